Context: an optimization exercise on an open-source flow, tuned for small area. The choices shown serve that exercise and are no tape-out recipe. Where RTL was checked, it was by simulation tests only, not by an equivalence proof against the original. Runs are listed by start time; runs that overlapped did not see each other's results, and the first one shown may already differ from the original design. Not every run is shown, and edits may drop behaviour that the tests do not exercise. Function not checked in runs 7, 10 and 14: the RTL went through the layout flow alone. The clock port is modelled as an ideal driver; clocking choices that lean on that would not hold on a real chip. Power is estimated from default activity; no workload was simulated.

File: design/flow/design.v
module bst_msg_dec (
    input  wire [103:0] hdr,         
    input  wire [10:0]  flen,        
    output reg          is_msg,      
    output reg  [2:0]   err_kind,    
    output reg  [7:0]   tag,
    output reg  [2:0]   prio,
    output reg  [7:0]   pdus,
    output reg  [7:0]   pduf,
    output reg  [1:0]   dp,
    output reg  [7:0]   dst,
    output reg          dst_valid,
    output reg  [7:0]   src,
    output reg  [31:0]  ts,
    output reg  [1:0]   trc,
    output reg          dir,
    output reg  [7:0]   dpp,
    output reg  [7:0]   ctrl,
    output reg  [17:0]  pgn,
    output reg  [10:0]  dlen,
    output reg  [2:0]   field,
    output reg  [7:0]   id,
    output reg          id_valid,
    output reg  [15:0]  declared,
    output reg  [15:0]  actual
);
    localparam [2:0] K_UNKNOWN = 3'd4;
    localparam [2:0] K_LAYOUT  = 3'd5;
    localparam [2:0] F_HEADER = 3'd0;
    localparam [2:0] F_L      = 3'd1;
    localparam [2:0] F_DL     = 3'd2;
    localparam [2:0] F_LL     = 3'd3;
    localparam [2:0] F_DATA   = 3'd4;
    wire [7:0] b0  = hdr[  7:  0];
    wire [7:0] b1  = hdr[ 15:  8];
    wire [7:0] b2  = hdr[ 23: 16];
    wire [7:0] b3  = hdr[ 31: 24];
    wire [7:0] b4  = hdr[ 39: 32];
    wire [7:0] b5  = hdr[ 47: 40];
    wire [7:0] b6  = hdr[ 55: 48];
    wire [7:0] b7  = hdr[ 63: 56];
    wire [7:0] b8  = hdr[ 71: 64];
    wire [7:0] b9  = hdr[ 79: 72];
    wire [7:0] b10 = hdr[ 87: 80];
    wire [7:0] b11 = hdr[ 95: 88];
    wire [7:0] b12 = hdr[103: 96];
    wire [15:0] n16 = {5'd0, flen};
    wire [15:0] ll  = {b2, b1};
    function [17:0] pgn_of(input [1:0] d, input [7:0] pf, input [7:0] ps);
        pgn_of = {d, pf, (pf < 8'd240) ? 8'd0 : ps};
    endfunction
    always @* begin
        is_msg    = 1'b0;
        err_kind  = K_LAYOUT;
        tag       = b0;
        prio      = 3'd0;
        pdus      = 8'd0;
        pduf      = 8'd0;
        dp        = 2'd0;
        dst       = 8'd0;
        dst_valid = 1'b0;
        src       = 8'd0;
        ts        = 32'd0;
        trc       = 2'd0;
        dir       = 1'b0;
        dpp       = 8'd0;
        ctrl      = 8'd0;
        pgn       = 18'd0;
        dlen      = 11'd0;
        field     = F_HEADER;
        id        = b0;
        id_valid  = 1'b1;
        declared  = 16'd0;
        actual    = 16'd0;
        if (flen == 11'd0) begin
            id_valid = 1'b0;
            id       = 8'd0;
            field    = F_HEADER;
            declared = 16'd1;
            actual   = 16'd0;
        end else if (b0 == 8'h93 || b0 == 8'h94) begin
            if (flen < 11'd8) begin
                field    = F_HEADER;
                declared = 16'd8;
                actual   = n16;
            end else if ({8'd0, b1} != n16 - 16'd2) begin
                field    = F_L;
                declared = {8'd0, b1};
                actual   = n16 - 16'd2;
            end else if ({8'd0, b7} != n16 - 16'd8) begin
                field    = F_DL;
                declared = {8'd0, b7};
                actual   = n16 - 16'd8;
            end else begin
                is_msg    = 1'b1;
                prio      = b2[2:0];
                pdus      = b3;
                pduf      = b4;
                dp        = b5[1:0];
                dst       = b6;
                dst_valid = 1'b1;
                pgn       = pgn_of(b5[1:0], b4, b3);
                dlen      = flen - 11'd8;
            end
        end else if (b0 == 8'h95) begin
            if (flen < 11'd8) begin
                field    = F_HEADER;
                declared = 16'd8;
                actual   = n16;
            end else if ({8'd0, b1} != n16 - 16'd2) begin
                field    = F_L;
                declared = {8'd0, b1};
                actual   = n16 - 16'd2;
            end else if (n16 - 16'd8 > 16'd8) begin
                field    = F_DATA;
                declared = 16'd8;
                actual   = n16 - 16'd8;
            end else begin
                is_msg    = 1'b1;
                ts        = {16'd0, b3, b2};
                src       = b4;
                pdus      = b5;
                pduf      = b6;
                trc       = b7[6:5];
                dp        = b7[1:0];
                prio      = b7[4:2];
                dir       = b7[7];
                dst       = b5;
                dst_valid = (b6 < 8'd240);
                pgn       = pgn_of(b7[1:0], b6, b5);
                dlen      = flen - 11'd8;
            end
        end else if (b0 == 8'hD0) begin
            if (flen < 11'd13) begin
                field    = F_HEADER;
                declared = 16'd13;
                actual   = n16;
            end else if (ll > 16'd1785) begin
                field    = F_DATA;
                declared = 16'd1785;
                actual   = ll;
            end else if (ll != n16 - 16'd13) begin
                field    = F_LL;
                declared = ll;
                actual   = n16 - 16'd13;
            end else begin
                is_msg    = 1'b1;
                dst       = b3;
                dst_valid = 1'b1;
                src       = b4;
                pdus      = b5;
                pduf      = b6;
                dpp       = b7;
                ctrl      = b8;
                ts        = {b12, b11, b10, b9};
                dp        = b7[1:0];
                prio      = b7[4:2];
                pgn       = pgn_of(b7[1:0], b6, b5);
                dlen      = flen - 11'd13;
            end
        end else begin
            err_kind = K_UNKNOWN;
            actual   = n16;
        end
    end
endmodule
module bst_rx #(
    parameter MAX_FRAME = 1798
) (
    input  wire         clk,
    input  wire         rst,             
    input  wire         in_valid,
    input  wire [7:0]   in_byte,
    output reg          dat_valid,
    output reg  [7:0]   dat_byte,
    output reg  [10:0]  dat_idx,
    output reg          evt_valid,
    output reg  [2:0]   evt_kind,
    output reg  [7:0]   msg_tag,
    output reg  [2:0]   msg_prio,
    output reg  [7:0]   msg_pdus,
    output reg  [7:0]   msg_pduf,
    output reg  [1:0]   msg_dp,
    output reg  [7:0]   msg_dst,
    output reg          msg_dst_valid,
    output reg  [7:0]   msg_src,
    output reg  [31:0]  msg_ts,
    output reg  [1:0]   msg_trc,
    output reg          msg_dir,
    output reg  [7:0]   msg_dpp,
    output reg  [7:0]   msg_ctrl,
    output reg  [17:0]  msg_pgn,
    output reg  [10:0]  msg_dlen,
    output reg  [10:0]  err_len,
    output reg  [7:0]   err_byte,
    output reg  [7:0]   err_expected,
    output reg          err_cks_valid,
    output reg  [7:0]   err_id,
    output reg          err_id_valid,
    output reg  [2:0]   err_field,
    output reg  [15:0]  err_declared,
    output reg  [15:0]  err_actual
);
    localparam [7:0] DLE = 8'h10;
    localparam [7:0] STX = 8'h02;
    localparam [7:0] ETX = 8'h03;
    localparam [1:0] S_SCAN     = 2'd0;
    localparam [1:0] S_SCAN_DLE = 2'd1;
    localparam [1:0] S_BODY     = 2'd2;
    localparam [1:0] S_BODY_ESC = 2'd3;
    localparam [2:0] K_MSG      = 3'd0;
    localparam [2:0] K_CHECKSUM = 3'd1;
    localparam [2:0] K_UNESC    = 3'd2;
    localparam [2:0] K_TOOLARGE = 3'd3;
    localparam [10:0] BUF_MAX = MAX_FRAME + 1;
    reg  [1:0]   state;
    reg  [10:0]  blen;       
    reg  [7:0]   bsum;       
    reg  [7:0]   blast;      
    reg  [103:0] hdr;        
    wire [10:0] flen = blen - 11'd1;
    wire        md_is_msg;
    wire [2:0]  md_err_kind;
    wire [7:0]  md_tag, md_pdus, md_pduf, md_dst, md_src, md_dpp, md_ctrl, md_id;
    wire [2:0]  md_prio, md_field;
    wire [1:0]  md_dp, md_trc;
    wire        md_dst_valid, md_dir, md_id_valid;
    wire [31:0] md_ts;
    wire [17:0] md_pgn;
    wire [10:0] md_dlen;
    wire [15:0] md_declared, md_actual;
    bst_msg_dec u_msg (
        .hdr(hdr), .flen(flen),
        .is_msg(md_is_msg), .err_kind(md_err_kind),
        .tag(md_tag), .prio(md_prio), .pdus(md_pdus), .pduf(md_pduf), .dp(md_dp),
        .dst(md_dst), .dst_valid(md_dst_valid), .src(md_src), .ts(md_ts),
        .trc(md_trc), .dir(md_dir), .dpp(md_dpp), .ctrl(md_ctrl), .pgn(md_pgn),
        .dlen(md_dlen), .field(md_field), .id(md_id), .id_valid(md_id_valid),
        .declared(md_declared), .actual(md_actual)
    );
    reg          append;         
    reg  [7:0]   append_byte;
    reg          clear;          
    reg  [1:0]   next_state;
    reg          ev;             
    reg  [2:0]   ev_kind;
    wire buf_full = (blen == BUF_MAX);
    always @* begin
        append      = 1'b0;
        append_byte = in_byte;
        clear       = 1'b0;
        next_state  = state;
        ev          = 1'b0;
        ev_kind     = K_MSG;
        case (state)
            S_SCAN: begin
                if (in_byte == DLE) next_state = S_SCAN_DLE;
            end
            S_SCAN_DLE: begin
                if (in_byte == STX) begin
                    next_state = S_BODY;
                    clear      = 1'b1;
                end else if (in_byte != DLE) begin
                    next_state = S_SCAN;
                end
            end
            S_BODY: begin
                if (in_byte == DLE) begin
                    next_state = S_BODY_ESC;
                end else if (buf_full) begin
                    ev         = 1'b1;
                    ev_kind    = K_TOOLARGE;
                    clear      = 1'b1;
                    next_state = S_SCAN;
                end else begin
                    append = 1'b1;
                end
            end
            S_BODY_ESC: begin
                if (in_byte == DLE) begin
                    if (buf_full) begin
                        ev         = 1'b1;
                        ev_kind    = K_TOOLARGE;
                        clear      = 1'b1;
                        next_state = S_SCAN;
                    end else begin
                        append     = 1'b1;
                        next_state = S_BODY;
                    end
                end else if (in_byte == ETX) begin
                    ev         = 1'b1;
                    clear      = 1'b1;
                    next_state = S_SCAN;
                    if (blen != 11'd0 && bsum == 8'd0) begin
                        ev_kind   = md_is_msg ? K_MSG : md_err_kind;
                    end else begin
                        ev_kind   = K_CHECKSUM;
                    end
                end else if (in_byte == STX) begin
                    ev         = 1'b1;
                    ev_kind    = K_UNESC;
                    clear      = 1'b1;
                    next_state = S_BODY;
                end else begin
                    ev         = 1'b1;
                    ev_kind    = K_UNESC;
                    clear      = 1'b1;
                    next_state = S_SCAN;
                end
            end
        endcase
    end
    always @(posedge clk) begin
        if (rst) begin
            state <= S_SCAN;
            blen  <= 11'd0;
            bsum  <= 8'd0;
        end else if (in_valid) begin
            state <= next_state;
            if (clear) begin
                blen  <= 11'd0;
                bsum  <= 8'd0;
            end else if (append) begin
                blen  <= blen + 11'd1;
                bsum  <= bsum + append_byte;
                blast <= append_byte;
                if (blen < 11'd13)
                    hdr[8*blen +: 8] <= append_byte;
            end
        end
    end
    always @(posedge clk) begin
        if (rst) begin
            dat_valid <= 1'b0;
            evt_valid <= 1'b0;
        end else begin
            dat_valid <= in_valid && append;
            evt_valid <= in_valid && ev;
        end
    end
    always @(posedge clk) begin
        if (in_valid && append) begin
            dat_byte <= append_byte;
            dat_idx  <= blen;
        end
        if (in_valid && ev) begin
            evt_kind <= ev_kind;
            msg_tag       <= md_tag;
            msg_prio      <= md_prio;
            msg_pdus      <= md_pdus;
            msg_pduf      <= md_pduf;
            msg_dp        <= md_dp;
            msg_dst       <= md_dst;
            msg_dst_valid <= md_dst_valid;
            msg_src       <= md_src;
            msg_ts        <= md_ts;
            msg_trc       <= md_trc;
            msg_dir       <= md_dir;
            msg_dpp       <= md_dpp;
            msg_ctrl      <= md_ctrl;
            msg_pgn       <= md_pgn;
            msg_dlen      <= md_dlen;
            err_field     <= md_field;
            err_id        <= md_id;
            err_id_valid  <= md_id_valid;
            err_declared  <= md_declared;
            err_actual    <= md_actual;
            if (ev_kind == K_CHECKSUM) begin
                err_cks_valid <= (blen != 11'd0);
                err_len       <= (blen != 11'd0) ? flen : 11'd0;
                err_byte      <= blast;
                err_expected  <= blast - bsum;
            end else if (ev_kind == K_UNESC) begin
                err_cks_valid <= 1'b0;
                err_len       <= blen;
                err_byte      <= in_byte;
                err_expected  <= 8'd0;
            end else begin
                err_cks_valid <= 1'b0;
                err_len       <= flen;
                err_byte      <= 8'd0;
                err_expected  <= 8'd0;
            end
        end
    end
endmodule
File: design/flow/run.sh
#!/bin/bash
# synth_recipe.tcl (not shown) runs the flow's synth.tcl, then flattens the netlist and writes it again
# the make line also repeats each setting of config.mk as NAME=value (left out here)
make -C /OpenROAD-flow-scripts/flow DESIGN_CONFIG=/design/flow/config.mk WORK_HOME=/design/flow/orfs CLKGATE_MAP_FILE= SYNTH_SCRIPT=/design/flow/synth_recipe.tcl finish
File: design/flow/config.mk
export PLATFORM = sky130hd
export DESIGN_NAME = bst_rx
export DESIGN_NICKNAME = bst_rx
export VERILOG_FILES = /design/flow/design.v
export SDC_FILE = /design/flow/constraint.sdc
export NUM_CORES = 4
export LEC_CHECK = 0
export CAP_MARGIN = 20
export CORE_MARGIN = 2
export CORE_UTILIZATION = 40
export PLACE_DENSITY = 0.6
export SLEW_MARGIN = 20
File: design/flow/constraint.sdc
create_clock -name core_clock -period 7.0 [get_ports {clk}]
set_input_delay 1.4000 -clock core_clock [delete_from_list [all_inputs] [get_ports {clk}]]
set_output_delay 1.4000 -clock core_clock [all_outputs]
set_load 0.01 [all_outputs]
==> impl_results.md, run 1 <==
* Vert. Die Dim at 212 um
* Core Util, Final at 0.498
* Drt total wl at 52700 um
* Later-pin clock latency in the skew report at 0.56 ns
* Leading area contributor after synthesis: edfxtp_1
* Reg area at 10100 um^2
* CTS tree: done
* Peak Freq at 189 MHz
* Slew Limit Headroom at 0.292
* Final setup fails at 0
* Clk pin slew, worst setup/hold paths at 0.06 ns
* Critical path endpoint: err_actual[4]
* CTS Hold Buffers Added at 0
* CP arrival at 5.57 ns
* Gr usage total at 0.236
* Final nets at 1632
* Synth top area share at 0.561
* Setup crit end kind: flop
* Die extent in x at 212 um
* Ys async rst share at 0
* Post-synth top cells: edfxtp_1 (322), mux2_2 (98), nor2_1 (91)
* CP startpoint: blen[0]
* Critical path launch point type: flop
* Post-synth EDFFs at 322
* Final slew viol count at 0
* Multi-input gate area at 6580 um^2
* Reg2reg end: err_actual[4]
* R2r setup slk at 1.70 ns
* Layout Cells excl Fill at 2170
* H-tree Lvls at 2
* Setup TNS at 0 ns
* Top-count cell post-synth: edfxtp_1
* Syn avg cell area at 12.5 um^2
* Vias in the first global route at 12100
* Pre-CTS setup slack at 1.71 ns
* Share of cells above drive strength 1 at 0.140
* Initial DRC Count at 1082
* Diode count at 0
* Routed length per instance at 24.3 um
* Hold Vio Cnt, Final at 0
* Die area at 44800 um^2
* Setup Fix Bufs, Post-CTS at 0
* Worst r2r src: blen[0]
* PnR worst setup slack at 1.70 ns
* Clk sinks at 345
* Unrepaired setup endpoints after global routing: false
* Largest net degree at the start of global routing at 156
* Max Cap Viol at 0
* Area contributors post-synth: edfxtp_1 (56%), mux2_2 (6.4%), a22o_1 (2.8%)
* Clock Skews at 0.0173 ns
* Number of distinct library cells after synthesis at 92
* Initial Util at 0.403
* Synth Instances at 1374
* Initial antenna violation count at 0
* Root buf cell: clkbuf_16
* Total gr overflow at 0
* Yosys warnings at 2
* Via count at 12400
* Seq/Total Area, Yosys at 0.588
* #FFs+latches synth at 345
* Cell Rows at 76
* Worst-path fanout max at 12
* Fillers at 3789
* Post-synthesis cell area at 17200 um^2
* Global-route wire length before repair at 78600 um
* Worst slew pin tran at 1.05 ns
* CTS max path bufs at 3
* Drt via density at 5.71
* Post-route DRC at 0
* WP data required at 7.27 ns
* Post-route minimum period at 5.30 ns
* Area growth from synthesis to layout at 23.8%
* Hold Crit Class: reg -> reg
* CTS Buf Count at 38
* Placed cells at 2102
* Port bufs at 232
* Dpl hpwl at 36300 um
* Core ar. at 42800 um^2
* Prevailing post-synth register cell: edfxtp_1
* Post-route ant nets at 0
* Worst-case reg-to-reg path depth at 15
* IO Count at 233
* Status: finished clean
* # resized after CTS at 0
* GP Congestion at 0.889
* Tcrit/Tclk final at 0.757
* 1st-pass router iterations at 5
* WS Path Type: reg -> reg
==> layout by cell type, fill, tap and decap left out, types with 9 or more instances in the layout <==
cell	instances
xor2_1	18
and3_1	16
clkinv_1	10
edfxtp_1	322
xnor2_1	48
mux2_2	98
a31oi_1	11
dfxtp_1	23
clkdlybuf4s50_1	232
clkbuf_16	39
nand2_1	74
a22o_1	55
nand4_1	12
ha_1	23
a21o_1	11
o21ai_0	54
nor3_1	27
nand2b_1	9
a21oi_1	54
buf_4	36
o22ai_1	9
o211ai_1	9
and2_1	57
clkbuf_1	9
nand3_1	36
nor2_1	91
inv_1	37
==> cell type report <==
class,count,area share
flip-flops and latches,345,0.475
multi-input cells,901,0.309
repair buffers,270,0.123
clock buffers,50,0.0486
well taps,546,0.0320
inverters,40,0.00704
clock inverters,18,0.00516
==> worst max-delay path, stage by stage, from the launching register on <==
cell	delay, ns
dfxtp_1	0.33
clkinv_1	0.24
ha_1	0.31
buf_4	0.18
xor2_2	0.24
ha_1	0.35
or4_1	0.48
a21oi_1	0.15
a21oi_1	0.09
xnor3_1	0.20
nor4_1	0.72
nand4_1	0.37
nor2_1	0.48
nor2_1	0.20
a2111oi_0	0.49
nor3_1	0.16
==> cells by family after synthesis <==
family | count (synthesis) | synth area share
flops | 345 | 0.588
mux | 100 | 0.0652
fa+ha+maj | 26 | 0.0196
buf+inv | 132 | 0.0335
compound gates | 296 | 0.123
xor+xnor | 76 | 0.0459
other cells | 1 | 0.000218
simple gates | 398 | 0.125
==> registers in the layout, indices dropped and copies added (netlist names), 9 cells and up <==
signal / flops
blen: 11
dat_idx: 11
err_actual: 16
err_declared: 16
err_len: 11
hdr: 104
msg_dlen: 11
msg_pgn: 9
msg_ts: 32
==> routing by layer <==
metal / GRT usage / vias to the layer above / wire length (um)
met5: 0 / - / 0
met4: 0.0782 / 0 / 1540
met3: 0.0383 / 91 / 2990
met2: 0.377 / 411 / 24700
met1: 0.327 / 6231 / 23500
li1: - / 5652 / -
==> how the worst min path moves through the flow <==
stage                     startpoint    endpoint  depth (start not counted)
after detailed placement     bsum[6]     bsum[6]                          2
after global placement       bsum[5]     bsum[5]                          2
after floorplan              blen[6]  dat_idx[6]                          0
final                        bsum[6]     bsum[6]                          2
after CTS                    bsum[6]     bsum[6]                          2
after global routing         bsum[2]     bsum[2]                          2
==> per-stage QoR <==
stage | hold WS, ns | area [um^2]
finish | 0.513 | 21300
detailed placement | 0.520 | 20200
global route | 0.560 | 21300
floorplan | 0.406 | 17300
CTS | 0.528 | 21300
global placement | 0.508 | 20200
Power of run 1 is not shown: the default activity estimate is doubtful for this run.
==> inputs of run 2 (changes only) <==
==> design/flow/design.v (replaced) <==
module bst_msg_dec (
    input  wire [10:0]  n,           
    input  wire         is_a,        
    input  wire         is_b,        
    input  wire [7:0]   s_tag,
    input  wire [7:0]   s_l,
    input  wire [7:0]   s_h2,
    input  wire [7:0]   s_pdus,
    input  wire [7:0]   s_pduf,
    input  wire [7:0]   s_c,
    input  wire [7:0]   s_ctrl,
    output wire [2:0]   kind,        
    output wire [2:0]   prio,
    output wire         dst_valid,
    output wire [17:0]  pgn,
    output wire [10:0]  dlen,
    output reg  [2:0]   field,
    output wire         id_valid,
    output reg  [15:0]  declared,
    output reg  [15:0]  actual
);
    localparam [2:0] F_HEADER = 3'd0;
    localparam [2:0] F_L      = 3'd1;
    localparam [2:0] F_DL     = 3'd2;
    localparam [2:0] F_LL     = 3'd3;
    localparam [2:0] F_DATA   = 3'd4;
    wire is_d = (s_tag == 8'hD0);
    wire [15:0] ll = {s_h2, s_l};
    wire [10:0] n2  = n - 11'd2;
    wire [10:0] n8  = n - 11'd8;
    wire [10:0] n13 = n - 11'd13;
    wire nz       = (n != 11'd0);
    wire short8   = (n < 11'd8);
    wire short13  = (n < 11'd13);
    wire l_ok     = ({3'd0, s_l} == n2);
    wire dl_ok    = ({3'd0, s_ctrl} == n8);
    wire data_ok  = (n <= 11'd16);
    wire ll_big   = (ll > 16'd1785);
    wire ll_ok    = (ll == {5'd0, n13});
    wire ok_a = !short8 && l_ok && dl_ok;
    wire ok_b = !short8 && l_ok && data_ok;
    wire ok_d = !short13 && !ll_big && ll_ok;
    wire msg  = nz && ((is_a && ok_a) || (is_b && ok_b) || (is_d && ok_d));
    wire unk  = nz && !is_a && !is_b && !is_d;
    assign kind      = msg ? 3'd0 : (unk ? 3'd4 : 3'd5);
    assign prio      = is_a ? s_h2[2:0] : s_c[4:2];
    assign dst_valid = !is_b || (s_pduf[7:4] != 4'hF);
    assign pgn       = {s_c[1:0], s_pduf, (s_pduf[7:4] == 4'hF) ? s_pdus : 8'd0};
    assign dlen      = is_d ? n13 : n8;
    assign id_valid  = nz;
    always @* begin
        field    = F_HEADER;
        declared = 16'd8;
        actual   = {5'd0, n};
        if (!nz) begin
            declared = 16'd1;
        end else if (!is_d) begin
            if (short8) begin
                field    = F_HEADER;
            end else if (!l_ok) begin
                field    = F_L;
                declared = {8'd0, s_l};
                actual   = {5'd0, n2};
            end else if (is_b) begin
                field    = F_DATA;
                actual   = {5'd0, n8};
            end else begin
                field    = F_DL;
                declared = {8'd0, s_ctrl};
                actual   = {5'd0, n8};
            end
        end else begin
            if (short13) begin
                declared = 16'd13;
            end else if (ll_big) begin
                field    = F_DATA;
                declared = 16'd1785;
                actual   = ll;
            end else begin
                field    = F_LL;
                declared = ll;
                actual   = {5'd0, n13};
            end
        end
    end
endmodule
module bst_rx #(
    parameter MAX_FRAME = 1798
) (
    input  wire         clk,
    input  wire         rst,             
    input  wire         in_valid,
    input  wire [7:0]   in_byte,
    output reg          dat_valid,
    output wire [7:0]   dat_byte,
    output wire [10:0]  dat_idx,
    output reg          evt_valid,
    output wire [2:0]   evt_kind,
    output wire [7:0]   msg_tag,
    output wire [2:0]   msg_prio,
    output wire [7:0]   msg_pdus,
    output wire [7:0]   msg_pduf,
    output wire [1:0]   msg_dp,
    output wire [7:0]   msg_dst,
    output wire         msg_dst_valid,
    output wire [7:0]   msg_src,
    output wire [31:0]  msg_ts,
    output wire [1:0]   msg_trc,
    output wire         msg_dir,
    output wire [7:0]   msg_dpp,
    output wire [7:0]   msg_ctrl,
    output wire [17:0]  msg_pgn,
    output wire [10:0]  msg_dlen,
    output wire [10:0]  err_len,
    output wire [7:0]   err_byte,
    output wire [7:0]   err_expected,
    output wire         err_cks_valid,
    output wire [7:0]   err_id,
    output wire         err_id_valid,
    output wire [2:0]   err_field,
    output wire [15:0]  err_declared,
    output wire [15:0]  err_actual
);
    localparam [7:0] DLE = 8'h10;
    localparam [7:0] STX = 8'h02;
    localparam [7:0] ETX = 8'h03;
    localparam [1:0] S_SCAN     = 2'd0;
    localparam [1:0] S_SCAN_DLE = 2'd1;
    localparam [1:0] S_BODY     = 2'd2;
    localparam [1:0] S_BODY_ESC = 2'd3;
    localparam [1:0] E_FRAME    = 2'd0;
    localparam [1:0] E_CHECKSUM = 2'd1;
    localparam [1:0] E_UNESC    = 2'd2;
    localparam [1:0] E_TOOLARGE = 2'd3;
    reg  [1:0]   state;
    reg          empty;      
    reg  [10:0]  idx;        
    reg  [7:0]   nsum;       
    reg  [7:0]   blast;      
    reg  [1:0]   ek;         
    reg          cks_nz;     
    reg  [7:0]   s_tag, s_l, s_h2, s_pdus, s_pduf, s_src, s_dst, s_c, s_ctrl;
    reg  [7:0]   s_ts0, s_ts1, s_ts2, s_ts3;
    wire is_a = (s_tag == 8'h93) || (s_tag == 8'h94);
    wire is_b = (s_tag == 8'h95);
    wire b_dle = (in_byte == DLE);
    wire b_stx = (in_byte == STX);
    wire b_etx = (in_byte == ETX);
    wire buf_full = !empty && (idx == MAX_FRAME);
    reg          append;         
    reg          unesc;          
    reg          fend;           
    reg          clear;          
    reg  [1:0]   next_state;
    reg          ev;             
    reg  [1:0]   ev_class;
    always @* begin
        append     = 1'b0;
        unesc      = 1'b0;
        fend       = 1'b0;
        clear      = 1'b0;
        next_state = state;
        ev         = 1'b0;
        ev_class   = E_TOOLARGE;
        case (state)
            S_SCAN: begin
                if (b_dle) next_state = S_SCAN_DLE;
            end
            S_SCAN_DLE: begin
                if (b_stx) begin
                    next_state = S_BODY;
                    clear      = 1'b1;
                end else if (!b_dle) begin
                    next_state = S_SCAN;
                end
            end
            S_BODY: begin
                if (b_dle) begin
                    next_state = S_BODY_ESC;
                end else if (buf_full) begin
                    ev         = 1'b1;
                    clear      = 1'b1;
                    next_state = S_SCAN;
                end else begin
                    append = 1'b1;
                end
            end
            S_BODY_ESC: begin
                if (b_dle) begin
                    if (buf_full) begin
                        ev         = 1'b1;
                        clear      = 1'b1;
                        next_state = S_SCAN;
                    end else begin
                        append     = 1'b1;
                        next_state = S_BODY;
                    end
                end else if (b_etx) begin
                    ev         = 1'b1;
                    fend       = 1'b1;
                    clear      = 1'b1;
                    next_state = S_SCAN;
                    ev_class   = (!empty && nsum == blast) ? E_FRAME : E_CHECKSUM;
                end else begin
                    ev         = 1'b1;
                    unesc      = 1'b1;
                    clear      = 1'b1;
                    ev_class   = E_UNESC;
                    next_state = b_stx ? S_BODY : S_SCAN;
                end
            end
        endcase
    end
    wire [12:0] pos;
    genvar p;
    generate
        for (p = 0; p < 13; p = p + 1) begin : g_pos
            if (p == 0) begin : g0
                assign pos[p] = empty;
            end else begin : gn
                assign pos[p] = !empty && (idx == p - 1);
            end
        end
    endgenerate
    wire        wr = in_valid && (append || unesc);
    always @(posedge clk) begin
        if (rst) begin
            state <= S_SCAN;
            empty <= 1'b1;
        end else if (in_valid) begin
            state <= next_state;
            if (clear)
                empty <= 1'b1;
            else if (append)
                empty <= 1'b0;
        end
    end
    always @(posedge clk) begin
        if (in_valid && (append || unesc || fend))
            idx <= empty ? 11'd0 : idx + {10'd0, !fend};
        if (wr) begin
            nsum  <= empty ? 8'd0 : nsum - blast;
            blast <= in_byte;
        end
        if (wr && pos[0])                              s_tag  <= in_byte;
        if (wr && pos[1])                              s_l    <= in_byte;
        if (wr && pos[2])                              s_h2   <= in_byte;
        if (wr && (pos[3] || (pos[5] && !is_a)))       s_pdus <= in_byte;
        if (wr && (pos[4] || (pos[6] && !is_a)))       s_pduf <= in_byte;
        if (wr && pos[4])                              s_src  <= in_byte;
        if (wr && (pos[3] || (pos[5] && is_b) || (pos[6] && is_a)))
                                                       s_dst  <= in_byte;
        if (wr && (pos[5] || (pos[7] && !is_a)))       s_c    <= in_byte;
        if (wr && (pos[7] || (pos[8] && !is_a)))       s_ctrl <= in_byte;
        if (wr && (pos[2] || (pos[9] && !is_b)))       s_ts0  <= in_byte;
        if (wr && (pos[3] || (pos[10] && !is_b)))      s_ts1  <= in_byte;
        if (wr && pos[11])                             s_ts2  <= in_byte;
        if (wr && pos[12])                             s_ts3  <= in_byte;
    end
    always @(posedge clk) begin
        if (rst) begin
            dat_valid <= 1'b0;
            evt_valid <= 1'b0;
        end else begin
            dat_valid <= in_valid && append;
            evt_valid <= in_valid && ev;
        end
        ek     <= ev_class;
        cks_nz <= !empty;
    end
    assign dat_byte = blast;
    assign dat_idx  = idx;
    wire [2:0] md_kind;
    bst_msg_dec u_msg (
        .n(idx), .is_a(is_a), .is_b(is_b),
        .s_tag(s_tag), .s_l(s_l), .s_h2(s_h2), .s_pdus(s_pdus), .s_pduf(s_pduf),
        .s_c(s_c), .s_ctrl(s_ctrl),
        .kind(md_kind), .prio(msg_prio), .dst_valid(msg_dst_valid), .pgn(msg_pgn),
        .dlen(msg_dlen), .field(err_field), .id_valid(err_id_valid),
        .declared(err_declared), .actual(err_actual)
    );
    assign evt_kind = (ek == E_FRAME) ? md_kind : {1'b0, ek};
    assign msg_tag  = s_tag;
    assign msg_pdus = s_pdus;
    assign msg_pduf = s_pduf;
    assign msg_dp   = s_c[1:0];
    assign msg_dst  = s_dst;
    assign msg_src  = s_src;
    assign msg_ts   = {is_b ? 16'd0 : {s_ts3, s_ts2}, s_ts1, s_ts0};
    assign msg_trc  = s_c[6:5];
    assign msg_dir  = s_c[7];
    assign msg_dpp  = s_c;
    assign msg_ctrl = s_ctrl;
    assign err_len       = idx;
    assign err_byte      = blast;
    assign err_expected  = nsum;
    assign err_cks_valid = cks_nz;
    assign err_id        = s_tag;
endmodule
==> impl_results.md, run 2 <==
* Via count at 6629
* Max Cap Viol at 0
* WP data required at 5.60 ns
* Clock Skews at 0.00816 ns
* #FFs+latches synth at 139
* Reg2reg end: nsum[6]
* CTS Buf Count at 17
* WS Path Type: reg -> out
* Synth top area share at 0.503
* Critical path launch point type: flop
* Post-synth top cells: edfxtp_1 (131), nor2_1 (70), nand2_1 (52)
* Unrepaired setup endpoints after global routing: false
* Seq/Total Area, Yosys at 0.523
* Share of cells above drive strength 1 at 0.0863
* Port bufs at 227
* Initial DRC Count at 471
* Hold path depth at 2
* Cell Rows at 51
* Later-pin clock latency in the skew report at 0.43 ns
* Vias in the first global route at 6532
* Hold Vio Cnt, Final at 0
* Clk sinks at 139
* CP arrival at 4.57 ns
* Synth Instances at 738
* Drt total wl at 27600 um
* CTS max path bufs at 2
* Root buf cell: clkbuf_16
* CTS Hold Buffers Added at 0
* Most common cell after layout, fill and taps aside: clkdlybuf4s50_1
* H-tree Lvls at 4
* Initial antenna violation count at 0
* Status: finished clean
* Post-route ant nets at 0
* Post-route minimum period at 5.97 ns
* Die area at 20700 um^2
* Worst-path fanout max at 21
* Slew Limit Headroom at 0.337
* Tcrit/Tclk final at 0.853
* Worst slew pin tran at 0.986 ns
* R2r setup slk at 3.32 ns
* CTS tree: done
* Final slew viol count at 0
* Number of distinct library cells after synthesis at 69
* IO Count at 233
* Leading area contributor after synthesis: edfxtp_1
* Top-count cell post-synth: edfxtp_1
* Setup crit end kind: primary output
* Layout Cells excl Fill at 1204
* Yosys warnings at 2
* Dpl hpwl at 20300 um
* Worst-case reg-to-reg path depth at 5
* Diode count at 0
* Post-synthesis cell area at 7820 um^2
* GP Congestion at 0.941
* Global-route wire length before repair at 40500 um
* Hold Path End: state[0]
* Setup TNS at 0 ns
* Peak Freq at 167 MHz
* Clk pin slew, worst setup/hold paths at 0.06 ns
* Final nets at 960
* Area contributors post-synth: edfxtp_1 (50%), buf_4 (4.5%), xnor2_1 (3.6%)
* Hold Slack at 0.569 ns
* Most frequent cells in the layout: clkdlybuf4s50_1 (227), edfxtp_1 (131), nor2_1 (70), nand2_1 (52), xnor2_1 (32)
* Area growth from synthesis to layout at 37.6%
* Final setup fails at 0
* Routed length per instance at 22.9 um
* Setup Fix Bufs, Post-CTS at 0
* Vert. Die Dim at 144 um
* Hold Crit Class: reg -> reg
* HP Start: state[0]
* Placed cells at 1172
* Biggest register: idx
* Post-route DRC at 0
* Ys async rst share at 0
* Gr usage total at 0.267
* Core ar. at 19300 um^2
* Drt via density at 5.51
* Syn avg cell area at 10.6 um^2
* Worst r2r src: idx[5]
* Largest net degree at the start of global routing at 26
* Total gr overflow at 0
* Initial Util at 0.405
* Max FFs per register at 11
* # resized after CTS at 0
* Die extent in x at 144 um
* Prevailing post-synth register cell: edfxtp_1
* Post-synth EDFFs at 131
* 1st-pass router iterations at 5
## run 2: changes by cell type after synthesis, sizes merged, moves of 18 or more
| cell | before | now |
|---|---|---|
| a22o | 55 | 1 |
| edfxtp | 322 | 131 |
| buf | 33 | 57 |
| nand2 | 74 | 52 |
| nor2 | 92 | 70 |
| mux2 | 98 | 3 |
| o21ai | 59 | 28 |
| a21oi | 54 | 31 |
| clkbuf | 59 | 35 |
| and2 | 57 | 11 |
| nand3 | 36 | 18 |
## run 2: final cells by class
cell class,count,area (um^2)
fillers,1672,8580
flip-flops and latches,139,4090
multi-input cells,489,3140
repair buffers,257,2500
clock buffers,17,425
well taps,265,332
clock inverters,15,184
inverters,22,82.6
## run 2: worst max path at each step
stage | startpoint | endpoint | slack [ns] | cells past startpoint
detailed placement | in_byte[5] | s_ts3[7] | 1.39 | 8
finish | idx[4] | err_declared[2] | 1.03 | 12
global route | idx[4] | err_declared[4] | 0.76 | 12
CTS | idx[4] | err_declared[2] | 1.05 | 12
floorplan | idx[3] | err_declared[4] | 2.07 | 12
global placement | in_byte[5] | s_ts3[1] | 1.63 | 8
## run 2: worst max-delay path, cell delays in order, from the launching register on
cell             delay (ns)
edfxtp_1               0.35
buf_4                  0.22
inv_1                  0.18
ha_1                   0.39
nor3b_2                0.56
a21oi_1                0.12
o22ai_1                0.33
nor4_2                 0.09
buf_4                  0.18
nor2_1                 0.62
a221oi_1               0.21
nor3_1                 0.27
clkdlybuf4s50_1        0.60
## run 2: cell families after synthesis
kind of cell,Yosys count,share of synthesized area
fa+ha+maj,23,0.0378
buf+inv,114,0.0779
flops,139,0.523
compound gates,122,0.101
mux,6,0.00816
xor+xnor,58,0.0667
other cells,1,0.000479
simple gates,275,0.185
## run 2: per-stage QoR
step | setup WS (ns) | utilization | instance area (um^2)
6_report | 1.03 | 0.556 | 10800
5_1_grt | 0.756 | 0.556 | 10800
4_1_cts | 1.05 | 0.556 | 10800
3_5_place_dp | 1.39 | 0.525 | 10100
3_3_place_gp | 1.63 | 0.525 | 10100
2_1_floorplan | 2.07 | - | 7840
## run 2: per-layer routing
metal	track usage	share of wire	vias up
met5	0	0	-
met4	0.0939	0.027	0
met3	0.0580	0.069	49
met2	0.454	0.50	316
met1	0.337	0.41	3270
li1	-	-	2994
Power of run 2 is not shown: the default activity estimate is doubtful for this run.
==> inputs of run 3 (changes only) <==
==> design/flow/flow/run.sh (new file) <==
#!/bin/bash
# Standard layout, with the port buffers built from the smallest buffer cell
# and a clock tree of mid-size buffers without dummy loads.
set -euo pipefail
export BUFFER_PORTS_ARGS="-buffer_cell sky130_fd_sc_hd__buf_1"
export CTS_ARGS="-sink_clustering_enable -repair_clock_nets -dont_use_dummy_load -buf_list sky130_fd_sc_hd__clkbuf_8 -sink_clustering_size 20"
bash standard.sh finish > make_finish.log 2>&1
==> design/flow/standard.sh (new file) <==
#!/bin/bash
# synth_recipe.tcl (not shown) runs the flow's synth.tcl, then flattens the netlist and writes it again
# the make line also repeats each setting of config.mk as NAME=value (left out here)
make -C /OpenROAD-flow-scripts/flow DESIGN_CONFIG=/design/flow/config.mk WORK_HOME=/design/flow/orfs CLKGATE_MAP_FILE= SYNTH_SCRIPT=/design/flow/synth_recipe.tcl "${@:-finish}"
removed: design/flow/run.sh
==> impl_results.md, run 3 <==
* Status: finished clean
* CTS Buf Count at 17
* H-tree Lvls at 4
* Cell family with most CP delay: simple AND/OR/NAND/NOR gates
* Post-route ant nets at 0
* Worst slew pin tran at 0.982 ns
* Synth top area share at 0.503
* Setup crit end kind: primary output
* Ys async rst share at 0
* Hold Vio Cnt, Final at 0
* Global-route met3 utilization at 0.0573
* Most frequent cells in the layout: buf_1 (227), edfxtp_1 (131), nor2_1 (70), nand2_1 (52), xnor2_1 (32)
* Syn avg cell area at 10.6 um^2
* Met2 GRT Util at 0.380
* Area growth from synthesis to layout at 14.4%
* Final nets at 955
* CP arrival at 4.02 ns
* Later-pin clock latency in the skew report at 0.44 ns
* Global-route wire length before repair at 36000 um
* Post-route cell area at 8950 um^2
* Setup TNS at 0 ns
* Most Frequent Cell on Critical Path: buf_4
* Core ar. at 19300 um^2
* Global route hottest layer: met2
* XOR/XNOR share of the synthesized area at 0.0667
* M1 GR Usage at 0.321
* Setup Fix Bufs, Post-CTS at 0
* Initial DRC Count at 540
* Total gr overflow at 0
* Largest family of logic cells by synthesized area: simple AND/OR/NAND/NOR gates
* Fillers at 1869
* Post-synth EDFFs at 131
* Slew Limit Headroom at 0.345
* Post-synthesis cell area at 7820 um^2
* Routed length per instance at 20.8 um
* Post-synthesis adder-cell area fraction at 0.0378
* Synth Instances at 738
* #FFs+latches synth at 139
* Prevailing post-synth register cell: edfxtp_1
* Vert. Die Dim at 144 um
* Diode count at 0
* Peak Freq at 185 MHz
* Drt total wl at 24600 um
* Tcrit/Tclk final at 0.774
* Clock Skews at 0.0342 ns
* Via count at 6449
* WS Path Type: reg -> out
* Max FFs per register at 11
* Hold Crit Class: reg -> reg
* Post-synth top cells: edfxtp_1 (131), nor2_1 (70), nand2_1 (52)
* Critical-path cell list: buf_4, inv_1, ha_1, xnor3_1, and3_1, o211ai_1, nor4_2, buf_4, nor2_1, a221oi_1, nor3_1, buf_1
* Gr usage total at 0.236
* 1st-pass router iterations at 5
* Yosys warnings at 2
* Buf/Inv on CP at 4
* Critical path launch point type: flop
* CTS Hold Buffers Added at 0
* Worst-path fanout max at 21
* CTS max path bufs at 2
* Largest net degree at the start of global routing at 27
* Critical Path Max Stage Delay at 0.70 ns
* Initial antenna violation count at 0
* Post-route minimum period at 5.42 ns
* Final slew viol count at 0
* Number of distinct library cells after synthesis at 69
* Seq/Total Area, Yosys at 0.523
* Top-count cell post-synth: edfxtp_1
* CTS tree: done
* Port bufs at 227
* WP data required at 5.60 ns
* IO Count at 233
* Clk sinks at 139
* Cell Rows at 51
* Placed Area at 8690 um^2
* Die extent in x at 144 um
* # resized after CTS at 0
* Biggest register: idx
* Post-synthesis mux area share at 0.00816
* Share of cells above drive strength 1 at 0.0707
* Most common cell after layout, fill and taps aside: buf_1
* Initial Util at 0.405
* Final setup fails at 0
* Post-synthesis compound-gate area fraction at 0.101
* Area share of and/or/nand/nor cells after synthesis at 0.185
* Post-route DRC at 0
* Max Cap Viol at 0
* GP Congestion at 0.969
* Vias in the first global route at 6015
* Crit path max-delay cell type: nor2_1
* Unrepaired setup endpoints after global routing: false
* Root buf cell: clkbuf_8
* Area contributors post-synth: edfxtp_1 (50%), buf_4 (4.5%), xnor2_1 (3.6%)
* Drt via density at 5.45
* Leading area contributor after synthesis: edfxtp_1
* Die area at 20700 um^2
* Clk pin slew, worst setup/hold paths at 0.07 ns
* Dpl hpwl at 17700 um
## run 3: worst paths after layout
kind              cells past startpoint  slack [ns]  startpoint         endpoint
setup / recovery                     12        1.58      idx[4]  err_declared[2]
hold / removal                        2        0.54    state[0]         state[0]
setup reg to reg                      6        3.35      idx[8]         s_dst[4]
hold reg to reg                       2        0.54    state[0]         state[0]
## run 3: cells by family (layout without fill, tap and decap cells)
kind of cell,after synthesis,in the layout
other,1,5
AND/OR/NAND/NOR,275,275
AO/OA/AOI/OAI,122,122
XOR/XNOR,58,58
adder cells (fa/ha/maj),23,23
multiplexers,6,6
buffers and inverters,114,291
flip-flops,139,139
## run 3: through the flow
stage               utilization  hold slack (ns)  instances  setup WS (ns)
floorplan                     -            0.489        742           2.07
global placement          0.450            0.518       1167           1.93
detailed placement        0.450            0.534       1167           1.74
CTS                       0.462            0.543       1184           1.59
global route              0.463            0.577       1184           1.39
finish                    0.463            0.545       1184           1.58
## run 3: tightest hold or removal path, stage by stage, from the launching register on
cell and delay, ns:
dfxtp_1 0.35, nand2b_1 0.09, a21oi_1 0.06
## run 3: layout make-up
type | count | area [um^2] | share of cell area
Sequential cell | 139 | 4090 | 0.458
Tap cell | 265 | 332 | 0.0371
Inverter | 22 | 82.6 | 0.00923
Multi-Input combinational cell | 489 | 3160 | 0.354
Clock buffer | 17 | 234 | 0.0262
Timing Repair Buffer | 252 | 1040 | 0.116
## run 3: layer usage
layer | vias to the layer above | wire length [um]
li1 | 2961 | -
met1 | 3098 | 10200
met2 | 361 | 11900
met3 | 29 | 2200
met4 | 0 | 334
met5 | - | 0
Power of run 3 is not shown: the default activity estimate is doubtful for this run.
==> inputs of run 4 (changes only) <==
--- a/design/flow/design.v
+++ b/design/flow/design.v
@@ -3,11 +3,11 @@
     input  wire         is_a,        
     input  wire         is_b,        
-    input  wire [7:0]   s_tag,
+    input  wire         is_d,        
     input  wire [7:0]   s_l,
+    input  wire [7:0]   s_x,
     input  wire [7:0]   s_h2,
     input  wire [7:0]   s_pdus,
     input  wire [7:0]   s_pduf,
     input  wire [7:0]   s_c,
-    input  wire [7:0]   s_ctrl,
     output wire [2:0]   kind,        
     output wire [2:0]   prio,
@@ -18,5 +18,5 @@
     output wire         id_valid,
     output reg  [15:0]  declared,
-    output reg  [15:0]  actual
+    output wire [15:0]  actual
 );
     localparam [2:0] F_HEADER = 3'd0;
@@ -25,20 +25,20 @@
     localparam [2:0] F_LL     = 3'd3;
     localparam [2:0] F_DATA   = 3'd4;
-    wire is_d = (s_tag == 8'hD0);
-    wire [15:0] ll = {s_h2, s_l};
-    wire [10:0] n2  = n - 11'd2;
-    wire [10:0] n8  = n - 11'd8;
-    wire [10:0] n13 = n - 11'd13;
-    wire nz       = (n != 11'd0);
-    wire short8   = (n < 11'd8);
-    wire short13  = (n < 11'd13);
-    wire l_ok     = ({3'd0, s_l} == n2);
-    wire dl_ok    = ({3'd0, s_ctrl} == n8);
-    wire data_ok  = (n <= 11'd16);
-    wire ll_big   = (ll > 16'd1785);
-    wire ll_ok    = (ll == {5'd0, n13});
-    wire ok_a = !short8 && l_ok && dl_ok;
+    wire [15:0] ll = {s_h2, s_x};
+    wire nz      = (n != 11'd0);
+    wire short8  = (n < 11'd8);
+    wire short13 = (n < 11'd13);
+    wire short   = is_d ? short13 : short8;
+    wire data_ok = (n <= 11'd16);
+    wire ll_big  = (ll > 16'd1785);
+    wire [8:0] l_plus2 = {1'b0, s_l} + 9'd2;
+    wire       l_ok    = (n == {2'd0, l_plus2});
+    wire [3:0]  c = short ? 4'd0 : (is_d ? 4'd13 : (l_ok ? 4'd8 : 4'd2));
+    wire [10:0] d = n - {7'd0, c};
+    wire [15:0] t    = {is_d ? s_h2 : 8'd0, s_x};
+    wire        t_ok = (t == {5'd0, d});
+    wire ok_a = !short8 && l_ok && t_ok;
     wire ok_b = !short8 && l_ok && data_ok;
-    wire ok_d = !short13 && !ll_big && ll_ok;
+    wire ok_d = !short13 && !ll_big && t_ok;
     wire msg  = nz && ((is_a && ok_a) || (is_b && ok_b) || (is_d && ok_d));
     wire unk  = nz && !is_a && !is_b && !is_d;
@@ -47,39 +47,23 @@
     assign dst_valid = !is_b || (s_pduf[7:4] != 4'hF);
     assign pgn       = {s_c[1:0], s_pduf, (s_pduf[7:4] == 4'hF) ? s_pdus : 8'd0};
-    assign dlen      = is_d ? n13 : n8;
+    assign dlen      = d;
     assign id_valid  = nz;
+    assign actual    = (is_d && !short && ll_big) ? ll : {5'd0, d};
     always @* begin
-        field    = F_HEADER;
-        declared = 16'd8;
-        actual   = {5'd0, n};
-        if (!nz) begin
-            declared = 16'd1;
-        end else if (!is_d) begin
-            if (short8) begin
-                field    = F_HEADER;
-            end else if (!l_ok) begin
-                field    = F_L;
-                declared = {8'd0, s_l};
-                actual   = {5'd0, n2};
-            end else if (is_b) begin
-                field    = F_DATA;
-                actual   = {5'd0, n8};
-            end else begin
-                field    = F_DL;
-                declared = {8'd0, s_ctrl};
-                actual   = {5'd0, n8};
-            end
+        if (!nz || short) begin
+            field    = F_HEADER;
+            declared = !nz ? 16'd1 : (is_d ? 16'd13 : 16'd8);
+        end else if (is_d) begin
+            field    = ll_big ? F_DATA : F_LL;
+            declared = ll_big ? 16'd1785 : t;
+        end else if (!l_ok) begin
+            field    = F_L;
+            declared = {8'd0, s_l};
+        end else if (is_b) begin
+            field    = F_DATA;
+            declared = 16'd8;
         end else begin
-            if (short13) begin
-                declared = 16'd13;
-            end else if (ll_big) begin
-                field    = F_DATA;
-                declared = 16'd1785;
-                actual   = ll;
-            end else begin
-                field    = F_LL;
-                declared = ll;
-                actual   = {5'd0, n13};
-            end
+            field    = F_DL;
+            declared = t;
         end
     end
@@ -140,12 +124,13 @@
     reg  [1:0]   ek;         
     reg          cks_nz;     
-    reg  [7:0]   s_tag, s_l, s_h2, s_pdus, s_pduf, s_src, s_dst, s_c, s_ctrl;
+    reg  [7:0]   s_tag, s_l, s_x, s_h2, s_pdus, s_pduf, s_src, s_dst, s_c;
     reg  [7:0]   s_ts0, s_ts1, s_ts2, s_ts3;
     wire is_a = (s_tag == 8'h93) || (s_tag == 8'h94);
     wire is_b = (s_tag == 8'h95);
+    wire is_d = (s_tag == 8'hD0);
     wire b_dle = (in_byte == DLE);
     wire b_stx = (in_byte == STX);
     wire b_etx = (in_byte == ETX);
-    wire buf_full = !empty && (idx == MAX_FRAME);
+    wire buf_full = !empty && idx[10] && idx[9] && idx[8] && idx[2] && idx[1];
     reg          append;         
     reg          unesc;          
@@ -244,5 +229,6 @@
         end
         if (wr && pos[0])                              s_tag  <= in_byte;
-        if (wr && pos[1])                              s_l    <= in_byte;
+        if (wr && (pos[1] || (pos[8] && is_d)))        s_l    <= in_byte;
+        if (wr && (pos[1] || (pos[7] && is_a)))        s_x    <= in_byte;
         if (wr && pos[2])                              s_h2   <= in_byte;
         if (wr && (pos[3] || (pos[5] && !is_a)))       s_pdus <= in_byte;
@@ -252,5 +238,4 @@
                                                        s_dst  <= in_byte;
         if (wr && (pos[5] || (pos[7] && !is_a)))       s_c    <= in_byte;
-        if (wr && (pos[7] || (pos[8] && !is_a)))       s_ctrl <= in_byte;
         if (wr && (pos[2] || (pos[9] && !is_b)))       s_ts0  <= in_byte;
         if (wr && (pos[3] || (pos[10] && !is_b)))      s_ts1  <= in_byte;
@@ -273,7 +258,6 @@
     wire [2:0] md_kind;
     bst_msg_dec u_msg (
-        .n(idx), .is_a(is_a), .is_b(is_b),
-        .s_tag(s_tag), .s_l(s_l), .s_h2(s_h2), .s_pdus(s_pdus), .s_pduf(s_pduf),
-        .s_c(s_c), .s_ctrl(s_ctrl),
+        .n(idx), .is_a(is_a), .is_b(is_b), .is_d(is_d),
+        .s_l(s_l), .s_x(s_x), .s_h2(s_h2), .s_pdus(s_pdus), .s_pduf(s_pduf), .s_c(s_c),
         .kind(md_kind), .prio(msg_prio), .dst_valid(msg_dst_valid), .pgn(msg_pgn),
         .dlen(msg_dlen), .field(err_field), .id_valid(err_id_valid),
@@ -291,5 +275,5 @@
     assign msg_dir  = s_c[7];
     assign msg_dpp  = s_c;
-    assign msg_ctrl = s_ctrl;
+    assign msg_ctrl = s_l;
     assign err_len       = idx;
     assign err_byte      = blast;
==> design/flow/flow/run.sh (replaced) <==
#!/bin/bash
# Standard layout with three changes: synthesis's pass-through buffers are
# removed before placement (as the timing-driven placement does), the port
# buffers use the smallest buffer cell, and the clock tree uses mid-size
# buffers without dummy loads.
set -euo pipefail
export PRE_GLOBAL_PLACE_TCL="$PWD/flow/pre_global_place.tcl"
export BUFFER_PORTS_ARGS="-buffer_cell sky130_fd_sc_hd__buf_1"
export CTS_ARGS="-sink_clustering_enable -repair_clock_nets -dont_use_dummy_load -buf_list sky130_fd_sc_hd__clkbuf_8 -sink_clustering_size 20"
bash standard.sh finish > make_finish.log 2>&1
==> design/flow/flow/pre_global_place.tcl (new file) <==
# Remove synthesis's buffers; global_place.tcl then buffers the ports.
remove_buffers
--- a/design/flow/config.mk
+++ b/design/flow/config.mk
@@ -9,4 +9,5 @@
 export CORE_MARGIN = 2
 export CORE_UTILIZATION = 40
+export GPL_TIMING_DRIVEN = 0
 export PLACE_DENSITY = 0.6
 export SLEW_MARGIN = 20
==> impl_results.md, run 4 <==
* Multi-input gate area at 2600 um^2
* Worst r2r src: empty
* Peak Freq at 149 MHz
* Clock Skews at 0.0231 ns
* Number of distinct library cells after synthesis at 71
* Total gr overflow at 0
* Critical path launch point type: flop
* Clk pin slew, worst setup/hold paths at 0.06 ns
* Reg area at 4090 um^2
* Most frequent cells in the layout: buf_1 (227), edfxtp_1 (131), nor2_1 (47), and2_1 (33), nand2_1 (29)
* Clk sinks at 139
* Vias in the first global route at 4989
* Post-synth EDFFs at 131
* Yosys warnings at 2
* Fillers at 1722
* Buf/Inv on CP at 2
* Gr usage total at 0.202
* Initial DRC Count at 246
* Post-route ant nets at 0
* Tcrit/Tclk final at 0.959
* Final slew viol count at 0
* R2r setup slk at 3.07 ns
* Largest net degree at the start of global routing at 27
* Initial antenna violation count at 0
* Critical-path cell list: ha_1, and2_1, a211o_1, a31oi_1, a311oi_4, or2_1, nor2_4, inv_2, fa_1, a21o_1, a211o_1, xor2_1, a21oi_1, or4b_1, a41oi_1, o21ai_0, buf_1
* Post-route DRC at 0
* Port bufs at 227
* Post-synthesis cell area at 7200 um^2
* CP arrival at 5.31 ns
* Cell family with most CP delay: compound AO/OA/AOI/OAI gates
* Synth Instances at 614
* 1st-pass router iterations at 4
* Drt via density at 5.26
* Die area at 19100 um^2
* Slew Limit Headroom at 0.259
* IO Count at 233
* Max FFs per register at 11
* Critical Path Max Stage Delay at 0.54 ns
* Setup crit end kind: primary output
* Biggest register: idx
* Initial Util at 0.404
* WP data required at 5.60 ns
* Later-pin clock latency in the skew report at 0.44 ns
* Root buf cell: clkbuf_8
* Top-count cell post-synth: edfxtp_1
* Hold Vio Cnt, Final at 0
* Final nets at 826
* Post-route minimum period at 6.71 ns
* WS Path Type: reg -> out
* Most Frequent Cell on Critical Path: a211o_1
* Dpl hpwl at 13500 um
* Setup TNS at 0 ns
* Prevailing post-synth register cell: edfxtp_1
* Max Cap Viol at 0
* Diode count at 0
* Area contributors post-synth: edfxtp_1 (55%), buf_4 (4.9%), and2_1 (3.0%)
* Drt total wl at 19500 um
* Ys async rst share at 0
* Worst-path fanout max at 8
* Core ar. at 17800 um^2
* Routed length per instance at 19.0 um
* CTS tree: done
* #FFs+latches synth at 139
* CP startpoint: s_l[1]
* Die extent in x at 138 um
* Global-route wire length before repair at 29400 um
* Hold Crit Class: reg -> reg
* HP Start: state[1]
* Final setup fails at 0
* Post-synth top cells: edfxtp_1 (131), buf_4 (47), nor2_1 (47)
* Leading area contributor after synthesis: edfxtp_1
* Syn avg cell area at 11.7 um^2
* Unrepaired setup endpoints after global routing: false
* Via count at 5400
* Status: finished clean
* GP Congestion at 0.857
* Seq/Total Area, Yosys at 0.569
* Vert. Die Dim at 138 um
* Area growth from synthesis to layout at 14.4%
* CTS max path bufs at 2
* Crit path max-delay cell type: edfxtp_1
* H-tree Lvls at 4
* Worst slew pin tran at 1.11 ns
* Synth top area share at 0.546
* CTS Buf Count at 17
* Cell Rows at 49
* CTS Hold Buffers Added at 0
* Most common cell after layout, fill and taps aside: buf_1
* Share of cells above drive strength 1 at 0.0790
run 4: layout make-up:
type                    instances  area share
flip-flops and latches        139       0.497
multi-input cells             379       0.316
repair buffers                237       0.112
well taps                     229      0.0348
clock buffers                  17      0.0284
inverters                      25      0.0114
run 4: final timing paths:
kind,to,depth (start not counted)
worst max-delay path,evt_kind[0],17
worst min-delay path,state[1],2
worst max register to register,s_x[0],8
worst min register to register,state[1],2
run 4: what timing repair did:
action | 4_1_cts | 5_1_grt
hold endpoints to repair | 0 | 0
setup endpoints to repair | 0 | 1
setup buffers | 0 | 8
gates resized for setup | 0 | 1
run 4: logic make-up after synthesis:
| logic type | share of synthesized area |
|---|---|
| and+or+nand+nor | 0.171 |
| DFF | 0.569 |
| buffers and inverters | 0.0787 |
| AOI/OAI and AO/OA | 0.0791 |
| xor gates and xnor gates | 0.0481 |
| adders and majority gates | 0.0313 |
| muxes | 0.0228 |
| other | 0.000521 |
run 4: layer usage:
layer  vias up  global-route usage  wire length, um  part of all wire
met5         -                   0                0                 0
met4         0              0.0569              263             0.013
met3        19              0.0655             1670             0.085
met2       239               0.306             8720              0.45
met1      2611               0.280             8850              0.45
li1       2531                   -                -                 -
run 4: metrics by stage:
step	cell area (um^2)	util	hold WS [ns]	std cells	worst slack, ns
finish	8230	0.462	0.641	1026	0.290
global route	8230	0.462	0.693	1026	0.0420
CTS	8170	0.458	0.629	1018	0.152
detailed placement	7930	0.445	0.622	1001	0.645
global placement	7880	0.442	0.615	999	0.686
floorplan	7220	-	0.439	618	1.26
run 4: worst register-to-register path, stage by stage (launching register included):
cell and delay, ns:
dfxtp_1 0.96, inv_1 0.37, and4_1 0.27, nand3_1 0.13
mux2i_1 0.09, a211o_1 0.48, or3_1 0.51, nor4b_2 0.56
buf_2 0.27
Power of run 4 is not shown: the default activity estimate is doubtful for this run.
==> inputs of run 5 (changes only) <==
--- a/design/flow/config.mk
+++ b/design/flow/config.mk
@@ -6,8 +6,8 @@
 export NUM_CORES = 4
 export LEC_CHECK = 0
-export CAP_MARGIN = 20
+export CAP_MARGIN = 0
 export CORE_MARGIN = 2
 export CORE_UTILIZATION = 40
 export GPL_TIMING_DRIVEN = 0
 export PLACE_DENSITY = 0.6
-export SLEW_MARGIN = 20
+export SLEW_MARGIN = 0
==> impl_results.md, run 5 <==
* Initial Util at 0.404
* Via count at 5292
* 1st-pass router iterations at 6
* Post-route minimum period at 6.70 ns
* Most frequent cells in the layout: buf_1 (227), edfxtp_1 (131), nor2_1 (47), and2_1 (34), nand2_1 (29)
* Multi-input gate area at 2570 um^2
* Peak Freq at 149 MHz
* Initial DRC Count at 243
* Yosys warnings at 2
* Share of cells above drive strength 1 at 0.0668
* Area growth from synthesis to layout at 13.6%
* CTS tree: done
* Clk sinks at 139
* Post-route ant nets at 0
* Diode count at 0
* Hold Vio Cnt, Final at 0
* Post-route DRC at 0
* CTS Hold Buffers Added at 0
* Vert. Die Dim at 138 um
* Number of distinct library cells after synthesis at 71
* Clock Skews at 0.0267 ns
* #FFs+latches synth at 139
* Reg area at 4090 um^2
* Worst-path fanout max at 9
* Drt total wl at 19300 um
* Synth Instances at 614
* Total gr overflow at 0
* Setup crit end kind: primary output
* Prevailing post-synth register cell: edfxtp_1
* Later-pin clock latency in the skew report at 0.44 ns
* Max Cap Viol at 0
* Leading area contributor after synthesis: edfxtp_1
* Worst slew pin tran at 1.25 ns
* WS Path Type: reg -> out
* Slew Limit Headroom at 0.159
* Fillers at 1725
* Post-synth EDFFs at 131
* Syn avg cell area at 11.7 um^2
* Drt via density at 5.18
* Final setup fails at 0
* Area contributors post-synth: edfxtp_1 (55%), buf_4 (4.9%), and2_1 (3.0%)
* Port bufs at 227
* CTS max path bufs at 2
* Biggest register: idx
* Top-count cell post-synth: edfxtp_1
* Post-synth top cells: edfxtp_1 (131), buf_4 (47), nor2_1 (47)
* Final nets at 822
* Core ar. at 17800 um^2
* Global-route wire length before repair at 29400 um
* Unrepaired setup endpoints after global routing: false
* CTS Buf Count at 17
* Synth top area share at 0.546
* Die area at 19100 um^2
* Routed length per instance at 18.9 um
* Tcrit/Tclk final at 0.957
* GP Congestion at 0.857
* CP arrival at 5.30 ns
* Status: finished clean
* Root buf cell: clkbuf_8
* Gr usage total at 0.200
* Most common cell after layout, fill and taps aside: buf_1
* Dpl hpwl at 13400 um
* IO Count at 233
* Post-synthesis cell area at 7200 um^2
* Hold Crit Class: reg -> reg
* Clk pin slew, worst setup/hold paths at 0.06 ns
* Seq/Total Area, Yosys at 0.569
* Cell Rows at 49
* Die extent in x at 138 um
* Critical path launch point type: flop
* WP data required at 5.60 ns
* Ys async rst share at 0
* Vias in the first global route at 4995
* Max FFs per register at 11
* Setup TNS at 0 ns
* Final slew viol count at 0
* Largest net degree at the start of global routing at 27
* Initial antenna violation count at 0
* H-tree Lvls at 4
[run 5: final timing paths]
check | slack [ns] | startpoint | to | cells after the start
worst max-delay path | 0.30 | s_l[1] | evt_kind[0] | 15
worst min register to register | 0.64 | state[1] | state[1] | 2
worst min-delay path | 0.64 | state[1] | state[1] | 2
worst max register to register | 2.95 | empty | s_pdus[7] | 7
[run 5: kinds of logic (layout without fill, tap and decap cells)]
logic type,Yosys count,in the layout,share of synthesized area
simple gates,221,221,0.171
flops,139,139,0.569
buf+inv,100,275,0.0787
compound gates,83,83,0.0791
xor+xnor,38,38,0.0481
fa+ha+maj,17,17,0.0313
mux,15,15,0.0228
other cells,1,5,0.000521
[run 5: worst max-delay path: stages, from the launching register on]
cell	delay (ns)
edfxtp_1	0.53
ha_2	0.35
a21oi_2	0.07
or4b_4	0.49
a311oi_4	0.48
or2_1	0.34
or2b_1	0.27
ha_1	0.19
or2_2	0.31
a211o_1	0.34
xor2_1	0.35
a21oi_1	0.07
or4b_1	0.52
a41oi_1	0.21
o21ai_0	0.18
buf_1	0.17
[run 5: cell type report]
| class | count | share of cell area |
|---|---|---|
| clock buffer | 17 | 0.0286 |
| inverter | 25 | 0.0115 |
| multi-input combinational | 379 | 0.315 |
| sequential | 139 | 0.501 |
| tap | 229 | 0.0350 |
| timing repair buffer | 233 | 0.109 |
[run 5: through the flow]
stage                     hold WS (ns)  cell area [um^2]  setup slack, ns   util  cells
after floorplan                  0.439              7220             1.26      -    618
after global placement           0.615              7880            0.686  0.442    999
after detailed placement         0.624              7900            0.668  0.443   1000
after CTS                        0.632              8140            0.188  0.456   1017
after global routing             0.693              8180           0.0269  0.458   1022
final                            0.642              8180            0.299  0.458   1022
[run 5: metal layers]
metal / up-vias / track usage / share of wire
met4: 0 / 0.0580 / 0.013
met5: - / 0 / 0
li1: 2520 / - / -
met3: 19 / 0.0669 / 0.079
met1: 2544 / 0.278 / 0.46
met2: 209 / 0.303 / 0.45
[run 5: what timing repair did]
| action | in CTS | in global routing |
|---|---|---|
| resized for setup | 0 | 1 |
| setup endpoints to repair | 0 | 1 |
| setup buffers | 0 | 4 |
Power of run 5 is not shown: the default activity estimate is doubtful for this run.
==> inputs of run 6 (changes only) <==
--- a/design/flow/flow/run.sh
+++ b/design/flow/flow/run.sh
@@ -7,4 +7,4 @@
 export PRE_GLOBAL_PLACE_TCL="$PWD/flow/pre_global_place.tcl"
 export BUFFER_PORTS_ARGS="-buffer_cell sky130_fd_sc_hd__buf_1"
-export CTS_ARGS="-sink_clustering_enable -repair_clock_nets -dont_use_dummy_load -buf_list sky130_fd_sc_hd__clkbuf_8 -sink_clustering_size 20"
+export CTS_ARGS="-sink_clustering_enable -repair_clock_nets -dont_use_dummy_load -buf_list {sky130_fd_sc_hd__clkbuf_4 sky130_fd_sc_hd__clkbuf_8} -sink_clustering_size 30 -sink_clustering_max_diameter 150"
 bash standard.sh finish > make_finish.log 2>&1
==> impl_results.md, run 6 <==
* Global-route wire length before repair at 29400 um
* Post-synth EDFFs at 131
* Slew Limit Headroom at 0.159
* Cell Rows at 49
* Hold Crit Class: reg -> reg
* Vias in the first global route at 4995
* Hold path depth at 2
* Unrepaired setup endpoints after global routing: false
* Drt total wl at 19300 um
* Post-synth top cells: edfxtp_1 (131), buf_4 (47), nor2_1 (47)
* HP Start: state[1]
* Post-route minimum period at 6.70 ns
* Top-count cell post-synth: edfxtp_1
* CTS Buf Count at 17
* Syn avg cell area at 11.7 um^2
* Initial DRC Count at 243
* CTS max path bufs at 2
* Diode count at 0
* R2r setup slk at 2.95 ns
* Peak Freq at 149 MHz
* Number of distinct library cells after synthesis at 71
* Hold Vio Cnt, Final at 0
* Area growth from synthesis to layout at 13.6%
* Post-route DRC at 0
* Share of cells above drive strength 1 at 0.0668
* Clk pin slew, worst setup/hold paths at 0.06 ns
* Later-pin clock latency in the skew report at 0.44 ns
* IO Count at 233
* Drt via density at 5.18
* Routed length per instance at 18.9 um
* Crit path max-delay cell type: edfxtp_1
* Worst r2r src: empty
* Most frequent cells in the layout: buf_1 (227), edfxtp_1 (131), nor2_1 (47), and2_1 (34), nand2_1 (29)
* Port bufs at 227
* Dpl hpwl at 13400 um
* Reg2reg end: s_pdus[7]
* Die area at 19100 um^2
* Worst-path fanout max at 9
* Core ar. at 17800 um^2
* Most common cell after layout, fill and taps aside: buf_1
* Pre-CTS setup slack at 0.668 ns
* Vert. Die Dim at 138 um
* Worst slew pin tran at 1.25 ns
* Critical-path cell list: ha_2, a21oi_2, or4b_4, a311oi_4, or2_1, or2b_1, ha_1, or2_2, a211o_1, xor2_1, a21oi_1, or4b_1, a41oi_1, o21ai_0, buf_1
* 1st-pass router iterations at 6
* Status: finished clean
* Post-synthesis cell area at 7200 um^2
* Tcrit/Tclk final at 0.957
* Max Cap Viol at 0
* Initial Util at 0.404
* Worst-case reg-to-reg path depth at 7
* Synth top area share at 0.546
* GP Congestion at 0.857
* Total gr overflow at 0
* Largest net degree at the start of global routing at 27
* Setup crit end kind: primary output
* CP arrival at 5.30 ns
* Initial antenna violation count at 0
* WS Path Type: reg -> out
* Die extent in x at 138 um
* Hold Slack at 0.642 ns
* Leading area contributor after synthesis: edfxtp_1
* Clk sinks at 139
* Final nets at 822
* Post-route ant nets at 0
* Area contributors post-synth: edfxtp_1 (55%), buf_4 (4.9%), and2_1 (3.0%)
* Final slew viol count at 0
* Prevailing post-synth register cell: edfxtp_1
* Final setup fails at 0
* H-tree Lvls at 4
* CTS tree: done
* Critical path launch point type: flop
* Seq/Total Area, Yosys at 0.569
* Gr usage total at 0.200
* Post-route cell area at 8180 um^2
* #FFs+latches synth at 139
* Ys async rst share at 0
* Critical Path Max Stage Delay at 0.53 ns
* PnR worst setup slack at 0.299 ns
* Synth Instances at 614
* Via count at 5292
* Root buf cell: clkbuf_8
* Hold Path End: state[1]
* Biggest register: idx
* Max FFs per register at 11
* Clock Skews at 0.0267 ns
* Yosys warnings at 2
* WP data required at 5.60 ns
* Setup TNS at 0 ns
* Placed Area at 7900 um^2
* CTS Hold Buffers Added at 0
[run 6: kinds of logic (layout without fill, tap and decap cells)]
logic type,Yosys count,after routing,share of synthesized area
AND/OR/NAND/NOR,221,221,0.171
flip-flops,139,139,0.569
adder cells (fa/ha/maj),17,17,0.0313
AO/OA/AOI/OAI,83,83,0.0791
buffers and inverters,100,275,0.0787
other,1,5,0.000521
XOR/XNOR,38,38,0.0481
multiplexers,15,15,0.0228
[run 6: worst max-delay path by stage]
| stage | startpoint | end | slack [ns] | cells after the start |
|---|---|---|---|---|
| finish | s_l[1] | evt_kind[0] | 0.30 | 15 |
| global route | s_l[1] | evt_kind[0] | 0.03 | 15 |
| CTS | s_l[1] | evt_kind[0] | 0.19 | 15 |
| detailed placement | s_l[1] | evt_kind[0] | 0.67 | 15 |
| global placement | s_l[1] | evt_kind[0] | 0.69 | 15 |
| floorplan | s_l[1] | evt_kind[0] | 1.26 | 18 |
[run 6: routing by layer]
metal | GRT usage | vias up | part of all wire
met5 | 0 | - | 0
met3 | 0.0669 | 19 | 0.079
li1 | - | 2520 | -
met1 | 0.278 | 2544 | 0.46
met4 | 0.0580 | 0 | 0.013
met2 | 0.303 | 209 | 0.45
[run 6: repair_timing]
item	in CTS	in global routing
setup buffers	0	4
gates resized for setup	0	1
setup endpoints to repair	0	1
[run 6: worst max-delay path, delay by kind of cell, from the launching register on]
kind                       cells  cell delay [ns]
xor gates and xnor gates       1             0.35
buffers and inverters          1             0.17
and+or+nand+nor                5             1.93
adders and majority gates      2             0.54
AOI/OAI and AO/OA              6             1.35
DFF                            1             0.53
[run 6: metrics by stage]
step / instances / util
after floorplan: 618 / -
after global placement: 999 / 0.442
after detailed placement: 1000 / 0.443
after CTS: 1017 / 0.456
after global routing: 1022 / 0.458
final: 1022 / 0.458
[run 6: area by class of cell]
type                            count  area, um^2
Fill cell                        1725        9660
Sequential cell                   139        4090
Multi-Input combinational cell    379        2570
Timing Repair Buffer              233         895
Tap cell                          229         287
Clock buffer                       17         234
Inverter                           25        93.8
Power of run 6 is not shown: the default activity estimate is doubtful for this run.
==> inputs of run 7 (changes only) <==
--- a/design/flow/design.v
+++ b/design/flow/design.v
@@ -132,4 +132,5 @@
     wire b_stx = (in_byte == STX);
     wire b_etx = (in_byte == ETX);
+    wire [7:0]   nsum_all = nsum - blast;
     wire buf_full = !empty && idx[10] && idx[9] && idx[8] && idx[2] && idx[1];
     reg          append;         
@@ -186,5 +187,5 @@
                     clear      = 1'b1;
                     next_state = S_SCAN;
-                    ev_class   = (!empty && nsum == blast) ? E_FRAME : E_CHECKSUM;
+                    ev_class   = (!empty && nsum_all == 8'd0) ? E_FRAME : E_CHECKSUM;
                 end else begin
                     ev         = 1'b1;
@@ -225,5 +226,5 @@
             idx <= empty ? 11'd0 : idx + {10'd0, !fend};
         if (wr) begin
-            nsum  <= empty ? 8'd0 : nsum - blast;
+            nsum  <= empty ? 8'd0 : nsum_all;
             blast <= in_byte;
         end
==> design/flow/flow/run.sh (replaced) <==
#!/bin/bash
# Standard layout with four changes: ABC maps the logic with an area-oriented
# script (flow/area.abc), synthesis's pass-through buffers are removed before
# placement (as the timing-driven placement does), the port buffers use the
# smallest buffer cell, and the clock tree uses mid-size buffers without
# dummy loads.
set -euo pipefail
export AREA_ABC_SCRIPT="$PWD/flow/area.abc"
export PRE_GLOBAL_PLACE_TCL="$PWD/flow/pre_global_place.tcl"
export BUFFER_PORTS_ARGS="-buffer_cell sky130_fd_sc_hd__buf_1"
export CTS_ARGS="-sink_clustering_enable -repair_clock_nets -dont_use_dummy_load -buf_list sky130_fd_sc_hd__clkbuf_8 -sink_clustering_size 20"
bash standard.sh SYNTH_SCRIPT="$PWD/flow/synth.tcl" finish > make_finish.log 2>&1
==> design/flow/flow/area.abc (new file) <==
strash
&get -n
&st
&syn2
&dch -f
&nf -p -R 1000
&st
&syn2
&dch -f
&nf -p -R 1000
&put
==> design/flow/flow/synth.tcl (new file) <==
# The standard synthesis (synth_recipe.tcl), with ABC run on an
# area-oriented script in place of ORFS's; the registers are mapped before
# ABC runs, so they come out as in the standard synthesis.
proc synth {args} { yosys synth -nofsm -noshare {*}$args }
proc abc {args} {
  set i [lsearch -exact $args -script]
  if { $i >= 0 } { set args [lreplace $args [expr {$i + 1}] [expr {$i + 1}] $::env(AREA_ABC_SCRIPT)] }
  yosys abc {*}$args
}
source $::env(SCRIPTS_DIR)/synth.tcl
# left out here: clear keep_hierarchy, flatten, clean up, hide names made inside functions, write 1_2_yosys.v
==> impl_results.md, run 7 <==
* Root buf cell: clkbuf_8
* Leakage at 2.64 nW
* M1 GR Usage at 0.283
* Yosys warnings at 2
* Hold Vio Cnt, Final at 0
* CP startpoint: idx[8]
* Final setup fails at 0
* Post-synthesis adder-cell area fraction at 0.0318
* Prevailing post-synth register cell: edfxtp_1
* Share of cells above drive strength 1 at 0.0653
* Initial Util at 0.409
* 1st-pass router iterations at 5
* Post-synthesis mux area share at 0.0163
* Ys async rst share at 0
* Layout Cells excl Fill at 1001
* Die area at 18000 um^2
* Largest net degree at the start of global routing at 24
* Number of distinct library cells after synthesis at 52
* GP Congestion at 0.871
* CTS tree: done
* Cell Rows at 47
* Unrepaired setup endpoints after global routing: false
* Post-synth top cells: edfxtp_1 (131), nor2_1 (60), buf_4 (47)
* Pwr dens at 174 nW/um^2
* Worst slew pin tran at 1.24 ns
* Final nets at 810
* Largest family of logic cells by synthesized area: simple AND/OR/NAND/NOR gates
* Peak Freq at 149 MHz
* Total gr overflow at 0
* Post-synthesis cell area at 6760 um^2
* WP data required at 5.60 ns
* Most frequent cells in the layout: buf_1 (227), edfxtp_1 (131), nor2_1 (59), nand2_1 (31)
* Reg area at 4090 um^2
* Top-count cell post-synth: edfxtp_1
* Fillers at 1543
* PnR worst setup slack at 0.280 ns
* WS Path Type: reg -> out
* Post-synth EDFFs at 131
* Drt total wl at 19500 um
* Area contributors post-synth: edfxtp_1 (58%), buf_4 (5.2%), nor2_1 (3.3%)
* Global route hottest layer: met2
* Met2 GRT Util at 0.353
* Hold Crit Class: reg -> reg
* Global-route met3 utilization at 0.0639
* Initial DRC Count at 366
* Leading area contributor after synthesis: edfxtp_1
* Via count at 5379
* Later-pin clock latency in the skew report at 0.43 ns
* Vert. Die Dim at 134 um
* Synth Instances at 560
* Multi-input gate area at 2340 um^2
* Placed Area at 7590 um^2
* Vias in the first global route at 5071
* Worst-path fanout max at 8
* Max IR drop VDD at 0.136 mV
* CTS Hold Buffers Added at 0
* Max FFs per register at 11
* #FFs+latches synth at 139
* Overall power at 1.40 mW
* Tcrit/Tclk final at 0.960
* Max Cap Viol at 0
* Post-route ant nets at 0
* XOR/XNOR share of the synthesized area at 0.0453
* Placed cells at 966
* Seq/Total Area, Yosys at 0.605
* Core ar. at 16500 um^2
* Status: finished clean
* Port bufs at 227
* Pre-CTS setup slack at -0.222 ns
* Area growth from synthesis to layout at 18.7%
* Clk pin slew, worst setup/hold paths at 0.07 ns
* Initial antenna violation count at 0
* CTS max path bufs at 2
* Worst r2r src: empty
* Post-route DRC at 0
* Diode count at 0
* Post-synthesis compound-gate area fraction at 0.0762
* Post-route cell area at 8030 um^2
* H-tree Lvls at 4
* IO Count at 233
* CTS Buf Count at 17
* Most common cell after layout, fill and taps aside: buf_1
* Gr usage total at 0.217
* CP arrival at 5.32 ns
* Clock Skews at 0.0207 ns
* Post-route minimum period at 6.72 ns
* Global-route wire length before repair at 29200 um
* Critical path launch point type: flop
* Syn avg cell area at 12.1 um^2
* Die extent in x at 134 um
* Clk sinks at 139
* Slew Limit Headroom at 0.168
* HP Start: state[1]
* Biggest register: idx
* Area share of and/or/nand/nor cells after synthesis at 0.161
* Dpl hpwl at 13100 um
* Drt via density at 5.37
* Final slew viol count at 0
* Routed length per instance at 19.4 um
* Hold Slack at 0.605 ns
* Setup crit end kind: primary output
* Synth top area share at 0.582
run 7: cell count changes after synthesis, sizes merged, moves of 5 or more:
cell and delta:
nand2b +5, clkinv +19, nand3 -7, and3 +6
buf -6, nor2 +12, a21oi -6, inv -25
and2 -13, clkbuf -21
run 7: area by class of cell:
class,count,share of cell area
Clock buffer,17,0.0292
Inverter,19,0.00889
Tap cell,220,0.0343
Sequential cell,139,0.510
Timing Repair Buffer,248,0.126
Multi-Input combinational cell,358,0.292
run 7: cell families after synthesis:
family,count (synthesis)
and+or+nand+nor,213
DFF,139
AOI/OAI and AO/OA,79
buffers and inverters,67
xor gates and xnor gates,35
adders and majority gates,16
muxes,10
other,1
run 7: final timing paths:
check           endpoint  slack, ns  cells past startpoint
max reg2reg     s_ts0[6]       2.53                      8
min reg2reg     state[1]       0.60                      2
min             state[1]       0.60                      2
max          evt_kind[0]       0.28                     21
run 7: where the power goes:
part           total, mW  switching, mW  internal, mW
Combinational     0.0239         0.0204       0.00354
Clock              0.465          0.251         0.213
Sequential         0.908       0.000794         0.907
Total               1.40          0.273          1.12
run 7: timing repair:
item,CTS,global route
endpoints found under the hold margin,0,0
pin swaps,2,3
setup buffers,16,2
setup endpoints to repair,2,2
resized for setup,8,7
gates cloned,0,0
run 7: per-layer routing:
| layer | vias up | routed length (um) |
|---|---|---|
| met1 | 2619 | 8180 |
| met3 | 28 | 1780 |
| met4 | 0 | 280 |
| li1 | 2429 | - |
| met2 | 303 | 9220 |
| met5 | - | 0 |
run 7: worst max-delay path, stage by stage, from the launching register on:
cell       delay, ns
edfxtp_1        0.45
or3_1           0.40
or4_1           0.48
or2_0           0.26
a31o_1          0.28
nand2_1         0.18
inv_2           0.09
nor2_4          0.10
nor3_2          0.07
inv_2           0.12
ha_1            0.23
a21o_1          0.15
a21o_1          0.20
a211o_1         0.37
xor2_2          0.23
o22ai_1         0.11
a2111oi_1       0.36
nand3_1         0.15
o21ai_1         0.20
a21oi_1         0.05
or2_0           0.25
buf_1           0.15
run 7: through the flow:
step            util  setup TNS [ns]
2_1_floorplan      -               0
3_3_place_gp   0.457          -26.95
3_5_place_dp   0.459          -0.242
5_1_grt        0.486               0
4_1_cts        0.483               0
6_report       0.486               0
==> inputs of run 8 (changes only) <==
--- a/design/flow/design.v
+++ b/design/flow/design.v
@@ -1,3 +1,4 @@
 module bst_msg_dec (
+    input  wire         clk,
     input  wire [10:0]  n,           
     input  wire         is_a,        
@@ -33,5 +34,7 @@
     wire ll_big  = (ll > 16'd1785);
     wire [8:0] l_plus2 = {1'b0, s_l} + 9'd2;
-    wire       l_ok    = (n == {2'd0, l_plus2});
+    wire       l_ok_now = (n == {2'd0, l_plus2});
+    reg        l_ok;
+    reg  [1:0] kind_r;       
     wire [3:0]  c = short ? 4'd0 : (is_d ? 4'd13 : (l_ok ? 4'd8 : 4'd2));
     wire [10:0] d = n - {7'd0, c};
@@ -43,5 +46,9 @@
     wire msg  = nz && ((is_a && ok_a) || (is_b && ok_b) || (is_d && ok_d));
     wire unk  = nz && !is_a && !is_b && !is_d;
-    assign kind      = msg ? 3'd0 : (unk ? 3'd4 : 3'd5);
+    always @(posedge clk) begin
+        l_ok   <= l_ok_now;
+        kind_r <= msg ? 2'd0 : (unk ? 2'd2 : 2'd3);
+    end
+    assign kind      = {kind_r[1], 1'b0, kind_r[0]};
     assign prio      = is_a ? s_h2[2:0] : s_c[4:2];
     assign dst_valid = !is_b || (s_pduf[7:4] != 4'hF);
@@ -259,5 +266,5 @@
     wire [2:0] md_kind;
     bst_msg_dec u_msg (
-        .n(idx), .is_a(is_a), .is_b(is_b), .is_d(is_d),
+        .clk(clk), .n(idx), .is_a(is_a), .is_b(is_b), .is_d(is_d),
         .s_l(s_l), .s_x(s_x), .s_h2(s_h2), .s_pdus(s_pdus), .s_pduf(s_pduf), .s_c(s_c),
         .kind(md_kind), .prio(msg_prio), .dst_valid(msg_dst_valid), .pgn(msg_pgn),
==> impl_results.md, run 8 <==
* Core ar. at 16600 um^2
* GP Congestion at 0.877
* Later-pin clock latency in the skew report at 0.44 ns
* Setup crit end kind: primary output
* Hold Crit Class: reg -> reg
* Total gr overflow at 0
* Max FFs per register at 11
* Worst slew pin tran at 1.14 ns
* CTS Buf Count at 17
* Max Cap Viol at 0
* Synth Instances at 567
* Post-route ant nets at 0
* Clk sinks at 142
* Most common cell after layout, fill and taps aside: buf_1
* Root buf cell: clkbuf_8
* Initial DRC Count at 358
* Critical path launch point type: flop
* CTS Hold Buffers Added at 0
* CTS max path bufs at 2
* Prevailing post-synth register cell: edfxtp_1
* Drt via density at 5.26
* Post-route cell area at 7910 um^2
* Leading area contributor after synthesis: edfxtp_1
* CTS tree: done
* CP arrival at 4.92 ns
* Post-synthesis adder-cell area fraction at 0.0314
* Most Frequent Cell on Critical Path: nor2_1
* Biggest register: idx
* Global-route wire length before repair at 29200 um
* Fillers at 1571
* Peak Freq at 158 MHz
* Post-route DRC at 0
* Vias in the first global route at 5123
* Core Util, Final at 0.475
* XOR/XNOR share of the synthesized area at 0.0473
* Vert. Die Dim at 135 um
* Unrepaired setup endpoints after global routing: false
* Post-synthesis mux area share at 0.0164
* Most frequent cells in the layout: buf_1 (227), edfxtp_1 (131), nor2_1 (48), nand2_1 (37), a21oi_1 (26)
* Area growth from synthesis to layout at 15.5%
* Initial Util at 0.411
* Syn avg cell area at 12.1 um^2
* Post-synthesis compound-gate area fraction at 0.0797
* Cell Rows at 47
* Routed length per instance at 19.6 um
* Crit path max-delay cell type: edfxtp_1
* Clock Skews at 0.0201 ns
* Final nets at 799
* #FFs+latches synth at 142
* Placed Area at 7660 um^2
* Status: finished clean
* Met2 WL at 8950 um
* Number of distinct library cells after synthesis at 48
* H-tree Lvls at 4
* Dpl hpwl at 13700 um
* Critical Path Max Stage Delay at 0.82 ns
* Area share of and/or/nand/nor cells after synthesis at 0.154
* Largest family of logic cells by synthesized area: simple AND/OR/NAND/NOR gates
* Final slew viol count at 0
* WS Path Type: reg -> out
* Share of cells above drive strength 1 at 0.0312
* Critical-path cell list: nor2_1, o21bai_1, a21oi_1, nor2_1, ha_1, clkinv_1, fa_1, a21oi_1, nor2b_1, nor2_1, nand3b_1, nor3_1, xor2_1, mux2_1, buf_1
* Yosys warnings at 2
* Post-synthesis cell area at 6850 um^2
* Post-synth EDFFs at 131
* Worst-path fanout max at 14
* Setup TNS at 0 ns
* Initial antenna violation count at 0
* Slew Limit Headroom at 0.234
* Seq/Total Area, Yosys at 0.607
* Post-route minimum period at 6.32 ns
* Hold Slack at 0.591 ns
* IO Count at 233
* Diode count at 0
* Hold Vio Cnt, Final at 0
* Setup Fix Bufs, Post-CTS at 0
* Port bufs at 227
* Wl on met1 at 8450 um
* Clk pin slew, worst setup/hold paths at 0.06 ns
* Drt total wl at 19400 um
* Area contributors post-synth: edfxtp_1 (57%), buf_4 (5.2%), dfxtp_1 (3.2%)
* Gr usage total at 0.216
* 1st-pass router iterations at 5
* Final setup fails at 0
* Post-synth top cells: edfxtp_1 (131), nor2_1 (48), buf_4 (47)
* Top-count cell post-synth: edfxtp_1
* Met3 wire len at 1680 um
* Largest net degree at the start of global routing at 23
* # resized after CTS at 0
* Synth top area share at 0.574
* Via count at 5208
* Top Metal Used: met4
* Die extent in x at 135 um
* Die area at 18200 um^2
* WP data required at 5.60 ns
* Ys async rst share at 0
* Tcrit/Tclk final at 0.904
[run 8: critical path, delay by kind of cell (launching register included)]
kind                     cells  cell delay, ns
AND/OR/NAND/NOR              6            1.37
flip-flops                   1            0.82
AO/OA/AOI/OAI                3            0.72
adder cells (fa/ha/maj)      2            0.66
XOR/XNOR                     1            0.46
buffers and inverters        2            0.24
multiplexers                 1            0.22
[run 8: kinds of logic (layout without fill, tap and decap cells)]
family          Yosys count  in the layout
simple gates            203            203
flops                   142            142
compound gates           88             88
buf+inv                  70            269
xor+xnor                 37             37
fa+ha+maj                16             16
mux                      10             10
other cells               1              5
[run 8: through the flow]
step           std cells  worst slack [ns]
2_1_floorplan        571              2.13
3_3_place_gp         970             0.533
3_5_place_dp         972              1.21
4_1_cts              989             0.729
5_1_grt              990             0.255
6_report             990             0.675
[run 8: final timing paths]
path / startpoint / end / slack, ns / cells past startpoint
max reg2reg: idx[1] / u_msg.kind_r[0] / 1.83 / 17
min: state[0] / state[0] / 0.59 / 2
max: idx[1] / err_actual[10] / 0.68 / 15
min reg2reg: state[0] / state[0] / 0.59 / 2
[run 8: cell type report]
type | instances | area, um^2 | area share
multi-input combinational | 359 | 2290 | 0.290
inverter | 22 | 82.6 | 0.0104
tap | 220 | 275 | 0.0348
clock buffer | 17 | 234 | 0.0296
timing repair buffer | 230 | 875 | 0.111
sequential | 142 | 4150 | 0.525
[run 8: routing by layer]
| metal | vias up | global-route usage |
|---|---|---|
| li1 | 2409 | - |
| met5 | - | 0 |
| met4 | 0 | 0.0743 |
| met2 | 265 | 0.334 |
| met3 | 28 | 0.0668 |
| met1 | 2506 | 0.288 |
Power of run 8 is not shown: the default activity estimate is doubtful for this run.
==> inputs of run 9 (changes only) <==
--- a/design/flow/flow/run.sh
+++ b/design/flow/flow/run.sh
@@ -9,4 +9,4 @@
 export PRE_GLOBAL_PLACE_TCL="$PWD/flow/pre_global_place.tcl"
 export BUFFER_PORTS_ARGS="-buffer_cell sky130_fd_sc_hd__buf_1"
-export CTS_ARGS="-sink_clustering_enable -repair_clock_nets -dont_use_dummy_load -buf_list sky130_fd_sc_hd__clkbuf_8 -sink_clustering_size 20"
+export CTS_ARGS="-sink_clustering_enable -repair_clock_nets -dont_use_dummy_load -root_buf sky130_fd_sc_hd__clkbuf_8 -buf_list sky130_fd_sc_hd__clkbuf_4 -sink_clustering_size 8 -sink_clustering_max_diameter 40"
 bash standard.sh SYNTH_SCRIPT="$PWD/flow/synth.tcl" finish > make_finish.log 2>&1
==> impl_results.md, run 9 <==
* Status: finished clean
* Global-route wire length before repair at 29200 um
* Critical-path cell list: nor2_1, o21bai_1, a21oi_1, nor2_1, ha_1, clkinv_1, fa_1, a21oi_1, nor2b_1, nor2_1, nand3b_1, nor3_1, xor2_1, mux2_1, buf_1
* Hold Crit Class: reg -> reg
* Synth top area share at 0.574
* Setup TNS at 0 ns
* Most frequent cells in the layout: buf_1 (227), edfxtp_1 (131), nor2_1 (48), nand2_1 (37), a21oi_1 (26)
* # resized after CTS at 0
* Met2 WL at 8890 um
* Port bufs at 227
* Core Util, Final at 0.469
* Synth Instances at 567
* Clk sinks at 142
* Cell Rows at 47
* WP data required at 5.60 ns
* Most Frequent Cell on Critical Path: nor2_1
* CTS Buf Count at 17
* Drt via density at 5.28
* Post-route ant nets at 0
* Crit path max-delay cell type: edfxtp_1
* Drt total wl at 19400 um
* Diode count at 0
* Max FFs per register at 11
* Syn avg cell area at 12.1 um^2
* GP Congestion at 0.877
* CTS tree: done
* Setup crit end kind: primary output
* Critical path launch point type: flop
* Yosys warnings at 2
* Post-synthesis cell area at 6850 um^2
* Die area at 18200 um^2
* Final nets at 799
* Initial DRC Count at 366
* Initial antenna violation count at 0
* CTS Hold Buffers Added at 0
* Slew Limit Headroom at 0.217
* H-tree Lvls at 4
* Total gr overflow at 0
* Hold Slack at 0.599 ns
* PnR worst setup slack at 0.686 ns
* Top Metal Used: met4
* Largest net degree at the start of global routing at 23
* WS Path Type: reg -> out
* Final slew viol count at 0
* Peak Freq at 158 MHz
* Setup Fix Bufs, Post-CTS at 0
* Post-synth EDFFs at 131
* CP arrival at 4.91 ns
* Max Cap Viol at 0
* Area growth from synthesis to layout at 14.1%
* Pre-CTS setup slack at 1.21 ns
* Unrepaired setup endpoints after global routing: false
* Final setup fails at 0
* Leading area contributor after synthesis: edfxtp_1
* Hold Vio Cnt, Final at 0
* Fillers at 1584
* Core ar. at 16600 um^2
* Prevailing post-synth register cell: edfxtp_1
* Worst-path fanout max at 14
* Root buf cell: clkbuf_8
* Initial Util at 0.411
* Dpl hpwl at 13700 um
* CTS max path bufs at 2
* Critical Path Max Stage Delay at 0.83 ns
* IO Count at 233
* Share of cells above drive strength 1 at 0.0312
* Met3 wire len at 1630 um
* Number of distinct library cells after synthesis at 48
* Post-route DRC at 0
* Gr usage total at 0.216
* Area contributors post-synth: edfxtp_1 (57%), buf_4 (5.2%), dfxtp_1 (3.2%)
* Clock Skews at 0.0308 ns
* Later-pin clock latency in the skew report at 0.43 ns
* Vias in the first global route at 5141
* Top-count cell post-synth: edfxtp_1
* #FFs+latches synth at 142
* Via count at 5223
* Wl on met1 at 8510 um
* Vert. Die Dim at 135 um
* Most common cell after layout, fill and taps aside: buf_1
* Seq/Total Area, Yosys at 0.607
* Post-synth top cells: edfxtp_1 (131), nor2_1 (48), buf_4 (47)
* Biggest register: idx
* Tcrit/Tclk final at 0.902
* Worst slew pin tran at 1.17 ns
* Die extent in x at 135 um
* Clk pin slew, worst setup/hold paths at 0.09 ns
* Routed length per instance at 19.6 um
* Post-route minimum period at 6.31 ns
* 1st-pass router iterations at 5
* Ys async rst share at 0
[run 9: layer usage]
layer | up-vias | track usage
li1 | 2414 | -
met1 | 2527 | 0.287
met2 | 254 | 0.334
met3 | 28 | 0.0668
met4 | 0 | 0.0778
met5 | - | 0
[run 9: cells by family (layout without fill, tap and decap cells)]
family,count (synthesis),count (layout),share of synthesized area
XOR/XNOR,37,37,0.0473
buffers and inverters,70,269,0.0641
AND/OR/NAND/NOR,203,203,0.154
AO/OA/AOI/OAI,88,88,0.0797
multiplexers,10,10,0.0164
other,1,5,0.000548
flip-flops,142,142,0.607
adder cells (fa/ha/maj),16,16,0.0314
[run 9: final timing paths]
path | cells after the start | from | to | slack [ns]
min reg2reg | 2 | state[0] | state[0] | 0.60
max | 15 | idx[1] | err_actual[10] | 0.69
max reg2reg | 17 | idx[1] | u_msg.kind_r[0] | 1.84
min | 2 | state[0] | state[0] | 0.60
[run 9: through the flow]
step	cells	cell area, um^2
final	990	7810
after global routing	990	7810
after CTS	989	7790
after detailed placement	972	7660
after global placement	970	7630
after floorplan	571	6860
[run 9: critical path: cells and delay by family (launching register included)]
family	cells	cell delay [ns]
xor gates and xnor gates	1	0.46
and+or+nand+nor	6	1.37
DFF	1	0.83
buffers and inverters	2	0.24
muxes	1	0.22
adders and majority gates	2	0.67
AOI/OAI and AO/OA	3	0.71
[run 9: area by class of cell]
class,instances,area (um^2),area share
sequential,142,4150,0.532
multi-input combinational,359,2290,0.293
timing repair buffer,230,875,0.112
tap,220,275,0.0352
clock buffer,17,134,0.0171
inverter,22,82.6,0.0106
Power of run 9 is not shown: the default activity estimate is doubtful for this run.
==> inputs of run 10 (changes only) <==
--- a/design/flow/design.v
+++ b/design/flow/design.v
@@ -36,9 +36,10 @@
     wire       l_ok_now = (n == {2'd0, l_plus2});
     reg        l_ok;
-    reg  [1:0] kind_r;       
+    always @(posedge clk)
+        l_ok <= l_ok_now;
     wire [3:0]  c = short ? 4'd0 : (is_d ? 4'd13 : (l_ok ? 4'd8 : 4'd2));
     wire [10:0] d = n - {7'd0, c};
     wire [15:0] t    = {is_d ? s_h2 : 8'd0, s_x};
-    wire        t_ok = (t == {5'd0, d});
+    wire        t_ok = (t[10:0] == d);
     wire ok_a = !short8 && l_ok && t_ok;
     wire ok_b = !short8 && l_ok && data_ok;
@@ -46,9 +47,5 @@
     wire msg  = nz && ((is_a && ok_a) || (is_b && ok_b) || (is_d && ok_d));
     wire unk  = nz && !is_a && !is_b && !is_d;
-    always @(posedge clk) begin
-        l_ok   <= l_ok_now;
-        kind_r <= msg ? 2'd0 : (unk ? 2'd2 : 2'd3);
-    end
-    assign kind      = {kind_r[1], 1'b0, kind_r[0]};
+    assign kind      = msg ? 3'd0 : (unk ? 3'd4 : 3'd5);
     assign prio      = is_a ? s_h2[2:0] : s_c[4:2];
     assign dst_valid = !is_b || (s_pduf[7:4] != 4'hF);
@@ -87,5 +84,5 @@
     output wire [10:0]  dat_idx,
     output reg          evt_valid,
-    output wire [2:0]   evt_kind,
+    output reg  [2:0]   evt_kind,
     output wire [7:0]   msg_tag,
     output wire [2:0]   msg_prio,
@@ -129,5 +126,4 @@
     reg  [7:0]   nsum;       
     reg  [7:0]   blast;      
-    reg  [1:0]   ek;         
     reg          cks_nz;     
     reg  [7:0]   s_tag, s_l, s_x, s_h2, s_pdus, s_pduf, s_src, s_dst, s_c;
@@ -141,4 +137,5 @@
     wire [7:0]   nsum_all = nsum - blast;
     wire buf_full = !empty && idx[10] && idx[9] && idx[8] && idx[2] && idx[1];
+    wire [2:0] md_kind;      
     reg          append;         
     reg          unesc;          
@@ -259,10 +256,9 @@
             evt_valid <= in_valid && ev;
         end
-        ek     <= ev_class;
+        evt_kind <= (ev_class == E_FRAME) ? md_kind : {1'b0, ev_class};
         cks_nz <= !empty;
     end
     assign dat_byte = blast;
     assign dat_idx  = idx;
-    wire [2:0] md_kind;
     bst_msg_dec u_msg (
         .clk(clk), .n(idx), .is_a(is_a), .is_b(is_b), .is_d(is_d),
@@ -272,5 +268,4 @@
         .declared(err_declared), .actual(err_actual)
     );
-    assign evt_kind = (ek == E_FRAME) ? md_kind : {1'b0, ek};
     assign msg_tag  = s_tag;
     assign msg_pdus = s_pdus;
==> design/flow/flow/run.sh (replaced) <==
#!/bin/bash
# Standard layout with these changes:
# - synthesis maps the logic with ABC on each of four area-oriented scripts
#   (flow/area*.abc) and keeps the smallest result (flow/synth.tcl);
# - synthesis's pass-through buffers are removed before placement, as the
#   timing-driven placement does (flow/pre_global_place.tcl);
# - the port buffers use the smallest buffer cell;
# - the clock tree uses small leaf buffers without dummy loads, and leaf
#   buffers whose flip-flops would see a slow clock edge are upsized
#   (flow/post_cts.tcl).
set -euo pipefail
F="$PWD/flow"
export AREA_ABC_SCRIPTS="$F/area1.abc $F/area2.abc $F/area3.abc $F/area4.abc"
export PRE_GLOBAL_PLACE_TCL="$F/pre_global_place.tcl"
export POST_CTS_TCL="$F/post_cts.tcl"
export BUFFER_PORTS_ARGS="-buffer_cell sky130_fd_sc_hd__buf_1"
export CTS_ARGS="-sink_clustering_enable -repair_clock_nets -dont_use_dummy_load -root_buf sky130_fd_sc_hd__clkbuf_8 -buf_list sky130_fd_sc_hd__clkbuf_4 -sink_clustering_size 8 -sink_clustering_max_diameter 40"
bash standard.sh SYNTH_SCRIPT="$F/synth.tcl" finish > make_finish.log 2>&1
==> design/flow/flow/area1.abc (new file) <==
strash
&get -n
&st
&dc2
&syn2
&dch -f
&nf -p -R 1000 -C 32
&st
&dc2
&syn2
&dch -f
&nf -p -R 1000 -C 32
&put
==> design/flow/flow/area2.abc (new file) <==
strash
&get -n
&st
&dc2
&syn3
&dch -f
&nf -p -R 1000 -C 32
&st
&dc2
&syn3
&dch -f
&nf -p -R 1000 -C 32
&put
==> design/flow/flow/area3.abc (new file) <==
strash
&get -n
&st
&syn2
&dch -f
&nf -p -R 1000
&st
&syn2
&dch -f
&nf -p -R 1000
&put
==> design/flow/flow/area4.abc (new file) <==
strash
&get -n
&st
&dc2
&syn2
&dch -f
&nf -p -R 1000 -C 32 -F 8 -A 8 -a
&st
&dc2
&syn2
&dch -f
&nf -p -R 1000 -C 32 -F 8 -A 8 -a
&put
==> design/flow/flow/post_cts.tcl (new file) <==
# Upsize each leaf clock buffer whose flip-flops would see a slow clock edge,
# then legalize the placement again.
estimate_parasitics -placement
set upsized 0
foreach inst [get_cells clkbuf*] {
  if { [get_property $inst ref_name] ne "sky130_fd_sc_hd__clkbuf_4" } { continue }
  set net [get_nets -of_objects [get_pins [get_name $inst]/X]]
  set worst 0
  foreach p [get_pins -of_objects $net] {
    if { [get_property $p direction] eq "input" } {
      set s [get_property $p slew_max]
      if { $s > $worst } { set worst $s }
    }
  }
  if { $worst > 0.115 } {
    puts "post-CTS: [get_name $inst] drives a clock slew of $worst ns; upsizing"
    replace_cell $inst sky130_fd_sc_hd__clkbuf_8
    incr upsized
  }
}
puts "post-CTS: upsized $upsized clock buffers"
if { $upsized > 0 } {
  detailed_placement
  check_placement -verbose
  estimate_parasitics -placement
}
==> design/flow/flow/synth.tcl (replaced) <==
# The standard synthesis (synth_recipe.tcl), with ABC run on each of the
# area-oriented scripts listed in AREA_ABC_SCRIPTS in place of ORFS's script;
# the mapping with the smallest cell area is kept. The registers are mapped
# before ABC runs, so they come out as in the standard synthesis.
proc synth {args} { yosys synth -nofsm -noshare {*}$args }
proc abc {args} {
  set i [lsearch -exact $args -script]
  set libs {}
  for {set j 0} {$j < [llength $args]} {incr j} {
    if { [lindex $args $j] eq "-liberty" } { lappend libs -liberty [lindex $args [expr {$j + 1}]] }
  }
  set stat_file $::env(OBJECTS_DIR)/abc_choice_stat.txt
  yosys design -save before_abc
  set best_area -1
  set best_k -1
  set k 0
  foreach script $::env(AREA_ABC_SCRIPTS) {
    yosys design -load before_abc
    set a $args
    if { $i >= 0 } { set a [lreplace $a [expr {$i + 1}] [expr {$i + 1}] $script] }
    yosys abc {*}$a
    yosys tee -q -o $stat_file stat {*}$libs
    set f [open $stat_file r]
    set txt [read $f]
    close $f
    if { [regexp {Chip area for module[^:]*:\s*([0-9.eE+]+)} $txt -> area] } {
      puts "ABC script $script: cell area $area"
      if { $best_area < 0 || $area < $best_area } {
        set best_area $area
        set best_k $k
      }
    }
    yosys design -save after_abc_$k
    incr k
  }
  puts "ABC: keeping script [lindex $::env(AREA_ABC_SCRIPTS) $best_k] (cell area $best_area)"
  yosys design -load after_abc_$best_k
}
source $::env(SCRIPTS_DIR)/synth.tcl
# left out here: clear keep_hierarchy, flatten, clean up, hide names made inside functions, write 1_2_yosys.v
removed: design/flow/flow/area.abc
==> impl_results.md, run 10 <==
* Dpl hpwl at 13000 um
* Number of distinct library cells after synthesis at 48
* Fillers at 1607
* Hold Slack at 0.515 ns
* Share of cells above drive strength 1 at 0.0257
* Critical Path Max Stage Delay at 0.79 ns
* Yosys warnings at 2
* Crit path max-delay cell type: edfxtp_1
* Prevailing post-synth register cell: edfxtp_1
* Routed length per instance at 19.3 um
* Setup TNS at 0 ns
* Core Util, Final at 0.464
* Global-route wire length before repair at 27400 um
* Critical path launch point type: flop
* Vert. Die Dim at 133 um
* GP Congestion at 0.881
* Post-synthesis compound-gate area fraction at 0.0630
* Most common cell after layout, fill and taps aside: buf_1
* Post-route ant nets at 0
* Max Cap Viol at 0
* Via count at 4939
* Largest family of logic cells by synthesized area: simple AND/OR/NAND/NOR gates
* Die area at 17800 um^2
* Hold Crit Class: reg -> reg
* Clk pin slew, worst setup/hold paths at 0.11 ns
* Synth top area share at 0.588
* Most Frequent Cell on Critical Path: clkinv_1
* WP data required at 5.60 ns
* Worst-path fanout max at 15
* Post-synthesis adder-cell area fraction at 0.0322
* Hold Vio Cnt, Final at 0
* Gr usage total at 0.205
* CP arrival at 4.61 ns
* Area growth from synthesis to layout at 14.0%
* Vias in the first global route at 4755
* Post-route minimum period at 6.01 ns
* Post-synth top cells: edfxtp_1 (131), buf_4 (47), nor2_1 (41)
* Drt via density at 5.15
* Post-synth EDFFs at 131
* Port bufs at 227
* Status: finished clean
* XOR/XNOR share of the synthesized area at 0.0576
* CTS tree: done
* IO Count at 233
* 1st-pass router iterations at 4
* Post-route DRC at 0
* Total gr overflow at 0
* Cell Rows at 47
* Area contributors post-synth: edfxtp_1 (59%), buf_4 (5.3%), dfxtp_1 (3.0%)
* Synth Instances at 537
* Die extent in x at 133 um
* Post-synthesis cell area at 6690 um^2
* Critical-path cell list: or2_0, a31o_1, nand2_1, clkinv_1, ha_1, clkinv_1, fa_1, a21o_1, a21oi_1, nor3b_1, nand2_1, nor3_1, xnor2_1, clkinv_1, buf_1
* Post-synthesis mux area share at 0.0151
* Clock Skews at 0.0354 ns
* Final nets at 768
* Max FFs per register at 11
* Core ar. at 16500 um^2
* Largest net degree at the start of global routing at 26
* Syn avg cell area at 12.5 um^2
* Biggest register: idx
* Initial DRC Count at 364
* Final slew viol count at 0
* Area share of and/or/nand/nor cells after synthesis at 0.150
* Later-pin clock latency in the skew report at 0.44 ns
* Unrepaired setup endpoints after global routing: false
* Slew Limit Headroom at 0.171
* Drt total wl at 18500 um
* Initial Util at 0.406
* Most frequent cells in the layout: buf_1 (227), edfxtp_1 (131), nor2_1 (41), nand2_1 (39), nor2b_1 (29)
* Initial antenna violation count at 0
* Diode count at 0
* Setup crit end kind: primary output
* WS Path Type: reg -> out
* Reg area at 4130 um^2
* Worst slew pin tran at 1.24 ns
* Final setup fails at 0
* Ys async rst share at 0
* #FFs+latches synth at 141
* Peak Freq at 166 MHz
* Multi-input gate area at 2150 um^2
* Seq/Total Area, Yosys at 0.618
* Tcrit/Tclk final at 0.859
* Top-count cell post-synth: edfxtp_1
* Clk sinks at 141
* Leading area contributor after synthesis: edfxtp_1
==> run 10: cell count changes after synthesis, moves of 5 or more <==
cell	before	now
a21oi_1	26	21
and2_0	21	11
and3_1	10	4
nor2_1	48	41
nor2b_1	19	29
o21ai_0	25	9
or2_0	1	6
==> run 10: cell families after synthesis <==
logic type,after synthesis
mux,9
simple gates,194
fa+ha+maj,16
flops,141
xor+xnor,44
buf+inv,67
compound gates,65
other cells,1
==> run 10: metrics by stage <==
| step | instance area, um^2 | instances | setup slack (ns) |
|---|---|---|---|
| finish | 7630 | 959 | 0.990 |
| global route | 7630 | 959 | 0.714 |
| detailed placement | 7480 | 941 | 0.758 |
| global placement | 7480 | 941 | 0.914 |
| floorplan | 6710 | 541 | 2.24 |
==> run 10: final cells by class <==
| cell class | count | area share |
|---|---|---|
| tap | 220 | 0.0361 |
| sequential | 141 | 0.542 |
| multi-input combinational | 333 | 0.282 |
| inverter | 20 | 0.00984 |
| clock buffer | 17 | 0.0184 |
| timing repair buffer | 228 | 0.112 |
==> run 10: path summary, 6_finish.rpt <==
kind | from | endpoint | slack (ns) | cells past startpoint
hold reg to reg | state[1] | state[1] | 0.52 | 2
hold / removal | state[1] | state[1] | 0.52 | 2
setup / recovery | idx[1] | msg_dlen[10] | 0.99 | 15
setup reg to reg | idx[1] | evt_kind[0] | 1.63 | 21
==> run 10: routing by layer <==
layer	vias to the layer above	wire, um	GRT usage
li1	2289	-	-
met4	0	326	0.0709
met5	-	0	0
met3	21	1530	0.0616
met1	2393	7930	0.272
met2	236	8690	0.323
==> run 10: worst max-delay path: cells and delay by family (launching register included) <==
family / cells / cell delay (ns)
buffers and inverters: 4 / 0.58
XOR/XNOR: 1 / 0.27
adder cells (fa/ha/maj): 2 / 0.58
flip-flops: 1 / 0.79
AND/OR/NAND/NOR: 5 / 1.25
AO/OA/AOI/OAI: 3 / 0.70
Power of run 10 is not shown: the default activity estimate is doubtful for this run.
==> inputs of run 11 (changes only) <==
--- a/design/flow/design.v
+++ b/design/flow/design.v
@@ -227,6 +227,6 @@
     end
     always @(posedge clk) begin
-        if (in_valid && (append || unesc || fend))
-            idx <= empty ? 11'd0 : idx + {10'd0, !fend};
+        idx <= (in_valid && (append || unesc || fend) && empty) ? 11'd0
+             : idx + {10'd0, in_valid && (append || unesc)};
         if (wr) begin
             nsum  <= empty ? 8'd0 : nsum_all;
==> impl_results.md, run 11 <==
* Prevailing post-synth register cell: edfxtp_1
* Critical path launch point type: flop
* Hold Crit Class: reg -> reg
* Ys async rst share at 0
* Hold Vio Cnt, Final at 0
* Die extent in x at 133 um
* WP data required at 5.60 ns
* Most frequent cells in the layout: buf_1 (227), edfxtp_1 (120), nor2_1 (58), nand2_1 (33), nor2b_1 (30)
* Drt via density at 5.18
* Worst slew pin tran at 1.31 ns
* Total gr overflow at 0
* CP arrival at 4.60 ns
* Initial Util at 0.413
* Post-route ant nets at 0
* Worst-case reg-to-reg path depth at 20
* Initial antenna violation count at 0
* 1st-pass router iterations at 5
* Reg2reg end: evt_kind[0]
* Diode count at 0
* R2r setup slk at 1.51 ns
* Yosys warnings at 2
* Post-synthesis cell area at 6610 um^2
* Cell Rows at 46
* Cell family with most CP delay: simple AND/OR/NAND/NOR gates
* Most common cell after layout, fill and taps aside: buf_1
* Buf/Inv on CP at 2
* Clock Skews at 0.0421 ns
* Seq/Total Area, Yosys at 0.609
* Peak Freq at 167 MHz
* Worst-path fanout max at 9
* Number of distinct library cells after synthesis at 46
* Reg area at 4020 um^2
* Critical Path Max Stage Delay at 0.78 ns
* Via count at 5005
* Area growth from synthesis to layout at 14.4%
* Status: finished clean
* Port bufs at 227
* Largest net degree at the start of global routing at 24
* Vias in the first global route at 4988
* Clk sinks at 141
* Hold Path End: empty
* Multi-input gate area at 2160 um^2
* Vert. Die Dim at 133 um
* Setup crit end kind: primary output
* Crit path max-delay cell type: nor4_1
* Clk pin slew, worst setup/hold paths at 0.09 ns
* Synth Instances at 547
* Post-route DRC at 0
* Biggest register: idx
* Critical-path cell list: nor4_1, nand3_1, or3_1, o21ai_0, nor2_1, clkinv_1, ha_1, a21o_1, a21oi_1, nand2_1, or4_1, xor2_1, a21oi_1, buf_1
* HP Start: state[1]
* Top-count cell post-synth: edfxtp_1
* Dpl hpwl at 13200 um
* Worst r2r src: idx[7]
* Unrepaired setup endpoints after global routing: false
* WS Path Type: reg -> out
* Tcrit/Tclk final at 0.857
* Post-route minimum period at 6.00 ns
* Gr usage total at 0.210
* Leading area contributor after synthesis: edfxtp_1
* Fillers at 1548
* Final nets at 779
* #FFs+latches synth at 141
* Drt total wl at 18200 um
* GP Congestion at 0.876
* Max Cap Viol at 0
* Share of cells above drive strength 1 at 0.0253
* Final setup fails at 0
* Setup TNS at 0 ns
* Post-synth EDFFs at 120
* Global-route wire length before repair at 27900 um
* Post-synth top cells: edfxtp_1 (120), nor2_1 (58), buf_4 (47)
* IO Count at 233
* Max FFs per register at 11
* Routed length per instance at 18.9 um
* Syn avg cell area at 12.1 um^2
* Most Frequent Cell on Critical Path: a21oi_1
* Hold path depth at 1
* Core ar. at 16000 um^2
* Die area at 17600 um^2
* Area contributors post-synth: edfxtp_1 (55%), dfxtp_1 (6.4%), buf_4 (5.3%)
* Final slew viol count at 0
* Slew Limit Headroom at 0.116
* Initial DRC Count at 261
* CTS tree: done
* Synth top area share at 0.545
* Later-pin clock latency in the skew report at 0.43 ns
-- run 11: metrics by stage --
step	setup slack (ns)	instance area [um^2]	utilization	hold slack, ns	std cells
detailed placement	1.36	7400	0.462	0.527	948
global placement	0.856	7390	0.462	0.514	947
global route	0.577	7560	0.473	0.552	966
floorplan	2.22	6620	-	0.503	551
finish	1.00	7560	0.473	0.522	966
-- run 11: area by class of cell --
type                            count  area share
Multi-Input combinational cell    340       0.286
Timing Repair Buffer              229       0.114
Tap cell                          216      0.0357
Clock buffer                       17      0.0210
Sequential cell                   141       0.532
Inverter                           23      0.0114
-- run 11: worst max-delay path by stage --
stage,from,depth (start not counted),endpoint,slack (ns)
final,idx[7],14,err_actual[8],1.00
after global routing,idx[8],14,err_actual[8],0.58
after detailed placement,in_byte[4],10,s_ts1[5],1.36
after global placement,in_byte[4],9,s_dst[2],0.86
after floorplan,idx[7],13,err_actual[8],2.22
-- run 11: layer usage --
layer	vias to the layer above	share of wire	GRT usage
met5	-	0	0
met3	19	0.095	0.0789
met1	2424	0.42	0.267
li1	2326	-	-
met2	236	0.47	0.334
met4	0	0.013	0.0627
-- run 11: logic make-up (layout without fill, tap and decap cells) --
kind of cell,Yosys count,count (layout),synth area share
compound gates,73,73,0.0676
other cells,1,5,0.000567
buf+inv,70,269,0.0665
flops,141,141,0.609
simple gates,193,193,0.149
fa+ha+maj,16,16,0.0326
xor+xnor,40,40,0.0530
mux,13,13,0.0220
-- run 11: worst reg2reg max path: stages (launching register included) --
cell	delay [ns]
dfxtp_1	0.44
nor4_1	0.79
nand3_1	0.29
or3_1	0.50
o21ai_0	0.16
nor2_1	0.13
clkinv_1	0.11
ha_1	0.26
a21o_1	0.20
a21oi_1	0.21
nand2_1	0.13
or4_1	0.43
xor2_1	0.24
clkinv_1	0.13
a21oi_1	0.15
nand4_1	0.08
or4_1	0.50
o21ai_0	0.22
a21oi_1	0.15
o31ai_1	0.09
o21ai_0	0.16
Power of run 11 is not shown: the default activity estimate is doubtful for this run.
==> inputs of run 12 (changes only) <==
--- a/design/flow/flow/post_cts.tcl
+++ b/design/flow/flow/post_cts.tcl
@@ -13,5 +13,5 @@
     }
   }
-  if { $worst > 0.115 } {
+  if { $worst > 0.105 } {
     puts "post-CTS: [get_name $inst] drives a clock slew of $worst ns; upsizing"
     replace_cell $inst sky130_fd_sc_hd__clkbuf_8
==> impl_results.md, run 12 <==
* Final nets at 779
* Largest net degree at the start of global routing at 24
* Slew Limit Headroom at 0.119
* Leading area contributor after synthesis: edfxtp_1
* Port bufs at 227
* Die extent in x at 133 um
* Area share of and/or/nand/nor cells after synthesis at 0.149
* Hold Path End: empty
* Core ar. at 16000 um^2
* Gr usage total at 0.210
* Post-route ant nets at 0
* Area contributors post-synth: edfxtp_1 (55%), dfxtp_1 (6.4%), buf_4 (5.3%)
* Reg2reg end: evt_kind[0]
* Post-route minimum period at 6.01 ns
* Peak Freq at 167 MHz
* Final slew viol count at 0
* Hold path depth at 1
* XOR/XNOR share of the synthesized area at 0.0530
* IO Count at 233
* Status: finished clean
* Ys async rst share at 0
* Hold Crit Class: reg -> reg
* Syn avg cell area at 12.1 um^2
* Post-route DRC at 0
* Most common cell after layout, fill and taps aside: buf_1
* Unrepaired setup endpoints after global routing: false
* Synth Instances at 547
* Vias in the first global route at 4986
* Post-synthesis adder-cell area fraction at 0.0326
* Drt via density at 5.19
* Synth top area share at 0.545
* Clk sinks at 141
* Vert. Die Dim at 133 um
* CP startpoint: idx[7]
* WS Path Type: reg -> out
* Worst r2r src: idx[7]
* Cell Rows at 46
* Diode count at 0
* Most frequent cells in the layout: buf_1 (227), edfxtp_1 (120), nor2_1 (58), nand2_1 (33), nor2b_1 (30)
* #FFs+latches synth at 141
* Final setup fails at 0
* 1st-pass router iterations at 5
* Clk pin slew, worst setup/hold paths at 0.09 ns
* Dpl hpwl at 13200 um
* Total gr overflow at 0
* Seq/Total Area, Yosys at 0.609
* Biggest register: idx
* Fillers at 1548
* Worst-case reg-to-reg path depth at 20
* Die area at 17600 um^2
* Yosys warnings at 2
* GP Congestion at 0.876
* WP data required at 5.60 ns
* Hold Vio Cnt, Final at 0
* Max FFs per register at 11
* Setup crit end kind: primary output
* Post-synthesis compound-gate area fraction at 0.0676
* Initial Util at 0.413
* Worst-path fanout max at 9
* Max Cap Viol at 0
* Clock Skews at 0.0254 ns
* Routed length per instance at 18.9 um
* R2r setup slk at 1.50 ns
* Initial antenna violation count at 0
* Number of distinct library cells after synthesis at 46
* Post-synthesis cell area at 6610 um^2
* Critical path launch point type: flop
* Post-synthesis mux area share at 0.0220
* Later-pin clock latency in the skew report at 0.43 ns
* Worst slew pin tran at 1.31 ns
* CP arrival at 4.61 ns
* Area growth from synthesis to layout at 14.6%
* Global-route wire length before repair at 27900 um
* Post-synth top cells: edfxtp_1 (120), nor2_1 (58), buf_4 (47)
* Share of cells above drive strength 1 at 0.0253
* Prevailing post-synth register cell: edfxtp_1
* Tcrit/Tclk final at 0.858
* CTS tree: done
* Drt total wl at 18200 um
* Initial DRC Count at 257
* Top-count cell post-synth: edfxtp_1
* Setup TNS at 0 ns
* Largest family of logic cells by synthesized area: simple AND/OR/NAND/NOR gates
* Via count at 5012
* Post-synth EDFFs at 120
* HP Start: state[1]
run 12: changes by cell type in the layout (fill, tap and decap cells not counted):
cell	delta
clkbuf_8	+2
clkbuf_4	-2
run 12: critical path, cell delays in order (launching register included):
cell      delay (ns)
dfxtp_1         0.44
nor4_1          0.78
nand3_1         0.29
or3_1           0.50
o21ai_0         0.16
nor2_1          0.13
clkinv_1        0.11
ha_1            0.26
a21o_1          0.20
a21oi_1         0.21
nand2_1         0.13
or4_1           0.43
xor2_1          0.18
a21oi_1         0.19
buf_1           0.17
run 12: final cells by class:
class / instances / area, um^2 / share of cell area
Sequential cell: 141 / 4020 / 0.531
Multi-Input combinational cell: 340 / 2160 / 0.285
Timing Repair Buffer: 229 / 862 / 0.114
Tap cell: 216 / 270 / 0.0357
Clock buffer: 17 / 171 / 0.0226
Inverter: 23 / 86.3 / 0.0114
run 12: per-stage QoR:
step / util / setup WS, ns / hold slack, ns / instance area, um^2 / std cells
after floorplan: - / 2.22 / 0.503 / 6620 / 551
after global placement: 0.462 / 0.856 / 0.514 / 7390 / 947
after detailed placement: 0.462 / 1.36 / 0.527 / 7400 / 948
after global routing: 0.473 / 0.572 / 0.552 / 7570 / 966
final: 0.473 / 0.995 / 0.522 / 7570 / 966
run 12: cells by family after synthesis:
family / Yosys count
flip-flops: 141
AND/OR/NAND/NOR: 193
other: 1
AO/OA/AOI/OAI: 73
multiplexers: 13
buffers and inverters: 70
adder cells (fa/ha/maj): 16
XOR/XNOR: 40
run 12: worst max path at each step:
stage / end / slack (ns) / cells after the start
5_1_grt: err_actual[8] / 0.57 / 14
6_report: err_actual[8] / 0.99 / 14
3_3_place_gp: s_dst[2] / 0.86 / 9
3_5_place_dp: s_ts1[5] / 1.36 / 10
2_1_floorplan: err_actual[8] / 2.22 / 13
run 12: routing by layer:
metal	up-vias	wire, um	global-route usage
li1	2327	-	-
met1	2431	7820	0.267
met2	232	8480	0.334
met3	22	1660	0.0789
met4	0	254	0.0627
met5	-	0	0
Power of run 12 is not shown: the default activity estimate is doubtful for this run.
==> inputs of run 13 (changes only) <==
--- a/design/flow/config.mk
+++ b/design/flow/config.mk
@@ -8,6 +8,6 @@
 export CAP_MARGIN = 0
 export CORE_MARGIN = 2
-export CORE_UTILIZATION = 40
+export CORE_UTILIZATION = 65
 export GPL_TIMING_DRIVEN = 0
-export PLACE_DENSITY = 0.6
+export PLACE_DENSITY = 0.75
 export SLEW_MARGIN = 0
==> impl_results.md, run 13 <==
* Biggest register: idx
* CP arrival at 4.64 ns
* Status: finished clean
* Area growth from synthesis to layout at 12.9%
* #FFs+latches synth at 141
* Hold path depth at 1
* Cell Rows at 36
* Area contributors post-synth: edfxtp_1 (55%), dfxtp_1 (6.4%), buf_4 (5.3%)
* Worst-path fanout max at 9
* Prevailing post-synth register cell: edfxtp_1
* Seq/Total Area, Yosys at 0.609
* Syn avg cell area at 12.1 um^2
* Post-route minimum period at 6.04 ns
* Initial Util at 0.673
* Tcrit/Tclk final at 0.863
* Reg2reg end: evt_kind[0]
* Total gr overflow at 0
* Via count at 5035
* Post-route DRC at 0
* Max Cap Viol at 0
* Clk sinks at 141
* Clk pin slew, worst setup/hold paths at 0.09 ns
* Worst slew pin tran at 1.19 ns
* Top-count cell post-synth: edfxtp_1
* Largest net degree at the start of global routing at 24
* Diode count at 0
* Core ar. at 9820 um^2
* Hold Vio Cnt, Final at 0
* Dpl hpwl at 12000 um
* R2r setup slk at 1.54 ns
* Final slew viol count at 0
* WS Path Type: reg -> out
* Final setup fails at 0
* Post-synth top cells: edfxtp_1 (120), nor2_1 (58), buf_4 (47)
* Leading area contributor after synthesis: edfxtp_1
* Final nets at 778
* Critical path launch point type: flop
* CP startpoint: idx[7]
* Later-pin clock latency in the skew report at 0.40 ns
* Unrepaired setup endpoints after global routing: false
* Post-synth EDFFs at 120
* HP Start: state[1]
* Vias in the first global route at 4812
* Peak Freq at 166 MHz
* Setup TNS at 0 ns
* Clock Skews at 0.0256 ns
* Port bufs at 227
* Drt via density at 5.71
* Number of distinct library cells after synthesis at 46
* Post-route ant nets at 0
* Initial antenna violation count at 0
* Post-synthesis cell area at 6610 um^2
* Die extent in x at 105 um
* Most frequent cells in the layout: buf_1 (227), edfxtp_1 (120), nor2_1 (58), nand2_1 (33), nor2b_1 (30)
* 1st-pass router iterations at 5
* Hold Crit Class: reg -> reg
* Gr usage total at 0.309
* Die area at 11000 um^2
* Initial DRC Count at 435
* Routed length per instance at 19.1 um
* Vert. Die Dim at 105 um
* CTS tree: done
* Global-route wire length before repair at 25800 um
* Most common cell after layout, fill and taps aside: buf_1
* Worst r2r src: idx[7]
* Max FFs per register at 11
* Drt total wl at 16800 um
* Share of cells above drive strength 1 at 0.0254
* Ys async rst share at 0
* IO Count at 233
* Synth Instances at 547
* Slew Limit Headroom at 0.197
* Setup crit end kind: primary output
* WP data required at 5.60 ns
* Synth top area share at 0.545
* Worst-case reg-to-reg path depth at 20
* Hold Path End: empty
* GP Congestion at 0.976
* Yosys warnings at 2
==> run 13: changes by cell type in the layout (fill, tap and decap cells not counted) <==
cell / change
o32ai_1: -1
clkbuf_4: +2
o32ai_2: +1
clkbuf_8: -2
buf_2: -1
==> run 13: per-stage QoR <==
stage | instance area, um^2 | worst slack [ns] | utilization | instances | hold WS [ns]
floorplan | 6620 | 2.22 | - | 551 | 0.503
global placement | 7290 | 1.39 | 0.742 | 864 | 0.516
detailed placement | 7290 | 1.47 | 0.743 | 865 | 0.543
global route | 7460 | 0.593 | 0.760 | 882 | 0.623
finish | 7460 | 0.961 | 0.760 | 882 | 0.572
==> run 13: cells by family (layout without fill, tap and decap cells) <==
group,Yosys count,count (layout),share of synthesized area
AO/OA/AOI/OAI,73,73,0.0676
XOR/XNOR,40,40,0.0530
adder cells (fa/ha/maj),16,16,0.0326
buffers and inverters,70,268,0.0665
flip-flops,141,141,0.609
multiplexers,13,13,0.0220
other,1,5,0.000567
AND/OR/NAND/NOR,193,193,0.149
==> run 13: critical path: stages (launching register included) <==
cell and delay [ns]:
dfxtp_1 0.43, nor4_1 0.73, nand3_1 0.32, or3_1 0.53, o21ai_0 0.17, nor2_1 0.13
clkinv_1 0.10, ha_1 0.26, a21o_1 0.19, a21oi_1 0.22, nand2_1 0.12, or4_1 0.42
xor2_1 0.33, clkinv_1 0.15, buf_1 0.15
==> run 13: layer usage <==
metal | track usage | up-vias | wire length, um
met5 | 0 | - | 0
met4 | 0.0867 | 0 | 233
met3 | 0.104 | 22 | 1720
met2 | 0.500 | 298 | 8310
met1 | 0.400 | 2385 | 6560
li1 | - | 2330 | -
==> run 13: cell type report <==
class	count	area (um^2)
inverters	23	86.3
repair buffers	228	857
fillers	661	2360
clock buffers	17	159
multi-input cells	340	2170
well taps	133	166
flip-flops and latches	141	4020
==> run 13: worst max-delay path by stage <==
stage / end / slack (ns) / cells past startpoint
after floorplan: err_actual[8] / 2.22 / 13
after global placement: s_dst[6] / 1.39 / 9
after global routing: msg_dlen[8] / 0.59 / 14
final: msg_dlen[8] / 0.96 / 14
after detailed placement: msg_dlen[8] / 1.47 / 14
Power of run 13 is not shown: the default activity estimate is doubtful for this run.
==> inputs of run 14 (changes only) <==
--- a/design/flow/design.v
+++ b/design/flow/design.v
@@ -1,4 +1,3 @@
 module bst_msg_dec (
-    input  wire         clk,
     input  wire [10:0]  n,           
     input  wire         is_a,        
@@ -31,11 +30,8 @@
     wire short13 = (n < 11'd13);
     wire short   = is_d ? short13 : short8;
-    wire data_ok = (n <= 11'd16);
+    wire data_ok = (s_l <= 8'd14);      
     wire ll_big  = (ll > 16'd1785);
     wire [8:0] l_plus2 = {1'b0, s_l} + 9'd2;
-    wire       l_ok_now = (n == {2'd0, l_plus2});
-    reg        l_ok;
-    always @(posedge clk)
-        l_ok <= l_ok_now;
+    wire       l_ok    = (n == {2'd0, l_plus2});
     wire [3:0]  c = short ? 4'd0 : (is_d ? 4'd13 : (l_ok ? 4'd8 : 4'd2));
     wire [10:0] d = n - {7'd0, c};
@@ -127,9 +123,11 @@
     reg  [7:0]   blast;      
     reg          cks_nz;     
-    reg  [7:0]   s_tag, s_l, s_x, s_h2, s_pdus, s_pduf, s_src, s_dst, s_c;
+    reg  [7:0]   s_l, s_x, s_h2, s_pdus, s_pduf, s_src, s_dst, s_c;
     reg  [7:0]   s_ts0, s_ts1, s_ts2, s_ts3;
-    wire is_a = (s_tag == 8'h93) || (s_tag == 8'h94);
-    wire is_b = (s_tag == 8'h95);
-    wire is_d = (s_tag == 8'hD0);
+    reg          t_lo, t_hi, t_d;
+    wire is_a  = t_lo ^ t_hi;
+    wire is_b  = t_lo && t_hi;
+    wire is_d  = t_d;
+    wire known = t_lo || t_hi || t_d;
     wire b_dle = (in_byte == DLE);
     wire b_stx = (in_byte == STX);
@@ -233,5 +231,9 @@
             blast <= in_byte;
         end
-        if (wr && pos[0])                              s_tag  <= in_byte;
+        if (wr && pos[0]) begin
+            t_lo <= (in_byte == 8'h93) || (in_byte == 8'h95);
+            t_hi <= (in_byte == 8'h94) || (in_byte == 8'h95);
+            t_d  <= (in_byte == 8'hD0);
+        end
         if (wr && (pos[1] || (pos[8] && is_d)))        s_l    <= in_byte;
         if (wr && (pos[1] || (pos[7] && is_a)))        s_x    <= in_byte;
@@ -246,5 +248,5 @@
         if (wr && (pos[3] || (pos[10] && !is_b)))      s_ts1  <= in_byte;
         if (wr && pos[11])                             s_ts2  <= in_byte;
-        if (wr && pos[12])                             s_ts3  <= in_byte;
+        if (wr && (pos[0] || (pos[12] && known)))      s_ts3  <= in_byte;
     end
     always @(posedge clk) begin
@@ -262,5 +264,5 @@
     assign dat_idx  = idx;
     bst_msg_dec u_msg (
-        .clk(clk), .n(idx), .is_a(is_a), .is_b(is_b), .is_d(is_d),
+        .n(idx), .is_a(is_a), .is_b(is_b), .is_d(is_d),
         .s_l(s_l), .s_x(s_x), .s_h2(s_h2), .s_pdus(s_pdus), .s_pduf(s_pduf), .s_c(s_c),
         .kind(md_kind), .prio(msg_prio), .dst_valid(msg_dst_valid), .pgn(msg_pgn),
@@ -268,5 +270,7 @@
         .declared(err_declared), .actual(err_actual)
     );
-    assign msg_tag  = s_tag;
+    wire [7:0] tag = known ? {1'b1, t_d, 1'b0, 1'b1, 1'b0, t_hi, t_lo && !t_hi, t_lo}
+                           : s_ts3;
+    assign msg_tag  = tag;
     assign msg_pdus = s_pdus;
     assign msg_pduf = s_pduf;
@@ -283,4 +287,4 @@
     assign err_expected  = nsum;
     assign err_cks_valid = cks_nz;
-    assign err_id        = s_tag;
+    assign err_id        = tag;
 endmodule
--- a/design/flow/config.mk
+++ b/design/flow/config.mk
@@ -8,6 +8,6 @@
 export CAP_MARGIN = 0
 export CORE_MARGIN = 2
-export CORE_UTILIZATION = 65
+export CORE_UTILIZATION = 40
 export GPL_TIMING_DRIVEN = 0
-export PLACE_DENSITY = 0.75
+export PLACE_DENSITY = 0.6
 export SLEW_MARGIN = 0
==> impl_results.md, run 14 <==
* Status: finished clean
* Post-synth top cells: edfxtp_1 (115), nor2_1 (65), buf_4 (47)
* Total gr overflow at 0
* Routed length per instance at 18.8 um
* Final setup fails at 0
* Critical path launch point type: flop
* Post-route DRC at 0
* GP Congestion at 0.913
* Area growth from synthesis to layout at 14.9%
* Number of distinct library cells after synthesis at 50
* PnR worst setup slack at 0.311 ns
* Leading area contributor after synthesis: edfxtp_1
* Peak Freq at 149 MHz
* Largest net degree at the start of global routing at 24
* XOR/XNOR share of the synthesized area at 0.0587
* CP startpoint: idx[2]
* Critical path endpoint: err_actual[10]
* Clk sinks at 135
* Die extent in x at 132 um
* Initial DRC Count at 349
* Drt total wl at 18400 um
* Setup TNS at 0 ns
* WP data required at 5.60 ns
* Drt via density at 5.23
* Worst r2r src: idx[2]
* Diode count at 0
* Port bufs at 227
* Max IR drop VDD at 0.163 mV
* Prevailing post-synth register cell: edfxtp_1
* Post-synthesis cell area at 6570 um^2
* Pre-CTS setup slack at 0.741 ns
* Placed Area at 7370 um^2
* CP arrival at 5.29 ns
* Post-synthesis mux area share at 0.0204
* Initial antenna violation count at 0
* WS Path Type: reg -> out
* Unrepaired setup endpoints after global routing: false
* Yosys warnings at 2
* Post-synthesis adder-cell area fraction at 0.0400
* 1st-pass router iterations at 5
* Hold Vio Cnt, Final at 0
* Vert. Die Dim at 132 um
* Worst-path fanout max at 11
* Area share of and/or/nand/nor cells after synthesis at 0.164
* Post-synthesis compound-gate area fraction at 0.0612
* Seq/Total Area, Yosys at 0.587
* Global-route wire length before repair at 28100 um
* Post-route ant nets at 0
* Tcrit/Tclk final at 0.956
* Final nets at 793
* Worst slew pin tran at 1.25 ns
* R2r setup slk at 1.66 ns
* Max Cap Viol at 0
* Via count at 5111
* Hold path depth at 2
* Biggest register: idx
* Share of cells above drive strength 1 at 0.0263
* Slew Limit Headroom at 0.162
* Setup crit end kind: primary output
* Vias in the first global route at 4949
* #FFs+latches synth at 135
* Ys async rst share at 0
* Die area at 17500 um^2
* Clk pin slew, worst setup/hold paths at 0.07 ns
* Clock Skews at 0.0320 ns
* IO Count at 233
* Most common cell after layout, fill and taps aside: buf_1
* Post-route cell area at 7540 um^2
* Most frequent cells in the layout: buf_1 (227), edfxtp_1 (115), nor2_1 (65), nand2_1 (37), nor2b_1 (34)
* CTS tree: done
* Synth top area share at 0.526
* Final slew viol count at 0
* Initial Util at 0.412
* Later-pin clock latency in the skew report at 0.42 ns
* Synth Instances at 559
* Core ar. at 15900 um^2
* Largest family of logic cells by synthesized area: simple AND/OR/NAND/NOR gates
* Reg2reg end: evt_kind[0]
* Dpl hpwl at 12900 um
* Post-synth EDFFs at 115
* Hold Crit Class: reg -> reg
* Worst-case reg-to-reg path depth at 16
* Post-route minimum period at 6.69 ns
* Leakage at 2.53 nW
* Pwr dens at 171 nW/um^2
* Top-count cell post-synth: edfxtp_1
* Syn avg cell area at 11.7 um^2
* Cell Rows at 46
* Max FFs per register at 11
* Gr usage total at 0.208
* Area contributors post-synth: edfxtp_1 (53%), dfxtp_1 (6.1%), buf_4 (5.4%)
[run 14: per-stage QoR]
step                       util  cells  hold WS [ns]  power [mW]
after floorplan               -    563         0.511       0.898
after global placement    0.461    959         0.548       0.917
after detailed placement  0.462    960         0.559       0.918
after global routing      0.473    977         0.619        1.34
final                     0.473    977         0.586        1.29
[run 14: layout make-up]
type	instances	area, um^2
fillers	1507	8400
flip-flops and latches	135	3850
multi-input cells	356	2290
repair buffers	228	860
well taps	216	270
clock buffers	17	171
inverters	25	93.8
[run 14: worst min-delay path by stage]
stage	startpoint	to
floorplan	state[1]	evt_valid
finish	state[1]	evt_valid
detailed placement	state[1]	evt_valid
global route	state[1]	evt_valid
global placement	state[1]	evt_valid
[run 14: power by group]
group	leakage (nW)	total (mW)	switching, mW	internal (mW)
Sequential	1.20	0.871	0.00166	0.869
Combinational	1.24	0.0281	0.0235	0.00461
Clock	0.0963	0.393	0.238	0.155
Total	2.53	1.29	0.263	1.03
[run 14: critical path, stage by stage, from the launching register on]
cell	delay, ns
dfxtp_1	0.62
clkinv_1	0.23
a221oi_1	0.36
nand4_1	0.13
nor4_1	0.70
nor2_1	0.34
or2_0	0.33
ha_1	0.35
nand2_1	0.10
nand3b_1	0.12
nor3_1	0.22
or3b_1	0.41
nor3_1	0.19
xor2_1	0.42
mux2_1	0.21
buf_1	0.15
[run 14: logic make-up (layout without fill, tap and decap cells)]
kind of cell | Yosys count | count (layout)
other cells | 1 | 5
compound gates | 59 | 59
xor+xnor | 44 | 44
simple gates | 216 | 216
fa+ha+maj | 20 | 20
flops | 135 | 135
mux | 12 | 12
buf+inv | 72 | 270
[run 14: layer usage]
| layer | share of wire | global-route usage |
|---|---|---|
| met5 | 0 | 0 |
| met4 | 0.014 | 0.0622 |
| met3 | 0.078 | 0.0554 |
| met2 | 0.49 | 0.343 |
| met1 | 0.42 | 0.269 |
==> inputs of run 15 (changes only) <==
--- a/design/flow/design.v
+++ b/design/flow/design.v
@@ -1,3 +1,4 @@
 module bst_msg_dec (
+    input  wire         clk,
     input  wire [10:0]  n,           
     input  wire         is_a,        
@@ -33,5 +34,8 @@
     wire ll_big  = (ll > 16'd1785);
     wire [8:0] l_plus2 = {1'b0, s_l} + 9'd2;
-    wire       l_ok    = (n == {2'd0, l_plus2});
+    wire       l_ok_now = (n == {2'd0, l_plus2});
+    reg        l_ok;
+    always @(posedge clk)
+        l_ok <= l_ok_now;
     wire [3:0]  c = short ? 4'd0 : (is_d ? 4'd13 : (l_ok ? 4'd8 : 4'd2));
     wire [10:0] d = n - {7'd0, c};
@@ -264,5 +268,5 @@
     assign dat_idx  = idx;
     bst_msg_dec u_msg (
-        .n(idx), .is_a(is_a), .is_b(is_b), .is_d(is_d),
+        .clk(clk), .n(idx), .is_a(is_a), .is_b(is_b), .is_d(is_d),
         .s_l(s_l), .s_x(s_x), .s_h2(s_h2), .s_pdus(s_pdus), .s_pduf(s_pduf), .s_c(s_c),
         .kind(md_kind), .prio(msg_prio), .dst_valid(msg_dst_valid), .pgn(msg_pgn),
==> impl_results.md, run 15 <==
* Setup crit end kind: flop
* Worst r2r src: idx[8]
* Vert. Die Dim at 132 um
* R2r setup slk at 1.76 ns
* Most Frequent Cell on Critical Path: nor2_1
* Seq/Total Area, Yosys at 0.589
* Crit path max-delay cell type: clkinv_1
* Max FFs per register at 11
* Unrepaired setup endpoints after global routing: false
* GP Congestion at 0.920
* Die area at 17500 um^2
* CP arrival at 6.49 ns
* Drt total wl at 18900 um
* Vias in the first global route at 5060
* Port bufs at 227
* Worst slew pin tran at 1.14 ns
* Prevailing post-synth register cell: edfxtp_1
* Most frequent cells in the layout: buf_1 (227), edfxtp_1 (115), nor2_1 (57), nor2b_1 (43), nand2_1 (42)
* Post-synthesis adder-cell area fraction at 0.0365
* Cell Rows at 46
* Hold Slack at 0.590 ns
* Synth Instances at 567
* Clock Skews at 0.0255 ns
* Post-synth EDFFs at 115
* Most common cell after layout, fill and taps aside: buf_1
* Post-synth top cells: edfxtp_1 (115), nor2_1 (57), buf_4 (47)
* Leading area contributor after synthesis: edfxtp_1
* Diode count at 0
* Largest family of logic cells by synthesized area: simple AND/OR/NAND/NOR gates
* IO Count at 233
* Critical-path cell list: buf_1, or4_1, or4_1, nor2_1, nor2_1, o21bai_1, or2_0, clkinv_1, ha_1, ha_1, and3_1, nand3_1, nor2_1, nand3_1, xor2_1, nor2_1
* WP data required at 7.27 ns
* Synth top area share at 0.525
* Dpl hpwl at 13200 um
* Final nets at 800
* Post-route DRC at 0
* Number of distinct library cells after synthesis at 47
* Area contributors post-synth: edfxtp_1 (52%), dfxtp_1 (6.4%), buf_4 (5.4%)
* Post-route ant nets at 0
* Initial antenna violation count at 0
* Area share of and/or/nand/nor cells after synthesis at 0.171
* Die extent in x at 132 um
* Reg2reg end: evt_kind[0]
* Final slew viol count at 0
* Initial DRC Count at 279
* Setup TNS at 0 ns
* Post-route minimum period at 6.23 ns
* HP Start: state[1]
* Reg area at 3870 um^2
* Largest net degree at the start of global routing at 24
* Top-count cell post-synth: edfxtp_1
* XOR/XNOR share of the synthesized area at 0.0559
* Hold Vio Cnt, Final at 0
* Ys async rst share at 0
* Initial Util at 0.411
* 1st-pass router iterations at 5
* Clk pin slew, worst setup/hold paths at 0.08 ns
* Crit path depth at 16
* Tcrit/Tclk final at 0.890
* Slew Limit Headroom at 0.240
* Max Cap Viol at 0
* Fillers at 1556
* Worst-path fanout max at 19
* Worst-case reg-to-reg path depth at 17
* Critical Path Max Stage Delay at 0.78 ns
* Status: finished clean
* CTS tree: done
* Gr usage total at 0.214
* Post-synthesis compound-gate area fraction at 0.0664
* #FFs+latches synth at 136
* Drt via density at 5.16
* Hold Path End: state[1]
* Buf/Inv on CP at 2
* Total gr overflow at 0
* Multi-input gate area at 2300 um^2
* Post-synthesis cell area at 6580 um^2
* Via count at 5082
* Area growth from synthesis to layout at 14.5%
* Cell family with most CP delay: simple AND/OR/NAND/NOR gates
* Hold Crit Class: reg -> reg
* Clk sinks at 136
* Peak Freq at 161 MHz
* Hold path depth at 2
* Final setup fails at 0
* Global-route wire length before repair at 28400 um
* Syn avg cell area at 11.6 um^2
* Biggest register: idx
* Core ar. at 16000 um^2
* Critical path launch point type: primary input
* Share of cells above drive strength 1 at 0.0247
* Post-synthesis mux area share at 0.0152
* Routed length per instance at 19.2 um
* Yosys warnings at 2
* WS Path Type: in -> reg
* Later-pin clock latency in the skew report at 0.42 ns
-- run 15: cell families after synthesis --
family                     Yosys count
other                                1
AOI/OAI and AO/OA                   72
and+or+nand+nor                    221
xor gates and xnor gates            42
buffers and inverters               68
DFF                                136
muxes                                9
adders and majority gates           18
-- run 15: worst min-delay path: stages (launching register included) --
cell and delay, ns:
dfxtp_1 0.39, nand2_1 0.10, a21oi_1 0.05
-- run 15: per-layer routing --
layer / global-route usage / routed length (um)
met1: 0.277 / 8060
met2: 0.345 / 9100
met3: 0.0654 / 1410
met4: 0.0687 / 337
met5: 0 / 0
-- run 15: worst max path at each step --
stage,startpoint,to
3_3_place_gp,in_byte[0],idx[10]
2_1_floorplan,in_byte[1],idx[10]
5_1_grt,in_byte[0],idx[10]
6_report,in_byte[0],idx[10]
3_5_place_dp,in_byte[0],idx[10]
-- run 15: through the flow --
| step | util | worst slack, ns | instances | area, um^2 |
|---|---|---|---|---|
| final | 0.471 | 0.772 | 985 | 7530 |
| after global routing | 0.471 | 0.311 | 985 | 7530 |
| after detailed placement | 0.461 | 0.273 | 968 | 7380 |
| after global placement | 0.460 | 0.538 | 967 | 7360 |
| after floorplan | - | 1.89 | 571 | 6600 |
-- run 15: area by class of cell --
type                       count  area share
clock buffer                  17      0.0211
inverter                      21      0.0105
multi-input combinational    367       0.305
sequential                   136       0.514
tap                          216      0.0359
timing repair buffer         228       0.114
Power of run 15 is not shown: the default activity estimate is doubtful for this run.
==> inputs of run 16 (changes only) <==
--- a/design/flow/flow/run.sh
+++ b/design/flow/flow/run.sh
@@ -1,5 +1,5 @@
 #!/bin/bash
 # Standard layout with these changes:
-# - synthesis maps the logic with ABC on each of four area-oriented scripts
+# - synthesis maps the logic with ABC on each of six area-oriented scripts
 #   (flow/area*.abc) and keeps the smallest result (flow/synth.tcl);
 # - synthesis's pass-through buffers are removed before placement, as the
@@ -11,5 +11,5 @@
 set -euo pipefail
 F="$PWD/flow"
-export AREA_ABC_SCRIPTS="$F/area1.abc $F/area2.abc $F/area3.abc $F/area4.abc"
+export AREA_ABC_SCRIPTS="$F/area1.abc $F/area2.abc $F/area3.abc $F/area4.abc $F/area5.abc $F/area6.abc"
 export PRE_GLOBAL_PLACE_TCL="$F/pre_global_place.tcl"
 export POST_CTS_TCL="$F/post_cts.tcl"
==> design/flow/flow/area5.abc (new file) <==
strash
&get -n
&st
&dc2
&syn3
&dch -f
&nf -p -R 1000 -C 32
&st
&dc2
&syn3
&dch -f
&nf -p -R 1000 -C 32
&st
&dc2
&syn3
&dch -f
&nf -p -R 1000 -C 32
&put
==> design/flow/flow/area6.abc (new file) <==
strash
&get -n
&st
&dc2
&syn3
&dch -f
&nf -p -R 1000 -C 32 -E 50
&st
&dc2
&syn3
&dch -f
&nf -p -R 1000 -C 32 -E 50
&put
==> impl_results.md, run 16 <==
* Via count at 4986
* IO Count at 233
* Clk pin slew, worst setup/hold paths at 0.08 ns
* Post-route ant nets at 0
* Routed length per instance at 18.8 um
* Number of distinct library cells after synthesis at 46
* Reg2reg end: evt_kind[0]
* Die extent in x at 132 um
* Yosys warnings at 2
* Ys async rst share at 0
* Max Cap Viol at 0
* Most common cell after layout, fill and taps aside: buf_1
* PnR worst setup slack at 1.34 ns
* Hold Vio Cnt, Final at 0
* Clock Skews at 0.0296 ns
* Initial DRC Count at 295
* CP arrival at 4.26 ns
* Clk sinks at 136
* Worst r2r src: idx[1]
* Hold Crit Class: reg -> reg
* Pre-CTS setup slack at 1.09 ns
* 1st-pass router iterations at 5
* Leading area contributor after synthesis: edfxtp_1
* Worst-path fanout max at 15
* Area contributors post-synth: edfxtp_1 (53%), dfxtp_1 (6.4%), buf_4 (5.4%)
* Hold path depth at 2
* Post-synth top cells: edfxtp_1 (115), nor2_1 (53), buf_4 (47)
* Setup TNS at 0 ns
* Fillers at 1502
* Core ar. at 15900 um^2
* Syn avg cell area at 11.8 um^2
* Die area at 17500 um^2
* Share of cells above drive strength 1 at 0.0277
* Later-pin clock latency in the skew report at 0.42 ns
* Worst-case reg-to-reg path depth at 17
* Final setup fails at 0
* Status: finished clean
* Final nets at 789
* Area growth from synthesis to layout at 14.9%
* Hold Path End: state[1]
* Port bufs at 227
* Critical path launch point type: flop
* Total gr overflow at 0
* Seq/Total Area, Yosys at 0.590
* #FFs+latches synth at 136
* Initial antenna violation count at 0
* Post-route minimum period at 5.66 ns
* Vias in the first global route at 4907
* WS Path Type: reg -> out
* Vert. Die Dim at 132 um
* Slew Limit Headroom at 0.121
* Max FFs per register at 11
* Gr usage total at 0.210
* R2r setup slk at 2.15 ns
* Biggest register: idx
* Unrepaired setup endpoints after global routing: false
* Final slew viol count at 0
* WP data required at 5.60 ns
* Worst slew pin tran at 1.31 ns
* Drt total wl at 18300 um
* CTS tree: done
* Largest net degree at the start of global routing at 23
* Tcrit/Tclk final at 0.808
* Initial Util at 0.412
* Diode count at 0
* Drt via density at 5.12
* Post-synth EDFFs at 115
* Post-route DRC at 0
* Prevailing post-synth register cell: edfxtp_1
* Setup crit end kind: primary output
* Synth top area share at 0.526
* Most frequent cells in the layout: buf_1 (227), edfxtp_1 (115), nor2_1 (53), nor2b_1 (41), nand2_1 (34)
* Dpl hpwl at 13000 um
* GP Congestion at 0.897
* Synth Instances at 555
* Peak Freq at 177 MHz
* HP Start: state[1]
* Cell Rows at 46
* Post-synthesis cell area at 6570 um^2
* Top-count cell post-synth: edfxtp_1
* Global-route wire length before repair at 28000 um
## run 16: cell count changes in the layout (fill, tap and decap cells not counted), moves of 3 or more
cell and delta:
xor2_1 +3, o21ai_0 +4, nand2b_1 -3, nand2_1 -8, nand3_1 -10, nor2_1 -4
a22oi_1 -4, nor3_1 +10, mux2i_1 +4
## run 16: worst max-delay path, stage by stage, from the launching register on
cell	delay (ns)
dfxtp_1	0.73
nor2_1	0.24
o21bai_1	0.28
nand2_1	0.32
o21ai_0	0.22
o21ai_0	0.23
ha_1	0.30
or3_1	0.37
nand2b_1	0.19
nor3_1	0.19
xor2_1	0.42
mux2_1	0.21
buf_1	0.15
## run 16: worst max-delay path by stage
stage | slack (ns) | cells past startpoint | to | startpoint
2_1_floorplan | 2.61 | 11 | err_actual[10] | idx[1]
3_3_place_gp | 0.79 | 9 | s_c[7] | in_byte[4]
5_1_grt | 1.05 | 11 | err_actual[8] | idx[1]
3_5_place_dp | 1.09 | 16 | idx[10] | in_byte[4]
6_report | 1.34 | 12 | err_actual[10] | idx[1]
## run 16: per-stage QoR
step	area (um^2)	cells	utilization	hold slack, ns
3_3_place_gp	7350	955	0.461	0.491
3_5_place_dp	7380	957	0.463	0.519
5_1_grt	7540	974	0.473	0.556
6_report	7540	974	0.473	0.526
2_1_floorplan	6580	559	-	0.469
## run 16: cells by family after synthesis
| kind of cell | after synthesis | share of synthesized area |
|---|---|---|
| AND/OR/NAND/NOR | 201 | 0.157 |
| flip-flops | 136 | 0.590 |
| AO/OA/AOI/OAI | 70 | 0.0638 |
| buffers and inverters | 68 | 0.0658 |
| XOR/XNOR | 46 | 0.0614 |
| adder cells (fa/ha/maj) | 18 | 0.0366 |
| multiplexers | 15 | 0.0248 |
| other | 1 | 0.000571 |
## run 16: layer usage
metal,GRT usage,part of all wire
met5,0,0
met2,0.342,0.48
met1,0.273,0.43
met4,0.0489,0.013
met3,0.0665,0.076
## run 16: layout make-up
type / instances / area (um^2) / share of cell area
Sequential cell: 136 / 3870 / 0.514
Inverter: 21 / 78.8 / 0.0105
Timing Repair Buffer: 229 / 867 / 0.115
Tap cell: 216 / 270 / 0.0358
Multi-Input combinational cell: 355 / 2290 / 0.303
Clock buffer: 17 / 165 / 0.0219
Power of run 16 is not shown: the default activity estimate is doubtful for this run.
==> inputs of run 17 (changes only) <==
--- a/design/flow/design.v
+++ b/design/flow/design.v
@@ -1,4 +1,3 @@
 module bst_msg_dec (
-    input  wire         clk,
     input  wire [10:0]  n,           
     input  wire         is_a,        
@@ -11,4 +10,6 @@
     input  wire [7:0]   s_pduf,
     input  wire [7:0]   s_c,
+    input  wire         l_ok,        
+    output wire         l_ok_now,    
     output wire [2:0]   kind,        
     output wire [2:0]   prio,
@@ -34,8 +35,5 @@
     wire ll_big  = (ll > 16'd1785);
     wire [8:0] l_plus2 = {1'b0, s_l} + 9'd2;
-    wire       l_ok_now = (n == {2'd0, l_plus2});
-    reg        l_ok;
-    always @(posedge clk)
-        l_ok <= l_ok_now;
+    assign     l_ok_now = (n == {2'd0, l_plus2});
     wire [3:0]  c = short ? 4'd0 : (is_d ? 4'd13 : (l_ok ? 4'd8 : 4'd2));
     wire [10:0] d = n - {7'd0, c};
@@ -140,4 +138,6 @@
     wire buf_full = !empty && idx[10] && idx[9] && idx[8] && idx[2] && idx[1];
     wire [2:0] md_kind;      
+    wire       l_ok_now;     
+    reg        l_ok;
     reg          append;         
     reg          unesc;          
@@ -264,10 +264,11 @@
         evt_kind <= (ev_class == E_FRAME) ? md_kind : {1'b0, ev_class};
         cks_nz <= !empty;
+        l_ok   <= l_ok_now;
     end
     assign dat_byte = blast;
     assign dat_idx  = idx;
     bst_msg_dec u_msg (
-        .clk(clk), .n(idx), .is_a(is_a), .is_b(is_b), .is_d(is_d),
-        .s_l(s_l), .s_x(s_x), .s_h2(s_h2), .s_pdus(s_pdus), .s_pduf(s_pduf), .s_c(s_c),
+        .n(idx), .is_a(is_a), .is_b(is_b), .is_d(is_d),
+        .s_l(s_l), .s_x(s_x), .s_h2(s_h2), .s_pdus(s_pdus), .s_pduf(s_pduf), .s_c(s_c), .l_ok(l_ok), .l_ok_now(l_ok_now),
         .kind(md_kind), .prio(msg_prio), .dst_valid(msg_dst_valid), .pgn(msg_pgn),
         .dlen(msg_dlen), .field(err_field), .id_valid(err_id_valid),
--- a/design/flow/flow/run.sh
+++ b/design/flow/flow/run.sh
@@ -2,5 +2,7 @@
 # Standard layout with these changes:
 # - synthesis maps the logic with ABC on each of six area-oriented scripts
-#   (flow/area*.abc) and keeps the smallest result (flow/synth.tcl);
+#   (flow/area*.abc) and keeps the smallest result (flow/synth.tcl), with
+#   adders left to ABC as plain logic rather than mapped to adder cells and
+#   carry chains built as ripple rather than Kogge-Stone trees;
 # - synthesis's pass-through buffers are removed before placement, as the
 #   timing-driven placement does (flow/pre_global_place.tcl);
@@ -16,3 +18,3 @@
 export BUFFER_PORTS_ARGS="-buffer_cell sky130_fd_sc_hd__buf_1"
 export CTS_ARGS="-sink_clustering_enable -repair_clock_nets -dont_use_dummy_load -root_buf sky130_fd_sc_hd__clkbuf_8 -buf_list sky130_fd_sc_hd__clkbuf_4 -sink_clustering_size 8 -sink_clustering_max_diameter 40"
-bash standard.sh SYNTH_SCRIPT="$F/synth.tcl" finish > make_finish.log 2>&1
+bash standard.sh SYNTH_SCRIPT="$F/synth.tcl" ADDER_MAP_FILE= SYNTH_OPERATIONS_ARGS=-flatten finish > make_finish.log 2>&1
==> impl_results.md, run 17 <==
* CTS tree: done
* Leakage at 2.36 nW
* Logic pwr share at 0.018
* Hold Crit Class: reg -> reg
* HP Start: state[1]
* Number of distinct library cells after synthesis at 47
* Vert. Die Dim at 130 um
* Post-synthesis mux area share at 0.0124
* R2r setup slk at 2.26 ns
* Internal cell power at 1.02 mW
* Worst-case reg-to-reg path depth at 14
* Drt via density at 5.12
* Via count at 4914
* Initial DRC Count at 357
* Worst r2r src: idx[2]
* Critical path launch point type: primary input
* Post-route DRC at 0
* Final slew viol count at 0
* Ys async rst share at 0
* Post-synthesis compound-gate area fraction at 0.0816
* Post-synthesis adder-cell area fraction at 0.00157
* IO Count at 233
* Initial antenna violation count at 0
* Worst-path fanout max at 18
* Clk sinks at 136
* Cell Rows at 46
* Yosys warnings at 2
* Dpl hpwl at 12600 um
* Routed length per instance at 18.4 um
* Port bufs at 227
* Unrepaired setup endpoints after global routing: false
* Fillers at 1509
* Hold Vio Cnt, Final at 0
* CP arrival at 5.92 ns
* Hold path depth at 2
* Overall power at 1.27 mW
* Tcrit/Tclk final at 0.804
* WS Path Type: in -> reg
* Clk pin slew, worst setup/hold paths at 0.10 ns
* Final nets at 757
* Top-count cell post-synth: edfxtp_1
* Setup crit end kind: flop
* Leading area contributor after synthesis: edfxtp_1
* Status: finished clean
* Critical Path Max Stage Delay at 0.71 ns
* Switching pwr at 259 uW
* Largest family of logic cells by synthesized area: simple AND/OR/NAND/NOR gates
* Core Util, Final at 0.468
* Most common cell after layout, fill and taps aside: buf_1
* Area growth from synthesis to layout at 15.5%
* Max Cap Viol at 0
* Peak Freq at 178 MHz
* Post-route minimum period at 5.63 ns
* Most Frequent Cell on Critical Path: and3_1
* Vias in the first global route at 4711
* Area share of and/or/nand/nor cells after synthesis at 0.177
* Total gr overflow at 0
* Seq/Total Area, Yosys at 0.609
* Core ar. at 15700 um^2
* Share of cells above drive strength 1 at 0.0323
* Die area at 16900 um^2
* Hold Path End: state[1]
* #FFs+latches synth at 136
* Flop pwr share at 0.687
* 1st-pass router iterations at 5
* Clk pwr share at 0.295
* Slew Limit Headroom at 0.171
* Synth top area share at 0.543
* Area contributors post-synth: edfxtp_1 (54%), dfxtp_1 (6.6%), buf_4 (5.5%)
* Pwr dens at 173 nW/um^2
* Post-synthesis cell area at 6360 um^2
* Most frequent cells in the layout: buf_1 (227), edfxtp_1 (115), nor2_1 (52), nand2_1 (34), a21oi_1 (28)
* Global-route wire length before repair at 26400 um
* GP Congestion at 0.854
* Setup TNS at 0 ns
* Later-pin clock latency in the skew report at 0.41 ns
* Clock Skews at 0.0270 ns
* Syn avg cell area at 11.8 um^2
* Post-synth EDFFs at 115
* Synth Instances at 541
* Max FFs per register at 11
* Sw Ratio at 0.203
* Final setup fails at 0
* Worst slew pin tran at 1.23 ns
* Initial Util at 0.405
* Reg area at 3870 um^2
* Post-synth top cells: edfxtp_1 (115), nor2_1 (52), buf_4 (47)
* Reg2reg end: idx[10]
* Critical-path cell list: buf_1, nand2_1, nor4_1, nand2_1, and3_1, nor2b_1, o21ai_0, clkinv_1, and2_0, and3_1, and3_1, and3_1, and2_0, nand2_1, xor2_1, nor2_1
* Drt total wl at 17700 um
* Prevailing post-synth register cell: edfxtp_1
* Multi-input gate area at 2140 um^2
* Die extent in x at 130 um
* Biggest register: idx
* Diode count at 0
* Max IR drop VDD at 0.179 mV
* XOR/XNOR share of the synthesized area at 0.0564
* Post-route ant nets at 0
* Crit path max-delay cell type: buf_1
* WP data required at 7.29 ns
* Gr usage total at 0.210
* Largest net degree at the start of global routing at 20
run 17: cell types whose count changed in the layout (fill, tap and decap cells not counted), sizes merged, moves of 5 or more:
cell    change
ha         -16
clkinv     -10
nor4        +5
mux2i       -5
and2       +17
nand2b      +9
nor3b       +6
a22oi       +7
nor2b      -17
run 17: power groups by stage:
stage / Clock (mW) / Sequential, mW / Combinational [mW]
after floorplan: 0 / 0.894 / 0.00712
after global routing: 0.419 / 0.876 / 0.0254
final: 0.376 / 0.876 / 0.0227
after global placement: 0 / 0.894 / 0.0228
after detailed placement: 0 / 0.894 / 0.0231
run 17: stage by stage:
| step | std cells | worst slack (ns) | cell area [um^2] | hold WS, ns |
|---|---|---|---|---|
| final | 960 | 1.37 | 7350 | 0.537 |
| after global routing | 960 | 0.921 | 7350 | 0.567 |
| after detailed placement | 943 | 0.902 | 7190 | 0.525 |
| after global placement | 941 | 0.110 | 7150 | 0.497 |
| after floorplan | 545 | 2.04 | 6380 | 0.476 |
run 17: worst max-delay path by stage:
| stage | from | endpoint | slack, ns | cells past startpoint |
|---|---|---|---|---|
| detailed placement | in_byte[4] | idx[10] | 0.90 | 16 |
| finish | in_byte[4] | idx[10] | 1.37 | 16 |
| global route | in_byte[4] | idx[10] | 0.92 | 16 |
| global placement | in_byte[4] | s_pduf[0] | 0.11 | 13 |
| floorplan | in_byte[3] | s_pduf[0] | 2.04 | 13 |
run 17: critical path: cells and delay by family:
family,cells,cell delay [ns]
xor+xnor,1,0.15
simple gates,12,2.54
compound gates,1,0.43
buf+inv,2,1.39
run 17: cell type report:
| cell class | count | area share |
|---|---|---|
| Timing Repair Buffer | 229 | 0.118 |
| Inverter | 11 | 0.00562 |
| Clock buffer | 17 | 0.0208 |
| Sequential cell | 136 | 0.527 |
| Tap cell | 216 | 0.0368 |
| Multi-Input combinational cell | 351 | 0.292 |
run 17: layer usage:
layer | global-route usage | vias up | share of wire
met4 | 0.0506 | 0 | 0.010
met2 | 0.337 | 216 | 0.48
met1 | 0.272 | 2364 | 0.42
met5 | 0 | - | 0
met3 | 0.0779 | 17 | 0.086
li1 | - | 2317 | -
run 17: cells by family after synthesis:
group / count (synthesis)
xor+xnor: 41
mux: 7
simple gates: 216
fa+ha+maj: 1
buf+inv: 58
compound gates: 81
flops: 136
other cells: 1
==> inputs of run 18 (changes only) <==
--- a/design/flow/flow/run.sh
+++ b/design/flow/flow/run.sh
@@ -1,5 +1,5 @@
 #!/bin/bash
 # Standard layout with these changes:
-# - synthesis maps the logic with ABC on each of six area-oriented scripts
+# - synthesis maps the logic with ABC on each of eight area-oriented scripts
 #   (flow/area*.abc) and keeps the smallest result (flow/synth.tcl), with
 #   adders left to ABC as plain logic rather than mapped to adder cells and
@@ -13,5 +13,5 @@
 set -euo pipefail
 F="$PWD/flow"
-export AREA_ABC_SCRIPTS="$F/area1.abc $F/area2.abc $F/area3.abc $F/area4.abc $F/area5.abc $F/area6.abc"
+export AREA_ABC_SCRIPTS="$(ls "$F"/area*.abc | tr "\n" " ")"
 export PRE_GLOBAL_PLACE_TCL="$F/pre_global_place.tcl"
 export POST_CTS_TCL="$F/post_cts.tcl"
==> design/flow/flow/area1.abc (replaced) <==
strash
&get -n
&st
&dc2
&syn3
&dch -f
&nf -p -R 1000 -C 32
&st
&dc2
&syn3
&dch -f
&nf -p -R 1000 -C 32
&put
==> design/flow/flow/area2.abc (replaced) <==
strash
&get -n
&st
&dc2
&syn3
&dch -f
&nf -p -R 1000 -C 32
&st
&dc2
&syn3
&dch -f
&nf -p -R 1000 -C 32
&st
&dc2
&syn3
&dch -f
&nf -p -R 1000 -C 32
&put
==> design/flow/flow/area3.abc (replaced) <==
strash
&get -n
&st
&dc2
&syn3
&dch
&nf -p -R 1000 -C 32
&st
&dc2
&syn3
&dch
&nf -p -R 1000 -C 32
&put
==> design/flow/flow/area4.abc (replaced) <==
strash
&get -n
&st
&dc2
&syn3
&dch -f
&nf -p -R 1000 -C 32 -E 50
&st
&dc2
&syn3
&dch -f
&nf -p -R 1000 -C 32 -E 50
&put
==> design/flow/flow/area5.abc (replaced) <==
strash
&get -n
&st
&dc2
&syn3
&dch
&nf -p -R 1000 -C 32
&st
&dc2
&syn3
&dch
&nf -p -R 1000 -C 32
&st
&dc2
&syn3
&dch
&nf -p -R 1000 -C 32
&put
==> design/flow/flow/area6.abc (replaced) <==
strash
&get -n
&st
&dc2
&syn3
&dch
&nf -p -R 1000
&st
&dc2
&syn3
&dch
&nf -p -R 1000
&put
==> design/flow/flow/area7.abc (new file) <==
strash
&get -n
&st
&dc2
&syn3
&dch
&nf -p -R 1000 -C 32 -F 6 -A 4
&st
&dc2
&syn3
&dch
&nf -p -R 1000 -C 32 -F 6 -A 4
&put
==> design/flow/flow/area8.abc (new file) <==
strash
&get -n
&st
&dc2
&syn3
&dch -f
&nf -p -R 1000 -C 32 -k
&st
&dc2
&syn3
&dch -f
&nf -p -R 1000 -C 32 -k
&put
==> impl_results.md, run 18 <==
* Status: finished clean
* Area contributors post-synth: edfxtp_1 (55%), dfxtp_1 (6.6%), buf_4 (5.6%)
* Syn avg cell area at 11.8 um^2
* Largest net degree at the start of global routing at 20
* Clock Skews at 0.0256 ns
* Initial Util at 0.413
* CTS tree: done
* Prevailing post-synth register cell: edfxtp_1
* Gr usage total at 0.208
* Most frequent cells in the layout: buf_1 (227), edfxtp_1 (115), nor2_1 (60), nand2_1 (32), and2_0 (29)
* Pwr dens at 176 nW/um^2
* Later-pin clock latency in the skew report at 0.43 ns
* CP startpoint: idx[4]
* Worst r2r src: idx[4]
* WP data required at 5.60 ns
* Synth Instances at 538
* Worst-path fanout max at 11
* Post-synth top cells: edfxtp_1 (115), nor2_1 (60), buf_4 (47)
* Hold Vio Cnt, Final at 0
* Drt via density at 5.24
* WS Path Type: reg -> out
* Post-synthesis cell area at 6330 um^2
* Die area at 16800 um^2
* Post-synth EDFFs at 115
* Drt total wl at 17500 um
* Leading area contributor after synthesis: edfxtp_1
* Final slew viol count at 0
* Vert. Die Dim at 130 um
* Port bufs at 227
* Top-count cell post-synth: edfxtp_1
* Ys async rst share at 0
* Hold Slack at 0.590 ns
* Yosys warnings at 2
* Initial DRC Count at 333
* Synth top area share at 0.546
* PnR worst setup slack at 0.445 ns
* Share of cells above drive strength 1 at 0.0284
* Post-route ant nets at 0
* Max Cap Viol at 0
* Tcrit/Tclk final at 0.936
* Number of distinct library cells after synthesis at 51
* Hold path depth at 1
* IO Count at 233
* Max FFs per register at 11
* Clk sinks at 136
* Worst-case reg-to-reg path depth at 13
* Die extent in x at 130 um
* Worst slew pin tran at 1.25 ns
* Most common cell after layout, fill and taps aside: buf_1
* Cell Rows at 45
* Global-route wire length before repair at 25900 um
* Reg area at 3870 um^2
* Critical path launch point type: flop
* CP arrival at 5.15 ns
* Setup crit end kind: primary output
* Vias in the first global route at 4692
* Leakage at 2.33 nW
* Post-route minimum period at 6.55 ns
* Pre-CTS setup slack at 0.987 ns
* Total gr overflow at 0
* GP Congestion at 0.947
* Dpl hpwl at 12400 um
* #FFs+latches synth at 136
* Unrepaired setup endpoints after global routing: false
* Slew Limit Headroom at 0.157
* Biggest register: idx
* Area growth from synthesis to layout at 15.2%
* Seq/Total Area, Yosys at 0.612
* Initial antenna violation count at 0
* HP Start: state[1]
* Max IR drop VDD at 0.152 mV
* Core ar. at 15300 um^2
* Via count at 4987
* Routed length per instance at 18.4 um
* Post-route DRC at 0
* Hold Crit Class: reg -> reg
* Setup TNS at 0 ns
* Multi-input gate area at 2080 um^2
* Peak Freq at 153 MHz
* Diode count at 0
* Clk pin slew, worst setup/hold paths at 0.08 ns
* Fillers at 1499
* 1st-pass router iterations at 4
* Final setup fails at 0
* Final nets at 753
-- run 18: changes by cell type in the layout (fill, tap and decap cells not counted), moves of 3 or more --
cell / before / now
a221oi_1: 0 / 5
a22oi_1: 7 / 1
a31oi_1: 3 / 7
and2_0: 25 / 29
clkinv_1: 11 / 15
nand2b_1: 17 / 12
nor2_1: 52 / 60
nor2b_1: 24 / 13
or3_1: 4 / 1
xnor2_1: 22 / 19
-- run 18: final cells by class --
type,instances,share of cell area
multi-input combinational,344,0.285
inverter,15,0.00772
timing repair buffer,228,0.118
tap,211,0.0362
clock buffer,17,0.0218
sequential,136,0.531
-- run 18: routing by layer --
metal  global-route usage  wire (um)  vias up
met4               0.0670        278        0
li1                     -          -     2303
met1                0.267       7160     2386
met2                0.329       8300      269
met5                    0          0        -
met3               0.0767       1790       29
-- run 18: metrics by stage --
step	total power [mW]	util	instance area, um^2	std cells
finish	1.28	0.476	7290	951
global placement	0.917	0.464	7100	933
floorplan	0.901	-	6340	542
global route	1.32	0.476	7290	951
detailed placement	0.918	0.465	7120	934
-- run 18: cells by family (layout without fill, tap and decap cells) --
group	Yosys count	after routing	share of synthesized area
AO/OA/AOI/OAI	81	81	0.0825
XOR/XNOR	39	39	0.0540
adder cells (fa/ha/maj)	3	3	0.00475
buffers and inverters	62	260	0.0647
flip-flops	136	136	0.612
multiplexers	8	8	0.0142
other	1	5	0.000593
AND/OR/NAND/NOR	208	208	0.167
-- run 18: path summary, 6_finish.rpt --
kind                        end  slack, ns
setup / recovery  err_actual[7]       0.45
hold / removal        evt_valid       0.59
setup reg to reg    evt_kind[0]       1.73
hold reg to reg       evt_valid       0.59
-- run 18: critical path, stage by stage, from the launching register on --
cell and delay, ns:
dfxtp_1 0.43, or4_1 0.62, nor4_1 0.69, nand2b_1 0.48, o21ai_0 0.86, nor2_1 0.15, nor3_1 0.23, a21o_1 0.31
or3_1 0.18, or2_0 0.13, xor2_1 0.35, a21oi_1 0.14, buf_1 0.16
-- run 18: power breakdown --
part / total [mW] / internal, mW / switching, mW / leakage, nW
Combinational: 0.0233 / 0.00336 / 0.0199 / 1.03
Sequential: 0.876 / 0.875 / 0.000863 / 1.20
Clock: 0.381 / 0.143 / 0.238 / 0.0912
==> inputs of run 19 (changes only) <==
--- a/design/flow/design.v
+++ b/design/flow/design.v
@@ -127,9 +127,8 @@
     reg  [7:0]   s_l, s_x, s_h2, s_pdus, s_pduf, s_src, s_dst, s_c;
     reg  [7:0]   s_ts0, s_ts1, s_ts2, s_ts3;
-    reg          t_lo, t_hi, t_d;
-    wire is_a  = t_lo ^ t_hi;
-    wire is_b  = t_lo && t_hi;
+    reg          t_d;
+    wire is_a  = !t_d && ((s_ts3 == 8'h93) || (s_ts3 == 8'h94));
+    wire is_b  = !t_d && (s_ts3 == 8'h95);
     wire is_d  = t_d;
-    wire known = t_lo || t_hi || t_d;
     wire b_dle = (in_byte == DLE);
     wire b_stx = (in_byte == STX);
@@ -235,9 +234,5 @@
             blast <= in_byte;
         end
-        if (wr && pos[0]) begin
-            t_lo <= (in_byte == 8'h93) || (in_byte == 8'h95);
-            t_hi <= (in_byte == 8'h94) || (in_byte == 8'h95);
-            t_d  <= (in_byte == 8'hD0);
-        end
+        if (wr && pos[0])                              t_d    <= (in_byte == 8'hD0);
         if (wr && (pos[1] || (pos[8] && is_d)))        s_l    <= in_byte;
         if (wr && (pos[1] || (pos[7] && is_a)))        s_x    <= in_byte;
@@ -252,5 +247,5 @@
         if (wr && (pos[3] || (pos[10] && !is_b)))      s_ts1  <= in_byte;
         if (wr && pos[11])                             s_ts2  <= in_byte;
-        if (wr && (pos[0] || (pos[12] && known)))      s_ts3  <= in_byte;
+        if (wr && (pos[0] || (pos[12] && t_d)))        s_ts3  <= in_byte;
     end
     always @(posedge clk) begin
@@ -275,6 +270,5 @@
         .declared(err_declared), .actual(err_actual)
     );
-    wire [7:0] tag = known ? {1'b1, t_d, 1'b0, 1'b1, 1'b0, t_hi, t_lo && !t_hi, t_lo}
-                           : s_ts3;
+    wire [7:0] tag = t_d ? 8'hD0 : s_ts3;
     assign msg_tag  = tag;
     assign msg_pdus = s_pdus;
==> impl_results.md, run 19 <==
* R2r setup slk at 2.10 ns
* Syn avg cell area at 11.4 um^2
* Cell Rows at 45
* IO Count at 233
* Final nets at 763
* CTS tree: done
* Vias in the first global route at 4632
* Leading area contributor after synthesis: edfxtp_1
* Final setup fails at 0
* Routed length per instance at 18.5 um
* Most Frequent Cell on Critical Path: a21oi_1
* Tcrit/Tclk final at 0.823
* Via count at 5143
* Number of distinct library cells after synthesis at 45
* Die extent in x at 129 um
* Worst-case reg-to-reg path depth at 19
* Top-count cell post-synth: edfxtp_1
* Critical path launch point type: flop
* HP Start: state[1]
* Worst r2r src: idx[6]
* Reg2reg end: evt_kind[0]
* GP Congestion at 0.937
* Post-synth top cells: edfxtp_1 (113), nor2_1 (65), buf_4 (47)
* Most common cell after layout, fill and taps aside: buf_1
* 1st-pass router iterations at 5
* Clock Skews at 0.0318 ns
* Fillers at 1444
* Top Metal Used: met4
* Later-pin clock latency in the skew report at 0.42 ns
* Met2 WL at 8510 um
* Clk pin slew, worst setup/hold paths at 0.09 ns
* Synth Instances at 553
* CP arrival at 4.36 ns
* Status: finished clean
* Ys async rst share at 0
* Global-route wire length before repair at 26200 um
* Worst slew pin tran at 1.21 ns
* Max Cap Viol at 0
* Post-synthesis cell area at 6290 um^2
* Core Util, Final at 0.471
* Post-route ant nets at 0
* Hold Vio Cnt, Final at 0
* Post-synth EDFFs at 113
* Worst-path fanout max at 10
* Unrepaired setup endpoints after global routing: false
* Area contributors post-synth: edfxtp_1 (54%), dfxtp_1 (6.7%), buf_4 (5.6%)
* Wl on met1 at 7630 um
* Biggest register: idx
* Peak Freq at 174 MHz
* Clk sinks at 134
* Post-route minimum period at 5.76 ns
* Setup TNS at 0 ns
* Hold path depth at 1
* Max FFs per register at 11
* Layout Cells excl Fill at 961
* Critical Path Max Stage Delay at 0.61 ns
* Dpl hpwl at 12400 um
* Total gr overflow at 0
* Port bufs at 227
* Seq/Total Area, Yosys at 0.606
* Slew Limit Headroom at 0.184
* Final slew viol count at 0
* Critical-path cell list: nor3_1, nand2_1, nor2_1, nor3_1, a21oi_1, a21oi_1, a21oi_1, maj3_1, or3_1, nor2_1, nand2_1, o21ai_0, a21oi_1, buf_1
* Setup crit end kind: primary output
* Met3 wire len at 1490 um
* Yosys warnings at 2
* Drt via density at 5.35
* Hold Path End: empty
* Initial Util at 0.411
* Die area at 16800 um^2
* WS Path Type: reg -> out
* Crit path max-delay cell type: nor3_1
* Initial DRC Count at 487
* Synth top area share at 0.539
* Drt total wl at 17800 um
* Diode count at 0
* Vert. Die Dim at 129 um
* Area growth from synthesis to layout at 14.6%
* Hold Crit Class: reg -> reg
* Most frequent cells in the layout: buf_1 (227), edfxtp_1 (113), nor2_1 (65), a21oi_1 (40), nand2_1 (30)
* Post-route DRC at 0
* #FFs+latches synth at 134
* Share of cells above drive strength 1 at 0.0253
* Gr usage total at 0.211
* WP data required at 5.60 ns
* Initial antenna violation count at 0
* Placed cells at 944
* Prevailing post-synth register cell: edfxtp_1
* Core ar. at 15300 um^2
* Hold Slack at 0.603 ns
* Largest net degree at the start of global routing at 28
==> run 19: area by class of cell <==
cell class	count	area, um^2	area share
flip-flops and latches	134	3810	0.528
multi-input cells	356	2080	0.288
repair buffers	227	852	0.118
well taps	211	264	0.0366
clock buffers	17	146	0.0203
inverters	16	60.1	0.00832
==> run 19: cell families after synthesis <==
family,count (synthesis),synth area share
simple gates,213,0.172
mux,6,0.0105
flops,134,0.606
fa+ha+maj,1,0.00159
compound gates,96,0.0924
xor+xnor,35,0.0487
buf+inv,67,0.0680
other cells,1,0.000596
==> run 19: how the worst max path moves through the flow <==
stage,start,to,slack (ns),depth (start not counted)
6_report,idx[6],err_actual[10],1.24,14
3_5_place_dp,in_byte[4],s_ts1[4],0.98,8
3_3_place_gp,in_byte[4],s_ts1[4],1.16,8
5_1_grt,idx[4],err_actual[10],0.86,14
2_1_floorplan,idx[6],msg_dlen[10],2.48,13
==> run 19: worst max-delay path, delay by kind of cell, from the launching register on <==
kind                       cells  cell delay [ns]
buffers and inverters          1             0.16
DFF                            1             0.59
AOI/OAI and AO/OA              5             1.12
and+or+nand+nor                7             1.64
adders and majority gates      1             0.44
==> run 19: through the flow <==
step / instance area [um^2] / worst slack (ns)
3_3_place_gp: 7060 / 1.16
3_5_place_dp: 7060 / 0.979
2_1_floorplan: 6310 / 2.48
6_report: 7220 / 1.24
5_1_grt: 7220 / 0.858
==> run 19: metal layers <==
layer,vias to the layer above,global-route usage
li1,2360,-
met1,2481,0.279
met2,283,0.338
met3,19,0.0599
met4,0,0.0658
met5,-,0
Power of run 19 is not shown: the default activity estimate is doubtful for this run.
==> inputs of run 20 (changes only) <==
--- a/design/flow/design.v
+++ b/design/flow/design.v
@@ -10,6 +10,5 @@
     input  wire [7:0]   s_pduf,
     input  wire [7:0]   s_c,
-    input  wire         l_ok,        
-    output wire         l_ok_now,    
+    output wire         l_ok,        
     output wire [2:0]   kind,        
     output wire [2:0]   prio,
@@ -35,5 +34,5 @@
     wire ll_big  = (ll > 16'd1785);
     wire [8:0] l_plus2 = {1'b0, s_l} + 9'd2;
-    assign     l_ok_now = (n == {2'd0, l_plus2});
+    assign     l_ok    = (n == {2'd0, l_plus2});
     wire [3:0]  c = short ? 4'd0 : (is_d ? 4'd13 : (l_ok ? 4'd8 : 4'd2));
     wire [10:0] d = n - {7'd0, c};
@@ -137,6 +136,5 @@
     wire buf_full = !empty && idx[10] && idx[9] && idx[8] && idx[2] && idx[1];
     wire [2:0] md_kind;      
-    wire       l_ok_now;     
-    reg        l_ok;
+    wire       l_ok;         
     reg          append;         
     reg          unesc;          
@@ -259,5 +257,4 @@
         evt_kind <= (ev_class == E_FRAME) ? md_kind : {1'b0, ev_class};
         cks_nz <= !empty;
-        l_ok   <= l_ok_now;
     end
     assign dat_byte = blast;
@@ -265,5 +262,5 @@
     bst_msg_dec u_msg (
         .n(idx), .is_a(is_a), .is_b(is_b), .is_d(is_d),
-        .s_l(s_l), .s_x(s_x), .s_h2(s_h2), .s_pdus(s_pdus), .s_pduf(s_pduf), .s_c(s_c), .l_ok(l_ok), .l_ok_now(l_ok_now),
+        .s_l(s_l), .s_x(s_x), .s_h2(s_h2), .s_pdus(s_pdus), .s_pduf(s_pduf), .s_c(s_c), .l_ok(l_ok),
         .kind(md_kind), .prio(msg_prio), .dst_valid(msg_dst_valid), .pgn(msg_pgn),
         .dlen(msg_dlen), .field(err_field), .id_valid(err_id_valid),
==> impl_results.md, run 20 <==
* Yosys warnings at 2
* Status: finished clean
* Vert. Die Dim at 129 um
* Diode count at 0
* Post-synthesis cell area at 6240 um^2
* Share of cells above drive strength 1 at 0.0243
* Unrepaired setup endpoints after global routing: false
* Initial Util at 0.410
* Core ar. at 15200 um^2
* Die extent in x at 129 um
* #FFs+latches synth at 133
* Drt via density at 5.22
* Initial DRC Count at 288
* Area contributors post-synth: edfxtp_1 (54%), dfxtp_1 (6.4%), buf_4 (5.7%)
* Synth top area share at 0.544
* Post-synth top cells: edfxtp_1 (113), nor2_1 (52), buf_4 (47)
* Top-count cell post-synth: edfxtp_1
* Clock Skews at 0.0332 ns
* Slew Limit Headroom at 0.127
* Most common cell after layout, fill and taps aside: buf_1
* Setup crit end kind: primary output
* Drt total wl at 17100 um
* Final slew viol count at 0
* Max Cap Viol at 0
* Hold path depth at 2
* Leading area contributor after synthesis: edfxtp_1
* Final setup fails at 0
* Worst-path fanout max at 6
* WP data required at 5.60 ns
* Hold Vio Cnt, Final at 0
* Global-route wire length before repair at 25600 um
* CP arrival at 4.83 ns
* 1st-pass router iterations at 4
* Die area at 16600 um^2
* Cell Rows at 45
* Post-route cell area at 7130 um^2
* Area growth from synthesis to layout at 14.4%
* Prevailing post-synth register cell: edfxtp_1
* GP Congestion at 0.845
* Dpl hpwl at 12300 um
* Port bufs at 227
* Post-route DRC at 0
* Hold Crit Class: reg -> reg
* Initial antenna violation count at 0
* Seq/Total Area, Yosys at 0.608
* Peak Freq at 161 MHz
* Routed length per instance at 18.5 um
* Post-route minimum period at 6.23 ns
* Syn avg cell area at 11.5 um^2
* Post-route ant nets at 0
* Final nets at 753
* Biggest register: idx
* Critical path launch point type: flop
* WS Path Type: reg -> out
* Total gr overflow at 0
* Placed Area at 6980 um^2
* Gr usage total at 0.205
* Setup TNS at 0 ns
* Number of distinct library cells after synthesis at 49
* Largest net degree at the start of global routing at 23
* Later-pin clock latency in the skew report at 0.43 ns
* IO Count at 233
* Post-synth EDFFs at 113
* Ys async rst share at 0
* Synth Instances at 542
* Clk sinks at 133
* Worst slew pin tran at 1.30 ns
* Tcrit/Tclk final at 0.890
* Most frequent cells in the layout: buf_1 (227), edfxtp_1 (113), nor2_1 (52), nand2_1 (46), a21oi_1 (27)
* Vias in the first global route at 4597
* Worst-case reg-to-reg path depth at 19
* Via count at 4848
* Clk pin slew, worst setup/hold paths at 0.09 ns
* Max FFs per register at 11
* CTS tree: done
[run 20: cell types whose count changed in the layout (fill, tap and decap cells not counted), sizes merged, moves of 5 or more]
| cell | previous run | this run |
|---|---|---|
| nand2 | 30 | 46 |
| a21oi | 40 | 27 |
| nor2 | 65 | 52 |
| a31oi | 8 | 1 |
| o21ai | 15 | 21 |
| and2 | 22 | 17 |
[run 20: critical path: stages (launching register included)]
cell and delay [ns]:
edfxtp_1 0.49, nand2_1 0.13, nor2_1 0.30, and3_1 0.22
nand2_1 0.08, a211oi_1 0.27, nor4b_1 0.09, and3_1 0.23
nor3_1 0.51, a21boi_0 0.23, o21ai_0 0.35, o21ai_0 0.31
or3_1 0.44, o21ai_0 0.40, o21ai_0 0.16, buf_1 0.18
[run 20: area by class of cell]
type,count,area (um^2)
clock buffers,17,159
flip-flops and latches,133,3790
inverters,16,60.1
repair buffers,228,857
multi-input cells,346,2030
well taps,188,235
fillers,1465,8070
[run 20: per-stage QoR]
stage               std cells   util  hold slack (ns)  setup slack (ns)
finish                    928  0.469            0.539             0.773
global route              928  0.469            0.570             0.293
detailed placement        911  0.459            0.522              1.00
global placement          910  0.459            0.512              1.15
floorplan                 546      -            0.485              2.10
[run 20: kinds of logic after synthesis]
family                     after synthesis  synth area share
DFF                                    133             0.608
muxes                                    7            0.0124
adders and majority gates                3           0.00482
buffers and inverters                   67            0.0686
other                                    1          0.000601
xor gates and xnor gates                37            0.0520
AOI/OAI and AO/OA                       82            0.0819
and+or+nand+nor                        212             0.171
[run 20: final timing paths]
path	end	start	slack, ns
worst max-delay path	err_actual[10]	s_l[1]	0.77
worst min register to register	state[0]	state[0]	0.54
worst max register to register	evt_kind[0]	s_l[1]	1.90
worst min-delay path	state[0]	state[0]	0.54
[run 20: per-layer routing]
metal  wire length (um)  GRT usage  vias to the layer above
li1                   -          -                     2293
met1               7350      0.265                     2360
met2               8100      0.328                      181
met3               1490     0.0723                       14
met4                204     0.0627                        0
met5                  0          0                        -
Power of run 20 is not shown: the default activity estimate is doubtful for this run.
==> inputs of run 21 (changes only) <==
--- a/design/flow/design.v
+++ b/design/flow/design.v
@@ -81,5 +81,5 @@
     output wire [10:0]  dat_idx,
     output reg          evt_valid,
-    output reg  [2:0]   evt_kind,
+    output wire [2:0]   evt_kind,
     output wire [7:0]   msg_tag,
     output wire [2:0]   msg_prio,
@@ -123,5 +123,6 @@
     reg  [7:0]   nsum;       
     reg  [7:0]   blast;      
-    reg          cks_nz;     
+    reg          cks_nz;
+    reg  [1:0]   ek;         
     reg  [7:0]   s_l, s_x, s_h2, s_pdus, s_pduf, s_src, s_dst, s_c;
     reg  [7:0]   s_ts0, s_ts1, s_ts2, s_ts3;
@@ -255,5 +256,5 @@
             evt_valid <= in_valid && ev;
         end
-        evt_kind <= (ev_class == E_FRAME) ? md_kind : {1'b0, ev_class};
+        ek       <= ev_class;
         cks_nz <= !empty;
     end
@@ -268,4 +269,5 @@
     );
     wire [7:0] tag = t_d ? 8'hD0 : s_ts3;
+    assign evt_kind = (ek == E_FRAME) ? md_kind : {1'b0, ek};
     assign msg_tag  = tag;
     assign msg_pdus = s_pdus;
==> impl_results.md, run 21 <==
* Post-route ant nets at 0
* Port bufs at 227
* Critical path launch point type: flop
* Worst-path fanout max at 16
* Peak Freq at 151 MHz
* Dpl hpwl at 11800 um
* Yosys warnings at 2
* Clk sinks at 132
* Share of cells above drive strength 1 at 0.0290
* Max FFs per register at 11
* Initial antenna violation count at 1
* Placed cells at 894
* Number of distinct library cells after synthesis at 50
* Layout Cells excl Fill at 911
* Vert. Die Dim at 128 um
* CP arrival at 5.23 ns
* Biggest register: idx
* Crit path max-delay cell type: dfxtp_1
* Post-route DRC at 0
* Setup TNS at 0 ns
* Initial DRC Count at 332
* Synth Instances at 526
* Area growth from synthesis to layout at 14.7%
* #FFs+latches synth at 132
* Final nets at 736
* Post-synthesis cell area at 6180 um^2
* Post-synth EDFFs at 113
* Top Metal Used: met4
* Area contributors post-synth: edfxtp_1 (55%), dfxtp_1 (6.2%), buf_4 (5.7%)
* Clock Skews at 0.0278 ns
* Die area at 16500 um^2
* Drt via density at 5.15
* Final slew viol count at 0
* GP Congestion at 0.871
* Prevailing post-synth register cell: edfxtp_1
* Final setup fails at 0
* Syn avg cell area at 11.7 um^2
* Most frequent cells in the layout: buf_1 (227), edfxtp_1 (113), nor2_1 (56), nand2_1 (36), xnor2_1 (26)
* Met2 WL at 7950 um
* Diode count at 0
* Hold Vio Cnt, Final at 0
* Ys async rst share at 0
* Slew Limit Headroom at 0.162
* Clk pin slew, worst setup/hold paths at 0.09 ns
* Most common cell after layout, fill and taps aside: buf_1
* Top-count cell post-synth: edfxtp_1
* Seq/Total Area, Yosys at 0.611
* Tcrit/Tclk final at 0.948
* Critical Path Max Stage Delay at 0.71 ns
* Worst slew pin tran at 1.25 ns
* Vias in the first global route at 4257
* Setup crit end kind: primary output
* Post-route minimum period at 6.63 ns
* WS Path Type: reg -> out
* Core ar. at 15100 um^2
* Via count at 4692
* 1st-pass router iterations at 9
* Drt total wl at 16400 um
* Max Cap Viol at 0
* Global-route wire length before repair at 24400 um
* Met3 wire len at 1060 um
* Wl on met1 at 7130 um
* Critical-path cell list: or2_0, a31o_1, nand2_1, o21a_1, or3_1, nor2_1, a21oi_1, a21o_1, maj3_1, xor2_1, xnor2_1, nor4b_1, o2111ai_1, o21a_1, a21o_1, buf_1
* Largest net degree at the start of global routing at 25
* CTS tree: done
* Routed length per instance at 18.0 um
* Status: finished clean
* IO Count at 233
* Die extent in x at 128 um
* WP data required at 5.60 ns
* Initial Util at 0.408
* Gr usage total at 0.200
* Cell Rows at 45
* Unrepaired setup endpoints after global routing: false
* Hold Slack at 0.536 ns
* Later-pin clock latency in the skew report at 0.43 ns
* Total gr overflow at 0
* Hold Crit Class: reg -> reg
* Leading area contributor after synthesis: edfxtp_1
* Synth top area share at 0.549
* Post-synth top cells: edfxtp_1 (113), nor2_1 (56), buf_4 (47)
-- run 21: cell count changes after synthesis, sizes merged, moves of 4 or more --
cell	change
a21oi	-7
nand2	-10
o21ai	-5
xnor2	+5
nor3b	+4
nor2	+4
nor3	-6
nand2b	-7
-- run 21: final timing paths --
path	from	slack, ns	cells after the start	to
hold reg to reg	state[1]	0.54	2	evt_valid
hold / removal	state[1]	0.54	2	evt_valid
setup / recovery	idx[1]	0.37	16	evt_kind[0]
setup reg to reg	empty	3.02	8	s_c[0]
-- run 21: stage by stage --
step                setup WS (ns)  instance area (um^2)  utilization
global route               0.0128                  7090        0.468
global placement            0.983                  6910        0.456
finish                      0.367                  7090        0.468
detailed placement          0.856                  6920        0.457
floorplan                    1.62                  6190            -
-- run 21: cell type report --
| type | instances | area (um^2) |
|---|---|---|
| clock buffer | 17 | 159 |
| fill | 1437 | 8060 |
| inverter | 19 | 71.3 |
| multi-input combinational | 327 | 1990 |
| sequential | 132 | 3770 |
| tap | 188 | 235 |
| timing repair buffer | 228 | 857 |
-- run 21: per-layer routing --
metal	vias to the layer above	GRT usage
li1	2233	-
met5	-	0
met1	2254	0.263
met3	18	0.0526
met2	187	0.319
met4	0	0.0724
-- run 21: cells by family (layout without fill, tap and decap cells) --
family / count (synthesis) / in the layout / synth area share
DFF: 132 / 132 / 0.611
muxes: 9 / 9 / 0.0162
adders and majority gates: 6 / 6 / 0.00972
and+or+nand+nor: 195 / 195 / 0.160
other: 1 / 5 / 0.000607
AOI/OAI and AO/OA: 71 / 71 / 0.0727
xor gates and xnor gates: 41 / 41 / 0.0581
buffers and inverters: 71 / 264 / 0.0717
-- run 21: worst max-delay path: cells and delay by family (launching register included) --
family | cells | cell delay, ns
flip-flops | 1 | 0.71
buffers and inverters | 1 | 0.13
adder cells (fa/ha/maj) | 1 | 0.43
AND/OR/NAND/NOR | 5 | 1.60
XOR/XNOR | 2 | 0.47
AO/OA/AOI/OAI | 7 | 1.48
Power of run 21 is not shown: the default activity estimate is doubtful for this run.
==> inputs of run 22 (changes only) <==
--- a/design/flow/design.v
+++ b/design/flow/design.v
@@ -123,5 +123,5 @@
     reg  [7:0]   nsum;       
     reg  [7:0]   blast;      
-    reg          cks_nz;
+    reg          cks_nz;     
     reg  [1:0]   ek;         
     reg  [7:0]   s_l, s_x, s_h2, s_pdus, s_pduf, s_src, s_dst, s_c;
@@ -256,5 +256,5 @@
             evt_valid <= in_valid && ev;
         end
-        ek       <= ev_class;
+        ek     <= ev_class;
         cks_nz <= !empty;
     end
==> design/flow/flow/post_cts.tcl (replaced) <==
# Size each leaf clock buffer to the smallest of clkbuf_2/4/8 whose
# flip-flops see a clock edge no slower than the target, then legalize the
# placement again.
set target 0.105
proc leaf_slew { inst } {
  estimate_parasitics -placement
  set net [get_nets -of_objects [get_pins [get_name $inst]/X]]
  set worst 0
  foreach p [get_pins -of_objects $net] {
    if { [get_property $p direction] eq "input" } {
      set s [get_property $p slew_max]
      if { $s > $worst } { set worst $s }
    }
  }
  return $worst
}
set changed 0
foreach inst [get_cells clkbuf*] {
  if { [get_property $inst ref_name] ne "sky130_fd_sc_hd__clkbuf_4" } { continue }
  set worst [leaf_slew $inst]
  if { $worst > $target } {
    puts "post-CTS: [get_name $inst] drives a clock slew of $worst ns; upsizing"
    replace_cell $inst sky130_fd_sc_hd__clkbuf_8
    incr changed
  } else {
    replace_cell $inst sky130_fd_sc_hd__clkbuf_2
    set small [leaf_slew $inst]
    if { $small > $target } {
      replace_cell $inst sky130_fd_sc_hd__clkbuf_4
    } else {
      puts "post-CTS: [get_name $inst] drives a clock slew of $small ns as clkbuf_2; downsizing"
      incr changed
    }
  }
}
puts "post-CTS: resized $changed clock buffers"
if { $changed > 0 } {
  detailed_placement
  check_placement -verbose
  estimate_parasitics -placement
}
==> impl_results.md, run 22 <==
* Status: finished clean
* Seq/Total Area, Yosys at 0.611
* Synth top area share at 0.549
* Ys async rst share at 0
* #FFs+latches synth at 132
* IO Count at 233
* Via count at 4685
* Final slew viol count at 0
* Dpl hpwl at 11800 um
* Critical Path Max Stage Delay at 0.71 ns
* XOR/XNOR share of the synthesized area at 0.0581
* Most common cell after layout, fill and taps aside: buf_1
* Met2 GRT Util at 0.319
* Yosys warnings at 2
* Global-route wire length before repair at 24400 um
* Die area at 16500 um^2
* CTS tree: done
* Hold Crit Class: reg -> reg
* Max Cap Viol at 0
* Global-route met3 utilization at 0.0526
* Hold Slack at 0.536 ns
* Post-synth top cells: edfxtp_1 (113), nor2_1 (56), buf_4 (47)
* Post-synthesis compound-gate area fraction at 0.0727
* Area growth from synthesis to layout at 14.6%
* Final nets at 736
* Tcrit/Tclk final at 0.945
* Post-route ant nets at 0
* Most frequent cells in the layout: buf_1 (227), edfxtp_1 (113), nor2_1 (56), nand2_1 (36), xnor2_1 (26)
* Port bufs at 227
* WP data required at 5.60 ns
* Share of cells above drive strength 1 at 0.0290
* Final setup fails at 0
* Slew Limit Headroom at 0.162
* Core Util, Final at 0.468
* WS Path Type: reg -> out
* Cell Rows at 45
* Post-route DRC at 0
* Drt via density at 5.14
* Total gr overflow at 0
* Vias in the first global route at 4257
* Diode count at 0
* Post-route minimum period at 6.62 ns
* Area share of and/or/nand/nor cells after synthesis at 0.160
* Leading area contributor after synthesis: edfxtp_1
* Die extent in x at 128 um
* Biggest register: idx
* Global route hottest layer: met2
* Gr usage total at 0.200
* Initial DRC Count at 331
* Multi-input gate area at 1990 um^2
* Setup crit end kind: primary output
* Crit path max-delay cell type: dfxtp_1
* Peak Freq at 151 MHz
* Setup TNS at 0 ns
* Number of distinct library cells after synthesis at 50
* Clock Skews at 0.0333 ns
* Vert. Die Dim at 128 um
* Post-synthesis cell area at 6180 um^2
* Worst-case reg-to-reg path depth at 8
* Initial Util at 0.408
* GP Congestion at 0.871
* Syn avg cell area at 11.7 um^2
* Reg area at 3770 um^2
* Post-synth EDFFs at 113
* Hold Vio Cnt, Final at 0
* Top-count cell post-synth: edfxtp_1
* Area contributors post-synth: edfxtp_1 (55%), dfxtp_1 (6.2%), buf_4 (5.7%)
* Worst slew pin tran at 1.25 ns
* Clk pin slew, worst setup/hold paths at 0.09 ns
* 1st-pass router iterations at 5
* Critical-path cell list: or2_0, a31o_1, nand2_1, o21a_1, or3_1, nor2_1, a21oi_1, a21o_1, maj3_1, xor2_1, xnor2_1, nor4b_1, o2111ai_1, o21a_1, a21o_1, buf_1
* Initial antenna violation count at 1
* Unrepaired setup endpoints after global routing: false
* Drt total wl at 16400 um
* Max FFs per register at 11
* Routed length per instance at 18.0 um
* Later-pin clock latency in the skew report at 0.43 ns
* Worst-path fanout max at 16
* M1 GR Usage at 0.263
* Largest net degree at the start of global routing at 25
* Fillers at 1438
* CP arrival at 5.22 ns
* Critical path launch point type: flop
* Post-synthesis adder-cell area fraction at 0.00972
* Clk sinks at 132
* Post-synthesis mux area share at 0.0162
* Prevailing post-synth register cell: edfxtp_1
* Hold path depth at 2
* Core ar. at 15100 um^2
* Synth Instances at 526
* Largest family of logic cells by synthesized area: simple AND/OR/NAND/NOR gates
## run 22: cell counts after synthesis
Identical to the previous run, type by type.
## run 22: final cells by class
class | instances | share of cell area
well taps | 188 | 0.0332
flip-flops and latches | 132 | 0.533
inverters | 19 | 0.0101
multi-input cells | 327 | 0.281
clock buffers | 17 | 0.0221
repair buffers | 228 | 0.121
## run 22: metal layers
layer	part of all wire	up-vias	wire, um
met5	0	-	0
met4	0.015	0	245
met3	0.064	18	1040
met2	0.49	183	7970
met1	0.44	2253	7140
li1	-	2231	-
## run 22: critical path, delay by kind of cell, from the launching register on
family / cells / cell delay [ns]
AO/OA/AOI/OAI: 7 / 1.48
XOR/XNOR: 2 / 0.46
adder cells (fa/ha/maj): 1 / 0.43
buffers and inverters: 1 / 0.13
flip-flops: 1 / 0.71
AND/OR/NAND/NOR: 5 / 1.59
## run 22: stage by stage
stage	setup slack (ns)	instances	instance area, um^2
3_3_place_gp	0.983	893	6910
3_5_place_dp	0.856	894	6920
5_1_grt	0.0128	911	7080
2_1_floorplan	1.62	530	6190
6_report	0.385	911	7080
## run 22: kinds of logic after synthesis
family / count (synthesis)
AND/OR/NAND/NOR: 195
flip-flops: 132
AO/OA/AOI/OAI: 71
buffers and inverters: 71
XOR/XNOR: 41
multiplexers: 9
adder cells (fa/ha/maj): 6
other: 1
## run 22: final timing paths
path / start / endpoint / slack, ns
setup / recovery: idx[1] / evt_kind[0] / 0.38
hold reg to reg: state[1] / evt_valid / 0.54
hold / removal: state[1] / evt_valid / 0.54
setup reg to reg: empty / s_c[0] / 3.02
Power of run 22 is not shown: the default activity estimate is doubtful for this run.
==> inputs of run 23 (changes only) <==
--- a/design/flow/flow/run.sh
+++ b/design/flow/flow/run.sh
@@ -8,7 +8,6 @@
 #   timing-driven placement does (flow/pre_global_place.tcl);
 # - the port buffers use the smallest buffer cell;
-# - the clock tree uses small leaf buffers without dummy loads, and leaf
-#   buffers whose flip-flops would see a slow clock edge are upsized
-#   (flow/post_cts.tcl).
+# - the clock tree has no dummy loads, and each leaf buffer is sized to the
+#   smallest that keeps its flip-flops' clock edge fast (flow/post_cts.tcl).
 set -euo pipefail
 F="$PWD/flow"
==> impl_results.md, run 23 <==
* Status: finished clean
* Max FFs per register at 11
* Slew Limit Headroom at 0.162
* Pre-CTS setup slack at 0.856 ns
* CTS tree: done
* Gr usage total at 0.200
* Tcrit/Tclk final at 0.945
* Initial Util at 0.408
* Fillers at 1438
* Die extent in x at 128 um
* Drt total wl at 16400 um
* Multi-input gate area at 1990 um^2
* Vert. Die Dim at 128 um
* Vias in the first global route at 4257
* Post-route minimum period at 6.62 ns
* Hold Crit Class: reg -> reg
* Top-count cell post-synth: edfxtp_1
* Hold Vio Cnt, Final at 0
* Largest net degree at the start of global routing at 25
* Initial DRC Count at 331
* Later-pin clock latency in the skew report at 0.43 ns
* WS Path Type: reg -> out
* Port bufs at 227
* Clk pin slew, worst setup/hold paths at 0.09 ns
* #FFs+latches synth at 132
* Global-route wire length before repair at 24400 um
* Placed cells at 894
* Setup TNS at 0 ns
* Post-synth top cells: edfxtp_1 (113), nor2_1 (56), buf_4 (47)
* Peak Freq at 151 MHz
* Cell Rows at 45
* 1st-pass router iterations at 5
* Post-synthesis compound-gate area fraction at 0.0727
* Drt via density at 5.14
* Critical path launch point type: flop
* Area contributors post-synth: edfxtp_1 (55%), dfxtp_1 (6.2%), buf_4 (5.7%)
* Initial antenna violation count at 1
* Most frequent cells in the layout: buf_1 (227), edfxtp_1 (113), nor2_1 (56), nand2_1 (36), xnor2_1 (26)
* Setup crit end kind: primary output
* Synth top area share at 0.549
* CP arrival at 5.22 ns
* Most common cell after layout, fill and taps aside: buf_1
* Post-route DRC at 0
* Yosys warnings at 2
* Ys async rst share at 0
* Post-synth EDFFs at 113
* Post-synthesis mux area share at 0.0162
* Clk sinks at 132
* Max Cap Viol at 0
* Die area at 16500 um^2
* WP data required at 5.60 ns
* Via count at 4685
* Seq/Total Area, Yosys at 0.611
* Worst slew pin tran at 1.25 ns
* Biggest register: idx
* Number of distinct library cells after synthesis at 50
* PnR worst setup slack at 0.385 ns
* Final setup fails at 0
* GP Congestion at 0.871
* Worst-path fanout max at 16
* Final nets at 736
* Post-synthesis cell area at 6180 um^2
* IO Count at 233
* Post-route ant nets at 0
* Unrepaired setup endpoints after global routing: false
* Reg area at 3770 um^2
* Final slew viol count at 0
* Syn avg cell area at 11.7 um^2
* Layout Cells excl Fill at 911
* Core ar. at 15100 um^2
* Area growth from synthesis to layout at 14.6%
* Dpl hpwl at 11800 um
* Routed length per instance at 18.0 um
* Largest family of logic cells by synthesized area: simple AND/OR/NAND/NOR gates
* Total gr overflow at 0
* Area share of and/or/nand/nor cells after synthesis at 0.160
* Share of cells above drive strength 1 at 0.0290
* Clock Skews at 0.0333 ns
* Post-synthesis adder-cell area fraction at 0.00972
* XOR/XNOR share of the synthesized area at 0.0581
* Synth Instances at 526
* Prevailing post-synth register cell: edfxtp_1
* Diode count at 0
* Leading area contributor after synthesis: edfxtp_1
run 23: cell counts in the layout (fill, tap and decap cells not counted):
Identical to the previous run, type by type.
run 23: layer usage:
metal,GRT usage,part of all wire
met2,0.319,0.49
met1,0.263,0.44
met4,0.0724,0.015
met3,0.0526,0.064
met5,0,0
run 23: through the flow:
| stage | util | area, um^2 | hold WS, ns |
|---|---|---|---|
| 6_report | 0.468 | 7080 | 0.536 |
| 5_1_grt | 0.468 | 7080 | 0.568 |
| 2_1_floorplan | - | 6190 | 0.470 |
| 3_5_place_dp | 0.457 | 6920 | 0.520 |
| 3_3_place_gp | 0.456 | 6910 | 0.504 |
run 23: worst max-delay path: stages (launching register included):
cell	delay [ns]
dfxtp_1	0.71
or2_0	0.38
a31o_1	0.28
nand2_1	0.19
o21a_1	0.26
or3_1	0.41
nor2_1	0.15
a21oi_1	0.08
a21o_1	0.24
maj3_1	0.43
xor2_1	0.34
xnor2_1	0.12
nor4b_1	0.46
o2111ai_1	0.18
o21a_1	0.26
a21o_1	0.18
buf_1	0.13
run 23: worst paths after layout:
path                                from           to  slack [ns]  cells past startpoint
worst max-delay path              idx[1]  evt_kind[0]        0.38                     16
worst min-delay path            state[1]    evt_valid        0.54                      2
worst max register to register     empty       s_c[0]        3.02                      8
worst min register to register  state[1]    evt_valid        0.54                      2
run 23: cell families after synthesis:
| group | count (synthesis) |
|---|---|
| other | 1 |
| adder cells (fa/ha/maj) | 6 |
| buffers and inverters | 71 |
| flip-flops | 132 |
| XOR/XNOR | 41 |
| AO/OA/AOI/OAI | 71 |
| multiplexers | 9 |
| AND/OR/NAND/NOR | 195 |
run 23: area by class of cell:
type	count	share of cell area
inverters	19	0.0101
well taps	188	0.0332
clock buffers	17	0.0221
multi-input cells	327	0.281
repair buffers	228	0.121
flip-flops and latches	132	0.533
Power of run 23 is not shown: the default activity estimate is doubtful for this run.

## port drivers added, routing unchanged
Ports are ideal in the flow. The routed layouts listed here were re-timed in OpenROAD.
Step 1, drivers: a clkbuf_16 drives clk and a buf_2 each remaining input, both assumed.
Step 2 moves the port delays by t, midway between the first and last clock arrival at a register: inputs arrive t later, outputs are due t later. That takes back most of the time a late clock gives input paths.
a / b / c = no drivers / after step 1 / after step 2; a / b = the first two.
run	t (ns)	setup slack, ns	worst setup path at the end	worst register clock-pin slew, ns	pins driven straight from the clock port
run 1	0.613	1.699 / 1.699 / 1.699	register to register	0.06 / 0.06	1
run 2	0.462	1.029 / 0.988 / 1.374	input to register	0.07 / 0.07	1
run 3	0.461	1.581 / 1.541 / 1.931	input to register	0.08 / 0.08	1
run 4	0.468	0.290 / 0.256 / 0.723	register to output	0.08 / 0.08	1
run 5	0.463	0.299 / 0.264 / 0.726	register to output	0.08 / 0.08	1
run 6	0.463	0.299 / 0.264 / 0.726	register to output	0.08 / 0.08	1
run 7	0.462	0.280 / 0.245 / 0.657	input to register	0.08 / 0.08	1
run 8	0.467	0.675 / 0.640 / 1.107	register to output	0.08 / 0.08	1
run 9	0.450	0.686 / 0.651 / 1.100	register to output	0.11 / 0.11	1
run 10	0.457	0.990 / 0.953 / 0.862	input to register	0.12 / 0.12	1
run 11	0.451	1.003 / 0.966 / 1.297	input to register	0.12 / 0.12	1
run 12	0.453	0.995 / 0.957 / 1.286	input to register	0.10 / 0.10	1
run 13	0.423	0.961 / 0.929 / 1.352	register to output	0.10 / 0.10	1
run 14	0.441	0.311 / 0.272 / 0.713	register to output	0.10 / 0.10	1
run 15	0.445	0.772 / 0.790 / 0.345	input to register	0.10 / 0.10	1
run 16	0.439	1.345 / 1.307 / 1.120	input to register	0.10 / 0.10	1
run 17	0.436	1.374 / 1.385 / 0.948	input to register	0.10 / 0.10	1
run 18	0.449	0.445 / 0.408 / 0.857	register to output	0.10 / 0.10	1
run 19	0.440	1.239 / 1.203 / 1.010	input to register	0.10 / 0.10	1
run 20	0.448	0.773 / 0.735 / 1.070	input to register	0.10 / 0.10	1
run 21	0.450	0.367 / 0.333 / 0.783	register to output	0.10 / 0.10	1
run 22	0.448	0.385 / 0.350 / 0.798	register to output	0.10 / 0.10	1
run 23	0.448	0.385 / 0.350 / 0.798	register to output	0.10 / 0.10	1
After both steps every run listed still meets setup and hold. For run 15, which loses most, drivers alone change the setup slack by +0.018 ns; drivers and shift together by -0.427 ns.
